This design comes from an exercise in tuning for small area, a short achievable clock period and few clock cycles on the open sky130 flow, not from production work. In this exercise RTL edits were held to simulation tests only and were not proved equivalent to the original. Runs are listed by start time; runs that overlapped did not see each other's results, and the first one shown may already differ from the original design. Not every run is shown, and edits may drop behaviour that the tests do not exercise. Power is estimated from default activity; no workload was simulated.

==> flow/design.v <==
module delta_ctl (
    input  wire [3:0] cs,         
    input  wire [1:0] ovf,        
    input  wire [1:0] unf,        
    input  wire [7:0] delta,      
    input  wire       force_ovf,  
    output wire       escape,     
    output reg  [3:0] cs_next,
    output reg  [1:0] ovf_next,
    output reg  [1:0] unf_next
);
    localparam [3:0] CS_MIN = 4'd2;
    localparam [3:0] CS_MAX = 4'd8;
    reg signed [8:0] min_v, max_v, hmin_v, hmax_v;
    always @* begin
        case (cs)
            4'd2:    begin min_v = -9'sd2;   max_v = 9'sd1;   hmin_v = -9'sd1;  hmax_v = 9'sd0;  end
            4'd3:    begin min_v = -9'sd4;   max_v = 9'sd3;   hmin_v = -9'sd2;  hmax_v = 9'sd1;  end
            4'd4:    begin min_v = -9'sd8;   max_v = 9'sd7;   hmin_v = -9'sd4;  hmax_v = 9'sd3;  end
            4'd5:    begin min_v = -9'sd16;  max_v = 9'sd15;  hmin_v = -9'sd8;  hmax_v = 9'sd7;  end
            4'd6:    begin min_v = -9'sd32;  max_v = 9'sd31;  hmin_v = -9'sd16; hmax_v = 9'sd15; end
            4'd7:    begin min_v = -9'sd64;  max_v = 9'sd63;  hmin_v = -9'sd32; hmax_v = 9'sd31; end
            default: begin min_v = -9'sd128; max_v = 9'sd127; hmin_v = -9'sd64; hmax_v = 9'sd63; end
        endcase
    end
    wire signed [8:0] d = {delta[7], delta};
    assign escape = (d > max_v) || (d <= min_v);
    wire overflow  = force_ovf || escape;
    wire underflow = !overflow && (d > hmin_v) && (d <= hmax_v);
    always @* begin
        cs_next  = cs;
        ovf_next = ovf;
        unf_next = unf;
        if (overflow) begin
            unf_next = (unf != 2'd0) ? unf - 2'd1 : 2'd0;
            if (ovf == 2'd3) begin
                cs_next  = (cs < CS_MAX) ? cs + 4'd1 : CS_MAX;
                ovf_next = 2'd0;
                unf_next = 2'd0;
            end else begin
                ovf_next = ovf + 2'd1;
            end
        end else if (underflow) begin
            ovf_next = (ovf != 2'd0) ? ovf - 2'd1 : 2'd0;
            if (unf == 2'd3) begin
                cs_next  = (cs > CS_MIN) ? cs - 4'd1 : CS_MIN;
                ovf_next = 2'd0;
                unf_next = 2'd0;
            end else begin
                unf_next = unf + 2'd1;
            end
        end else begin
            ovf_next = (ovf != 2'd0) ? ovf - 2'd1 : 2'd0;
            unf_next = (unf != 2'd0) ? unf - 2'd1 : 2'd0;
        end
    end
endmodule
module delta_enc (
    input  wire       clk,
    input  wire       rst,
    input  wire       in_valid,
    output wire       in_ready,
    input  wire [7:0] in_data,
    input  wire       in_last,
    input  wire [3:0] in_cs,
    output wire       out_valid,
    input  wire       out_ready,
    output wire [7:0] out_data,
    output wire       out_last
);
    localparam [2:0] ST_ANCHOR = 3'd0,   
                     ST_STREAM = 3'd1,   
                     ST_ESC    = 3'd2,   
                     ST_TSENT  = 3'd3,   
                     ST_TBYTE  = 3'd4,   
                     ST_FLUSH  = 3'd5;   
    reg [2:0]  state;
    reg [3:0]  cs;
    reg [1:0]  ovf, unf;
    reg [7:0]  prev;
    reg        esc_last;   
    reg [15:0] acc;
    reg [4:0]  cnt;
    assign out_data  = acc[15:8];
    assign out_valid = (cnt >= 5'd8) || (state == ST_FLUSH && cnt != 5'd0);
    assign out_last  = (state == ST_FLUSH) && (cnt <= 5'd8);
    wire room = (cnt < 5'd8);   
    assign in_ready = room && (state == ST_ANCHOR || state == ST_STREAM);
    wire in_fire = in_valid && in_ready;
    wire [7:0] delta = in_data - prev;
    wire       escape;
    wire [3:0] cs_upd;
    wire [1:0] ovf_upd, unf_upd;
    delta_ctl u_ctl (
        .cs(cs), .ovf(ovf), .unf(unf), .delta(delta), .force_ovf(1'b0),
        .escape(escape), .cs_next(cs_upd), .ovf_next(ovf_upd), .unf_next(unf_upd)
    );
    wire [7:0] sentinel = 8'd1 << (cs - 4'd1);
    reg        xfer;
    reg [3:0]  xfer_n;
    reg [7:0]  xfer_v;
    always @* begin
        xfer   = 1'b0;
        xfer_n = 4'd8;
        xfer_v = 8'd0;
        case (state)
            ST_ANCHOR: if (in_fire) begin
                xfer = 1'b1; xfer_n = 4'd8; xfer_v = in_data;
            end
            ST_STREAM: if (in_fire) begin
                xfer = 1'b1; xfer_n = cs; xfer_v = escape ? sentinel : delta;
            end
            ST_ESC:   if (room) begin
                xfer = 1'b1; xfer_n = 4'd8; xfer_v = prev;
            end
            ST_TSENT: if (room) begin
                xfer = 1'b1; xfer_n = cs; xfer_v = sentinel;
            end
            ST_TBYTE: if (room) begin
                xfer = 1'b1; xfer_n = 4'd8; xfer_v = prev;
            end
            default: ;
        endcase
    end
    wire       pop     = out_valid && out_ready;
    wire [4:0] cnt_pop = pop ? ((cnt >= 5'd8) ? cnt - 5'd8 : 5'd0) : cnt;
    wire [15:0] acc_pop = pop ? {acc[7:0], 8'd0} : acc;
    wire [7:0] xfer_l  = xfer_v << (4'd8 - xfer_n);           
    wire [15:0] xfer_p = {xfer_l, 8'd0} >> cnt_pop;
    always @(posedge clk) begin
        if (rst) begin
            state    <= ST_ANCHOR;
            cs       <= 4'd2;
            ovf      <= 2'd0;
            unf      <= 2'd0;
            prev     <= 8'd0;
            esc_last <= 1'b0;
            acc      <= 16'd0;
            cnt      <= 5'd0;
        end else begin
            acc <= xfer ? (acc_pop | xfer_p) : acc_pop;
            cnt <= xfer ? (cnt_pop + {1'b0, xfer_n}) : cnt_pop;
            case (state)
                ST_ANCHOR: if (in_fire) begin
                    prev  <= in_data;
                    cs    <= in_cs;
                    ovf   <= 2'd0;
                    unf   <= 2'd0;
                    state <= in_last ? ST_TSENT : ST_STREAM;
                end
                ST_STREAM: if (in_fire) begin
                    prev <= in_data;
                    cs   <= cs_upd;
                    ovf  <= ovf_upd;
                    unf  <= unf_upd;
                    if (escape) begin
                        esc_last <= in_last;
                        state    <= ST_ESC;
                    end else begin
                        state    <= in_last ? ST_TSENT : ST_STREAM;
                    end
                end
                ST_ESC:   if (room) state <= esc_last ? ST_TSENT : ST_STREAM;
                ST_TSENT: if (room) state <= ST_TBYTE;
                ST_TBYTE: if (room) state <= ST_FLUSH;
                ST_FLUSH: if (pop && out_last) state <= ST_ANCHOR;
                default:  state <= ST_ANCHOR;
            endcase
        end
    end
endmodule
module delta_dec (
    input  wire       clk,
    input  wire       rst,
    input  wire       in_valid,
    output wire       in_ready,
    input  wire [7:0] in_data,
    input  wire       in_last,
    input  wire [3:0] in_cs,
    output reg        out_valid,
    input  wire       out_ready,
    output reg  [7:0] out_data,
    output reg        out_end
);
    localparam [2:0] DS_IDLE   = 3'd0,   
                     DS_ANCHOR = 3'd1,   
                     DS_CODE   = 3'd2,   
                     DS_RAW    = 3'd3,   
                     DS_DRAIN  = 3'd4;   
    reg [2:0]  state;
    reg [3:0]  cs;
    reg [1:0]  ovf, unf;
    reg [7:0]  prev;
    reg        seen_last;   
    reg [15:0] acc;
    reg [4:0]  cnt;
    assign in_ready = (state == DS_IDLE) || (state == DS_DRAIN && !seen_last) ||
                      (state != DS_DRAIN && !seen_last && cnt <= 5'd8);
    wire in_fire = in_valid && in_ready;
    wire       parsing  = (state == DS_ANCHOR || state == DS_CODE || state == DS_RAW);
    wire       out_free = !out_valid || out_ready;
    wire [3:0] need     = (state == DS_CODE) ? cs : 4'd8;
    wire       have     = (cnt >= {1'b0, need});
    wire       step     = parsing && out_free && have;
    wire       exhaust  = parsing && out_free && !have && seen_last;
    wire [7:0] field = acc[15:8] >> (4'd8 - need);
    wire [7:0] sext_mask = 8'hFF << cs;
    wire       code_neg  = |(field & (8'd1 << (cs - 4'd1)));
    wire [7:0] code_d    = code_neg ? (field | sext_mask) : field;
    wire [7:0] sentinel  = 8'd1 << (cs - 4'd1);
    wire       is_sent   = (field == sentinel);
    wire [7:0] recon     = prev + code_d;
    wire       raw   = (state == DS_RAW);
    wire       term  = raw && (field == prev);
    wire       escape_unused;
    wire [3:0] cs_upd;
    wire [1:0] ovf_upd, unf_upd;
    delta_ctl u_ctl (
        .cs(cs), .ovf(ovf), .unf(unf), .delta(code_d), .force_ovf(raw),
        .escape(escape_unused), .cs_next(cs_upd), .ovf_next(ovf_upd), .unf_next(unf_upd)
    );
    wire [4:0]  cnt_c = step ? cnt - {1'b0, need} : cnt;
    wire [15:0] acc_c = step ? (acc << need) : acc;
    wire [15:0] in_p  = {in_data, 8'd0} >> cnt_c;
    wire ending   = (step && term) || exhaust;
    wire last_now = seen_last || (in_fire && in_last);
    always @(posedge clk) begin
        if (rst) begin
            state     <= DS_IDLE;
            cs        <= 4'd2;
            ovf       <= 2'd0;
            unf       <= 2'd0;
            prev      <= 8'd0;
            seen_last <= 1'b0;
            acc       <= 16'd0;
            cnt       <= 5'd0;
            out_valid <= 1'b0;
            out_data  <= 8'd0;
            out_end   <= 1'b0;
        end else begin
            if (out_valid && out_ready)
                out_valid <= 1'b0;
            if (ending) begin
                out_valid <= 1'b1;
                out_data  <= 8'd0;
                out_end   <= 1'b1;
                acc       <= 16'd0;
                cnt       <= 5'd0;
                seen_last <= 1'b0;
                state     <= last_now ? DS_IDLE : DS_DRAIN;
            end else begin
                case (state)
                    DS_IDLE: if (in_fire) begin
                        cs        <= in_cs;
                        ovf       <= 2'd0;
                        unf       <= 2'd0;
                        seen_last <= in_last;
                        state     <= DS_ANCHOR;
                    end
                    DS_ANCHOR: if (step) begin
                        out_valid <= 1'b1;
                        out_data  <= field;
                        out_end   <= 1'b0;
                        prev      <= field;
                        state     <= DS_CODE;
                    end
                    DS_CODE: if (step) begin
                        if (is_sent) begin
                            state <= DS_RAW;
                        end else begin
                            out_valid <= 1'b1;
                            out_data  <= recon;
                            out_end   <= 1'b0;
                            prev      <= recon;
                            cs        <= cs_upd;
                            ovf       <= ovf_upd;
                            unf       <= unf_upd;
                        end
                    end
                    DS_RAW: if (step) begin
                        out_valid <= 1'b1;
                        out_data  <= field;
                        out_end   <= 1'b0;
                        prev      <= field;
                        cs        <= cs_upd;
                        ovf       <= ovf_upd;
                        unf       <= unf_upd;
                        state     <= DS_CODE;
                    end
                    DS_DRAIN: if (in_fire && in_last) state <= DS_IDLE;
                    default: state <= DS_IDLE;
                endcase
                if (state != DS_IDLE && state != DS_DRAIN && in_fire)
                    seen_last <= in_last;
                if (state == DS_DRAIN) begin
                    acc <= 16'd0;
                    cnt <= 5'd0;
                end else if (in_fire) begin
                    acc <= acc_c | in_p;
                    cnt <= cnt_c + 5'd8;
                end else begin
                    acc <= acc_c;
                    cnt <= cnt_c;
                end
            end
        end
    end
endmodule
module delta_codec (
    input  wire       clk,
    input  wire       rst,
    input  wire       enc_in_valid,
    output wire       enc_in_ready,
    input  wire [7:0] enc_in_data,
    input  wire       enc_in_last,
    input  wire [3:0] enc_in_cs,
    output wire       enc_out_valid,
    input  wire       enc_out_ready,
    output wire [7:0] enc_out_data,
    output wire       enc_out_last,
    input  wire       dec_in_valid,
    output wire       dec_in_ready,
    input  wire [7:0] dec_in_data,
    input  wire       dec_in_last,
    input  wire [3:0] dec_in_cs,
    output wire       dec_out_valid,
    input  wire       dec_out_ready,
    output wire [7:0] dec_out_data,
    output wire       dec_out_end
);
    delta_enc u_enc (
        .clk(clk), .rst(rst),
        .in_valid(enc_in_valid), .in_ready(enc_in_ready), .in_data(enc_in_data),
        .in_last(enc_in_last), .in_cs(enc_in_cs),
        .out_valid(enc_out_valid), .out_ready(enc_out_ready), .out_data(enc_out_data),
        .out_last(enc_out_last)
    );
    delta_dec u_dec (
        .clk(clk), .rst(rst),
        .in_valid(dec_in_valid), .in_ready(dec_in_ready), .in_data(dec_in_data),
        .in_last(dec_in_last), .in_cs(dec_in_cs),
        .out_valid(dec_out_valid), .out_ready(dec_out_ready), .out_data(dec_out_data),
        .out_end(dec_out_end)
    );
endmodule
==> flow/run.sh <==
#!/bin/bash
# synth_recipe.tcl (not shown) runs the flow's synth.tcl, then flattens the netlist and writes it again
# the make line also repeats each setting of config.mk as NAME=value (left out here)
make -C /OpenROAD-flow-scripts/flow DESIGN_CONFIG=/design/flow/config.mk WORK_HOME=/design/flow/orfs CLKGATE_MAP_FILE= SYNTH_SCRIPT=/design/flow/synth_recipe.tcl finish
==> flow/config.mk <==
export PLATFORM = sky130hd
export DESIGN_NAME = delta_codec
export DESIGN_NICKNAME = delta_codec
export VERILOG_FILES = /design/flow/design.v
export SDC_FILE = /design/flow/constraint.sdc
export NUM_CORES = 4
export LEC_CHECK = 0
export CAP_MARGIN = 20
export CORE_MARGIN = 2
export CORE_UTILIZATION = 40
export SLEW_MARGIN = 20
==> flow/constraint.sdc <==
create_clock -name core_clock -period 6.0 [get_ports {clk}]
set_input_delay 1.2000 -clock core_clock [delete_from_list [all_inputs] [get_ports {clk}]]
set_output_delay 1.2000 -clock core_clock [all_outputs]
set_load 0.01 [all_outputs]
==> impl_metrics.py, run 1 <==
metrics = {
    "setup_path": {
        "crit_fanout": 4,
        "reg2reg_slack_ns": 0.41,
        "cp.arrival_ns": 5.95,
        "cp-end-kind": "flip-flop",
        "crit_required_ns": 6.22,
        "cp_cell_sequence": "clkdlybuf4s50_1, inv_1, ha_1, inv_1, fa_1, a211oi_1, nor3_1, or3b_1, ha_1, and3_1, nand3_1, a21oi_2, o311ai_1, nand2_1, nor3_2, a221oi_1, a221oi_2, buf_4, mux2i_1, a22oi_1, o41ai_2",
        "slowest_stage": "clkdlybuf4s50_1",
        "critPathTopFamily": "compound AO/OA/AOI/OAI gates",
        "max_stage_delay_ns": 0.42,
        "cp_num_buf_inv": 4,
        "critPathLaunchType": "input pin",
        "path_class": "input pin to flip-flop",
    },
    "timing": {
        "min_period_over_period_pct": 95.47,
        "slew_viol_final": 0,
        "holdWs_ns": 0.4604,
        "setup_viol": 0,
        "hold_viol": 0,
        "maxSlewHeadroom_pct": 28.27,
        "min_period_ns": 5.728,
        "fin_skew_ns": 0.01087,
        "timing.fmax_ghz": 0.1746,
        "worst_slew_pin_slew_ns": 1.070,
    },
    "clock_tree": {
        "clk_pin_slew_ns": 0.07,
        "clk_latency_ns": 0.36,
        "cts_max_level": 3,
        "cts_root_buffer": "clkbuf_16",
        "numCtsBuffers": 9,
        "cts_max_path_buffers": 2,
        "cts_tree": "built",
        "clkSinkCount": 92,
    },
    "layout": {
        "fillers": 2450,
        "antenna_cells": 0,
        "fin_cells": 1714,
        "final_nets": 1530,
        "multiInputGateArea_um2": 7687,
        "ff_latch_area_um2": 1842,
        "areaGrowthSynthToFinish_pct": 14.28,
        "drive_gt1_share_pct": 9.856,
        "final_area_um2": 11470,
    },
    "yosys": {
        "synthFlopType": "dfxtp_1",
        "netlist_instances": 1334,
        "synth_seq_cells": 92,
        "syn_avg_cell_area_um2": 7.523,
        "synth-seq-area-share_pct": 18.35,
        "synth_async_sr_flop_share_pct": 0,
        "yosys_warnings": 3,
        "synth_nets": 1478,
        "synth.distinct_cells": 96,
        "syn_area_um2": 10040,
        "synth_edf_count": 0,
    },
    "global_route": {
        "antenna_found_initial": 0,
        "overflow": 0,
        "grt_pass1_vias": 9379,
        "grt_max_degree": 57,
        "grtUsageTotal_pct": 22.65,
        "grt_pass1_wl_um": 49130,
    },
    "pwr": {
        "power_frac_comb_pct": 79.0,
        "power.leakage_nw": 4.953,
        "intPower_mw": 3.367,
        "p_sw_share_pct": 53.65,
        "vdd_drop_max_mv": 0.2244,
        "p_per_area_nw_per_um2": 633.3,
        "pwr-share-seq_pct": 13.4,
        "clkPwrFrac_pct": 7.6,
        "net-switching-power_mw": 3.896,
    },
    "floorplan": {
        "start_util_pct": 41.03,
        "fp-row-count": 57,
        "dieArea_um2": 26370,
        "die_h_um": 162.4,
        "core_area_um2": 24460,
        "num_io_pins": 54,
        "die_x_um": 162.4,
    },
    "status": {
        "status": "finished clean",
    },
    "placed_design": {
        "dp_hpwl_um": 22880,
        "gp_congestion": 0.9149,
        "dp.cells": 1697,
        "post_dp_cell_area_um2": 11100,
        "port_buffers": 53,
    },
    "drt": {
        "antenna_left": 0,
        "avgRoutedWirePerCell_um": 17.28,
        "vias": 10030,
        "vias_per_cell": 5.853,
        "routed_wl_um": 29610,
        "drt-initial-drc-count": 856,
        "drc": 0,
        "first_pass_iters": 5,
    },
    "worst_hold_path": {
        "hold_path.class": "flip-flop to flip-flop",
    },
    "run": {
        "maxCapViolations": 0,
    },
}
==> worst reg2reg max path: cells and delay by family, from the launching register on <==
family,cells,cell delay (ns)
AND/OR/NAND/NOR,10,1.83
multiplexers,1,0.50
buffers and inverters,3,0.55
adder cells (fa/ha/maj),3,0.86
AO/OA/AOI/OAI,9,1.45
flip-flops,1,0.33
==> cell type report <==
cell class	count	share of cell area, %
Sequential cell	92	16.06
Clock buffer	10	1.997
Tap cell	324	3.535
Timing Repair Buffer	115	8.641
Multi-Input combinational cell	1095	67.03
Inverter	73	2.389
Clock inverter	5	0.3491
==> what timing repair did <==
item / in CTS / in global routing
setup buffers: 0 / 2
endpoints found under the setup margin: 0 / 18
hold buffers: 0 / 0
gates resized for setup: 0 / 19
==> per-stage QoR <==
step | setup TNS, ns | power (mW) | setup slack (ns) | utilization (%)
CTS | 0 | 7.125 | 0.1659 | 46.47
floorplan | 0 | 4.988 | 0.04402 | -
global route | -0.1443 | 8.028 | -0.04526 | 46.88
finish | 0 | 7.263 | 0.2719 | 46.88
global placement | -0.01385 | 6.479 | -0.008429 | 45.37
detailed placement | -0.5593 | 6.535 | -0.08849 | 45.37
==> cells in the final DEF (no fill, tap or decap), types with 6 or more instances in the layout <==
cell type,synthesis,final
nor4_1,12,12
a21o_1,24,24
buf_4,8,62
o31ai_1,11,11
nor3_2,6,6
ha_1,108,108
a31oi_1,15,15
nor2b_1,18,17
a221oi_1,13,13
nand3b_1,6,6
nor3_1,41,40
a311oi_1,7,7
a222oi_1,6,6
clkdlybuf4s50_1,0,52
dfxtp_1,92,92
o22ai_1,16,16
a22oi_1,6,6
inv_1,68,68
o211ai_1,14,14
clkbuf_16,0,9
nand3_1,40,40
and3_1,14,14
mux2i_1,69,69
nand4_1,13,13
nand2_1,155,153
xor2_1,8,8
a21oi_2,4,6
o21a_1,12,12
a211oi_1,39,36
o21ai_0,47,44
a21oi_1,98,96
nand2b_1,10,10
and2_1,14,14
nor2_1,126,125
xnor2_1,23,23
==> flip-flops by register name, indices dropped and copies added (netlist names) <==
name and flops:
u_dec.acc 16, u_dec.cnt 5, u_dec.cs 4, u_dec.out_data 8, u_dec.out_end 1, u_dec.out_valid 1, u_dec.ovf 2, u_dec.prev 8
u_dec.seen_last 1, u_dec.state 3, u_dec.unf 2, u_enc.acc 16, u_enc.cnt 5, u_enc.cs 4, u_enc.esc_last 1, u_enc.ovf 2
u_enc.prev 8, u_enc.state 3, u_enc.unf 2
==> path summary, 6_finish.rpt <==
kind	from	endpoint	depth (start not counted)
max	enc_in_data[0]	u_enc.acc[1]	21
min	u_enc.acc[0]	u_enc.acc[0]	2
max reg2reg	u_dec.state[2]	u_dec.cs[3]	26
min reg2reg	u_enc.acc[0]	u_enc.acc[0]	2
==> routing by layer <==
metal | vias up | track usage (%) | part of all wire [%]
met5 | - | 0 | 0
met4 | 0 | 6.637 | 1.7
met3 | 40 | 2.648 | 4.5
met2 | 271 | 34.06 | 42
met1 | 4699 | 33.80 | 51
li1 | 5022 | - | -
==> synthesized netlist by cell type, types with 5 or more instances <==
cell type	count	area, µm²
a22oi_1	6	45.04
and3_1	14	87.58
and2_1	14	87.58
xor2_1	8	70.07
a21o_1	24	180.2
a221oi_1	13	113.9
inv_1	68	255.2
buf_1	6	22.52
xnor2_1	23	201.4
nand3b_1	6	45.04
nor3_1	41	205.2
nor2_1	126	473.0
clkbuf_1	51	191.4
nor2b_1	18	112.6
a311oi_1	7	61.31
a31oi_1	15	93.84
buf_2	8	40.04
o22ai_1	16	100.1
o311ai_0	5	43.79
nand3_1	40	200.2
nor4_1	12	75.07
a21oi_1	98	490.5
dfxtp_1	92	1842
nand2b_1	10	62.56
o22a_1	5	43.79
o21ai_0	47	235.2
nand4_1	13	81.33
o211ai_1	14	105.1
o21a_1	12	90.09
nor3_2	6	60.06
ha_1	108	1351
a222oi_1	6	60.06
a211oi_1	39	292.8
buf_4	8	60.06
mux2i_1	69	690.7
a21boi_0	5	37.54
o31ai_1	11	82.58
nand2_1	155	581.8
or3_1	5	31.28
==> power by group through the flow <==
stage	Sequential, mW	Combinational, mW	Clock (mW)
2_1_floorplan	0.908	4.08	0
3_3_place_gp	0.976	5.50	0
3_5_place_dp	0.980	5.55	0
4_1_cts	0.967	5.59	0.570
5_1_grt	1.00	6.44	0.591
6_report	0.971	5.74	0.555
==> logic make-up after synthesis <==
group           share of synthesized area (%)
flops                                   18.35
compound gates                          26.76
xor+xnor                                2.868
mux                                     8.153
simple gates                            23.64
buf+inv                                 5.972
fa+ha+maj                               14.26
Testbench counts, summed over its fixed seeds: cycles 34,581.
==> inputs of run 2 (changes only) <==
==> flow/design.v (replaced) <==
module delta_ctl (
    input  wire [3:0] cs,
    input  wire [1:0] ovf,
    input  wire [1:0] unf,
    input  wire       over,
    input  wire       under,
    output reg  [3:0] cs_next,
    output reg  [1:0] ovf_next,
    output reg  [1:0] unf_next
);
    always @* begin
        cs_next  = cs;
        ovf_next = (ovf != 2'd0) ? ovf - 2'd1 : 2'd0;
        unf_next = (unf != 2'd0) ? unf - 2'd1 : 2'd0;
        if (over) begin
            if (ovf == 2'd3) begin
                if (cs != 4'd8) cs_next = cs + 4'd1;
                ovf_next = 2'd0;
                unf_next = 2'd0;
            end else begin
                ovf_next = ovf + 2'd1;
            end
        end else if (under) begin
            if (unf == 2'd3) begin
                if (cs != 4'd2) cs_next = cs - 4'd1;
                ovf_next = 2'd0;
                unf_next = 2'd0;
            end else begin
                unf_next = unf + 2'd1;
            end
        end
    end
endmodule
module delta_enc #(
    parameter W  = 32,                
    parameter CW = 6                  
) (
    input  wire       clk,
    input  wire       rst,
    input  wire       in_valid,
    output wire       in_ready,
    input  wire [7:0] in_data,
    input  wire       in_last,
    input  wire [3:0] in_cs,
    output wire       out_valid,
    input  wire       out_ready,
    output wire [7:0] out_data,
    output wire       out_last
);
    reg        v1, first1, last1, open;
    reg [7:0]  c1, d1;
    reg [3:0]  ics1;
    reg [3:0]  cs;
    reg [1:0]  ovf, unf;
    reg        term;    
    reg        fin;     
    reg [W-1:0] acc;
    reg [CW-1:0] cnt;
    reg        ov, ol;
    reg [7:0]  od;
    assign out_valid = ov;
    assign out_data  = od;
    assign out_last  = ol;
    wire [7:0] lt;
    assign lt[0] = (d1 == 8'd0);
    genvar k;
    generate
        for (k = 1; k < 8; k = k + 1) begin : g_lt
            assign lt[k] = (d1[7:k] == {(8-k){1'b0}}) ||
                           ((d1[7:k] == {(8-k){1'b1}}) && (d1[k-1:0] != {k{1'b0}}));
        end
    endgenerate
    wire fits  = lt[cs - 4'd1];
    wire under = lt[cs - 4'd2];
    wire app     = v1 && !fin && (cnt <= W - 16);
    wire consume = app && (term || !last1);
    assign in_ready = !v1 || consume;
    wire in_fire = in_valid && in_ready;
    wire anchor = first1 && !term;
    wire sent   = term || !fits;
    wire sel8   = anchor || sent;
    wire [7:0] low = sent ? (8'd1 << (cs - 4'd1)) : (d1 & ~(8'hFF << cs));
    wire [W-1:0] y  = anchor ? acc : ((acc << cs) | {{(W-8){1'b0}}, low});
    wire [W-1:0] an = sel8 ? {y[W-9:0], c1} : y;
    wire [CW-1:0] len = (anchor ? 0 : cs) + (sel8 ? 8 : 0);
    wire [3:0] cs_upd;
    wire [1:0] ovf_upd, unf_upd;
    delta_ctl u_ctl (
        .cs(cs), .ovf(ovf), .unf(unf), .over(!fits), .under(under),
        .cs_next(cs_upd), .ovf_next(ovf_upd), .unf_next(unf_upd)
    );
    wire free     = !ov || out_ready;
    wire rd_final = fin && (cnt <= 8);
    wire rd_norm  = (cnt > 8) || (cnt == 8 && !fin);
    wire rd       = free && (rd_final || rd_norm);
    wire [W+7:0] wsh = {acc, 8'd0} >> cnt;
    wire [CW-1:0] cnt_r = !rd ? cnt : (rd_final ? 0 : cnt - 8);
    always @(posedge clk) begin
        if (rst) begin
            v1   <= 1'b0;
            open <= 1'b0;
            term <= 1'b0;
            fin  <= 1'b0;
            cnt  <= 0;
            ov   <= 1'b0;
        end else begin
            if (in_fire) begin
                v1     <= 1'b1;
                c1     <= in_data;
                d1     <= in_data - c1;
                first1 <= !open;
                last1  <= in_last;
                ics1   <= in_cs;
                open   <= !in_last;
            end else if (consume) begin
                v1 <= 1'b0;
            end
            if (app) begin
                acc <= an;
                if (term) begin
                    term <= 1'b0;
                    fin  <= 1'b1;
                end else if (last1) begin
                    term <= 1'b1;
                end
                if (anchor) begin
                    cs  <= ics1;
                    ovf <= 2'd0;
                    unf <= 2'd0;
                end else if (!term) begin
                    cs  <= cs_upd;
                    ovf <= ovf_upd;
                    unf <= unf_upd;
                end
            end
            cnt <= cnt_r + (app ? len : 0);
            if (rd && rd_final) fin <= 1'b0;
            if (rd) begin
                ov <= 1'b1;
                od <= wsh[7:0];
                ol <= rd_final;
            end else if (out_ready) begin
                ov <= 1'b0;
            end
        end
    end
endmodule
module delta_dec #(
    parameter W  = 32,                
    parameter CW = 6                  
) (
    input  wire       clk,
    input  wire       rst,
    input  wire       in_valid,
    output wire       in_ready,
    input  wire [7:0] in_data,
    input  wire       in_last,
    input  wire [3:0] in_cs,
    output wire       out_valid,
    input  wire       out_ready,
    output wire [7:0] out_data,
    output wire       out_end
);
    localparam [1:0] DS_IDLE  = 2'd0,   
                     DS_ANCH  = 2'd1,   
                     DS_CODE  = 2'd2,   
                     DS_DRAIN = 2'd3;   
    reg [1:0]   st;
    reg [W-1:0] acc;
    reg [CW-1:0] cnt;
    reg [3:0]   cs;
    reg [1:0]   ovf, unf;
    reg         seen_last;
    reg         ov, oe;
    reg [7:0]   od;        
    assign out_valid = ov;
    assign out_data  = od;
    assign out_end   = oe;
    wire [W+15:0] wsh = {acc, 16'd0} >> cnt;
    wire [15:0]   win = wsh[15:0];
    wire [7:0]    t   = win[15:8];
    wire [7:0] zr;    
    wire [6:0] zr2;   
    assign zr[0]  = 1'b1;
    assign zr2[0] = 1'b1;
    genvar j;
    generate
        for (j = 1; j < 8; j = j + 1) begin : g_zr
            assign zr[j] = zr[j-1] & ~t[7-j];
        end
        for (j = 1; j < 7; j = j + 1) begin : g_zr2
            assign zr2[j] = zr2[j-1] & ~t[6-j];
        end
    endgenerate
    wire       is_sent = t[7] & zr[cs - 4'd1];
    wire       under   = (t[7] == t[6]) & ~(t[7] & zr2[cs - 4'd2]);
    wire [15:0] sx     = {{8{t[7]}}, t} >> (4'd8 - cs);
    wire [7:0] sd      = sx[7:0];
    wire [7:0] recon   = od + sd;
    wire [15:0] rsh    = win << cs;
    wire [7:0] raw     = rsh[15:8];
    wire       anch    = (st == DS_ANCH);
    wire       parsing = (st == DS_ANCH) || (st == DS_CODE);
    wire [CW-1:0] need = anch ? 8 : (is_sent ? cs + 8 : cs);
    wire       have    = (cnt >= need);
    wire       out_free = !ov || out_ready;
    wire       step    = parsing && out_free && have;
    wire       exhaust = parsing && out_free && !have && seen_last;
    wire       term    = step && !anch && is_sent && (raw == od);
    wire       ending  = term || exhaust;
    assign in_ready = (st == DS_IDLE) || (st == DS_DRAIN) ||
                      (parsing && !seen_last && cnt <= W - 8);
    wire in_fire = in_valid && in_ready;
    wire [3:0] cs_upd;
    wire [1:0] ovf_upd, unf_upd;
    delta_ctl u_ctl (
        .cs(cs), .ovf(ovf), .unf(unf), .over(is_sent), .under(under),
        .cs_next(cs_upd), .ovf_next(ovf_upd), .unf_next(unf_upd)
    );
    wire [CW-1:0] cnt_c = step ? cnt - need : cnt;
    always @(posedge clk) begin
        if (rst) begin
            st        <= DS_IDLE;
            cnt       <= 0;
            seen_last <= 1'b0;
            ov        <= 1'b0;
        end else begin
            if (in_fire)
                acc <= {acc[W-9:0], in_data};
            if (out_valid && out_ready)
                ov <= 1'b0;
            case (st)
                DS_IDLE: if (in_fire) begin
                    cs        <= in_cs;
                    ovf       <= 2'd0;
                    unf       <= 2'd0;
                    seen_last <= in_last;
                    cnt       <= 8;
                    st        <= DS_ANCH;
                end
                DS_DRAIN: if (in_fire && in_last) st <= DS_IDLE;
                default: begin
                    if (ending) begin
                        ov        <= 1'b1;
                        oe        <= 1'b1;
                        cnt       <= 0;
                        seen_last <= 1'b0;
                        st        <= (seen_last || (in_fire && in_last)) ? DS_IDLE : DS_DRAIN;
                    end else begin
                        cnt <= cnt_c + (in_fire ? 8 : 0);
                        if (in_fire) seen_last <= in_last;
                        if (step) begin
                            ov <= 1'b1;
                            oe <= 1'b0;
                            if (anch) begin
                                od <= t;
                                st <= DS_CODE;
                            end else begin
                                od  <= is_sent ? raw : recon;
                                cs  <= cs_upd;
                                ovf <= ovf_upd;
                                unf <= unf_upd;
                            end
                        end
                    end
                end
            endcase
        end
    end
endmodule
module delta_codec (
    input  wire       clk,
    input  wire       rst,
    input  wire       enc_in_valid,
    output wire       enc_in_ready,
    input  wire [7:0] enc_in_data,
    input  wire       enc_in_last,
    input  wire [3:0] enc_in_cs,
    output wire       enc_out_valid,
    input  wire       enc_out_ready,
    output wire [7:0] enc_out_data,
    output wire       enc_out_last,
    input  wire       dec_in_valid,
    output wire       dec_in_ready,
    input  wire [7:0] dec_in_data,
    input  wire       dec_in_last,
    input  wire [3:0] dec_in_cs,
    output wire       dec_out_valid,
    input  wire       dec_out_ready,
    output wire [7:0] dec_out_data,
    output wire       dec_out_end
);
    delta_enc u_enc (
        .clk(clk), .rst(rst),
        .in_valid(enc_in_valid), .in_ready(enc_in_ready), .in_data(enc_in_data),
        .in_last(enc_in_last), .in_cs(enc_in_cs),
        .out_valid(enc_out_valid), .out_ready(enc_out_ready), .out_data(enc_out_data),
        .out_last(enc_out_last)
    );
    delta_dec u_dec (
        .clk(clk), .rst(rst),
        .in_valid(dec_in_valid), .in_ready(dec_in_ready), .in_data(dec_in_data),
        .in_last(dec_in_last), .in_cs(dec_in_cs),
        .out_valid(dec_out_valid), .out_ready(dec_out_ready), .out_data(dec_out_data),
        .out_end(dec_out_end)
    );
endmodule
==> run 2 against run 1 <==
Effect of this change: still clean on timing, DRC and antenna; global-route usage grew 2.2 points; sequential cell count rose by 49; worst setup slack worse by 0.087 ns; sequential power is 47% higher; clock-buffer cell count up 8; critical path depth increased by 5; via count is 32% higher; highest routed layer unchanged.
==> impl_metrics.py, run 2 <==
metrics = {
    "drt": {
        "drt-initial-drc-count": 1471,
        "drc": 0,
        "avgRoutedWirePerCell_um": 21.84,
        "antenna_left": 0,
        "routed_wl_um": 45860,
        "vias_per_cell": 6.291,
        "vias": 13210,
        "first_pass_iters": 7,
    },
    "timing": {
        "worst_slew_pin_slew_ns": 0.8699,
        "hold_viol": 0,
        "fin_skew_ns": 0.02391,
        "timing.fmax_ghz": 0.1720,
        "min_period_over_period_pct": 96.92,
        "maxSlewHeadroom_pct": 41.47,
        "slew_viol_final": 0,
        "setup_viol": 0,
        "min_period_ns": 5.815,
    },
    "setup_path": {
        "r2r-start": "u_dec.cnt[1]",
        "crit_fanout": 6,
        "critPathLaunchType": "flip-flop",
        "cp-end-kind": "flip-flop",
        "cp-startpoint": "u_dec.cnt[1]",
        "cp.arrival_ns": 5.91,
        "path_class": "flip-flop to flip-flop",
        "crit_required_ns": 6.09,
    },
    "floorplan": {
        "dieArea_um2": 37240,
        "core_area_um2": 35400,
        "start_util_pct": 40.36,
        "fp-row-count": 69,
        "die_x_um": 193.0,
        "die_h_um": 193.0,
        "num_io_pins": 54,
    },
    "worst_hold_path": {
        "hold_path.class": "flip-flop to flip-flop",
        "hp-start": "u_enc.open",
    },
    "pwr": {
        "pwr-share-seq_pct": 26.2,
        "power_frac_comb_pct": 54.0,
        "vdd_drop_max_mv": 0.2247,
        "power.leakage_nw": 5.941,
        "clkPwrFrac_pct": 19.8,
        "intPower_mw": 3.129,
        "p_sw_share_pct": 42.81,
        "p_per_area_nw_per_um2": 335.9,
        "net-switching-power_mw": 2.343,
    },
    "yosys": {
        "synth_seq_cells": 141,
        "synth.distinct_cells": 101,
        "synthFlopType": "edfxtp_1",
        "synth_nets": 1671,
        "syn_avg_cell_area_um2": 9.081,
        "synth_edf_count": 120,
        "synthTopCellsByCount": "139 x a21oi_1, 137 x nand2_1, 135 x nor2_1",
        "synth_top_cell_by_area": "edfxtp_1",
        "yosys_warnings": 3,
        "syn_area_um2": 14280,
        "yosys.cell_count.top_type": "a21oi_1",
        "synth_async_sr_flop_share_pct": 0,
        "netlist_instances": 1573,
        "yosysTopAreaCellShare_pct": 25.23,
        "yosys-top-cells-area": "edfxtp_1 25%, mux4_2 9.9%, mux2i_1 6.2%",
        "synth-seq-area-share_pct": 28.17,
    },
    "global_route": {
        "antenna_found_initial": 0,
        "grt_max_degree": 56,
        "grt_pass1_wl_um": 71770,
        "grt_pass1_vias": 12400,
        "grtUsageTotal_pct": 24.86,
        "overflow": 0,
    },
    "layout": {
        "areaGrowthSynthToFinish_pct": 14.03,
        "final_nets": 1724,
        "largestRegisters": "u_dec.acc (32), u_enc.acc (32)",
        "drive_gt1_share_pct": 17.27,
        "mostFrequentLayoutCells": "138 x a21oi_1, 137 x nand2_1, 132 x nor2_1, 120 x edfxtp_1, 93 x buf_4",
        "fin_cells": 2100,
        "layout_commonest_cell": "a21oi_1",
        "antenna_cells": 0,
        "final_area_um2": 16290,
    },
    "clock_tree": {
        "cts_max_path_buffers": 2,
        "clkSinkCount": 141,
        "cts_max_level": 4,
        "clk_latency_ns": 0.46,
        "cts_tree": "built",
        "cts_root_buffer": "clkbuf_16",
        "cts_hold_buf": 0,
        "clk_pin_slew_ns": 0.07,
        "numCtsBuffers": 17,
    },
    "placed_design": {
        "gp_congestion": 0.9880,
        "dp.cells": 2053,
        "post_dp_cell_area_um2": 15500,
        "dp_hpwl_um": 33530,
        "port_buffers": 53,
    },
    "status": {
        "status": "finished clean",
    },
    "run": {
        "maxCapViolations": 0,
    },
}
==> run 2: worst max-delay path, stage by stage, from the launching register on <==
cell       delay (ns)
dfxtp_4          0.38
buf_4            0.18
buf_4            0.13
buf_4            0.14
mux2_4           0.33
mux4_2           0.51
a22o_1           0.21
nor3_2           0.22
and4_1           0.26
a2bb2oi_2        0.08
or2_2            0.30
clkinv_1         0.07
ha_1             0.22
nor2_1           0.10
ha_1             0.27
buf_4            0.15
nand4_1          0.09
nor2_1           0.04
or4_1            0.42
and3_4           0.21
o311a_1          0.12
nand4_1          0.10
a2111oi_2        0.06
and4b_4          0.27
nor2_8           0.10
nand2_4          0.07
a2111oi_4        0.42
==> run 2: cells by family after synthesis <==
logic type	synth area share (%)
AO/OA/AOI/OAI	22.29
buffers and inverters	5.492
adder cells (fa/ha/maj)	5.991
multiplexers	19.23
AND/OR/NAND/NOR	16.99
flip-flops	28.17
XOR/XNOR	1.839
==> run 2: per-layer routing <==
metal  share of wire [%]  vias to the layer above  routed length [µm]  track usage [%]
met5                   0                        -                   0                0
met4                 3.5                        0                1586            9.615
met3                 6.8                      108                3135            3.765
met2                  47                      610               21460            40.02
met1                  43                     6345               19670            33.73
li1                    -                     6149                   -                -
==> run 2: path summary, 6_finish.rpt <==
check / to / slack, ns / cells after the start
setup reg to reg: u_dec.unf[0] / 0.18 / 26
setup / recovery: u_dec.unf[0] / 0.18 / 26
hold / removal: u_enc.first1 / 0.46 / 1
hold reg to reg: u_enc.first1 / 0.46 / 1
==> run 2: metrics by stage <==
| stage | worst slack [ns] | hold slack (ns) | setup TNS [ns] | power (mW) | util [%] |
|---|---|---|---|---|---|
| after floorplan | 0.02384 | 0.4280 | 0 | 3.447 | - |
| after global placement | 0.08758 | 0.4438 | 0 | 4.286 | 43.80 |
| after detailed placement | -0.09014 | 0.4409 | -0.4995 | 4.305 | 43.80 |
| after CTS | 0.009992 | 0.4571 | 0 | 5.402 | 45.46 |
| after global routing | -0.02998 | 0.4676 | -0.1356 | 5.822 | 46.02 |
| final | 0.1848 | 0.4582 | 0 | 5.472 | 46.02 |
==> run 2: final cells by class <==
class | count | area [µm²]
clock buffer | 18 | 429.2
timing repair buffer | 150 | 1300
tap | 461 | 576.8
sequential | 141 | 4030
inverter | 68 | 262.8
multi-input combinational | 1248 | 9548
clock inverter | 14 | 142.6
fill | 3417 | 19110
==> run 2: what timing repair did <==
item,CTS,global route
gates cloned,0,0
setup endpoints to repair,8,25
setup buffers,1,14
resized for setup,0,18
pin swaps,0,6
==> run 2: power groups by stage <==
stage / clock network, mW / logic (mW) / registers [mW]
after global routing: 1.14 / 3.23 / 1.45
after CTS: 1.10 / 2.87 / 1.43
after detailed placement: 0 / 2.85 / 1.45
final: 1.08 / 2.96 / 1.43
after floorplan: 0 / 2.07 / 1.38
after global placement: 0 / 2.84 / 1.45
Testbench counts for the RTL of run 2, summed over its fixed seeds: cycles 20,679.
==> inputs of run 3 (changes only) <==
--- a/flow/config.mk
+++ b/flow/config.mk
@@ -7,2 +7,3 @@
 export LEC_CHECK = 0
+export ABC_CLOCK_PERIOD_IN_PS = 3500
 export CAP_MARGIN = 20
@@ -10,2 +11,3 @@
 export CORE_UTILIZATION = 40
+export SETUP_SLACK_MARGIN = 2.5
 export SLEW_MARGIN = 20
==> run 3 against run 2 <==
Effect of this change: die area stayed put; largest power group unchanged; non-clock buffer count grew 47; synthesized area is the same; highest routed layer unchanged; sequential share of layout area shrank 1.6 points.
==> impl_metrics.py, run 3 <==
metrics = {
    "status": {
        "status": "finished clean",
    },
    "clock_tree": {
        "cts_hold_buf": 0,
        "cts_max_path_buffers": 2,
        "clk_latency_ns": 0.45,
        "clkSinkCount": 141,
        "clk_pin_slew_ns": 0.07,
        "cts_max_level": 4,
        "numCtsBuffers": 17,
        "cts_tree": "built",
        "cts_root_buffer": "clkbuf_16",
    },
    "placed_design": {
        "gp_congestion": 0.9684,
        "port_buffers": 53,
        "post_dp_cell_area_um2": 15560,
        "dp_hpwl_um": 34020,
    },
    "pwr": {
        "vdd_drop_max_mv": 0.2928,
        "clkPwrFrac_pct": 17.5,
        "p_sw_share_pct": 42.98,
        "pwr-share-seq_pct": 24.0,
        "p_per_area_nw_per_um2": 342.6,
        "power.leakage_nw": 6.344,
        "intPower_mw": 3.406,
        "power_frac_comb_pct": 58.5,
        "net-switching-power_mw": 2.567,
    },
    "layout": {
        "areaGrowthSynthToFinish_pct": 22.04,
        "final_area_um2": 17430,
        "largestRegisters": "u_dec.acc (32), u_enc.acc (32)",
        "antenna_cells": 0,
        "drive_gt1_share_pct": 25.01,
        "layout_commonest_cell": "nand2_1",
        "final_nets": 1772,
        "mostFrequentLayoutCells": "133 x nand2_1, 125 x a21oi_1, 122 x nor2_1, 120 x buf_4, 120 x edfxtp_1",
    },
    "timing": {
        "rsz0062_at_grt": "true",
        "min_period_ns": 5.530,
        "worst_slew_pin_slew_ns": 0.9064,
        "min_period_over_period_pct": 92.16,
        "hold_viol": 0,
        "slew_viol_final": 0,
        "timing.fmax_ghz": 0.1808,
        "setup_viol": 0,
        "holdWs_ns": 0.4703,
        "maxSlewHeadroom_pct": 39.58,
        "fin_skew_ns": 0.01299,
    },
    "yosys": {
        "syn_area_um2": 14280,
        "yosys_warnings": 3,
        "synth_edf_count": 120,
        "synth_async_sr_flop_share_pct": 0,
        "synth_nets": 1671,
        "synth_top_cell_by_area": "edfxtp_1",
        "yosys.cell_count.top_type": "a21oi_1",
        "syn_avg_cell_area_um2": 9.081,
        "synth.distinct_cells": 101,
        "synth_seq_cells": 141,
        "synthFlopType": "edfxtp_1",
        "synthTopCellsByCount": "139 x a21oi_1, 137 x nand2_1, 135 x nor2_1",
        "netlist_instances": 1573,
        "synth-seq-area-share_pct": 28.17,
        "yosysTopAreaCellShare_pct": 25.23,
        "yosys-top-cells-area": "edfxtp_1 25%, mux4_2 9.9%, mux2i_1 6.2%",
    },
    "global_route": {
        "grt_max_degree": 53,
        "grt_pass1_vias": 12870,
        "grt_pass1_wl_um": 74780,
        "antenna_found_initial": 0,
        "grtUsageTotal_pct": 26.07,
        "overflow": 0,
    },
    "setup_path": {
        "max_stage_delay_ns": 0.48,
        "path_class": "flip-flop to flip-flop",
        "critPathTopFamily": "simple AND/OR/NAND/NOR gates",
        "slowest_stage": "mux4_2",
        "cp_num_buf_inv": 4,
        "cp.arrival_ns": 5.70,
        "critPathLaunchType": "flip-flop",
        "crit_required_ns": 6.17,
        "crit_fanout": 6,
        "cp-end-kind": "flip-flop",
    },
    "floorplan": {
        "num_io_pins": 54,
        "core_area_um2": 35400,
        "start_util_pct": 40.36,
        "die_x_um": 193.0,
        "fp-row-count": 69,
        "dieArea_um2": 37240,
        "die_h_um": 193.0,
    },
    "drt": {
        "vias_per_cell": 6.302,
        "antenna_left": 0,
        "drt-initial-drc-count": 1460,
        "first_pass_iters": 7,
        "routed_wl_um": 48630,
        "drc": 0,
        "avgRoutedWirePerCell_um": 22.64,
        "vias": 13540,
    },
    "worst_hold_path": {
        "hold_path.class": "flip-flop to flip-flop",
    },
    "run": {
        "maxCapViolations": 0,
    },
}
-- run 3: cell counts after synthesis --
Identical to the previous run, type by type.
-- run 3: worst register-to-register path, stage by stage (launching register included) --
cell	delay (ns)
dfxtp_4	0.40
buf_6	0.14
buf_12	0.13
mux2i_4	0.20
mux4_2	0.48
or2_1	0.24
a41o_1	0.28
and2_4	0.16
and4_1	0.18
a2bb2oi_2	0.16
or2_4	0.19
clkinv_8	0.06
ha_4	0.27
nor2_4	0.04
ha_4	0.27
a21oi_4	0.16
nor2_2	0.06
or4_4	0.41
and3_4	0.20
o311a_1	0.12
nand4_1	0.16
a2111oi_4	0.06
and4b_4	0.26
nor2_8	0.10
nand2_4	0.06
a2111oi_4	0.28
buf_4	0.19
-- run 3: path summary, 6_finish.rpt --
check        slack (ns)  cells past startpoint         start            to
max                0.47                     26  u_dec.cnt[1]  u_dec.unf[1]
min                0.47                      1    u_enc.open  u_enc.first1
max reg2reg        0.47                     26  u_dec.cnt[1]  u_dec.unf[1]
min reg2reg        0.47                      1    u_enc.open  u_enc.first1
-- run 3: cells by family (layout without fill, tap and decap cells) --
family,after synthesis,count (layout),synth area share (%)
xor gates and xnor gates,30,30,1.839
DFF,141,141,28.17
AOI/OAI and AO/OA,476,476,22.29
and+or+nand+nor,486,486,16.99
muxes,190,190,19.23
buffers and inverters,184,298,5.492
adders and majority gates,66,66,5.991
-- run 3: power groups by stage --
stage               Clock [mW]  Sequential (mW)  Combinational, mW
floorplan                    0             1.38               2.16
global route              1.09             1.45               3.78
CTS                       1.06             1.43               3.25
detailed placement           0             1.45               2.93
global placement             0             1.45               2.91
finish                    1.04             1.43               3.50
-- run 3: repair_timing --
item	in CTS	in global routing
endpoints found under the setup margin	60	49
setup buffers	55	19
gates resized for setup	83	57
pin swaps	21	29
cloned	4	1
-- run 3: routing by layer --
layer | up-vias | routed length [µm] | GRT usage [%]
met1 | 6551 | 20750 | 33.94
met4 | 0 | 1813 | 10.78
li1 | 6262 | - | -
met2 | 598 | 23170 | 43.26
met3 | 125 | 2901 | 4.090
met5 | - | 0 | 0
-- run 3: final cells by class --
| class | count | area, µm² |
|---|---|---|
| fillers | 3345 | 17960 |
| repair inverters | 1 | 6.256 |
| inverters | 68 | 299.0 |
| clock inverters | 13 | 117.6 |
| multi-input cells | 1248 | 10130 |
| well taps | 461 | 576.8 |
| repair buffers | 197 | 1839 |
| flip-flops and latches | 141 | 4030 |
| clock buffers | 19 | 432.9 |
-- run 3: metrics by stage --
stage	total power [mW]	setup slack [ns]	utilization [%]	setup TNS, ns	std cells
final	5.973	0.4702	49.25	0	2148
after global routing	6.325	0.2908	49.25	0	2148
after CTS	5.733	0.4586	48.04	0	2128
after detailed placement	4.377	-0.08707	43.97	-0.3480	2037
after global placement	4.359	0.09761	43.96	0	2037
after floorplan	3.539	0.3568	-	0	1573
==> inputs of run 4 (changes only) <==
--- a/flow/config.mk
+++ b/flow/config.mk
@@ -7,3 +7,3 @@
 export LEC_CHECK = 0
-export ABC_CLOCK_PERIOD_IN_PS = 3500
+export ABC_AREA = 1
 export CAP_MARGIN = 20
@@ -11,3 +11,3 @@
 export CORE_UTILIZATION = 40
-export SETUP_SLACK_MARGIN = 2.5
+export SETUP_SLACK_MARGIN = 2.0
 export SLEW_MARGIN = 20
==> run 4 against run 3 <==
Effect of this change: still clean on timing, DRC and antenna; design area decreased by 8.8%; clock power increased by 9.6%; synthesized cell count increased by 23%; critical path type unchanged.
==> impl_metrics.py, run 4 <==
metrics = {
    "yosys": {
        "yosys-top-cells-area": "edfxtp_1 27%, nand2_1 15%, nand3_1 8.2%",
        "synth_edf_count": 120,
        "yosysTopAreaCellShare_pct": 27.12,
        "synthTopCellsByCount": "548 x nand2_1, 217 x nand3_1, 204 x o21ai_0",
        "netlist_instances": 1942,
        "synth_async_sr_flop_share_pct": 0,
        "syn_area_um2": 13290,
        "yosys_warnings": 3,
        "synth_top_cell_by_area": "edfxtp_1",
        "yosys.cell_count.top_type": "nand2_1",
        "synthFlopType": "edfxtp_1",
        "synth.distinct_cells": 56,
        "syn_avg_cell_area_um2": 6.841,
        "synth_nets": 2040,
        "synth-seq-area-share_pct": 30.29,
        "synth_seq_cells": 141,
    },
    "placed_design": {
        "post_dp_cell_area_um2": 14110,
        "gp_congestion": 0.9250,
        "port_buffers": 53,
        "dp_hpwl_um": 31190,
    },
    "drt": {
        "vias": 13790,
        "antenna_left": 0,
        "drt-initial-drc-count": 1316,
        "vias_per_cell": 5.597,
        "first_pass_iters": 7,
        "routed_wl_um": 43300,
        "avgRoutedWirePerCell_um": 17.57,
        "drc": 0,
    },
    "layout": {
        "drive_gt1_share_pct": 15.68,
        "ff_latch_area_um2": 4038,
        "antenna_cells": 0,
        "final_area_um2": 15900,
        "mostFrequentLayoutCells": "511 x nand2_1, 194 x o21ai_0, 192 x nand3_1, 167 x inv_1, 120 x edfxtp_1",
        "multiInputGateArea_um2": 8444,
        "areaGrowthSynthToFinish_pct": 19.66,
        "layout_commonest_cell": "nand2_1",
        "fillers": 3328,
        "final_nets": 2108,
        "largestRegisters": "u_dec.acc (32), u_enc.acc (32)",
    },
    "clock_tree": {
        "clk_pin_slew_ns": 0.07,
        "clkSinkCount": 141,
        "numCtsBuffers": 17,
        "cts_root_buffer": "clkbuf_16",
        "cts_max_level": 4,
        "cts_tree": "built",
        "clk_latency_ns": 0.46,
        "cts_max_path_buffers": 2,
    },
    "timing": {
        "slew_viol_final": 0,
        "min_period_over_period_pct": 71.49,
        "maxSlewHeadroom_pct": 31.40,
        "setup_viol": 0,
        "timing.fmax_ghz": 0.2331,
        "fin_skew_ns": 0.01488,
        "min_period_ns": 4.289,
        "fin_tns_setup_ns": 0,
        "rsz0062_at_grt": "true",
        "worst_slew_pin_slew_ns": 1.025,
        "hold_viol": 0,
        "holdWs_ns": 0.4534,
    },
    "global_route": {
        "grt_pass1_wl_um": 68380,
        "antenna_found_initial": 0,
        "grt_max_degree": 71,
        "overflow": 0,
        "grt_pass1_vias": 13070,
        "grtUsageTotal_pct": 25.20,
    },
    "status": {
        "status": "finished clean",
    },
    "worst_hold_path": {
        "hold_path.class": "flip-flop to flip-flop",
        "hold_depth": 2,
        "holdPathEnd": "u_enc.open",
        "hp-start": "u_enc.open",
    },
    "setup_path": {
        "critPathLaunchType": "flip-flop",
        "path_class": "flip-flop to flip-flop",
        "path_common_cell": "nand2_1",
        "r2r-end": "u_dec.unf[0]",
        "cp.arrival_ns": 4.42,
        "crit_fanout": 11,
        "cp-end-kind": "flip-flop",
        "crit_required_ns": 6.13,
        "reg2reg_slack_ns": 1.71,
        "cp-startpoint": "u_dec.cnt[0]",
        "cp_num_buf_inv": 5,
        "max_stage_delay_ns": 0.42,
        "critPathTopFamily": "simple AND/OR/NAND/NOR gates",
        "r2r-start": "u_dec.cnt[0]",
        "slowest_stage": "dfxtp_4",
        "reg2reg_depth": 32,
    },
    "pwr": {
        "vdd_drop_max_mv": 0.2619,
        "p_sw_share_pct": 48.13,
        "p_per_area_nw_per_um2": 485.2,
        "intPower_mw": 4.001,
        "finalPower_mw": 7.714,
        "power.leakage_nw": 6.962,
        "net-switching-power_mw": 3.713,
        "clkPwrFrac_pct": 14.8,
        "pwr-share-seq_pct": 20.1,
        "power_frac_comb_pct": 65.1,
    },
    "floorplan": {
        "die_h_um": 186.2,
        "num_io_pins": 54,
        "die_x_um": 186.2,
        "dieArea_um2": 34690,
        "fp-row-count": 66,
        "core_area_um2": 32620,
        "start_util_pct": 40.73,
    },
    "run": {
        "maxCapViolations": 0,
    },
}
[run 4: through the flow]
| step | setup WS, ns | instances | util [%] |
|---|---|---|---|
| final | 1.711 | 2464 | 48.74 |
| after floorplan | 2.009 | 1942 | - |
| after CTS | 1.835 | 2443 | 47.65 |
| after detailed placement | 1.104 | 2364 | 43.25 |
| after global placement | 1.203 | 2363 | 43.21 |
| after global routing | 1.390 | 2464 | 48.74 |
[run 4: kinds of logic after synthesis]
| group | count (synthesis) | share of synthesized area (%) |
|---|---|---|
| compound gates | 409 | 17.76 |
| xor+xnor | 22 | 1.450 |
| fa+ha+maj | 66 | 6.442 |
| buf+inv | 293 | 9.230 |
| flops | 141 | 30.29 |
| mux | 36 | 2.712 |
| simple gates | 975 | 32.12 |
[run 4: what timing repair did]
action                                  CTS  global route
hold buffers                              0             0
cloned                                    6             0
setup buffers                            42            21
hold endpoints to repair                  0             0
endpoints found under the setup margin   40            38
pin swaps                                52            32
resized for setup                       102            55
[run 4: layer usage]
| layer | vias up | routed length, µm | track usage [%] |
|---|---|---|---|
| li1 | 6764 | - | - |
| met1 | 6474 | 18430 | 31.57 |
| met2 | 471 | 21710 | 44.57 |
| met3 | 81 | 2014 | 2.960 |
| met4 | 0 | 1148 | 9.260 |
| met5 | - | 0 | 0 |
[run 4: cell type report]
cell class              instances  share of cell area [%]
clock inverters                14                   1.204
clock buffers                  17                   2.676
multi-input cells            1508                   53.12
well taps                     442                   3.479
flip-flops and latches        141                   25.40
inverters                     194                   4.832
repair buffers                148                   9.295
[run 4: how the worst max path moves through the flow]
stage / to / slack (ns) / cells after the start
2_1_floorplan: u_dec.cnt[5] / 2.01 / 36
3_3_place_gp: u_dec.od[2] / 1.20 / 30
3_5_place_dp: u_dec.od[2] / 1.10 / 30
4_1_cts: u_dec.cnt[5] / 1.84 / 32
5_1_grt: u_dec.od[7] / 1.39 / 35
6_report: u_dec.unf[0] / 1.71 / 32
[run 4: power groups by stage]
| stage | Clock (mW) | Combinational (mW) | Sequential (mW) |
|---|---|---|---|
| 2_1_floorplan | 0 | 3.12 | 1.49 |
| 3_3_place_gp | 0 | 4.07 | 1.56 |
| 3_5_place_dp | 0 | 4.08 | 1.56 |
| 4_1_cts | 1.17 | 4.69 | 1.54 |
| 5_1_grt | 1.20 | 5.56 | 1.57 |
| 6_report | 1.14 | 5.02 | 1.55 |
[run 4: worst register-to-register path, delay by kind of cell (launching register included)]
kind                       cells  cell delay [ns]
AOI/OAI and AO/OA              4             0.49
adders and majority gates      2             0.52
buffers and inverters          5             0.57
DFF                            1             0.42
and+or+nand+nor               21             1.96
==> inputs of run 5 (changes only) <==
--- a/flow/design.v
+++ b/flow/design.v
@@ -1,8 +1,8 @@
 module delta_ctl (
-    input  wire [3:0] cs,
+    input  wire [2:0] c,
     input  wire [1:0] ovf,
     input  wire [1:0] unf,
-    input  wire       over,
-    input  wire       under,
-    output reg  [3:0] cs_next,
+    input  wire       over,       
+    input  wire       under,      
+    output reg  [2:0] c_next,
     output reg  [1:0] ovf_next,
@@ -11,3 +11,3 @@
     always @* begin
-        cs_next  = cs;
+        c_next   = c;
         ovf_next = (ovf != 2'd0) ? ovf - 2'd1 : 2'd0;
@@ -16,3 +16,3 @@
             if (ovf == 2'd3) begin
-                if (cs != 4'd8) cs_next = cs + 4'd1;
+                if (c != 3'd7) c_next = c + 3'd1;
                 ovf_next = 2'd0;
@@ -24,3 +24,3 @@
             if (unf == 2'd3) begin
-                if (cs != 4'd2) cs_next = cs - 4'd1;
+                if (c != 3'd1) c_next = c - 3'd1;
                 ovf_next = 2'd0;
@@ -49,13 +49,13 @@
 );
-    reg        v1, first1, last1, open;
-    reg [7:0]  c1, d1;
-    reg [3:0]  ics1;
-    reg [3:0]  cs;
-    reg [1:0]  ovf, unf;
-    reg        term;    
-    reg        fin;     
-    reg [W-1:0] acc;
-    reg [CW-1:0] cnt;
-    reg        ov, ol;
-    reg [7:0]  od;
+    reg          v1, first1, last1, open;
+    reg  [7:0]   c1, d1;
+    reg  [2:0]   ic1;     
+    reg  [2:0]   c;
+    reg  [1:0]   ovf, unf;
+    reg          term;    
+    reg          fin;     
+    reg  [W-1:0] acc;
+    reg  [CW-1:0] cnt;
+    reg          ov, ol;
+    reg  [7:0]   od;
     assign out_valid = ov;
@@ -72,4 +72,5 @@
     endgenerate
-    wire fits  = lt[cs - 4'd1];
-    wire under = lt[cs - 4'd2];
+    wire fits  = lt[c];                        
+    wire [7:0] ltm = {lt[6:0], 1'b0};
+    wire under = ltm[c];                       
     wire app     = v1 && !fin && (cnt <= W - 16);
@@ -81,11 +82,14 @@
     wire sel8   = anchor || sent;
-    wire [7:0] low = sent ? (8'd1 << (cs - 4'd1)) : (d1 & ~(8'hFF << cs));
-    wire [W-1:0] y  = anchor ? acc : ((acc << cs) | {{(W-8){1'b0}}, low});
-    wire [W-1:0] an = sel8 ? {y[W-9:0], c1} : y;
-    wire [CW-1:0] len = (anchor ? 0 : cs) + (sel8 ? 8 : 0);
-    wire [3:0] cs_upd;
+    wire [7:0] sentw = 8'd1 << c;              
+    wire [7:0] maskw = ~(8'hFE << c);          
+    wire [7:0] low   = sent ? sentw : (d1 & maskw);
+    wire [W-1:0] ysh = (acc << 1) << c;
+    wire [W-1:0] y   = anchor ? acc : (ysh | {{(W-8){1'b0}}, low});
+    wire [W-1:0] an  = sel8 ? {y[W-9:0], c1} : y;
+    wire [CW-1:0] len = (anchor ? 0 : c + 1) + (sel8 ? 8 : 0);
+    wire [2:0] c_upd;
     wire [1:0] ovf_upd, unf_upd;
     delta_ctl u_ctl (
-        .cs(cs), .ovf(ovf), .unf(unf), .over(!fits), .under(under),
-        .cs_next(cs_upd), .ovf_next(ovf_upd), .unf_next(unf_upd)
+        .c(c), .ovf(ovf), .unf(unf), .over(!fits), .under(under),
+        .c_next(c_upd), .ovf_next(ovf_upd), .unf_next(unf_upd)
     );
@@ -93,4 +97,3 @@
     wire rd_final = fin && (cnt <= 8);
-    wire rd_norm  = (cnt > 8) || (cnt == 8 && !fin);
-    wire rd       = free && (rd_final || rd_norm);
+    wire rd       = free && (fin || cnt >= 8);
     wire [W+7:0] wsh = {acc, 8'd0} >> cnt;
@@ -112,3 +115,3 @@
                 last1  <= in_last;
-                ics1   <= in_cs;
+                ic1    <= in_cs[2:0] - 3'd1;
                 open   <= !in_last;
@@ -126,3 +129,3 @@
                 if (anchor) begin
-                    cs  <= ics1;
+                    c   <= ic1;
                     ovf <= 2'd0;
@@ -130,3 +133,3 @@
                 end else if (!term) begin
-                    cs  <= cs_upd;
+                    c   <= c_upd;
                     ovf <= ovf_upd;
@@ -148,4 +151,4 @@
 module delta_dec #(
-    parameter W  = 32,                
-    parameter CW = 6                  
+    parameter W  = 28,                
+    parameter CW = 5                  
 ) (
@@ -167,10 +170,10 @@
                      DS_DRAIN = 2'd3;   
-    reg [1:0]   st;
-    reg [W-1:0] acc;
+    reg [1:0]    st;
+    reg [W-1:0]  acc;
     reg [CW-1:0] cnt;
-    reg [3:0]   cs;
-    reg [1:0]   ovf, unf;
-    reg         seen_last;
-    reg         ov, oe;
-    reg [7:0]   od;        
+    reg [2:0]    c;         
+    reg [1:0]    ovf, unf;
+    reg          seen_last;
+    reg          ov, oe;
+    reg [7:0]    od;        
     assign out_valid = ov;
@@ -182,5 +185,6 @@
     wire [7:0] zr;    
-    wire [6:0] zr2;   
+    wire [7:0] zr2;   
     assign zr[0]  = 1'b1;
     assign zr2[0] = 1'b1;
+    assign zr2[1] = 1'b1;
     genvar j;
@@ -190,12 +194,12 @@
         end
-        for (j = 1; j < 7; j = j + 1) begin : g_zr2
-            assign zr2[j] = zr2[j-1] & ~t[6-j];
+        for (j = 2; j < 8; j = j + 1) begin : g_zr2
+            assign zr2[j] = zr2[j-1] & ~t[7-j];
         end
     endgenerate
-    wire       is_sent = t[7] & zr[cs - 4'd1];
-    wire       under   = (t[7] == t[6]) & ~(t[7] & zr2[cs - 4'd2]);
-    wire [15:0] sx     = {{8{t[7]}}, t} >> (4'd8 - cs);
+    wire       is_sent = t[7] & zr[c];
+    wire       under   = (t[7] == t[6]) & ~(t[7] & zr2[c]);
+    wire [15:0] sx     = {{8{t[7]}}, t} >> (3'd7 - c);
     wire [7:0] sd      = sx[7:0];
     wire [7:0] recon   = od + sd;
-    wire [15:0] rsh    = win << cs;
+    wire [15:0] rsh    = (win << 1) << c;
     wire [7:0] raw     = rsh[15:8];
@@ -203,4 +207,6 @@
     wire       parsing = (st == DS_ANCH) || (st == DS_CODE);
-    wire [CW-1:0] need = anch ? 8 : (is_sent ? cs + 8 : cs);
-    wire       have    = (cnt >= need);
+    wire       h8      = (cnt >= 8);
+    wire       hc      = (cnt > c);
+    wire       hc8     = (cnt > c + 8);
+    wire       have    = anch ? h8 : (is_sent ? hc8 : hc);
     wire       out_free = !ov || out_ready;
@@ -213,9 +219,12 @@
     wire in_fire = in_valid && in_ready;
-    wire [3:0] cs_upd;
+    wire [2:0] c_upd;
     wire [1:0] ovf_upd, unf_upd;
     delta_ctl u_ctl (
-        .cs(cs), .ovf(ovf), .unf(unf), .over(is_sent), .under(under),
-        .cs_next(cs_upd), .ovf_next(ovf_upd), .unf_next(unf_upd)
+        .c(c), .ovf(ovf), .unf(unf), .over(is_sent), .under(under),
+        .c_next(c_upd), .ovf_next(ovf_upd), .unf_next(unf_upd)
     );
-    wire [CW-1:0] cnt_c = step ? cnt - need : cnt;
+    wire [CW-1:0] cnt_a = cnt - 8;
+    wire [CW-1:0] cnt_b = cnt - c - 1;
+    wire [CW-1:0] cnt_s = cnt - c - 9;
+    wire [CW-1:0] cnt_c = !step ? cnt : (anch ? cnt_a : (is_sent ? cnt_s : cnt_b));
     always @(posedge clk) begin
@@ -233,3 +242,3 @@
                 DS_IDLE: if (in_fire) begin
-                    cs        <= in_cs;
+                    c         <= in_cs[2:0] - 3'd1;
                     ovf       <= 2'd0;
@@ -259,3 +268,3 @@
                                 od  <= is_sent ? raw : recon;
-                                cs  <= cs_upd;
+                                c   <= c_upd;
                                 ovf <= ovf_upd;
--- a/flow/config.mk
+++ b/flow/config.mk
@@ -11,3 +11,3 @@
 export CORE_UTILIZATION = 40
-export SETUP_SLACK_MARGIN = 2.0
+export SETUP_SLACK_MARGIN = 3.0
 export SLEW_MARGIN = 20
==> run 5 against run 4 <==
Effect of this change: global-route usage decreased by 1.0 points; sequential share of layout area is 0.25 points higher; critical path depth decreased by 8; worst hold slack improved by 0.010 ns; synthesized cell count shrank 8.0%; clock-buffer cell count increased by 2; wire length shrank 13%; maximum frequency grew 23%; combinational power is 35% lower.
==> impl_metrics.py, run 5 <==
metrics = {
    "yosys": {
        "synth_seq_cells": 133,
        "yosys.cell_count.top_type": "nand2_1",
        "yosys_warnings": 3,
        "synth_nets": 1881,
        "yosysTopAreaCellShare_pct": 28.53,
        "synthFlopType": "edfxtp_1",
        "synth_edf_count": 113,
        "yosys-top-cells-area": "edfxtp_1 29%, nand2_1 17%, o21ai_0 9.4%",
        "synth_top_cell_by_area": "edfxtp_1",
        "synthTopCellsByCount": "527 x nand2_1, 223 x o21ai_0, 214 x nand3_1",
        "netlist_instances": 1786,
        "synth.distinct_cells": 47,
        "synth_async_sr_flop_share_pct": 0,
        "syn_avg_cell_area_um2": 6.659,
        "syn_area_um2": 11890,
        "synth-seq-area-share_pct": 31.90,
    },
    "pwr": {
        "vdd_drop_max_mv": 0.2284,
        "intPower_mw": 3.139,
        "p_sw_share_pct": 44.70,
        "net-switching-power_mw": 2.537,
        "power_frac_comb_pct": 57.5,
        "pwr-share-seq_pct": 24.4,
        "power.leakage_nw": 6.485,
        "finalPower_mw": 5.677,
        "p_per_area_nw_per_um2": 381.1,
        "clkPwrFrac_pct": 18.0,
    },
    "layout": {
        "antenna_cells": 0,
        "areaGrowthSynthToFinish_pct": 25.25,
        "mostFrequentLayoutCells": "467 x nand2_1, 199 x o21ai_0, 177 x nand3_1, 170 x inv_1, 113 x edfxtp_1",
        "final_core_util_pct": 50.53,
        "final_nets": 1967,
        "multiInputGateArea_um2": 7747,
        "layout_commonest_cell": "nand2_1",
        "ff_latch_area_um2": 3820,
        "largest-register": "u_enc.acc",
        "fin_cells": 2275,
        "drive_gt1_share_pct": 18.30,
        "largest_register_ff_count": 32,
        "largestRegisters": "u_enc.acc (32), u_dec.acc (28)",
        "fillers": 2892,
    },
    "placed_design": {
        "port_buffers": 51,
        "gp_congestion": 0.9224,
        "dp_hpwl_um": 25810,
        "dp_slack_ns": 1.566,
        "dp.cells": 2153,
    },
    "global_route": {
        "grtUsageTotal_pct": 24.20,
        "antenna_found_initial": 0,
        "overflow": 0,
        "grt_pass1_vias": 11710,
        "grt_pass1_wl_um": 60150,
        "grt_max_degree": 71,
    },
    "setup_path": {
        "cp-end-kind": "flip-flop",
        "critPathLaunchType": "flip-flop",
        "crit_required_ns": 6.18,
        "endpoint": "u_dec.od[6]",
        "r2r-end": "u_dec.od[6]",
        "cp.arrival_ns": 3.66,
        "r2r-start": "u_dec.cnt[0]",
        "crit_fanout": 7,
        "reg2reg_slack_ns": 2.52,
        "reg2reg_depth": 24,
        "path_class": "flip-flop to flip-flop",
        "cp-startpoint": "u_dec.cnt[0]",
    },
    "timing": {
        "min_period_over_period_pct": 57.93,
        "slew_viol_final": 0,
        "setup_viol": 0,
        "fin_skew_ns": 0.02326,
        "fin_ws_ns": 2.524,
        "timing.fmax_ghz": 0.2877,
        "hold_viol": 0,
        "rsz0062_at_grt": "true",
        "worst_slew_pin_slew_ns": 0.7769,
        "fin_tns_setup_ns": 0,
        "min_period_ns": 3.476,
        "maxSlewHeadroom_pct": 48.02,
    },
    "floorplan": {
        "die_h_um": 176.4,
        "start_util_pct": 40.34,
        "fp-row-count": 63,
        "dieArea_um2": 31130,
        "core_area_um2": 29480,
        "num_io_pins": 54,
        "die_x_um": 176.4,
    },
    "drt": {
        "vias": 12630,
        "routed_wl_um": 37860,
        "drt-initial-drc-count": 1136,
        "antenna_left": 0,
        "avgRoutedWirePerCell_um": 16.64,
        "first_pass_iters": 5,
        "drc": 0,
        "vias_per_cell": 5.550,
    },
    "clock_tree": {
        "clk_latency_ns": 0.45,
        "cts_tree": "built",
        "cts_max_level": 4,
        "cts_root_buffer": "clkbuf_16",
        "numCtsBuffers": 17,
        "cts_max_path_buffers": 2,
        "clkSinkCount": 133,
        "clk_pin_slew_ns": 0.08,
    },
    "status": {
        "status": "finished clean",
    },
    "run": {
        "maxCapViolations": 0,
    },
    "worst_hold_path": {
        "hold_path.class": "flip-flop to flip-flop",
    },
}
[run 5: cell count changes in the layout (fill, tap and decap cells not counted), moves of 7 or more]
| cell | previous run | this run |
|---|---|---|
| o22ai_1 | 19 | 6 |
| nand3_1 | 192 | 177 |
| nand2_2 | 65 | 55 |
| nor2_2 | 6 | 19 |
| nand4_1 | 15 | 22 |
| a21oi_1 | 81 | 61 |
| nor2_1 | 103 | 75 |
| o221ai_1 | 16 | 5 |
| o21ai_1 | 12 | 22 |
| buf_4 | 72 | 85 |
| mux2i_1 | 36 | 17 |
| nand2_1 | 511 | 467 |
| edfxtp_1 | 120 | 113 |
| nor2_4 | 8 | 16 |
[run 5: critical path, cell delays in order (launching register included)]
cell and delay, ns:
dfxtp_4 0.37, buf_12 0.13, buf_16 0.13, nand2_2 0.07, nand3_2 0.08, nand2_2 0.07, nor2_1 0.04, o21ai_1 0.17
nor2_2 0.07, nor2_4 0.16, inv_2 0.07, a21oi_2 0.17, nor2_1 0.06, nor2_1 0.13, o21ai_1 0.10, ha_1 0.34
buf_4 0.15, buf_4 0.13, nand2_1 0.07, o21ai_2 0.08, a21oi_2 0.12, o21ai_1 0.10, xor2_1 0.17, o21ai_1 0.17
o22ai_1 0.08
[run 5: how the worst min path moves through the flow]
stage	start	to	slack, ns	cells past startpoint
after floorplan	u_enc.open	u_enc.open	0.42	2
after global placement	u_enc.open	u_enc.open	0.45	2
after detailed placement	u_enc.open	u_enc.first1	0.45	1
after CTS	u_enc.open	u_enc.open	0.47	2
after global routing	u_enc.open	u_enc.open	0.51	2
final	u_enc.open	u_enc.open	0.46	2
[run 5: final cells by class]
class	instances	area share, %
multi-input combinational	1368	52.01
sequential	133	25.64
timing repair buffer	154	9.744
inverter	197	5.477
tap	390	3.276
clock buffer	19	2.906
clock inverter	13	0.8988
timing repair inverter	1	0.04200
[run 5: power by group through the flow]
stage	registers [mW]	clock network [mW]	logic (mW)
finish	1.39	1.02	3.27
global route	1.40	1.08	3.63
CTS	1.38	1.04	3.08
detailed placement	1.45	0	2.57
global placement	1.44	0	2.55
floorplan	1.35	0	2.02
[run 5: what timing repair did]
item | in CTS | in global routing
pin swaps | 62 | 46
cloned | 4 | 0
setup buffers | 77 | 9
hold buffers | 0 | 0
setup endpoints to repair | 76 | 65
resized for setup | 166 | 84
[run 5: per-layer routing]
layer / up-vias / track usage (%) / part of all wire [%]
li1: 6199 / - / -
met1: 5918 / 30.40 / 43
met2: 419 / 41.42 / 49
met3: 90 / 3.488 / 4.9
met4: 0 / 10.40 / 3.4
met5: - / 0 / 0
[run 5: logic make-up (layout without fill, tap and decap cells)]
| group | Yosys count | count (layout) | share of synthesized area, % |
|---|---|---|---|
| compound gates | 362 | 362 | 16.66 |
| flops | 133 | 133 | 31.90 |
| xor+xnor | 23 | 23 | 1.694 |
| buf+inv | 286 | 384 | 9.406 |
| mux | 17 | 17 | 1.431 |
| simple gates | 902 | 903 | 32.03 |
| fa+ha+maj | 63 | 63 | 6.881 |
[run 5: through the flow]
step                instance area, µm²  hold slack (ns)
global placement                 12760           0.4479
global route                     14900           0.5056
finish                           14900           0.4636
CTS                              14560           0.4715
floorplan                        12070           0.4247
detailed placement               12760           0.4495
Testbench counts for the RTL of run 5, summed over its fixed seeds: cycles 20,841.
==> inputs of run 6 (changes only) <==
--- a/flow/config.mk
+++ b/flow/config.mk
@@ -11,3 +11,3 @@
 export CORE_UTILIZATION = 40
-export SETUP_SLACK_MARGIN = 3.0
+export SETUP_SLACK_MARGIN = 2.2
 export SLEW_MARGIN = 20
==> run 6 against run 5 <==
Effect of this change: via count fell by 3.9%; critical path depth fell by 18; maximum frequency fell by 4.9%; clock skew fell by 0.0073 ns; clock-buffer cell count fell by 1; largest cell class unchanged; sequential cell count did not move; core utilization fell by 3.9 points.
==> impl_metrics.py, run 6 <==
metrics = {
    "layout": {
        "drive_gt1_share_pct": 7.781,
        "largest_register_ff_count": 32,
        "final_area_um2": 13740,
        "largest-register": "u_enc.acc",
        "areaGrowthSynthToFinish_pct": 15.55,
        "layout_commonest_cell": "nand2_1",
        "final_nets": 1907,
        "mostFrequentLayoutCells": "524 x nand2_1, 216 x o21ai_0, 213 x nand3_1, 178 x inv_1, 113 x edfxtp_1",
        "antenna_cells": 0,
        "largestRegisters": "u_enc.acc (32), u_dec.acc (28)",
        "fillers": 3069,
        "final_core_util_pct": 46.61,
    },
    "floorplan": {
        "die_x_um": 176.4,
        "core_area_um2": 29480,
        "die_h_um": 176.4,
        "dieArea_um2": 31130,
        "num_io_pins": 54,
        "start_util_pct": 40.34,
        "fp-row-count": 63,
    },
    "setup_path": {
        "reg2reg_depth": 23,
        "r2r-end": "u_dec.od[7]",
        "crit_fanout": 14,
        "cp-startpoint": "u_dec.cnt[4]",
        "crit_required_ns": 4.80,
        "r2r-start": "u_dec.cnt[1]",
        "reg2reg_slack_ns": 2.40,
        "cp.arrival_ns": 2.46,
        "cp-end-kind": "primary output",
        "path_class": "flip-flop to primary output",
        "critPathLaunchType": "flip-flop",
        "endpoint": "dec_in_ready",
    },
    "yosys": {
        "netlist_instances": 1786,
        "synth.distinct_cells": 47,
        "synthTopCellsByCount": "527 x nand2_1, 223 x o21ai_0, 214 x nand3_1",
        "synth_seq_cells": 133,
        "synth_async_sr_flop_share_pct": 0,
        "yosys_warnings": 3,
        "synth_edf_count": 113,
        "synthFlopType": "edfxtp_1",
        "yosys.cell_count.top_type": "nand2_1",
        "syn_area_um2": 11890,
        "yosys-top-cells-area": "edfxtp_1 29%, nand2_1 17%, o21ai_0 9.4%",
        "synth_top_cell_by_area": "edfxtp_1",
        "yosysTopAreaCellShare_pct": 28.53,
        "syn_avg_cell_area_um2": 6.659,
        "synth_nets": 1881,
        "synth-seq-area-share_pct": 31.90,
    },
    "drt": {
        "avgRoutedWirePerCell_um": 16.08,
        "route.met3.wl_um": 1716,
        "drc": 0,
        "antenna_left": 0,
        "first_pass_iters": 8,
        "wl_met1_um": 15320,
        "vias_per_cell": 5.479,
        "vias": 12140,
        "top_layer_used": "met4",
        "wl_met2_um": 17570,
        "drt-initial-drc-count": 1000,
        "routed_wl_um": 35620,
    },
    "clock_tree": {
        "cts_max_level": 4,
        "cts_max_path_buffers": 2,
        "cts_hold_buf": 0,
        "numCtsBuffers": 17,
        "cts_tree": "built",
        "clk_latency_ns": 0.44,
        "clk_pin_slew_ns": 0.06,
        "cts_root_buffer": "clkbuf_16",
        "clkSinkCount": 133,
    },
    "run": {
        "maxCapViolations": 0,
    },
    "global_route": {
        "grtUsageTotal_pct": 22.68,
        "overflow": 0,
        "antenna_found_initial": 0,
        "grt_max_degree": 71,
        "grt_pass1_vias": 11200,
        "grt_pass1_wl_um": 56520,
    },
    "timing": {
        "min_period_ns": 3.656,
        "timing.fmax_ghz": 0.2736,
        "maxSlewHeadroom_pct": 43.34,
        "setup_viol": 0,
        "rsz0062_at_grt": "true",
        "holdWs_ns": 0.4582,
        "slew_viol_final": 0,
        "fin_tns_setup_ns": 0,
        "hold_viol": 0,
        "fin_skew_ns": 0.01594,
        "worst_slew_pin_slew_ns": 0.8467,
        "min_period_over_period_pct": 60.93,
    },
    "status": {
        "status": "finished clean",
    },
    "worst_hold_path": {
        "hold_path.class": "flip-flop to flip-flop",
        "hold_depth": 2,
    },
    "pwr": {
        "vdd_drop_max_mv": 0.1995,
        "p_per_area_nw_per_um2": 387.3,
        "power.leakage_nw": 6.031,
        "finalPower_mw": 5.323,
    },
    "placed_design": {
        "gp_congestion": 0.9187,
        "post_dp_cell_area_um2": 12650,
        "dp_hpwl_um": 25620,
        "port_buffers": 51,
    },
}
==> run 6: kinds of logic (layout without fill, tap and decap cells) <==
| kind of cell | Yosys count | count (layout) | share of synthesized area, % |
|---|---|---|---|
| AO/OA/AOI/OAI | 362 | 362 | 16.66 |
| buffers and inverters | 286 | 323 | 9.406 |
| multiplexers | 17 | 17 | 1.431 |
| XOR/XNOR | 23 | 23 | 1.694 |
| flip-flops | 133 | 133 | 31.90 |
| adder cells (fa/ha/maj) | 63 | 63 | 6.881 |
| AND/OR/NAND/NOR | 902 | 904 | 32.03 |
==> run 6: critical path, stage by stage (launching register included) <==
cell	delay, ns
dfxtp_2	0.50
inv_1	0.22
nor2_4	0.17
buf_12	0.15
a31oi_1	0.15
o21ai_1	0.25
clkdlybuf4s50_1	0.58
==> run 6: final cells by class <==
cell class,instances,area [µm²],share of cell area (%)
Clock buffer,18,429.2,3.123
Clock inverter,14,172.7,1.256
Inverter,197,777.0,5.654
Multi-Input combinational cell,1369,7138,51.94
Sequential cell,133,3805,27.69
Tap cell,390,488.0,3.551
Timing Repair Buffer,93,927.1,6.747
Timing Repair inverter,1,5.005,0.03642
==> run 6: worst min-delay path by stage <==
stage                    end          from
3_3_place_gp      u_enc.open    u_enc.open
4_1_cts           u_enc.open    u_enc.open
3_5_place_dp      u_enc.open    u_enc.open
2_1_floorplan     u_enc.open    u_enc.open
5_1_grt        u_dec.acc[17]  u_dec.acc[9]
6_report          u_enc.open    u_enc.open
==> run 6: through the flow <==
stage               cells  setup slack, ns
finish               2215            2.344
global route         2215            2.118
CTS                  2191            2.157
detailed placement   2155            1.498
global placement     2155            1.504
floorplan            1786            2.509
==> run 6: where the power goes <==
part           leakage [nW]  internal (mW)  switching, mW
clock network         0.283          0.658          0.450
registers              1.22           1.24          0.166
logic                  4.53           1.04           1.78
total                  6.03           2.93           2.39
==> run 6: routing by layer <==
metal | GRT usage (%) | up-vias
li1 | - | 6072
met1 | 28.69 | 5643
met2 | 39.71 | 353
met3 | 2.821 | 67
met4 | 8.092 | 0
met5 | 0 | -
==> run 6: repair_timing <==
action                                  in CTS  in global routing
gates resized for setup                     31                 40
endpoints found under the setup margin      33                 27
pin swaps                                    2                 10
gates cloned                                 1                  3
setup buffers                                3                 19
==> inputs of run 7 (changes only) <==
--- a/flow/design.v
+++ b/flow/design.v
@@ -33,6 +33,3 @@
 endmodule
-module delta_enc #(
-    parameter W  = 32,                
-    parameter CW = 6                  
-) (
+module delta_enc (
     input  wire       clk,
@@ -49,5 +46,5 @@
 );
+    localparam W = 32;    
     reg          v1, first1, last1, open;
     reg  [7:0]   c1, d1;
-    reg  [2:0]   ic1;     
     reg  [2:0]   c;
@@ -57,3 +54,3 @@
     reg  [W-1:0] acc;
-    reg  [CW-1:0] cnt;
+    reg  [5:0]   cnt;     
     reg          ov, ol;
@@ -75,5 +72,9 @@
     wire under = ltm[c];                       
-    wire app     = v1 && !fin && (cnt <= W - 16);
+    wire le16    = !cnt[5] && (!cnt[4] || cnt[3:0] == 4'd0);
+    wire le8     = (cnt[5:4] == 2'd0) && (!cnt[3] || cnt[2:0] == 3'd0);
+    wire ge8     = (cnt[5:3] != 3'd0);
+    wire app     = v1 && !fin && le16;         
     wire consume = app && (term || !last1);
-    assign in_ready = !v1 || consume;
+    reg  rdy;                                  
+    assign in_ready = rdy;
     wire in_fire = in_valid && in_ready;
@@ -88,3 +89,2 @@
     wire [W-1:0] an  = sel8 ? {y[W-9:0], c1} : y;
-    wire [CW-1:0] len = (anchor ? 0 : c + 1) + (sel8 ? 8 : 0);
     wire [2:0] c_upd;
@@ -96,6 +96,17 @@
     wire free     = !ov || out_ready;
-    wire rd_final = fin && (cnt <= 8);
-    wire rd       = free && (fin || cnt >= 8);
+    wire rd_final = fin && le8;
+    wire rd       = free && (fin || ge8);
     wire [W+7:0] wsh = {acc, 8'd0} >> cnt;
-    wire [CW-1:0] cnt_r = !rd ? cnt : (rd_final ? 0 : cnt - 8);
+    wire [5:0] cnt_b  = (rd && rd_final) ? 6'd0 : cnt;
+    wire [5:0] cnt_lo = cnt_b + ((app && !anchor) ? {3'd0, c} + 6'd1 : 6'd0);
+    wire       up8    = app && sel8;
+    wire       dn8    = rd && !rd_final;
+    wire [2:0] hi_adj = (up8 && !dn8) ? 3'd1 : ((dn8 && !up8) ? 3'd7 : 3'd0);
+    wire [5:0] cnt_n  = {cnt_lo[5:3] + hi_adj, cnt_lo[2:0]};
+    wire v1_n    = in_fire || (v1 && !consume);
+    wire last1_n = in_fire ? in_last : last1;
+    wire term_n  = app ? (!term && last1) : term;
+    wire fin_n   = (app && term) || (fin && !(rd && rd_final));
+    wire le16_n  = !cnt_n[5] && (!cnt_n[4] || cnt_n[3:0] == 4'd0);
+    wire rdy_n   = !v1_n || (!fin_n && le16_n && (term_n || !last1_n));
     always @(posedge clk) begin
@@ -106,7 +117,12 @@
             fin  <= 1'b0;
-            cnt  <= 0;
+            cnt  <= 6'd0;
             ov   <= 1'b0;
+            rdy  <= 1'b1;
         end else begin
+            v1   <= v1_n;
+            term <= term_n;
+            fin  <= fin_n;
+            cnt  <= cnt_n;
+            rdy  <= rdy_n;
             if (in_fire) begin
-                v1     <= 1'b1;
                 c1     <= in_data;
@@ -115,6 +131,8 @@
                 last1  <= in_last;
-                ic1    <= in_cs[2:0] - 3'd1;
                 open   <= !in_last;
-            end else if (consume) begin
-                v1 <= 1'b0;
+                if (!open) begin
+                    c   <= in_cs[2:0] - 3'd1;
+                    ovf <= 2'd0;
+                    unf <= 2'd0;
+                end
             end
@@ -122,13 +140,3 @@
                 acc <= an;
-                if (term) begin
-                    term <= 1'b0;
-                    fin  <= 1'b1;
-                end else if (last1) begin
-                    term <= 1'b1;
-                end
-                if (anchor) begin
-                    c   <= ic1;
-                    ovf <= 2'd0;
-                    unf <= 2'd0;
-                end else if (!term) begin
+                if (!anchor && !term) begin
                     c   <= c_upd;
@@ -138,4 +146,2 @@
             end
-            cnt <= cnt_r + (app ? len : 0);
-            if (rd && rd_final) fin <= 1'b0;
             if (rd) begin
@@ -150,6 +156,3 @@
 endmodule
-module delta_dec #(
-    parameter W  = 28,                
-    parameter CW = 5                  
-) (
+module delta_dec (
     input  wire       clk,
@@ -170,5 +173,6 @@
                      DS_DRAIN = 2'd3;   
+    localparam W = 28;    
     reg [1:0]    st;
     reg [W-1:0]  acc;
-    reg [CW-1:0] cnt;
+    reg [4:0]    cnt;       
     reg [2:0]    c;         
@@ -207,5 +211,6 @@
     wire       parsing = (st == DS_ANCH) || (st == DS_CODE);
-    wire       h8      = (cnt >= 8);
-    wire       hc      = (cnt > c);
-    wire       hc8     = (cnt > c + 8);
+    wire [5:0] diff    = {1'b0, cnt} - {3'd0, c} - 6'd1;    
+    wire       h8      = (cnt[4:3] != 2'd0);
+    wire       hc      = !diff[5];
+    wire       hc8     = !diff[5] && (diff[4:3] != 2'd0);
     wire       have    = anch ? h8 : (is_sent ? hc8 : hc);
@@ -216,4 +221,4 @@
     wire       ending  = term || exhaust;
-    assign in_ready = (st == DS_IDLE) || (st == DS_DRAIN) ||
-                      (parsing && !seen_last && cnt <= W - 8);
+    reg  rdy;
+    assign in_ready = rdy;
     wire in_fire = in_valid && in_ready;
@@ -225,6 +230,35 @@
     );
-    wire [CW-1:0] cnt_a = cnt - 8;
-    wire [CW-1:0] cnt_b = cnt - c - 1;
-    wire [CW-1:0] cnt_s = cnt - c - 9;
-    wire [CW-1:0] cnt_c = !step ? cnt : (anch ? cnt_a : (is_sent ? cnt_s : cnt_b));
+    wire [4:0] cnt_lo = (step && !anch) ? diff[4:0] : cnt;
+    wire       dn8    = step && (anch || is_sent);
+    wire [1:0] hi_adj = (in_fire && !dn8) ? 2'd1 : ((dn8 && !in_fire) ? 2'd3 : 2'd0);
+    wire [4:0] cnt_n  = {cnt_lo[4:3] + hi_adj, cnt_lo[2:0]};
+    reg  [1:0] st_n;
+    reg  [4:0] cnt_nx;
+    reg        sl_n;
+    always @* begin
+        st_n   = st;
+        cnt_nx = cnt;
+        sl_n   = seen_last;
+        case (st)
+            DS_IDLE: if (in_fire) begin
+                st_n   = DS_ANCH;
+                cnt_nx = 5'd8;
+                sl_n   = in_last;
+            end
+            DS_DRAIN: if (in_fire && in_last) st_n = DS_IDLE;
+            default: begin
+                if (ending) begin
+                    st_n   = (seen_last || (in_fire && in_last)) ? DS_IDLE : DS_DRAIN;
+                    cnt_nx = 5'd0;
+                    sl_n   = 1'b0;
+                end else begin
+                    cnt_nx = cnt_n;
+                    if (in_fire) sl_n = in_last;
+                    if (step && anch) st_n = DS_CODE;
+                end
+            end
+        endcase
+    end
+    wire le20_n = !cnt_nx[4] || (!cnt_nx[3] && (!cnt_nx[2] || cnt_nx[1:0] == 2'd0));
+    wire rdy_n  = (st_n == DS_IDLE) || (st_n == DS_DRAIN) || (!sl_n && le20_n);
     always @(posedge clk) begin
@@ -232,46 +266,35 @@
             st        <= DS_IDLE;
-            cnt       <= 0;
+            cnt       <= 5'd0;
             seen_last <= 1'b0;
             ov        <= 1'b0;
+            rdy       <= 1'b1;
         end else begin
+            st        <= st_n;
+            cnt       <= cnt_nx;
+            seen_last <= sl_n;
+            rdy       <= rdy_n;
             if (in_fire)
                 acc <= {acc[W-9:0], in_data};
-            if (out_valid && out_ready)
-                ov <= 1'b0;
-            case (st)
-                DS_IDLE: if (in_fire) begin
-                    c         <= in_cs[2:0] - 3'd1;
-                    ovf       <= 2'd0;
-                    unf       <= 2'd0;
-                    seen_last <= in_last;
-                    cnt       <= 8;
-                    st        <= DS_ANCH;
-                end
-                DS_DRAIN: if (in_fire && in_last) st <= DS_IDLE;
-                default: begin
-                    if (ending) begin
-                        ov        <= 1'b1;
-                        oe        <= 1'b1;
-                        cnt       <= 0;
-                        seen_last <= 1'b0;
-                        st        <= (seen_last || (in_fire && in_last)) ? DS_IDLE : DS_DRAIN;
-                    end else begin
-                        cnt <= cnt_c + (in_fire ? 8 : 0);
-                        if (in_fire) seen_last <= in_last;
-                        if (step) begin
-                            ov <= 1'b1;
-                            oe <= 1'b0;
-                            if (anch) begin
-                                od <= t;
-                                st <= DS_CODE;
-                            end else begin
-                                od  <= is_sent ? raw : recon;
-                                c   <= c_upd;
-                                ovf <= ovf_upd;
-                                unf <= unf_upd;
-                            end
-                        end
-                    end
+            if (st == DS_IDLE && in_fire) begin
+                c   <= in_cs[2:0] - 3'd1;
+                ovf <= 2'd0;
+                unf <= 2'd0;
+            end
+            if (ending) begin
+                ov <= 1'b1;
+                oe <= 1'b1;
+            end else if (step) begin
+                ov <= 1'b1;
+                oe <= 1'b0;
+                if (anch) begin
+                    od <= t;
+                end else begin
+                    od  <= is_sent ? raw : recon;
+                    c   <= c_upd;
+                    ovf <= ovf_upd;
+                    unf <= unf_upd;
                 end
-            endcase
+            end else if (out_ready) begin
+                ov <= 1'b0;
+            end
         end
--- a/flow/config.mk
+++ b/flow/config.mk
@@ -11,3 +11,3 @@
 export CORE_UTILIZATION = 40
-export SETUP_SLACK_MARGIN = 2.2
+export SETUP_SLACK_MARGIN = 2.4
 export SLEW_MARGIN = 20
==> run 7 against run 6 <==
Effect of this change: worst hold slack better by 0.020 ns; worst setup slack gained 0.082 ns; clock power fell by 5%; design area increased by 5.1%; register-to-register slack improved by 0.03 ns; cell count grew 1.4%; non-clock buffer count rose by 55; synthesized area decreased by 0.80%; synthesized cell count fell by 0.95%; combinational power rose by 7.5%; via count rose by 2.0%; critical endpoint is now u_enc.rdy.
==> impl_metrics.py, run 7 <==
metrics = {
    "yosys": {
        "synthTopCellsByCount": "483 x nand2_1, 248 x nand3_1, 232 x o21ai_0",
        "synth_nets": 1859,
        "synthFlopType": "edfxtp_1",
        "syn_avg_cell_area_um2": 6.669,
        "yosys.cell_count.top_type": "nand2_1",
        "yosys_warnings": 3,
        "syn_area_um2": 11800,
        "yosys-top-cells-area": "edfxtp_1 28%, nand2_1 15%, nand3_1 11%",
        "synth_edf_count": 110,
        "synth-seq-area-share_pct": 31.73,
        "synth_seq_cells": 132,
        "synth.distinct_cells": 53,
        "netlist_instances": 1769,
        "yosysTopAreaCellShare_pct": 28.00,
        "synth_top_cell_by_area": "edfxtp_1",
        "synth_async_sr_flop_share_pct": 0,
    },
    "floorplan": {
        "dieArea_um2": 30880,
        "start_util_pct": 40.88,
        "die_h_um": 175.7,
        "fp-row-count": 62,
        "core_area_um2": 28860,
        "die_x_um": 175.7,
        "num_io_pins": 54,
    },
    "placed_design": {
        "gp_congestion": 0.9386,
        "dp_hpwl_um": 25410,
        "dp_slack_ns": 1.382,
        "port_buffers": 51,
    },
    "timing": {
        "fin_skew_ns": 0.01330,
        "hold_viol": 0,
        "worst_slew_pin_slew_ns": 0.7456,
        "fin_ws_ns": 2.427,
        "setup_viol": 0,
        "slew_viol_final": 0,
        "rsz0062_at_grt": "true",
        "min_period_ns": 3.574,
        "fin_tns_setup_ns": 0,
        "maxSlewHeadroom_pct": 50.11,
        "timing.fmax_ghz": 0.2798,
        "min_period_over_period_pct": 59.56,
    },
    "global_route": {
        "grt_pass1_wl_um": 58320,
        "grt_max_degree": 61,
        "overflow": 0,
        "antenna_found_initial": 0,
        "grtUsageTotal_pct": 23.49,
        "grt_pass1_vias": 11670,
    },
    "setup_path": {
        "cp.depth": 19,
        "r2r-start": "u_enc.cnt[4]",
        "cp-end-kind": "flip-flop",
        "cp.arrival_ns": 3.89,
        "critPathTopFamily": "adder cells",
        "cp_cell_sequence": "clkinv_2, a21oi_1, nor4_1, buf_4, inv_1, nor2_1, inv_1, nor2_1, ha_1, a21oi_1, nand2_1, xnor2_1, inv_1, ha_4, fa_2, xnor2_2, xnor2_1, xor2_1, o21ai_1",
        "crit_fanout": 12,
        "critPathLaunchType": "flip-flop",
        "reg2reg_depth": 19,
        "reg2reg_slack_ns": 2.43,
        "max_stage_delay_ns": 0.44,
        "cp-startpoint": "u_enc.cnt[4]",
        "slowest_stage": "dfxtp_4",
        "r2r-end": "u_enc.rdy",
        "cp_num_buf_inv": 5,
        "endpoint": "u_enc.rdy",
        "path_common_cell": "inv_1",
        "path_class": "flip-flop to flip-flop",
        "crit_required_ns": 6.31,
    },
    "run": {
        "maxCapViolations": 0,
    },
    "drt": {
        "drt-initial-drc-count": 1190,
        "vias": 12380,
        "antenna_left": 0,
        "drc": 0,
        "first_pass_iters": 5,
        "avgRoutedWirePerCell_um": 16.34,
        "routed_wl_um": 36690,
        "vias_per_cell": 5.513,
    },
    "clock_tree": {
        "cts_tree": "built",
        "clk_pin_slew_ns": 0.07,
        "cts_max_path_buffers": 2,
        "cts_hold_buf": 0,
        "cts_root_buffer": "clkbuf_16",
        "numCtsBuffers": 17,
        "cts_max_level": 4,
        "clk_latency_ns": 0.43,
        "clkSinkCount": 132,
    },
    "layout": {
        "largestRegisters": "u_enc.acc (32), u_dec.acc (28)",
        "drive_gt1_share_pct": 13.37,
        "areaGrowthSynthToFinish_pct": 22.44,
        "largest_register_ff_count": 32,
        "layout_commonest_cell": "nand2_1",
        "antenna_cells": 0,
        "largest-register": "u_enc.acc",
        "mostFrequentLayoutCells": "470 x nand2_1, 236 x nand3_1, 215 x o21ai_0, 171 x inv_1, 110 x edfxtp_1",
        "final_nets": 1939,
    },
    "pwr": {
        "pwr-share-seq_pct": 25.6,
        "net-switching-power_mw": 2.497,
        "power.leakage_nw": 6.273,
        "intPower_mw": 2.983,
        "vdd_drop_max_mv": 0.1941,
        "clkPwrFrac_pct": 19.3,
        "p_per_area_nw_per_um2": 379.4,
        "p_sw_share_pct": 45.56,
        "power_frac_comb_pct": 55.1,
    },
    "worst_hold_path": {
        "hp-start": "u_enc.open",
        "hold_path.class": "flip-flop to flip-flop",
    },
    "status": {
        "status": "finished clean",
    },
}
[run 7: logic make-up after synthesis]
logic type | count (synthesis) | synth area share (%)
AO/OA/AOI/OAI | 360 | 16.76
AND/OR/NAND/NOR | 887 | 31.88
adder cells (fa/ha/maj) | 58 | 6.469
XOR/XNOR | 28 | 2.079
multiplexers | 19 | 1.612
flip-flops | 132 | 31.73
buffers and inverters | 285 | 9.471
[run 7: layout make-up]
type / count / area, µm²
timing repair inverter: 1 / 16.27
multi-input combinational: 1352 / 7302
sequential: 132 / 3774
tap: 384 / 480.5
clock inverter: 14 / 151.4
inverter: 197 / 822.0
fill: 2902 / 14410
clock buffer: 18 / 429.2
timing repair buffer: 148 / 1470
[run 7: timing repair]
item,in CTS,in global routing
gates cloned,4,2
resized for setup,87,79
endpoints found under the setup margin,35,26
setup buffers,48,25
pin swaps,25,36
[run 7: how the worst min path moves through the flow]
stage	endpoint	depth (start not counted)
6_report	u_enc.first1	1
5_1_grt	u_enc.first1	1
4_1_cts	u_dec.acc[16]	0
3_5_place_dp	u_dec.acc[16]	0
3_3_place_gp	u_dec.acc[16]	0
2_1_floorplan	u_enc.v1	2
[run 7: metal layers]
layer	vias to the layer above	global-route usage (%)	share of wire, %
met5	-	0	0
met4	0	9.607	3.8
met3	88	2.706	4.4
met2	394	41.81	49
met1	5763	28.82	43
li1	6138	-	-
[run 7: power groups by stage]
stage	clock, mW	sequential, mW	combinational [mW]
2_1_floorplan	0	1.34	1.94
3_3_place_gp	0	1.43	2.49
3_5_place_dp	0	1.43	2.52
4_1_cts	1.07	1.40	2.79
5_1_grt	1.11	1.43	3.37
6_report	1.06	1.41	3.02
[run 7: stage by stage]
step / std cells / hold WS [ns] / instance area, µm² / utilization [%] / power (mW)
floorplan: 1769 / 0.4458 / 11810 / - / 3.278
global placement: 2134 / 0.4593 / 12550 / 43.51 / 3.922
detailed placement: 2134 / 0.4628 / 12560 / 43.52 / 3.954
CTS: 2218 / 0.4783 / 13870 / 48.05 / 5.268
global route: 2246 / 0.4992 / 14450 / 50.06 / 5.907
finish: 2246 / 0.4782 / 14450 / 50.06 / 5.480
Testbench counts for the RTL of run 7, summed over its fixed seeds: cycles 20,841.
==> inputs of run 8 (changes only) <==
--- a/flow/config.mk
+++ b/flow/config.mk
@@ -11,3 +11,3 @@
 export CORE_UTILIZATION = 40
-export SETUP_SLACK_MARGIN = 2.4
+export SETUP_SLACK_MARGIN = 2.9
 export SLEW_MARGIN = 20
==> run 8 against run 7 <==
Effect of this change: total power grew 9.5%; worst hold slack gained 0.0069 ns; critical path depth up 6; global-route usage increased by 2.1 points.
==> impl_metrics.py, run 8 <==
metrics = {
    "status": {
        "status": "finished clean",
    },
    "yosys": {
        "synth-seq-area-share_pct": 31.73,
        "syn_area_um2": 11800,
        "synth_nets": 1859,
        "synth_async_sr_flop_share_pct": 0,
        "synthFlopType": "edfxtp_1",
        "netlist_instances": 1769,
        "synthTopCellsByCount": "483 x nand2_1, 248 x nand3_1, 232 x o21ai_0",
        "yosysTopAreaCellShare_pct": 28.00,
        "yosys.cell_count.top_type": "nand2_1",
        "synth_top_cell_by_area": "edfxtp_1",
        "yosys-top-cells-area": "edfxtp_1 28%, nand2_1 15%, nand3_1 11%",
        "yosys_warnings": 3,
        "syn_avg_cell_area_um2": 6.669,
        "synth.distinct_cells": 53,
        "synth_seq_cells": 132,
        "synth_edf_count": 110,
    },
    "setup_path": {
        "path_class": "flip-flop to flip-flop",
        "critPathLaunchType": "flip-flop",
        "r2r-start": "u_enc.d1[6]",
        "cp-startpoint": "u_enc.d1[6]",
        "crit_required_ns": 6.37,
        "cp-end-kind": "flip-flop",
        "cp.arrival_ns": 4.03,
        "crit_fanout": 3,
        "reg2reg_depth": 25,
    },
    "timing": {
        "maxSlewHeadroom_pct": 29.08,
        "min_period_ns": 3.659,
        "fin_ws_ns": 2.341,
        "timing.fmax_ghz": 0.2733,
        "fin_tns_setup_ns": 0,
        "fin_skew_ns": 0.01501,
        "worst_slew_pin_slew_ns": 1.057,
        "slew_viol_final": 0,
        "rsz0062_at_grt": "true",
        "min_period_over_period_pct": 60.99,
        "hold_viol": 0,
        "setup_viol": 0,
    },
    "floorplan": {
        "die_h_um": 175.7,
        "start_util_pct": 40.88,
        "die_x_um": 175.7,
        "num_io_pins": 54,
        "fp-row-count": 62,
        "dieArea_um2": 30880,
        "core_area_um2": 28860,
    },
    "worst_hold_path": {
        "hp-start": "u_enc.open",
        "hold_path.class": "flip-flop to flip-flop",
        "hold_depth": 1,
    },
    "placed_design": {
        "gp_congestion": 0.9005,
        "dp_hpwl_um": 25490,
        "port_buffers": 51,
        "dp_slack_ns": 1.359,
        "dp.cells": 2129,
        "post_dp_cell_area_um2": 12610,
    },
    "layout": {
        "final_area_um2": 15740,
        "largest_register_ff_count": 32,
        "mostFrequentLayoutCells": "435 x nand2_1, 201 x nand3_1, 200 x o21ai_0, 161 x inv_1, 122 x buf_4",
        "largestRegisters": "u_enc.acc (32), u_dec.acc (28)",
        "antenna_cells": 0,
        "drive_gt1_share_pct": 22.48,
        "areaGrowthSynthToFinish_pct": 33.42,
        "largest-register": "u_enc.acc",
        "final_nets": 2008,
        "layout_commonest_cell": "nand2_1",
        "fin_cells": 2315,
    },
    "clock_tree": {
        "cts_root_buffer": "clkbuf_16",
        "clkSinkCount": 132,
        "cts_max_path_buffers": 2,
        "cts_max_level": 4,
        "numCtsBuffers": 17,
        "cts_hold_buf": 0,
        "cts_tree": "built",
        "clk_pin_slew_ns": 0.07,
        "clk_latency_ns": 0.44,
    },
    "global_route": {
        "grt_pass1_wl_um": 63410,
        "grt_max_degree": 62,
        "gr-usage-met3_pct": 3.463,
        "grt_pass1_vias": 12530,
        "met2_usage_pct": 46.06,
        "grt.busiest_layer": "met2",
        "grtUsageMet1_pct": 29.94,
        "antenna_found_initial": 0,
        "overflow": 0,
        "grtUsageTotal_pct": 25.54,
    },
    "drt": {
        "drt-initial-drc-count": 1386,
        "antenna_left": 0,
        "drc": 0,
        "routed_wl_um": 40560,
        "vias_per_cell": 5.641,
        "avgRoutedWirePerCell_um": 17.52,
        "first_pass_iters": 6,
        "vias": 13060,
    },
    "pwr": {
        "vdd_drop_max_mv": 0.1954,
        "power.leakage_nw": 6.892,
        "finalPower_mw": 6.003,
        "p_per_area_nw_per_um2": 381.4,
    },
    "run": {
        "maxCapViolations": 0,
    },
}
-- run 8: repair_timing --
item                       in CTS  in global routing
setup buffers                 106                 34
setup endpoints to repair      80                 79
gates cloned                   10                  4
pin swaps                      61                 73
resized for setup             188                133
-- run 8: power breakdown --
| group | internal [mW] | switching, mW |
|---|---|---|
| clock | 0.617 | 0.468 |
| combinational | 1.40 | 2.11 |
| sequential | 1.23 | 0.171 |
-- run 8: final timing paths --
kind | to | slack (ns)
worst max register to register | u_enc.cnt[5] | 2.34
worst min register to register | u_enc.first1 | 0.49
worst min-delay path | u_enc.first1 | 0.49
worst max-delay path | u_enc.cnt[5] | 2.34
-- run 8: logic make-up after synthesis --
| kind of cell | count (synthesis) | synth area share (%) |
|---|---|---|
| and+or+nand+nor | 887 | 31.88 |
| muxes | 19 | 1.612 |
| DFF | 132 | 31.73 |
| AOI/OAI and AO/OA | 360 | 16.76 |
| buffers and inverters | 285 | 9.471 |
| adders and majority gates | 58 | 6.469 |
| xor gates and xnor gates | 28 | 2.079 |
-- run 8: layout make-up --
type | count | area (µm²)
timing repair buffer | 214 | 2138
timing repair inverter | 4 | 40.04
sequential | 132 | 3772
clock buffer | 18 | 429.2
fill | 2749 | 13120
multi-input combinational | 1352 | 7875
inverter | 197 | 852.1
tap | 384 | 480.5
clock inverter | 14 | 152.6
-- run 8: per-stage QoR --
step / hold slack (ns) / util, %
2_1_floorplan: 0.4480 / -
3_3_place_gp: 0.4586 / 43.71
3_5_place_dp: 0.4724 / 43.71
4_1_cts: 0.4877 / 51.70
5_1_grt: 0.5229 / 54.54
6_report: 0.4850 / 54.54
-- run 8: layer usage --
metal,wire length (µm),vias up
li1,-,6270
met1,16190,6110
met2,20360,546
met3,2120,134
met4,1891,0
met5,0,-
-- run 8: critical path: stages, from the launching register on --
cell,delay [ns]
edfxtp_1,0.43
nor2_1,0.15
inv_1,0.07
nor2_2,0.14
inv_2,0.07
nor2_4,0.11
nand3_1,0.10
o31ai_2,0.08
nor2_1,0.07
o21ai_0,0.31
nand2_1,0.15
nand2_4,0.10
clkinvlp_4,0.10
nor2_4,0.12
buf_12,0.14
clkinv_16,0.05
nand2_8,0.05
ha_4,0.12
inv_2,0.04
ha_4,0.14
fa_2,0.35
xnor2_2,0.19
xnor2_2,0.15
xor2_1,0.20
inv_1,0.05
nor2_1,0.09
==> inputs of run 9 (changes only) <==
--- a/flow/design.v
+++ b/flow/design.v
@@ -46,3 +46,2 @@
 );
-    localparam W = 32;    
     reg          v1, first1, last1, open;
@@ -53,3 +52,3 @@
     reg          fin;     
-    reg  [W-1:0] acc;
+    reg  [31:0]  acc;
     reg  [5:0]   cnt;     
@@ -57,2 +56,3 @@
     reg  [7:0]   od;
+    reg          rdy;     
     assign out_valid = ov;
@@ -60,2 +60,3 @@
     assign out_last  = ol;
+    assign in_ready  = rdy;
     wire [7:0] lt;
@@ -72,19 +73,16 @@
     wire under = ltm[c];                       
-    wire le16    = !cnt[5] && (!cnt[4] || cnt[3:0] == 4'd0);
-    wire le8     = (cnt[5:4] == 2'd0) && (!cnt[3] || cnt[2:0] == 3'd0);
-    wire ge8     = (cnt[5:3] != 3'd0);
-    wire app     = v1 && !fin && le16;         
-    wire consume = app && (term || !last1);
-    reg  rdy;                                  
-    assign in_ready = rdy;
-    wire in_fire = in_valid && in_ready;
     wire anchor = first1 && !term;
-    wire sent   = term || !fits;
-    wire sel8   = anchor || sent;
+    wire sent   = !anchor && (term || !fits);
+    wire [2:0] ce    = anchor ? 3'd7 : c;
     wire [7:0] sentw = 8'd1 << c;              
     wire [7:0] maskw = ~(8'hFE << c);          
-    wire [7:0] low   = sent ? sentw : (d1 & maskw);
-    wire [W-1:0] ysh = (acc << 1) << c;
-    wire [W-1:0] y   = anchor ? acc : (ysh | {{(W-8){1'b0}}, low});
-    wire [W-1:0] an  = sel8 ? {y[W-9:0], c1} : y;
+    wire [7:0] low   = anchor ? c1 : (sent ? sentw : (d1 & maskw));
+    wire [5:0] cpl  = cnt + {3'd0, ce};
+    wire room       = (cpl <= 6'd23);
+    wire app        = v1 && !fin && room;
+    wire consume    = app && (term || !last1);
+    wire in_fire    = in_valid && rdy;
+    wire [31:0] ysh = (acc << 1) << ce;
+    wire [31:0] y   = {ysh[31:8], ysh[7:0] | low};
+    wire [31:0] an  = sent ? {y[23:0], c1} : y;
     wire [2:0] c_upd;
@@ -95,2 +93,4 @@
     );
+    wire le8      = (cnt[5:4] == 2'd0) && (!cnt[3] || cnt[2:0] == 3'd0);
+    wire ge8      = (cnt[5:3] != 3'd0);
     wire free     = !ov || out_ready;
@@ -98,6 +98,12 @@
     wire rd       = free && (fin || ge8);
-    wire [W+7:0] wsh = {acc, 8'd0} >> cnt;
+    wire [38:0] x  = {acc[30:0], 8'd0};
+    wire [22:0] s4 = cnt[4] ? x[38:16] : x[22:0];
+    wire [14:0] s3 = cnt[3] ? s4[22:8] : s4[14:0];
+    wire [10:0] s2 = cnt[2] ? s3[14:4] : s3[10:0];
+    wire [8:0]  s1 = cnt[1] ? s2[10:2] : s2[8:0];
+    wire [7:0]  s0 = cnt[0] ? s1[8:1]  : s1[7:0];
+    wire [7:0]  rbyte = cnt[5] ? acc[31:24] : s0;
     wire [5:0] cnt_b  = (rd && rd_final) ? 6'd0 : cnt;
-    wire [5:0] cnt_lo = cnt_b + ((app && !anchor) ? {3'd0, c} + 6'd1 : 6'd0);
-    wire       up8    = app && sel8;
+    wire [5:0] cnt_lo = cnt_b + (app ? {3'd0, ce} + 6'd1 : 6'd0);
+    wire       up8    = app && sent;
     wire       dn8    = rd && !rd_final;
@@ -105,8 +111,10 @@
     wire [5:0] cnt_n  = {cnt_lo[5:3] + hi_adj, cnt_lo[2:0]};
-    wire v1_n    = in_fire || (v1 && !consume);
-    wire last1_n = in_fire ? in_last : last1;
-    wire term_n  = app ? (!term && last1) : term;
-    wire fin_n   = (app && term) || (fin && !(rd && rd_final));
-    wire le16_n  = !cnt_n[5] && (!cnt_n[4] || cnt_n[3:0] == 4'd0);
-    wire rdy_n   = !v1_n || (!fin_n && le16_n && (term_n || !last1_n));
+    wire v1_n     = in_fire || (v1 && !consume);
+    wire first1_n = in_fire ? !open : first1;
+    wire last1_n  = in_fire ? in_last : last1;
+    wire term_n   = app ? (!term && last1) : term;
+    wire fin_n    = (app && term) || (fin && !(rd && rd_final));
+    wire [2:0] cb = (first1_n && !term_n) ? 3'd7 : ((c == 3'd7) ? 3'd7 : c + 3'd1);
+    wire room_n   = ((cnt_n + {3'd0, cb}) <= 6'd23);
+    wire rdy_n    = !v1_n || (!fin_n && room_n && (term_n || !last1_n));
     always @(posedge clk) begin
@@ -148,3 +156,3 @@
                 ov <= 1'b1;
-                od <= wsh[7:0];
+                od <= rbyte;
                 ol <= rd_final;
@@ -173,5 +181,4 @@
                      DS_DRAIN = 2'd3;   
-    localparam W = 28;    
     reg [1:0]    st;
-    reg [W-1:0]  acc;
+    reg [27:0]   acc;       
     reg [4:0]    cnt;       
@@ -182,2 +189,3 @@
     reg [7:0]    od;        
+    reg          rdy;       
     assign out_valid = ov;
@@ -185,5 +193,10 @@
     assign out_end   = oe;
-    wire [W+15:0] wsh = {acc, 16'd0} >> cnt;
-    wire [15:0]   win = wsh[15:0];
-    wire [7:0]    t   = win[15:8];
+    assign in_ready  = rdy;
+    wire [43:0] x  = {acc, 16'd0};
+    wire [30:0] s4 = cnt[4] ? {3'd0, x[43:16]} : x[30:0];
+    wire [22:0] s3 = cnt[3] ? s4[30:8] : s4[22:0];
+    wire [18:0] s2 = cnt[2] ? s3[22:4] : s3[18:0];
+    wire [16:0] s1 = cnt[1] ? s2[18:2] : s2[16:0];
+    wire [15:0] win = cnt[0] ? s1[16:1] : s1[15:0];
+    wire [7:0]  t   = win[15:8];
     wire [7:0] zr;    
@@ -202,16 +215,20 @@
     endgenerate
-    wire       is_sent = t[7] & zr[c];
-    wire       under   = (t[7] == t[6]) & ~(t[7] & zr2[c]);
-    wire [15:0] sx     = {{8{t[7]}}, t} >> (3'd7 - c);
-    wire [7:0] sd      = sx[7:0];
-    wire [7:0] recon   = od + sd;
-    wire [15:0] rsh    = (win << 1) << c;
-    wire [7:0] raw     = rsh[15:8];
     wire       anch    = (st == DS_ANCH);
     wire       parsing = (st == DS_ANCH) || (st == DS_CODE);
-    wire [5:0] diff    = {1'b0, cnt} - {3'd0, c} - 6'd1;    
-    wire       h8      = (cnt[4:3] != 2'd0);
+    wire       is_sent = !anch && t[7] && zr[c];
+    wire       under   = (t[7] == t[6]) & ~(t[7] & zr2[c]);
+    wire [2:0] k  = ~c;
+    wire [14:0] v  = {{7{t[7]}}, t};
+    wire [10:0] v2 = k[2] ? v[14:4] : v[10:0];
+    wire [8:0]  v1 = k[1] ? v2[10:2] : v2[8:0];
+    wire [7:0]  sd = k[0] ? v1[8:1] : v1[7:0];
+    wire [10:0] u2 = k[2] ? win[14:4] : win[10:0];
+    wire [8:0]  u1 = k[1] ? u2[10:2] : u2[8:0];
+    wire [7:0]  raw = k[0] ? u1[8:1] : u1[7:0];
+    wire [7:0] recon = od + sd;
+    wire [2:0] ce      = anch ? 3'd7 : c;
+    wire [5:0] diff    = {1'b0, cnt} - {3'd0, ce} - 6'd1;
     wire       hc      = !diff[5];
     wire       hc8     = !diff[5] && (diff[4:3] != 2'd0);
-    wire       have    = anch ? h8 : (is_sent ? hc8 : hc);
+    wire       have    = is_sent ? hc8 : hc;
     wire       out_free = !ov || out_ready;
@@ -219,7 +236,5 @@
     wire       exhaust = parsing && out_free && !have && seen_last;
-    wire       term    = step && !anch && is_sent && (raw == od);
+    wire       term    = step && is_sent && (raw == od);
     wire       ending  = term || exhaust;
-    reg  rdy;
-    assign in_ready = rdy;
-    wire in_fire = in_valid && in_ready;
+    wire       in_fire = in_valid && rdy;
     wire [2:0] c_upd;
@@ -230,4 +245,4 @@
     );
-    wire [4:0] cnt_lo = (step && !anch) ? diff[4:0] : cnt;
-    wire       dn8    = step && (anch || is_sent);
+    wire [4:0] cnt_lo = step ? diff[4:0] : cnt;
+    wire       dn8    = step && is_sent;
     wire [1:0] hi_adj = (in_fire && !dn8) ? 2'd1 : ((dn8 && !in_fire) ? 2'd3 : 2'd0);
@@ -276,3 +291,3 @@
             if (in_fire)
-                acc <= {acc[W-9:0], in_data};
+                acc <= {acc[19:0], in_data};
             if (st == DS_IDLE && in_fire) begin
--- a/flow/config.mk
+++ b/flow/config.mk
@@ -11,3 +11,3 @@
 export CORE_UTILIZATION = 40
-export SETUP_SLACK_MARGIN = 2.9
+export SETUP_SLACK_MARGIN = 2.2
 export SLEW_MARGIN = 20
==> run 9 against run 8 <==
Effect of this change: still clean on timing, DRC and antenna; first-iteration DRC count fell by 19%; cell count decreased by 12%; maximum frequency is 17% lower; die area decreased by 4.0%; clock power barely moved; wire length down 17%; worst hold slack worse by 0.043 ns; combinational power up 6.3%; register-to-register slack worse by 0.77 ns; largest cell class unchanged; highest routed layer unchanged.
==> impl_metrics.py, run 9 <==
metrics = {
    "setup_path": {
        "reg2reg_depth": 27,
        "cp.arrival_ns": 4.80,
        "critPathLaunchType": "flip-flop",
        "crit_fanout": 6,
        "r2r-end": "u_enc.rdy",
        "r2r-start": "u_enc.first1",
        "max_stage_delay_ns": 0.38,
        "path_class": "flip-flop to flip-flop",
        "cp-end-kind": "flip-flop",
        "reg2reg_slack_ns": 1.57,
        "crit_required_ns": 6.37,
        "slowest_stage": "edfxtp_1",
    },
    "clock_tree": {
        "clk_latency_ns": 0.44,
        "cts_max_path_buffers": 2,
        "cts_root_buffer": "clkbuf_16",
        "numCtsBuffers": 17,
        "cts_tree": "built",
        "cts_max_level": 4,
        "clk_pin_slew_ns": 0.07,
        "clkSinkCount": 132,
    },
    "worst_hold_path": {
        "hold_path.class": "flip-flop to flip-flop",
        "hp-start": "u_dec.acc[18]",
        "hold_depth": 0,
        "holdPathEnd": "u_dec.acc[26]",
    },
    "layout": {
        "antenna_cells": 0,
        "final_area_um2": 13840,
        "mostFrequentLayoutCells": "339 x nand2_1, 187 x nand3_1, 182 x o21ai_0, 171 x inv_1, 110 x edfxtp_1",
        "areaGrowthSynthToFinish_pct": 22.39,
        "final_nets": 1749,
        "layout_commonest_cell": "nand2_1",
        "largestRegisters": "u_enc.acc (32), u_dec.acc (28)",
        "largest_register_ff_count": 32,
        "drive_gt1_share_pct": 17.33,
        "largest-register": "u_enc.acc",
    },
    "drt": {
        "avgRoutedWirePerCell_um": 16.40,
        "antenna_left": 0,
        "vias": 11200,
        "drc": 0,
        "vias_per_cell": 5.488,
        "routed_wl_um": 33470,
        "drt-initial-drc-count": 1125,
        "first_pass_iters": 7,
    },
    "timing": {
        "min_period_ns": 4.428,
        "slew_viol_final": 0,
        "rsz0062_at_grt": "true",
        "fin_tns_setup_ns": 0,
        "setup_viol": 0,
        "timing.fmax_ghz": 0.2258,
        "maxSlewHeadroom_pct": 53.28,
        "hold_viol": 0,
        "min_period_over_period_pct": 73.80,
        "fin_skew_ns": 0.01620,
        "worst_slew_pin_slew_ns": 0.6983,
    },
    "global_route": {
        "overflow": 0,
        "antenna_found_initial": 0,
        "grt_pass1_wl_um": 53330,
        "grtUsageTotal_pct": 22.79,
        "grt_max_degree": 52,
        "grt_pass1_vias": 10590,
    },
    "placed_design": {
        "post_dp_cell_area_um2": 12140,
        "port_buffers": 51,
        "dp_hpwl_um": 22720,
        "gp_congestion": 0.9167,
    },
    "pwr": {
        "power.leakage_nw": 5.951,
        "p_per_area_nw_per_um2": 455.7,
        "vdd_drop_max_mv": 0.1742,
    },
    "yosys": {
        "synth.distinct_cells": 57,
        "synth_nets": 1660,
        "synthTopCellsByCount": "349 x nand2_1, 207 x nand3_1, 194 x o21ai_0",
        "synth-seq-area-share_pct": 33.09,
        "synth_top_cell_by_area": "edfxtp_1",
        "syn_area_um2": 11310,
        "yosys_warnings": 3,
        "synth_seq_cells": 132,
        "netlist_instances": 1560,
        "yosys-top-cells-area": "edfxtp_1 29%, nand2_1 12%, nand3_1 9.2%",
        "yosysTopAreaCellShare_pct": 29.20,
        "synthFlopType": "edfxtp_1",
        "yosys.cell_count.top_type": "nand2_1",
        "synth_edf_count": 110,
        "synth_async_sr_flop_share_pct": 0,
        "syn_avg_cell_area_um2": 7.251,
    },
    "floorplan": {
        "dieArea_um2": 29640,
        "start_util_pct": 40.72,
        "num_io_pins": 54,
        "die_x_um": 172.2,
        "fp-row-count": 61,
        "core_area_um2": 27780,
        "die_h_um": 172.2,
    },
    "status": {
        "status": "finished clean",
    },
    "run": {
        "maxCapViolations": 0,
    },
}
-- run 9: changes by cell type after synthesis, sizes merged, moves of 11 or more --
cell    delta
clkbuf    -11
nand2    -126
nor2      -26
o21ai     -38
mux2i     -12
nand3     -15
-- run 9: repair_timing --
item | 4_1_cts | 5_1_grt
endpoints found under the setup margin | 15 | 31
hold buffers | 0 | 0
cloned | 7 | 1
gates resized for setup | 83 | 50
setup buffers | 32 | 30
pin swaps | 18 | 19
-- run 9: metrics by stage --
step	setup slack, ns	utilization (%)	hold WS, ns	instances	power (mW)
finish	1.572	49.83	0.4424	2040	6.309
global route	1.294	49.83	0.4530	2040	6.841
global placement	1.121	43.71	0.4343	1938	4.667
detailed placement	1.113	43.71	0.4388	1938	4.703
floorplan	1.835	-	0.4264	1560	3.961
CTS	1.817	48.25	0.4473	2009	6.071
-- run 9: worst max-delay path by stage --
stage,start,to,slack (ns),cells after the start
global placement,u_enc.c[2],u_enc.rdy,1.12,26
detailed placement,u_enc.c[2],u_enc.rdy,1.11,26
global route,u_enc.first1,u_enc.rdy,1.29,27
CTS,u_enc.first1,u_enc.rdy,1.82,28
floorplan,u_enc.first1,u_enc.rdy,1.83,27
finish,u_enc.first1,u_enc.rdy,1.57,27
-- run 9: cells by family (layout without fill, tap and decap cells) --
kind of cell             count (synthesis)  count (layout)  synth area share [%]
AO/OA/AOI/OAI                          329             329                 16.40
XOR/XNOR                                30              30                 2.323
adder cells (fa/ha/maj)                 68              68                 7.986
buffers and inverters                  268             370                 9.722
flip-flops                             132             132                 33.09
multiplexers                             7               7                0.6194
AND/OR/NAND/NOR                        726             726                 29.85
-- run 9: routing by layer --
layer  up-vias  global-route usage [%]  part of all wire [%]  routed length [µm]
li1       5475                       -                     -                   -
met1      5225                   27.09                    41               13740
met2       412                   42.06                    51               17160
met3        83                   2.701                   4.8                1609
met4         0                   8.330                   2.8                 953
met5         -                       0                     0                   0
-- run 9: area by class of cell --
type / count / area, µm²
inverters: 199 / 809.5
fillers: 2770 / 13940
clock buffers: 17 / 425.4
flip-flops and latches: 132 / 3761
clock inverters: 15 / 172.7
well taps: 378 / 473.0
repair inverters: 3 / 20.02
multi-input cells: 1160 / 6847
repair buffers: 136 / 1336
-- run 9: worst max-delay path, delay by kind of cell (launching register included) --
kind / cells / cell delay (ns)
buffers and inverters: 6 / 0.49
AOI/OAI and AO/OA: 4 / 0.58
and+or+nand+nor: 8 / 1.03
DFF: 1 / 0.38
adders and majority gates: 4 / 0.94
xor gates and xnor gates: 5 / 0.94
-- run 9: report_power, final --
group	internal, mW	switching, mW
Clock	0.623	0.464
Sequential	1.30	0.195
Combinational	1.43	2.29
Testbench counts for the RTL of run 9, summed over its fixed seeds: cycles 20,445.
==> inputs of run 10 (changes only) <==
--- a/flow/config.mk
+++ b/flow/config.mk
@@ -11,3 +11,3 @@
 export CORE_UTILIZATION = 40
-export SETUP_SLACK_MARGIN = 2.2
+export SETUP_SLACK_MARGIN = 1.6
 export SLEW_MARGIN = 20
==> run 10 against run 9 <==
Effect of this change: still clean on timing, DRC and antenna; first-iteration DRC count decreased by 21%; clock-buffer cell count up 2; global-route usage shrank 1.2 points; synthesized cell count unchanged; via count shrank 3.2%; clock skew down 0.0047 ns; critical path type is now input pin to flip-flop.
==> impl_metrics.py, run 10 <==
metrics = {
    "drt": {
        "vias": 10830,
        "avgRoutedWirePerCell_um": 15.71,
        "vias_per_cell": 5.431,
        "drt-initial-drc-count": 890,
        "first_pass_iters": 5,
        "antenna_left": 0,
        "drc": 0,
        "routed_wl_um": 31330,
    },
    "clock_tree": {
        "cts_root_buffer": "clkbuf_16",
        "clk_pin_slew_ns": 0.06,
        "cts_hold_buf": 0,
        "clk_latency_ns": 0.44,
        "numCtsBuffers": 17,
        "clkSinkCount": 132,
        "cts_max_path_buffers": 2,
        "cts_max_level": 4,
        "cts_tree": "built",
    },
    "yosys": {
        "yosysTopAreaCellShare_pct": 29.20,
        "synth_compound_area_share_pct": 16.40,
        "synth.distinct_cells": 57,
        "synthTopCellsByCount": "349 x nand2_1, 207 x nand3_1, 194 x o21ai_0",
        "syn_area_um2": 11310,
        "synth_comb_area_leader": "simple AND/OR/NAND/NOR gates",
        "synth_nets": 1660,
        "syn_avg_cell_area_um2": 7.251,
        "synth_top_cell_by_area": "edfxtp_1",
        "synthAdderAreaFrac_pct": 7.986,
        "synth_edf_count": 110,
        "synthSimpleGateAreaFrac_pct": 29.85,
        "yosys-top-cells-area": "edfxtp_1 29%, nand2_1 12%, nand3_1 9.2%",
        "synthXorXnorAreaFrac_pct": 2.323,
        "synth_seq_cells": 132,
        "yosys_warnings": 3,
        "yosys.cell_count.top_type": "nand2_1",
        "synth_async_sr_flop_share_pct": 0,
        "synthMuxAreaShare_pct": 0.6194,
        "synthFlopType": "edfxtp_1",
        "netlist_instances": 1560,
        "synth-seq-area-share_pct": 33.09,
    },
    "layout": {
        "multiInputGateArea_um2": 6665,
        "areaGrowthSynthToFinish_pct": 15.79,
        "drive_gt1_share_pct": 11.81,
        "largestRegisters": "u_enc.acc (32), u_dec.acc (28)",
        "final_core_util_pct": 47.15,
        "largest_register_ff_count": 32,
        "ff_latch_area_um2": 3750,
        "antenna_cells": 0,
        "mostFrequentLayoutCells": "344 x nand2_1, 206 x nand3_1, 189 x o21ai_0, 175 x inv_1, 110 x edfxtp_1",
        "fillers": 2804,
        "layout_commonest_cell": "nand2_1",
        "final_nets": 1704,
        "largest-register": "u_enc.acc",
    },
    "global_route": {
        "grt.busiest_layer": "met2",
        "grtUsageTotal_pct": 21.60,
        "grt_max_degree": 52,
        "grt_pass1_wl_um": 50830,
        "grtUsageMet1_pct": 26.69,
        "overflow": 0,
        "grt_pass1_vias": 10210,
        "met2_usage_pct": 38.68,
        "gr-usage-met3_pct": 3.182,
        "antenna_found_initial": 0,
    },
    "timing": {
        "rsz0062_at_grt": "true",
        "timing.fmax_ghz": 0.2273,
        "min_period_ns": 4.399,
        "slew_viol_final": 0,
        "maxSlewHeadroom_pct": 38.39,
        "setup_viol": 0,
        "hold_viol": 0,
        "fin_skew_ns": 0.01154,
        "worst_slew_pin_slew_ns": 0.9232,
        "fin_ws_ns": 1.601,
        "fin_tns_setup_ns": 0,
        "min_period_over_period_pct": 73.32,
    },
    "floorplan": {
        "die_x_um": 172.2,
        "die_h_um": 172.2,
        "num_io_pins": 54,
        "start_util_pct": 40.72,
        "fp-row-count": 61,
        "dieArea_um2": 29640,
        "core_area_um2": 27780,
    },
    "placed_design": {
        "port_buffers": 51,
        "dp_hpwl_um": 22710,
        "dp_slack_ns": 0.9201,
        "gp_congestion": 0.8954,
    },
    "setup_path": {
        "crit_required_ns": 6.38,
        "critPathLaunchType": "input pin",
        "cp_cell_sequence": "clkdlybuf4s50_1, nor2_1, a31oi_1, inv_1, nor2_4, nor2_1, ha_2, fa_2, nand2_2, inv_2, o21ai_2, nand2_1, xor2_2, fa_2, xnor2_2, xor2_1, xor2_1, xor2_1, nand4_1, nand2_1",
        "reg2reg_slack_ns": 1.61,
        "r2r-start": "u_enc.first1",
        "cp_num_buf_inv": 3,
        "cp.arrival_ns": 4.78,
        "cp-end-kind": "flip-flop",
        "critPathTopFamily": "adder cells",
        "crit_fanout": 5,
        "path_common_cell": "xor2_1",
        "max_stage_delay_ns": 0.45,
        "cp-startpoint": "enc_out_ready",
        "path_class": "input pin to flip-flop",
        "slowest_stage": "clkdlybuf4s50_1",
    },
    "status": {
        "status": "finished clean",
    },
    "worst_hold_path": {
        "hold_path.class": "flip-flop to flip-flop",
        "hp-start": "u_dec.acc[18]",
    },
    "pwr": {
        "power.leakage_nw": 5.581,
        "p_per_area_nw_per_um2": 458.6,
        "vdd_drop_max_mv": 0.2464,
    },
    "run": {
        "maxCapViolations": 0,
    },
}
-- run 10: cell counts after synthesis --
No cell type changed its count.
-- run 10: worst reg2reg max path, stage by stage, from the launching register on --
cell and delay [ns]:
edfxtp_1 0.42, inv_2 0.10, nor2_4 0.06, nor2_4 0.15, clkinvlp_4 0.14, ha_4 0.18
fa_2 0.33, nand2_2 0.08, o21ai_1 0.07, nand2_1 0.10, nand2_2 0.08, nand2_4 0.08
nor2_2 0.04, ha_2 0.18, fa_2 0.40, nand2_2 0.07, inv_2 0.04, o21ai_2 0.10
nand2_1 0.09, xor2_2 0.16, fa_2 0.39, xnor2_2 0.19, xor2_1 0.20, xor2_1 0.27
xor2_1 0.17, nand4_1 0.12, nand2_1 0.09
-- run 10: worst paths after layout --
check / to / depth (start not counted)
worst max-delay path: u_enc.rdy / 20
worst min-delay path: u_dec.acc[26] / 0
worst max register to register: u_enc.rdy / 26
worst min register to register: u_dec.acc[26] / 0
-- run 10: cell families after synthesis --
| logic type | after synthesis |
|---|---|
| compound gates | 329 |
| mux | 7 |
| xor+xnor | 30 |
| simple gates | 726 |
| flops | 132 |
| buf+inv | 268 |
| fa+ha+maj | 68 |
-- run 10: per-layer routing --
metal  vias up  routed length, µm
li1       5395                  -
met4         0                787
met5         -                  0
met3        66               1273
met1      5048              13530
met2       325              15750
-- run 10: what timing repair did --
| action | in CTS | in global routing |
|---|---|---|
| endpoints found under the setup margin | 5 | 5 |
| hold endpoints to repair | 0 | 0 |
| setup buffers | 9 | 12 |
| pin swaps | 5 | 19 |
| cloned | 2 | 1 |
| resized for setup | 21 | 45 |
-- run 10: area by class of cell --
cell class | count | area share (%)
clock buffer | 19 | 3.305
clock inverter | 13 | 1.137
inverter | 199 | 5.894
multi-input combinational | 1160 | 50.88
sequential | 132 | 28.63
tap | 378 | 3.611
timing repair buffer | 93 | 6.505
timing repair inverter | 1 | 0.03821
-- run 10: power breakdown --
part	switching (mW)	leakage, nW	internal [mW]
registers	0.198	1.21	1.30
clock network	0.449	0.275	0.618
logic	2.18	4.09	1.26
-- run 10: per-stage QoR --
step                      cell area (µm²)  instances  power, mW  hold WS, ns
after floorplan                     11340       1560      3.911       0.4264
after global placement              12110       1939      4.644       0.4309
after detailed placement            12110       1939      4.690       0.4357
after CTS                           12840       1982      5.889       0.4504
after global routing                13100       1995      6.547       0.4728
final                               13100       1995      6.007       0.4475
==> inputs of run 11 (changes only) <==
--- a/flow/design.v
+++ b/flow/design.v
@@ -79,4 +79,3 @@
     wire [7:0] low   = anchor ? c1 : (sent ? sentw : (d1 & maskw));
-    wire [5:0] cpl  = cnt + {3'd0, ce};
-    wire room       = (cpl <= 6'd23);
+    reg  room;
     wire app        = v1 && !fin && room;
@@ -105,4 +104,4 @@
     wire [7:0]  rbyte = cnt[5] ? acc[31:24] : s0;
-    wire [5:0] cnt_b  = (rd && rd_final) ? 6'd0 : cnt;
-    wire [5:0] cnt_lo = cnt_b + (app ? {3'd0, ce} + 6'd1 : 6'd0);
+    wire       rdf    = rd && rd_final;
+    wire [5:0] cnt_a  = cnt + (app ? {3'd0, ce} + 6'd1 : 6'd0);
     wire       up8    = app && sent;
@@ -110,3 +109,3 @@
     wire [2:0] hi_adj = (up8 && !dn8) ? 3'd1 : ((dn8 && !up8) ? 3'd7 : 3'd0);
-    wire [5:0] cnt_n  = {cnt_lo[5:3] + hi_adj, cnt_lo[2:0]};
+    wire [5:0] cnt_n  = rdf ? 6'd0 : {cnt_a[5:3] + hi_adj, cnt_a[2:0]};
     wire v1_n     = in_fire || (v1 && !consume);
@@ -117,3 +116,6 @@
     wire [2:0] cb = (first1_n && !term_n) ? 3'd7 : ((c == 3'd7) ? 3'd7 : c + 3'd1);
-    wire room_n   = ((cnt_n + {3'd0, cb}) <= 6'd23);
+    wire [5:0] sb = cnt + (app ? {3'd0, ce} + 6'd1 : 6'd0) + {3'd0, cb};
+    wire room_n   = rdf ? 1'b1 :
+                    (up8 && !dn8) ? (sb <= 6'd15) :
+                    ((dn8 && !up8) ? (sb <= 6'd31) : (sb <= 6'd23));
     wire rdy_n    = !v1_n || (!fin_n && room_n && (term_n || !last1_n));
@@ -128,3 +130,5 @@
             rdy  <= 1'b1;
+            room <= 1'b1;
         end else begin
+            room <= room_n;
             v1   <= v1_n;
--- a/flow/config.mk
+++ b/flow/config.mk
@@ -11,3 +11,3 @@
 export CORE_UTILIZATION = 40
-export SETUP_SLACK_MARGIN = 1.6
+export SETUP_SLACK_MARGIN = 2.2
 export SLEW_MARGIN = 20
==> run 11 against run 10 <==
Effect of this change: cell count rose by 1.1%; first-iteration DRC count grew 13%; via count is 0.27% higher; still clean; sequential cell count rose by 1; clock power about the same; synthesized cell count increased by 0.38%; combinational power rose by 1%; highest routed layer unchanged; register-to-register slack gained 0.75 ns; maximum frequency up 21%; sequential power hardly changed.
==> impl_metrics.py, run 11 <==
metrics = {
    "status": {
        "status": "finished clean",
    },
    "timing": {
        "fin_tns_setup_ns": 0,
        "hold_viol": 0,
        "fin_skew_ns": 0.01199,
        "slew_viol_final": 0,
        "worst_slew_pin_slew_ns": 0.9931,
        "timing.fmax_ghz": 0.2749,
        "setup_viol": 0,
        "maxSlewHeadroom_pct": 33.72,
        "min_period_ns": 3.638,
        "min_period_over_period_pct": 60.63,
        "rsz0062_at_grt": "true",
    },
    "yosys": {
        "yosys.cell_count.top_type": "nand2_1",
        "synthFlopType": "edfxtp_1",
        "synthTopCellsByCount": "361 x nand2_1, 237 x nand3_1, 187 x inv_1",
        "yosys-top-cells-area": "edfxtp_1 30%, nand2_1 12%, nand3_1 11%",
        "syn_avg_cell_area_um2": 7.089,
        "synth_edf_count": 110,
        "synth_nets": 1664,
        "netlist_instances": 1566,
        "synth_seq_cells": 133,
        "synth_top_cell_by_area": "edfxtp_1",
        "synth_async_sr_flop_share_pct": 0,
        "yosysTopAreaCellShare_pct": 29.75,
        "synth-seq-area-share_pct": 33.90,
        "synth.distinct_cells": 59,
        "syn_area_um2": 11100,
        "yosys_warnings": 3,
    },
    "layout": {
        "ff_latch_area_um2": 3772,
        "largest-register": "u_enc.acc",
        "areaGrowthSynthToFinish_pct": 18.44,
        "final_area_um2": 13150,
        "final_core_util_pct": 48.52,
        "mostFrequentLayoutCells": "355 x nand2_1, 234 x nand3_1, 182 x inv_1, 168 x o21ai_0, 110 x edfxtp_1",
        "final_nets": 1730,
        "largestRegisters": "u_enc.acc (32), u_dec.acc (28)",
        "layout_commonest_cell": "nand2_1",
        "fillers": 2748,
        "largest_register_ff_count": 32,
        "drive_gt1_share_pct": 10.88,
        "multiInputGateArea_um2": 6397,
        "antenna_cells": 0,
    },
    "setup_path": {
        "slowest_stage": "dfxtp_1",
        "crit_required_ns": 6.36,
        "reg2reg_slack_ns": 2.36,
        "endpoint": "u_enc.cnt[5]",
        "cp.arrival_ns": 4.00,
        "cp-startpoint": "u_enc.term",
        "critPathLaunchType": "flip-flop",
        "crit_fanout": 10,
        "path_common_cell": "ha_1",
        "path_class": "flip-flop to flip-flop",
        "max_stage_delay_ns": 0.48,
        "r2r-end": "u_enc.cnt[5]",
        "reg2reg_depth": 19,
        "cp-end-kind": "flip-flop",
        "cp_cell_sequence": "nor2_4, nor2_4, buf_12, clkinv_4, ha_1, o21ai_1, a21oi_1, ha_1, a21oi_2, inv_1, a31oi_2, or2_2, nand2_2, inv_1, ha_1, fa_1, xor2_1, or2_2, a21oi_1",
        "r2r-start": "u_enc.term",
    },
    "floorplan": {
        "fp-row-count": 60,
        "dieArea_um2": 29100,
        "core_area_um2": 27100,
        "num_io_pins": 54,
        "die_x_um": 170.6,
        "start_util_pct": 40.96,
        "die_h_um": 170.6,
    },
    "drt": {
        "antenna_left": 0,
        "vias": 10860,
        "drt-initial-drc-count": 1004,
        "avgRoutedWirePerCell_um": 15.88,
        "drc": 0,
        "routed_wl_um": 32030,
        "vias_per_cell": 5.386,
        "first_pass_iters": 5,
    },
    "global_route": {
        "overflow": 0,
        "antenna_found_initial": 0,
        "grt_pass1_wl_um": 50940,
        "grt_pass1_vias": 10050,
        "grtUsageTotal_pct": 21.97,
        "grt_max_degree": 41,
    },
    "clock_tree": {
        "cts_max_level": 4,
        "cts_root_buffer": "clkbuf_16",
        "numCtsBuffers": 17,
        "cts_max_path_buffers": 2,
        "clk_latency_ns": 0.44,
        "clk_pin_slew_ns": 0.06,
        "cts_tree": "built",
        "clkSinkCount": 133,
    },
    "pwr": {
        "finalPower_mw": 6.024,
        "vdd_drop_max_mv": 0.1727,
        "power.leakage_nw": 5.764,
        "p_per_area_nw_per_um2": 458.2,
    },
    "worst_hold_path": {
        "hold_path.class": "flip-flop to flip-flop",
    },
    "run": {
        "maxCapViolations": 0,
    },
    "placed_design": {
        "port_buffers": 51,
        "dp_hpwl_um": 22290,
        "gp_congestion": 0.8956,
        "post_dp_cell_area_um2": 11840,
    },
}
run 11: cell count changes after synthesis, sizes merged, moves of 5 or more:
cell / before / now
a21oi: 57 / 62
a31oi: 9 / 14
clkbuf: 43 / 51
nand3: 235 / 243
nor2: 94 / 100
o2111ai: 6 / 1
o21ai: 199 / 186
o22ai: 13 / 7
run 11: cells by family (layout without fill, tap and decap cells):
group / count (synthesis) / in the layout / share of synthesized area, %
compound gates: 324 / 324 / 16.48
xor+xnor: 27 / 27 / 2.130
fa+ha+maj: 66 / 66 / 7.844
buf+inv: 275 / 354 / 9.850
flops: 133 / 133 / 33.90
mux: 8 / 8 / 0.7213
simple gates: 733 / 733 / 29.08
run 11: worst min-delay path by stage:
| stage | startpoint | end | cells after the start |
|---|---|---|---|
| floorplan | u_dec.acc[18] | u_dec.acc[26] | 0 |
| global placement | u_dec.acc[19] | u_dec.acc[27] | 0 |
| detailed placement | u_dec.acc[18] | u_dec.acc[26] | 0 |
| CTS | u_enc.open | u_enc.open | 2 |
| global route | u_dec.acc[18] | u_dec.acc[26] | 0 |
| finish | u_dec.acc[18] | u_dec.acc[26] | 0 |
run 11: stage by stage:
step | instances | setup slack (ns) | hold slack [ns]
after floorplan | 1566 | 2.212 | 0.4264
after global placement | 1927 | 1.417 | 0.4359
after detailed placement | 1927 | 1.366 | 0.4605
after CTS | 1973 | 2.214 | 0.4715
after global routing | 2017 | 2.058 | 0.4818
final | 2017 | 2.363 | 0.4653
run 11: routing by layer:
layer  GRT usage (%)  part of all wire, %  up-vias
met4           7.358                  2.2        0
met1           27.81                   44     5017
met5               0                    0        -
li1                -                    -     5444
met2           38.48                   49      341
met3           2.984                  4.7       61
run 11: worst max-delay path: cells and delay by family (launching register included):
| kind | cells | cell delay [ns] |
|---|---|---|
| xor gates and xnor gates | 1 | 0.18 |
| adders and majority gates | 4 | 1.17 |
| and+or+nand+nor | 5 | 0.93 |
| buffers and inverters | 4 | 0.33 |
| DFF | 1 | 0.48 |
| AOI/OAI and AO/OA | 5 | 0.45 |
run 11: cell type report:
cell class / instances / area share (%)
multi-input cells: 1158 / 48.65
inverters: 200 / 5.966
repair buffers: 119 / 8.612
clock inverters: 12 / 0.6661
well taps: 372 / 3.540
repair inverters: 3 / 0.1522
flip-flops and latches: 133 / 28.69
clock buffers: 20 / 3.721
run 11: report_power, final:
part           leakage [nW]  internal, mW  total [mW]  switching, mW
sequential             1.22          1.31        1.50          0.194
combinational          4.25          1.31        3.48           2.17
clock                 0.292         0.594        1.04          0.444
total                  5.76          3.21        6.02           2.81
run 11: what timing repair did:
action                     CTS  global route
pin swaps                    3             6
setup buffers                9            41
setup endpoints to repair   33            28
cloned                       5             3
hold buffers                 0             0
resized for setup           43            42
hold endpoints to repair     0             0
Testbench counts for the RTL of run 11, summed over its fixed seeds: cycles 20,445.
==> inputs of run 12 (changes only) <==
--- a/flow/config.mk
+++ b/flow/config.mk
@@ -11,3 +11,3 @@
 export CORE_UTILIZATION = 40
-export SETUP_SLACK_MARGIN = 2.2
+export SETUP_SLACK_MARGIN = 2.6
 export SLEW_MARGIN = 20
==> run 12 against run 11 <==
Effect of this change: clock skew up 0.0026 ns; first-iteration DRC count down 2.9%; design area up 7.1%; register-to-register slack better by 0.13 ns; synthesized area unchanged; critical path type unchanged; critical endpoint unchanged; largest cell class unchanged; largest power group unchanged.
==> impl_metrics.py, run 12 <==
metrics = {
    "timing": {
        "min_period_over_period_pct": 58.52,
        "min_period_ns": 3.511,
        "setup_viol": 0,
        "maxSlewHeadroom_pct": 44.89,
        "rsz0062_at_grt": "true",
        "fin_skew_ns": 0.01456,
        "worst_slew_pin_slew_ns": 0.8255,
        "fin_tns_setup_ns": 0,
        "timing.fmax_ghz": 0.2848,
        "slew_viol_final": 0,
        "hold_viol": 0,
    },
    "layout": {
        "largest_register_ff_count": 32,
        "layout_commonest_cell": "nand2_1",
        "final_nets": 1769,
        "final_area_um2": 14080,
        "drive_gt1_share_pct": 19.54,
        "largest-register": "u_enc.acc",
        "mostFrequentLayoutCells": "338 x nand2_1, 192 x nand3_1, 177 x inv_1, 148 x o21ai_0, 110 x edfxtp_1",
        "areaGrowthSynthToFinish_pct": 26.85,
        "largestRegisters": "u_enc.acc (32), u_dec.acc (28)",
        "antenna_cells": 0,
    },
    "setup_path": {
        "cp-startpoint": "u_enc.d1[7]",
        "path_class": "flip-flop to flip-flop",
        "reg2reg_slack_ns": 2.49,
        "critPathLaunchType": "flip-flop",
        "cp.arrival_ns": 3.87,
        "r2r-start": "u_enc.d1[7]",
        "reg2reg_depth": 19,
        "endpoint": "u_enc.cnt[5]",
        "cp-end-kind": "flip-flop",
        "crit_fanout": 4,
        "r2r-end": "u_enc.cnt[5]",
        "crit_required_ns": 6.36,
    },
    "clock_tree": {
        "cts_max_level": 4,
        "cts_root_buffer": "clkbuf_16",
        "cts_tree": "built",
        "cts_max_path_buffers": 2,
        "clk_latency_ns": 0.44,
        "clkSinkCount": 133,
        "numCtsBuffers": 17,
        "cts_hold_buf": 0,
        "clk_pin_slew_ns": 0.07,
    },
    "global_route": {
        "antenna_found_initial": 0,
        "gr-usage-met3_pct": 3.655,
        "grt_max_degree": 41,
        "grt_pass1_wl_um": 53450,
        "grtUsageTotal_pct": 23.04,
        "overflow": 0,
        "grtUsageMet1_pct": 34.43,
        "met2_usage_pct": 34.40,
        "grt_pass1_vias": 10130,
        "grt.busiest_layer": "met1",
    },
    "placed_design": {
        "gp_congestion": 0.8891,
        "post_dp_cell_area_um2": 11860,
        "port_buffers": 51,
        "dp_hpwl_um": 21960,
    },
    "drt": {
        "drc": 0,
        "antenna_left": 0,
        "first_pass_iters": 5,
        "avgRoutedWirePerCell_um": 16.43,
        "vias_per_cell": 5.395,
        "vias": 11090,
        "drt-initial-drc-count": 975,
        "routed_wl_um": 33770,
    },
    "yosys": {
        "synth_top_cell_by_area": "edfxtp_1",
        "synth_async_sr_flop_share_pct": 0,
        "yosysTopAreaCellShare_pct": 29.75,
        "synthFlopType": "edfxtp_1",
        "yosys_warnings": 3,
        "synth_nets": 1664,
        "netlist_instances": 1566,
        "synth_seq_cells": 133,
        "yosys-top-cells-area": "edfxtp_1 30%, nand2_1 12%, nand3_1 11%",
        "synthTopCellsByCount": "361 x nand2_1, 237 x nand3_1, 187 x inv_1",
        "yosys.cell_count.top_type": "nand2_1",
        "syn_avg_cell_area_um2": 7.089,
        "synth-seq-area-share_pct": 33.90,
        "synth.distinct_cells": 59,
        "synth_edf_count": 110,
        "syn_area_um2": 11100,
    },
    "floorplan": {
        "num_io_pins": 54,
        "die_h_um": 170.6,
        "dieArea_um2": 29100,
        "die_x_um": 170.6,
        "fp-row-count": 60,
        "core_area_um2": 27100,
        "start_util_pct": 40.96,
    },
    "status": {
        "status": "finished clean",
    },
    "run": {
        "maxCapViolations": 0,
    },
    "pwr": {
        "vdd_drop_max_mv": 0.1930,
        "p_per_area_nw_per_um2": 465.0,
        "power.leakage_nw": 6.122,
    },
    "worst_hold_path": {
        "hold_path.class": "flip-flop to flip-flop",
    },
}
## run 12: metrics by stage
step	setup WS [ns]	hold WS, ns	power (mW)	instances	utilization (%)
finish	2.489	0.4584	6.548	2056	51.96
global route	2.272	0.4753	7.071	2056	51.96
detailed placement	1.358	0.4426	4.609	1926	43.75
global placement	1.376	0.4345	4.565	1926	43.75
CTS	2.508	0.4605	6.209	2028	49.53
floorplan	2.550	0.4264	3.866	1566	-
## run 12: worst min-delay path by stage
stage | startpoint | to | slack, ns | cells after the start
6_report | u_dec.acc[19] | u_dec.acc[27] | 0.46 | 0
2_1_floorplan | u_dec.acc[18] | u_dec.acc[26] | 0.43 | 0
3_3_place_gp | u_dec.acc[18] | u_dec.acc[26] | 0.43 | 0
5_1_grt | u_dec.acc[18] | u_dec.acc[26] | 0.48 | 0
4_1_cts | u_dec.acc[19] | u_dec.acc[27] | 0.46 | 0
3_5_place_dp | u_dec.acc[19] | u_dec.acc[27] | 0.44 | 0
## run 12: timing repair
action	CTS	global route
setup buffers	59	28
hold endpoints to repair	0	0
pin swaps	28	42
gates cloned	11	0
endpoints found under the setup margin	58	44
gates resized for setup	113	125
## run 12: metal layers
layer	vias up	part of all wire [%]
li1	5506	-
met4	0	1.5
met5	-	0
met3	41	6.7
met1	5121	49
met2	425	43
## run 12: logic make-up (layout without fill, tap and decap cells)
family	Yosys count	count (layout)	share of synthesized area, %
compound gates	324	324	16.48
xor+xnor	27	27	2.130
fa+ha+maj	66	66	7.844
buf+inv	275	393	9.850
flops	133	133	33.90
mux	8	8	0.7213
simple gates	733	733	29.08
## run 12: area by class of cell
type / count / area (µm²)
clock buffers: 17 / 425.4
clock inverters: 15 / 157.7
fillers: 2602 / 13020
inverters: 200 / 799.5
multi-input cells: 1158 / 6933
flip-flops and latches: 133 / 3786
well taps: 372 / 465.4
repair buffers: 157 / 1490
repair inverters: 4 / 25.02
## run 12: power by group
group	leakage, nW	total (mW)	internal, mW	switching, mW
Sequential	1.23	1.52	1.31	0.206
Clock	0.287	1.08	0.590	0.488
Combinational	4.61	3.95	1.55	2.40
Total	6.12	6.55	3.46	3.09
## run 12: critical path, stage by stage, from the launching register on
cell and delay [ns]:
edfxtp_1 0.45, nor2_1 0.14, inv_1 0.08, nor3_2 0.16, nand3_1 0.20, o21ai_2 0.13
nand2_1 0.08, a221o_1 0.39, o21ai_4 0.09, nand2_2 0.11, nand2_1 0.14, nor2_2 0.08
inv_1 0.09, ha_1 0.14, inv_1 0.04, ha_1 0.20, fa_2 0.34, xor2_1 0.18
or2_2 0.31, a21oi_2 0.11
==> inputs of run 13 (changes only) <==
--- a/flow/design.v
+++ b/flow/design.v
@@ -97,4 +97,4 @@
     wire rd       = free && (fin || ge8);
-    wire [38:0] x  = {acc[30:0], 8'd0};
-    wire [22:0] s4 = cnt[4] ? x[38:16] : x[22:0];
+    wire [38:0] xw = {acc[30:0], 8'd0};
+    wire [22:0] s4 = cnt[4] ? xw[38:16] : xw[22:0];
     wire [14:0] s3 = cnt[3] ? s4[22:8] : s4[14:0];
@@ -105,18 +105,22 @@
     wire       rdf    = rd && rd_final;
-    wire [5:0] cnt_a  = cnt + (app ? {3'd0, ce} + 6'd1 : 6'd0);
     wire       up8    = app && sent;
     wire       dn8    = rd && !rd_final;
-    wire [2:0] hi_adj = (up8 && !dn8) ? 3'd1 : ((dn8 && !up8) ? 3'd7 : 3'd0);
-    wire [5:0] cnt_n  = rdf ? 6'd0 : {cnt_a[5:3] + hi_adj, cnt_a[2:0]};
+    wire       inc8   = up8 && !dn8;
+    wire       dec8   = dn8 && !up8;
+    wire [5:0] x      = app ? cnt + {3'd0, ce} + 6'd1 : cnt;
+    wire [2:0] xh_p   = x[5:3] + 3'd1;
+    wire [2:0] xh_m   = x[5:3] - 3'd1;
+    wire [5:0] cnt_n  = rdf  ? 6'd0 :
+                        inc8 ? {xh_p, x[2:0]} :
+                        dec8 ? {xh_m, x[2:0]} : x;
     wire v1_n     = in_fire || (v1 && !consume);
-    wire first1_n = in_fire ? !open : first1;
     wire last1_n  = in_fire ? in_last : last1;
     wire term_n   = app ? (!term && last1) : term;
-    wire fin_n    = (app && term) || (fin && !(rd && rd_final));
-    wire [2:0] cb = (first1_n && !term_n) ? 3'd7 : ((c == 3'd7) ? 3'd7 : c + 3'd1);
-    wire [5:0] sb = cnt + (app ? {3'd0, ce} + 6'd1 : 6'd0) + {3'd0, cb};
-    wire room_n   = rdf ? 1'b1 :
-                    (up8 && !dn8) ? (sb <= 6'd15) :
-                    ((dn8 && !up8) ? (sb <= 6'd31) : (sb <= 6'd23));
-    wire rdy_n    = !v1_n || (!fin_n && room_n && (term_n || !last1_n));
+    wire fin_n    = (app && term) || (fin && !rdf);
+    wire [2:0] cb  = (!open || first1 || c == 3'd7) ? 3'd7 : c + 3'd1;
+    wire [5:0] thr = 6'd23 - {3'd0, cb};
+    wire room_n    = rdf  ? 1'b1 :
+                     inc8 ? (x + 6'd8 <= thr) :
+                     dec8 ? (x <= thr + 6'd8) : (x <= thr);
+    wire rdy_n     = !v1_n || (!fin_n && room_n && (term_n || !last1_n));
     always @(posedge clk) begin
@@ -249,6 +253,17 @@
     );
-    wire [4:0] cnt_lo = step ? diff[4:0] : cnt;
     wire       dn8    = step && is_sent;
-    wire [1:0] hi_adj = (in_fire && !dn8) ? 2'd1 : ((dn8 && !in_fire) ? 2'd3 : 2'd0);
-    wire [4:0] cnt_n  = {cnt_lo[4:3] + hi_adj, cnt_lo[2:0]};
+    wire       inc8   = in_fire && !dn8;
+    wire       dec8   = dn8 && !in_fire;
+    wire [4:0] ya     = cnt;
+    wire [4:0] yb     = diff[4:0];
+    wire [1:0] ya_p   = ya[4:3] + 2'd1;
+    wire [1:0] ya_m   = ya[4:3] - 2'd1;
+    wire [1:0] yb_p   = yb[4:3] + 2'd1;
+    wire [1:0] yb_m   = yb[4:3] - 2'd1;
+    wire [4:0] cnt_na = inc8 ? {ya_p, ya[2:0]} : (dec8 ? {ya_m, ya[2:0]} : ya);
+    wire [4:0] cnt_nb = inc8 ? {yb_p, yb[2:0]} : (dec8 ? {yb_m, yb[2:0]} : yb);
+    wire [4:0] cnt_n  = step ? cnt_nb : cnt_na;
+    wire       lea    = inc8 ? (ya <= 5'd12) : (dec8 ? 1'b1 : (ya <= 5'd20));
+    wire       leb    = inc8 ? (yb <= 5'd12) : (dec8 ? 1'b1 : (yb <= 5'd20));
+    wire       le20_c = step ? leb : lea;
     reg  [1:0] st_n;
@@ -280,3 +295,3 @@
     end
-    wire le20_n = !cnt_nx[4] || (!cnt_nx[3] && (!cnt_nx[2] || cnt_nx[1:0] == 2'd0));
+    wire le20_n = !parsing || ending || le20_c;
     wire rdy_n  = (st_n == DS_IDLE) || (st_n == DS_DRAIN) || (!sl_n && le20_n);
--- a/flow/config.mk
+++ b/flow/config.mk
@@ -11,3 +11,3 @@
 export CORE_UTILIZATION = 40
-export SETUP_SLACK_MARGIN = 2.6
+export SETUP_SLACK_MARGIN = 2.2
 export SLEW_MARGIN = 20
==> run 13 against run 12 <==
Effect of this change: clock power is 7% higher; worst setup slack got worse by 0.11 ns; global-route usage down 1.2 points; maximum frequency shrank 2.9%; core utilization fell by 4.2 points; wire length fell by 3.7%; cell count is 0.29% lower; first-iteration DRC count up 26%; sequential cell count is the same; total power down 0.26%; largest cell class unchanged.
==> impl_metrics.py, run 13 <==
metrics = {
    "global_route": {
        "grt_max_degree": 50,
        "grt_pass1_vias": 9796,
        "antenna_found_initial": 0,
        "grtUsageTotal_pct": 21.79,
        "grt_pass1_wl_um": 50920,
        "overflow": 0,
    },
    "setup_path": {
        "r2r-end": "u_dec.od[7]",
        "r2r-start": "u_dec.cnt[4]",
        "path_class": "flip-flop to flip-flop",
        "crit_fanout": 17,
        "cp-end-kind": "flip-flop",
        "reg2reg_slack_ns": 2.38,
        "reg2reg_depth": 27,
        "crit_required_ns": 6.18,
        "cp.arrival_ns": 3.80,
        "critPathLaunchType": "flip-flop",
    },
    "yosys": {
        "synthTopCellsByCount": "382 x nand2_1, 230 x nand3_1, 208 x o21ai_0",
        "yosys-top-cells-area": "edfxtp_1 30%, nand2_1 13%, nand3_1 10%",
        "synth-seq-area-share_pct": 33.81,
        "yosysTopAreaCellShare_pct": 29.67,
        "synth_top_cell_by_area": "edfxtp_1",
        "yosys.cell_count.top_type": "nand2_1",
        "netlist_instances": 1600,
        "syn_area_um2": 11130,
        "synthFlopType": "edfxtp_1",
        "syn_avg_cell_area_um2": 6.958,
        "synth_nets": 1693,
        "yosys_warnings": 3,
        "synth_async_sr_flop_share_pct": 0,
        "synth_seq_cells": 133,
        "synth_edf_count": 110,
        "synth.distinct_cells": 58,
    },
    "drt": {
        "vias_per_cell": 5.437,
        "first_pass_iters": 7,
        "drc": 0,
        "avgRoutedWirePerCell_um": 15.86,
        "drt-initial-drc-count": 1224,
        "antenna_left": 0,
        "routed_wl_um": 32510,
        "vias": 11150,
    },
    "pwr": {
        "net-switching-power_mw": 3.078,
        "vdd_drop_max_mv": 0.2190,
        "clkPwrFrac_pct": 17.7,
        "intPower_mw": 3.453,
        "p_sw_share_pct": 47.13,
        "p_per_area_nw_per_um2": 495.0,
        "finalPower_mw": 6.531,
        "power.leakage_nw": 5.689,
        "pwr-share-seq_pct": 22.7,
        "power_frac_comb_pct": 59.6,
    },
    "clock_tree": {
        "cts_root_buffer": "clkbuf_16",
        "clk_latency_ns": 0.43,
        "clk_pin_slew_ns": 0.07,
        "cts_tree": "built",
        "cts_max_level": 4,
        "cts_hold_buf": 0,
        "cts_max_path_buffers": 2,
        "clkSinkCount": 133,
        "numCtsBuffers": 17,
    },
    "placed_design": {
        "dp_hpwl_um": 22460,
        "gp_congestion": 0.8957,
        "port_buffers": 51,
    },
    "status": {
        "status": "finished clean",
    },
    "floorplan": {
        "die_h_um": 170.8,
        "start_util_pct": 40.30,
        "core_area_um2": 27630,
        "num_io_pins": 54,
        "die_x_um": 170.8,
        "dieArea_um2": 29180,
        "fp-row-count": 61,
    },
    "timing": {
        "fin_tns_setup_ns": 0,
        "maxSlewHeadroom_pct": 45.40,
        "min_period_over_period_pct": 60.29,
        "slew_viol_final": 0,
        "rsz0062_at_grt": "true",
        "hold_viol": 0,
        "holdWs_ns": 0.4551,
        "timing.fmax_ghz": 0.2764,
        "min_period_ns": 3.617,
        "setup_viol": 0,
        "worst_slew_pin_slew_ns": 0.8160,
        "fin_skew_ns": 0.01266,
    },
    "layout": {
        "final_nets": 1752,
        "antenna_cells": 0,
        "largestRegisters": "u_enc.acc (32), u_dec.acc (28)",
        "layout_commonest_cell": "nand2_1",
        "fillers": 2856,
        "mostFrequentLayoutCells": "378 x nand2_1, 223 x nand3_1, 196 x o21ai_0, 176 x inv_1, 110 x edfxtp_1",
        "areaGrowthSynthToFinish_pct": 18.52,
        "largest_register_ff_count": 32,
        "largest-register": "u_enc.acc",
        "final_core_util_pct": 47.76,
        "drive_gt1_share_pct": 10.11,
    },
    "worst_hold_path": {
        "holdPathEnd": "u_dec.acc[25]",
        "hp-start": "u_dec.acc[17]",
        "hold_path.class": "flip-flop to flip-flop",
        "hold_depth": 0,
    },
    "run": {
        "maxCapViolations": 0,
    },
}
-- run 13: stage by stage --
stage | std cells | setup slack (ns) | area (µm²)
floorplan | 1600 | 2.298 | 11130
CTS | 2015 | 2.076 | 12700
global placement | 1973 | 1.550 | 11930
detailed placement | 1973 | 1.457 | 11930
finish | 2050 | 2.383 | 13200
global route | 2050 | 2.062 | 13200
-- run 13: how the worst max path moves through the flow --
stage                      start           to  slack [ns]  cells past startpoint
detailed placement  u_dec.cnt[2]  u_dec.od[7]        1.46                     24
finish              u_dec.cnt[4]  u_dec.od[7]        2.38                     27
CTS                 u_dec.cnt[3]  u_dec.od[7]        2.08                     25
global route        u_dec.cnt[4]  u_dec.od[7]        2.06                     27
global placement    u_dec.cnt[2]  u_dec.od[7]        1.55                     24
floorplan             u_dec.c[0]  u_dec.od[0]        2.30                     15
-- run 13: repair_timing --
item	CTS	global route
cloned	4	5
resized for setup	22	59
endpoints found under the setup margin	23	34
pin swaps	2	18
setup buffers	6	30
-- run 13: cell type report --
class	count	area, µm²	share of cell area [%]
clock buffer	20	456.7	3.461
clock inverter	12	175.2	1.328
inverter	197	772.0	5.851
multi-input combinational	1199	6485	49.15
sequential	133	3774	28.60
tap	378	473.0	3.584
timing repair buffer	106	1025	7.766
timing repair inverter	5	35.03	0.2655
-- run 13: critical path, stage by stage, from the launching register on --
cell      delay (ns)
dfxtp_4         0.40
buf_12          0.15
inv_12          0.06
nand2_2         0.07
nor2_1          0.04
nor2_1          0.10
nand2_1         0.11
nand3_2         0.10
nand2_2         0.08
o21ai_4         0.25
nor2_2          0.08
inv_1           0.10
o21ai_1         0.09
o21ai_1         0.21
nand2_1         0.09
o21ai_2         0.09
inv_1           0.06
ha_1            0.27
nand3_1         0.07
nand2_1         0.10
a21oi_1         0.08
o21bai_2        0.18
nand2_1         0.07
nand2_1         0.08
a21oi_2         0.06
xor2_1          0.15
o21ai_0         0.15
o21ai_0         0.08
-- run 13: kinds of logic after synthesis --
logic type,Yosys count,synth area share (%)
AO/OA/AOI/OAI,352,17.67
XOR/XNOR,23,1.809
adder cells (fa/ha/maj),61,7.125
buffers and inverters,268,9.429
flip-flops,133,33.81
multiplexers,4,0.3596
AND/OR/NAND/NOR,759,29.80
-- run 13: per-layer routing --
metal	up-vias	wire [µm]	GRT usage, %
li1	5558	-	-
met2	421	13920	32.25
met3	31	2017	3.146
met4	0	447	5.306
met1	5136	16130	33.21
met5	-	0	0
-- run 13: power by group through the flow --
stage	Clock [mW]	Sequential [mW]	Combinational [mW]
6_report	1.16	1.48	3.89
5_1_grt	1.21	1.50	4.39
4_1_cts	1.17	1.49	3.51
3_5_place_dp	0	1.51	3.40
3_3_place_gp	0	1.51	3.36
2_1_floorplan	0	1.42	2.65
Testbench counts for the RTL of run 13, summed over its fixed seeds: cycles 20,445.
==> inputs of run 14 (changes only) <==
--- a/flow/config.mk
+++ b/flow/config.mk
@@ -11,3 +11,3 @@
 export CORE_UTILIZATION = 40
-export SETUP_SLACK_MARGIN = 2.2
+export SETUP_SLACK_MARGIN = 2.5
 export SLEW_MARGIN = 20
==> run 14 against run 13 <==
Effect of this change: still clean on timing, DRC and antenna; sequential cell count unchanged; wire length increased by 5.2%; first-iteration DRC count decreased by 4.4%; worst setup slack improved by 0.089 ns; die area unchanged; sequential power about the same; design area increased by 5.2%; largest cell class unchanged; highest routed layer unchanged.
==> impl_metrics.py, run 14 <==
metrics = {
    "drt": {
        "avgRoutedWirePerCell_um": 16.53,
        "first_pass_iters": 6,
        "drt-initial-drc-count": 1170,
        "routed_wl_um": 34200,
        "vias": 11330,
        "vias_per_cell": 5.476,
        "drc": 0,
        "antenna_left": 0,
    },
    "yosys": {
        "yosys-top-cells-area": "edfxtp_1 30%, nand2_1 13%, nand3_1 10%",
        "synth_async_sr_flop_share_pct": 0,
        "synthFlopType": "edfxtp_1",
        "yosys.cell_count.top_type": "nand2_1",
        "netlist_instances": 1600,
        "syn_avg_cell_area_um2": 6.958,
        "yosysTopAreaCellShare_pct": 29.67,
        "syn_area_um2": 11130,
        "yosys_warnings": 3,
        "synth_edf_count": 110,
        "synthTopCellsByCount": "382 x nand2_1, 230 x nand3_1, 208 x o21ai_0",
        "synth_nets": 1693,
        "synth.distinct_cells": 58,
        "synth_seq_cells": 133,
        "synth-seq-area-share_pct": 33.81,
        "synth_top_cell_by_area": "edfxtp_1",
    },
    "status": {
        "status": "finished clean",
    },
    "clock_tree": {
        "cts_max_path_buffers": 2,
        "numCtsBuffers": 17,
        "cts_tree": "built",
        "clk_latency_ns": 0.44,
        "cts_hold_buf": 0,
        "clkSinkCount": 133,
        "cts_max_level": 4,
        "cts_root_buffer": "clkbuf_16",
        "clk_pin_slew_ns": 0.07,
    },
    "layout": {
        "antenna_cells": 0,
        "final_core_util_pct": 50.25,
        "ff_latch_area_um2": 3775,
        "final_nets": 1771,
        "largest-register": "u_enc.acc",
        "mostFrequentLayoutCells": "363 x nand2_1, 191 x o21ai_0, 172 x inv_1, 171 x nand3_1, 110 x edfxtp_1",
        "largest_register_ff_count": 32,
        "areaGrowthSynthToFinish_pct": 24.71,
        "largestRegisters": "u_enc.acc (32), u_dec.acc (28)",
        "drive_gt1_share_pct": 16.14,
        "fillers": 2777,
        "multiInputGateArea_um2": 6998,
        "layout_commonest_cell": "nand2_1",
    },
    "setup_path": {
        "crit_fanout": 14,
        "crit_required_ns": 6.12,
        "critPathLaunchType": "flip-flop",
        "path_class": "flip-flop to flip-flop",
        "cp-end-kind": "flip-flop",
        "cp.arrival_ns": 3.65,
    },
    "timing": {
        "min_period_ns": 3.528,
        "min_period_over_period_pct": 58.81,
        "slew_viol_final": 0,
        "setup_viol": 0,
        "timing.fmax_ghz": 0.2834,
        "maxSlewHeadroom_pct": 46.35,
        "fin_skew_ns": 0.01445,
        "fin_tns_setup_ns": 0,
        "hold_viol": 0,
        "worst_slew_pin_slew_ns": 0.8038,
        "rsz0062_at_grt": "true",
    },
    "global_route": {
        "overflow": 0,
        "grt_pass1_wl_um": 52650,
        "grt_max_degree": 50,
        "antenna_found_initial": 0,
        "grtUsageTotal_pct": 22.65,
        "grt_pass1_vias": 10160,
    },
    "floorplan": {
        "core_area_um2": 27630,
        "start_util_pct": 40.30,
        "die_h_um": 170.8,
        "num_io_pins": 54,
        "fp-row-count": 61,
        "dieArea_um2": 29180,
        "die_x_um": 170.8,
    },
    "pwr": {
        "finalPower_mw": 6.896,
        "power.leakage_nw": 5.935,
        "vdd_drop_max_mv": 0.2058,
        "p_per_area_nw_per_um2": 496.7,
    },
    "placed_design": {
        "dp_hpwl_um": 22710,
        "gp_congestion": 0.9159,
        "port_buffers": 51,
    },
    "run": {
        "maxCapViolations": 0,
    },
    "worst_hold_path": {
        "hold_path.class": "flip-flop to flip-flop",
    },
}
run 14: cell counts after synthesis:
No cell type changed its count.
run 14: where the power goes:
part | total (mW) | switching (mW) | leakage [nW] | internal [mW]
registers | 1.49 | 0.194 | 1.22 | 1.30
clock network | 1.06 | 0.476 | 0.275 | 0.581
logic | 4.35 | 2.68 | 4.44 | 1.67
run 14: area by class of cell:
cell class                 instances  share of cell area [%]
multi-input combinational       1200                   50.40
sequential                       133                   27.19
timing repair buffer             126                   9.093
inverter                         197                   5.686
tap                              378                   3.406
clock buffer                      17                   3.064
clock inverter                    15                   1.036
timing repair inverter             3                  0.1262
run 14: kinds of logic (layout without fill, tap and decap cells):
group           Yosys count  in the layout  synth area share (%)
fa+ha+maj                61             61                 7.125
mux                       4              4                0.3596
flops                   133            133                 33.81
buf+inv                 268            358                 9.429
simple gates            759            760                 29.80
compound gates          352            352                 17.67
xor+xnor                 23             23                 1.809
run 14: path summary, 6_finish.rpt:
| check | startpoint | endpoint | slack (ns) | cells after the start |
|---|---|---|---|---|
| setup / recovery | u_dec.cnt[4] | u_dec.c[1] | 2.47 | 23 |
| hold reg to reg | u_dec.acc[19] | u_dec.acc[27] | 0.45 | 0 |
| hold / removal | u_dec.acc[19] | u_dec.acc[27] | 0.45 | 0 |
| setup reg to reg | u_dec.cnt[4] | u_dec.c[1] | 2.47 | 23 |
run 14: worst max-delay path, stage by stage (launching register included):
cell and delay [ns]:
dfxtp_4 0.40, buf_12 0.15, clkinv_16 0.08, nor2_4 0.21, buf_4 0.16, buf_4 0.13, nand2_1 0.08, nand3_1 0.12
nand3_2 0.13, nand3_2 0.12, nand3_1 0.14, nand3_2 0.14, nand3_2 0.10, nand2_1 0.11, nand2_1 0.05, nand2_1 0.07
nand3_1 0.13, nor2_4 0.17, nand3_4 0.13, nand2_8 0.12, inv_2 0.07, nand3_4 0.12, inv_4 0.09, a31oi_4 0.18
run 14: repair_timing:
action,CTS,global route
setup buffers,19,36
gates resized for setup,57,143
endpoints found under the setup margin,61,50
pin swaps,7,40
cloned,4,7
run 14: metrics by stage:
stage	hold WS (ns)	setup WS [ns]	cells	cell area, µm²
final	0.4463	2.472	2069	13880
after global routing	0.4587	2.240	2069	13880
after CTS	0.4499	2.428	2026	12860
after detailed placement	0.4403	1.416	1971	11920
after global placement	0.4338	1.510	1971	11920
after floorplan	0.4264	2.530	1600	11140
run 14: layer usage:
metal / global-route usage (%) / share of wire, % / vias up
met5: 0 / 0 / -
met4: 6.595 / 2.1 / 0
met3: 2.799 / 6.6 / 62
met2: 33.55 / 43 / 410
met1: 34.33 / 48 / 5246
li1: - / - / 5612
==> inputs of run 15 (changes only) <==
--- a/flow/config.mk
+++ b/flow/config.mk
@@ -10,4 +10,4 @@
 export CORE_MARGIN = 2
-export CORE_UTILIZATION = 40
-export SETUP_SLACK_MARGIN = 2.5
+export CORE_UTILIZATION = 65
+export SETUP_SLACK_MARGIN = 2.2
 export SLEW_MARGIN = 20
==> run 15 against run 14 <==
Effect of this change: still clean; register-to-register slack got worse by 0.27 ns; maximum frequency fell by 7.0%; via count rose by 3.0%; critical path type unchanged; largest cell class unchanged; highest routed layer unchanged.
==> impl_metrics.py, run 15 <==
metrics = {
    "status": {
        "status": "finished clean",
    },
    "timing": {
        "fin_tns_setup_ns": 0,
        "min_period_ns": 3.795,
        "fin_skew_ns": 0.01237,
        "maxSlewHeadroom_pct": 45.27,
        "hold_viol": 0,
        "fin_ws_ns": 2.205,
        "timing.fmax_ghz": 0.2635,
        "slew_viol_final": 0,
        "rsz0062_at_grt": "true",
        "setup_viol": 0,
        "worst_slew_pin_slew_ns": 0.8198,
        "min_period_over_period_pct": 63.24,
    },
    "yosys": {
        "synthTopCellsByCount": "382 x nand2_1, 230 x nand3_1, 208 x o21ai_0",
        "netlist_instances": 1600,
        "syn_area_um2": 11130,
        "synth_nets": 1693,
        "syn_avg_cell_area_um2": 6.958,
        "synth_seq_cells": 133,
        "yosys_warnings": 3,
        "yosysTopAreaCellShare_pct": 29.67,
        "yosys.cell_count.top_type": "nand2_1",
        "synthFlopType": "edfxtp_1",
        "synth_top_cell_by_area": "edfxtp_1",
        "yosys-top-cells-area": "edfxtp_1 30%, nand2_1 13%, nand3_1 10%",
        "synth-seq-area-share_pct": 33.81,
        "synth_edf_count": 110,
        "synth.distinct_cells": 58,
        "synth_async_sr_flop_share_pct": 0,
    },
    "clock_tree": {
        "clkSinkCount": 133,
        "clk_latency_ns": 0.44,
        "numCtsBuffers": 17,
        "cts_root_buffer": "clkbuf_16",
        "cts_max_path_buffers": 2,
        "clk_pin_slew_ns": 0.06,
        "cts_tree": "built",
        "cts_max_level": 4,
    },
    "pwr": {
        "finalPower_mw": 6.538,
        "power_frac_comb_pct": 59.7,
        "vdd_drop_max_mv": 0.3964,
        "p_per_area_nw_per_um2": 506.1,
        "clkPwrFrac_pct": 17.3,
        "pwr-share-seq_pct": 23.0,
        "intPower_mw": 3.421,
        "power.leakage_nw": 5.651,
        "net-switching-power_mw": 3.117,
        "p_sw_share_pct": 47.67,
    },
    "layout": {
        "largest-register": "u_enc.acc",
        "final_nets": 1746,
        "antenna_cells": 0,
        "fin_cells": 1886,
        "ff_latch_area_um2": 3770,
        "layout_commonest_cell": "nand2_1",
        "drive_gt1_share_pct": 9.604,
        "final_core_util_pct": 77.63,
        "multiInputGateArea_um2": 6476,
        "areaGrowthSynthToFinish_pct": 16.04,
        "largestRegisters": "u_enc.acc (32), u_dec.acc (28)",
        "fillers": 1231,
        "mostFrequentLayoutCells": "378 x nand2_1, 225 x nand3_1, 195 x o21ai_0, 175 x inv_1, 110 x edfxtp_1",
        "largest_register_ff_count": 32,
    },
    "drt": {
        "vias": 11670,
        "avgRoutedWirePerCell_um": 17.07,
        "drt-initial-drc-count": 1792,
        "routed_wl_um": 32190,
        "vias_per_cell": 6.187,
        "antenna_left": 0,
        "first_pass_iters": 7,
        "drc": 0,
    },
    "floorplan": {
        "core_area_um2": 16640,
        "dieArea_um2": 18190,
        "start_util_pct": 66.90,
        "die_h_um": 134.9,
        "fp-row-count": 47,
        "die_x_um": 134.9,
        "num_io_pins": 54,
    },
    "setup_path": {
        "cp-end-kind": "flip-flop",
        "path_common_cell": "nand2_1",
        "cp_num_buf_inv": 4,
        "critPathLaunchType": "flip-flop",
        "crit_fanout": 23,
        "crit_required_ns": 6.18,
        "slowest_stage": "dfxtp_1",
        "max_stage_delay_ns": 0.35,
        "critPathTopFamily": "simple AND/OR/NAND/NOR gates",
        "path_class": "flip-flop to flip-flop",
        "cp.arrival_ns": 3.98,
    },
    "placed_design": {
        "dp_slack_ns": 1.602,
        "dp.cells": 1815,
        "port_buffers": 51,
        "dp_hpwl_um": 21190,
        "gp_congestion": 0.9527,
    },
    "global_route": {
        "grt_pass1_vias": 10020,
        "grtUsageTotal_pct": 33.55,
        "overflow": 0,
        "antenna_found_initial": 0,
        "grt_max_degree": 50,
        "grt_pass1_wl_um": 49030,
    },
    "worst_hold_path": {
        "hold_path.class": "flip-flop to flip-flop",
    },
    "run": {
        "maxCapViolations": 0,
    },
}
## run 15: cell count changes in the layout (fill, tap and decap cells not counted), sizes merged
cell | previous run | this run
clkinvlp | 10 | 11
nand2 | 387 | 386
clkinv | 11 | 10
clkbuf | 21 | 19
inv | 193 | 190
buf | 71 | 49
bufinv | 1 | 4
## run 15: path summary, 6_finish.rpt
path	startpoint	endpoint	slack, ns	depth (start not counted)
worst max-delay path	u_dec.cnt[3]	u_dec.od[7]	2.21	25
worst min-delay path	u_dec.acc[18]	u_dec.acc[26]	0.46	0
worst max register to register	u_dec.cnt[3]	u_dec.od[7]	2.21	25
worst min register to register	u_dec.acc[18]	u_dec.acc[26]	0.46	0
## run 15: area by class of cell
| cell class | count | share of cell area, % |
|---|---|---|
| Clock inverter | 15 | 1.569 |
| Multi-Input combinational cell | 1199 | 50.13 |
| Inverter | 197 | 5.976 |
| Timing Repair Buffer | 102 | 7.584 |
| Sequential cell | 133 | 29.18 |
| Clock buffer | 17 | 3.293 |
| Timing Repair inverter | 3 | 0.1356 |
| Tap cell | 220 | 2.131 |
## run 15: cell families (layout without fill, tap and decap cells)
kind of cell             Yosys count  count (layout)  share of synthesized area [%]
XOR/XNOR                          23              23                          1.809
adder cells (fa/ha/maj)           61              61                          7.125
multiplexers                       4               4                         0.3596
AND/OR/NAND/NOR                  759             759                          29.80
buffers and inverters            268             334                          9.429
AO/OA/AOI/OAI                    352             352                          17.67
flip-flops                       133             133                          33.81
## run 15: worst reg2reg max path: cells and delay by family, from the launching register on
family,cells,cell delay (ns)
adder cells (fa/ha/maj),1,0.27
AND/OR/NAND/NOR,11,1.19
flip-flops,1,0.35
buffers and inverters,4,0.48
XOR/XNOR,1,0.16
AO/OA/AOI/OAI,8,1.10
## run 15: stage by stage
stage               hold WS, ns  instance area (µm²)
floorplan                0.4264                11130
global placement         0.4311                11730
detailed placement       0.4432                11730
CTS                      0.4574                12470
global route             0.4860                12920
finish                   0.4647                12920
## run 15: per-layer routing
metal	track usage (%)	wire length, µm	up-vias
li1	-	-	5565
met1	49.98	13940	5268
met2	49.35	13830	743
met3	6.569	3656	92
met4	10.18	768	0
met5	0	0	-
## run 15: repair_timing
action                                  4_1_cts  5_1_grt
endpoints found under the setup margin       19       30
setup buffers                                 6       26
hold buffers                                  0        0
pin swaps                                     1       15
cloned                                        2        5
resized for setup                            14       64
## run 15: power by group through the flow
stage	Combinational [mW]	Clock (mW)	Sequential (mW)
global placement	3.28	0	1.50
finish	3.90	1.13	1.50
CTS	3.45	1.14	1.49
detailed placement	3.35	0	1.51
floorplan	2.65	0	1.42
global route	4.34	1.17	1.52
==> inputs of run 16 (changes only) <==
--- a/flow/config.mk
+++ b/flow/config.mk
@@ -11,3 +11,3 @@
 export CORE_UTILIZATION = 65
-export SETUP_SLACK_MARGIN = 2.2
+export SETUP_SLACK_MARGIN = 2.35
 export SLEW_MARGIN = 20
==> run 16 against run 15 <==
Effect of this change: sequential power is essentially flat; synthesized area is the same; critical path depth shrank 1; highest routed layer unchanged; sequential cell count is the same; register-to-register slack gained 0.19 ns; total power is essentially flat; sequential share of layout area shrank 0.31 points; first-iteration DRC count shrank 16%.
==> impl_metrics.py, run 16 <==
metrics = {
    "yosys": {
        "syn_area_um2": 11130,
        "synth.distinct_cells": 58,
        "netlist_instances": 1600,
        "synth_nets": 1693,
        "synth_top_cell_by_area": "edfxtp_1",
        "synth_edf_count": 110,
        "syn_avg_cell_area_um2": 6.958,
        "synth_async_sr_flop_share_pct": 0,
        "synthFlopType": "edfxtp_1",
        "yosys_warnings": 3,
        "yosys.cell_count.top_type": "nand2_1",
        "yosys-top-cells-area": "edfxtp_1 30%, nand2_1 13%, nand3_1 10%",
        "synthTopCellsByCount": "382 x nand2_1, 230 x nand3_1, 208 x o21ai_0",
        "yosysTopAreaCellShare_pct": 29.67,
        "synth-seq-area-share_pct": 33.81,
        "synth_seq_cells": 133,
    },
    "floorplan": {
        "core_area_um2": 16640,
        "dieArea_um2": 18190,
        "start_util_pct": 66.90,
        "num_io_pins": 54,
        "fp-row-count": 47,
        "die_h_um": 134.9,
        "die_x_um": 134.9,
    },
    "pwr": {
        "power.leakage_nw": 5.747,
        "p_per_area_nw_per_um2": 499.9,
        "vdd_drop_max_mv": 0.4183,
    },
    "drt": {
        "drt-initial-drc-count": 1505,
        "drc": 0,
        "antenna_left": 0,
        "vias": 11730,
        "routed_wl_um": 31590,
        "avgRoutedWirePerCell_um": 16.59,
        "vias_per_cell": 6.161,
        "first_pass_iters": 8,
    },
    "clock_tree": {
        "numCtsBuffers": 17,
        "cts_max_level": 4,
        "cts_tree": "built",
        "clk_latency_ns": 0.42,
        "clkSinkCount": 133,
        "cts_root_buffer": "clkbuf_16",
        "clk_pin_slew_ns": 0.07,
        "cts_max_path_buffers": 2,
    },
    "layout": {
        "mostFrequentLayoutCells": "377 x nand2_1, 216 x nand3_1, 192 x o21ai_0, 176 x inv_1, 110 x edfxtp_1",
        "fillers": 1253,
        "ff_latch_area_um2": 3772,
        "drive_gt1_share_pct": 11.10,
        "largest-register": "u_enc.acc",
        "antenna_cells": 0,
        "areaGrowthSynthToFinish_pct": 17.36,
        "multiInputGateArea_um2": 6556,
        "largestRegisters": "u_enc.acc (32), u_dec.acc (28)",
        "final_nets": 1765,
        "largest_register_ff_count": 32,
        "layout_commonest_cell": "nand2_1",
    },
    "timing": {
        "min_period_over_period_pct": 60.00,
        "setup_viol": 0,
        "slew_viol_final": 0,
        "timing.fmax_ghz": 0.2778,
        "maxSlewHeadroom_pct": 41.50,
        "min_period_ns": 3.600,
        "fin_ws_ns": 2.400,
        "fin_skew_ns": 0.01020,
        "hold_viol": 0,
        "fin_tns_setup_ns": 0,
        "rsz0062_at_grt": "true",
        "worst_slew_pin_slew_ns": 0.8765,
    },
    "setup_path": {
        "path_class": "flip-flop to flip-flop",
        "r2r-start": "u_dec.cnt[4]",
        "cp-end-kind": "flip-flop",
        "crit_fanout": 17,
        "crit_required_ns": 6.17,
        "critPathLaunchType": "flip-flop",
        "cp-startpoint": "u_dec.cnt[4]",
        "cp.arrival_ns": 3.77,
    },
    "global_route": {
        "grtUsageTotal_pct": 32.97,
        "grt_pass1_vias": 9684,
        "overflow": 0,
        "grt_pass1_wl_um": 48200,
        "grt_max_degree": 50,
        "antenna_found_initial": 0,
    },
    "placed_design": {
        "dp_slack_ns": 1.290,
        "dp_hpwl_um": 21320,
        "port_buffers": 51,
        "gp_congestion": 0.9411,
    },
    "run": {
        "maxCapViolations": 0,
    },
    "status": {
        "status": "finished clean",
    },
    "worst_hold_path": {
        "hp-start": "u_dec.acc[18]",
        "hold_path.class": "flip-flop to flip-flop",
    },
}
[run 16: cell count changes in the layout (fill, tap and decap cells not counted), sizes merged]
cell,delta
buf,+20
inv,-1
clkinv,+4
clkinvlp,-3
clkbuf,+1
bufinv,-3
[run 16: worst max-delay path, stage by stage, from the launching register on]
cell and delay, ns:
dfxtp_4 0.39, buf_12 0.15, inv_12 0.06, nor2_4 0.18
buf_4 0.17, nand2_1 0.08, nand3_2 0.12, nand3_4 0.09
nand3_4 0.12, nand3_1 0.09, nand2_1 0.09, nand2_1 0.07
nand2_1 0.06, nand2_1 0.05, o21ai_1 0.08, ha_2 0.19
inv_1 0.05, fa_2 0.36, o21ai_2 0.19, a21oi_1 0.12
o21ai_1 0.21, xnor2_1 0.15, nand2_1 0.07, o211ai_1 0.11
o21ai_1 0.10
[run 16: layer usage]
metal / vias to the layer above / part of all wire (%) / global-route usage (%)
li1: 5594 / - / -
met1: 5322 / 43 / 50.28
met2: 741 / 44 / 49.15
met3: 73 / 12 / 5.143
met4: 0 / 1.6 / 8.070
met5: - / 0 / 0
[run 16: timing repair]
action,4_1_cts,5_1_grt
cloned,2,3
hold buffers,0,0
resized for setup,26,70
setup endpoints to repair,38,34
setup buffers,12,42
pin swaps,4,15
[run 16: stage by stage]
step                cells  util [%]  area (µm²)  total power [mW]  hold WS [ns]
finish               1904     78.51       13070             6.532        0.4567
global route         1904     78.51       13070             7.038        0.4659
CTS                  1859     74.83       12450             5.964        0.4587
detailed placement   1814     70.48       11730             4.869        0.4428
global placement     1814     70.48       11730             4.777        0.4303
floorplan            1600         -       11140             4.073        0.4264
[run 16: cell type report]
class | count | share of cell area (%)
clock buffers | 18 | 3.284
clock inverters | 13 | 0.8618
inverters | 197 | 5.851
multi-input cells | 1199 | 50.18
flip-flops and latches | 133 | 28.87
well taps | 220 | 2.107
repair buffers | 122 | 8.733
repair inverters | 2 | 0.1149
[run 16: logic make-up (layout without fill, tap and decap cells)]
family | after synthesis | count (layout) | share of synthesized area, %
AO/OA/AOI/OAI | 352 | 352 | 17.67
XOR/XNOR | 23 | 23 | 1.809
adder cells (fa/ha/maj) | 61 | 61 | 7.125
buffers and inverters | 268 | 352 | 9.429
flip-flops | 133 | 133 | 33.81
multiplexers | 4 | 4 | 0.3596
AND/OR/NAND/NOR | 759 | 759 | 29.80
[run 16: report_power, final]
part           leakage [nW]  internal, mW  switching, mW
sequential             1.22          1.30          0.189
clock                 0.253         0.564          0.413
combinational          4.27          1.54           2.53
total                  5.75          3.40           3.13
[run 16: path summary, 6_finish.rpt]
check | slack (ns) | cells past startpoint | end
min | 0.46 | 0 | u_dec.acc[26]
max | 2.40 | 24 | u_dec.od[6]
max reg2reg | 2.40 | 24 | u_dec.od[6]
min reg2reg | 0.46 | 0 | u_dec.acc[26]
==> inputs of run 17 (changes only) <==
--- a/flow/config.mk
+++ b/flow/config.mk
@@ -10,4 +10,5 @@
 export CORE_MARGIN = 2
-export CORE_UTILIZATION = 65
-export SETUP_SLACK_MARGIN = 2.35
+export CORE_UTILIZATION = 40
+export CTS_BUF_LIST = sky130_fd_sc_hd__clkbuf_4 sky130_fd_sc_hd__clkbuf_8
+export SETUP_SLACK_MARGIN = 2.2
 export SLEW_MARGIN = 20
==> run 17 against run 16 <==
Effect of this change: register-to-register slack about the same; clock power decreased by 9.9%; sequential share of layout area increased by 0.19 points; combinational power decreased by 5%; largest cell class unchanged; largest power group unchanged.
==> impl_metrics.py, run 17 <==
metrics = {
    "timing": {
        "fin_tns_setup_ns": 0,
        "min_period_over_period_pct": 59.98,
        "holdWs_ns": 0.4569,
        "min_period_ns": 3.599,
        "worst_slew_pin_slew_ns": 0.8541,
        "rsz0062_at_grt": "true",
        "setup_viol": 0,
        "slew_viol_final": 0,
        "timing.fmax_ghz": 0.2779,
        "hold_viol": 0,
        "maxSlewHeadroom_pct": 42.85,
        "fin_skew_ns": 0.01808,
        "fin_ws_ns": 2.401,
    },
    "yosys": {
        "yosys.cell_count.top_type": "nand2_1",
        "yosys_warnings": 3,
        "syn_avg_cell_area_um2": 6.958,
        "synth_edf_count": 110,
        "netlist_instances": 1600,
        "yosys-top-cells-area": "edfxtp_1 30%, nand2_1 13%, nand3_1 10%",
        "synthFlopType": "edfxtp_1",
        "synth_seq_cells": 133,
        "synthTopCellsByCount": "382 x nand2_1, 230 x nand3_1, 208 x o21ai_0",
        "synth-seq-area-share_pct": 33.81,
        "synth_nets": 1693,
        "yosysTopAreaCellShare_pct": 29.67,
        "syn_area_um2": 11130,
        "synth_async_sr_flop_share_pct": 0,
        "synth.distinct_cells": 58,
        "synth_top_cell_by_area": "edfxtp_1",
    },
    "layout": {
        "antenna_cells": 0,
        "largest_register_ff_count": 32,
        "areaGrowthSynthToFinish_pct": 16.68,
        "largest-register": "u_enc.acc",
        "mostFrequentLayoutCells": "378 x nand2_1, 225 x nand3_1, 196 x o21ai_0, 175 x inv_1, 110 x edfxtp_1",
        "final_nets": 1754,
        "fillers": 2892,
        "layout_commonest_cell": "nand2_1",
        "largestRegisters": "u_enc.acc (32), u_dec.acc (28)",
        "drive_gt1_share_pct": 10.16,
        "final_area_um2": 12990,
    },
    "setup_path": {
        "critPathTopFamily": "simple AND/OR/NAND/NOR gates",
        "max_stage_delay_ns": 0.61,
        "path_class": "flip-flop to flip-flop",
        "crit_fanout": 11,
        "cp_cell_sequence": "nor2_1, ha_1, a21o_1, a21oi_1, xor2_2, ha_1, nand3_1, nand2_1, nand3_2, nand2_4, inv_2, nand3_4, inv_4, a31oi_2",
        "cp.arrival_ns": 3.74,
        "cp_num_buf_inv": 2,
        "critPathLaunchType": "flip-flop",
        "path_common_cell": "ha_1",
        "slowest_stage": "edfxtp_1",
        "crit_required_ns": 6.14,
        "cp-end-kind": "flip-flop",
    },
    "global_route": {
        "overflow": 0,
        "grt_pass1_wl_um": 50740,
        "grtUsageTotal_pct": 21.68,
        "grt_max_degree": 50,
        "antenna_found_initial": 0,
        "grt_pass1_vias": 9794,
    },
    "drt": {
        "drt-initial-drc-count": 1308,
        "avgRoutedWirePerCell_um": 15.74,
        "routed_wl_um": 32300,
        "vias_per_cell": 5.463,
        "drc": 0,
        "antenna_left": 0,
        "first_pass_iters": 7,
        "vias": 11210,
    },
    "clock_tree": {
        "clk_latency_ns": 0.46,
        "clkSinkCount": 133,
        "clk_pin_slew_ns": 0.09,
        "cts_max_level": 4,
        "cts_root_buffer": "clkbuf_8",
        "cts_max_path_buffers": 2,
        "cts_tree": "built",
        "numCtsBuffers": 17,
    },
    "worst_hold_path": {
        "hold_path.class": "flip-flop to flip-flop",
    },
    "placed_design": {
        "post_dp_cell_area_um2": 11930,
        "port_buffers": 51,
        "dp_slack_ns": 1.457,
        "dp_hpwl_um": 22460,
        "gp_congestion": 0.8957,
    },
    "pwr": {
        "p_per_area_nw_per_um2": 480.2,
        "finalPower_mw": 6.238,
        "vdd_drop_max_mv": 0.2050,
        "power.leakage_nw": 5.606,
    },
    "floorplan": {
        "start_util_pct": 40.30,
        "core_area_um2": 27630,
        "fp-row-count": 61,
        "num_io_pins": 54,
        "dieArea_um2": 29180,
        "die_h_um": 170.8,
        "die_x_um": 170.8,
    },
    "run": {
        "maxCapViolations": 0,
    },
    "status": {
        "status": "finished clean",
    },
}
-- run 17: cell counts after synthesis --
Identical to the previous run, type by type.
-- run 17: worst paths after layout --
check	startpoint	endpoint	slack [ns]	depth (start not counted)
min reg2reg	u_dec.acc[17]	u_dec.acc[25]	0.46	0
max	u_dec.c[1]	u_dec.c[2]	2.40	14
min	u_dec.acc[17]	u_dec.acc[25]	0.46	0
max reg2reg	u_dec.c[1]	u_dec.c[2]	2.40	14
-- run 17: cells by family after synthesis --
family	synth area share, %
compound gates	17.67
xor+xnor	1.809
fa+ha+maj	7.125
buf+inv	9.429
flops	33.81
mux	0.3596
simple gates	29.80
-- run 17: metrics by stage --
stage	std cells	utilization, %
2_1_floorplan	1600	-
3_3_place_gp	1973	43.18
3_5_place_dp	1973	43.18
4_1_cts	2015	45.28
5_1_grt	2052	47.02
6_report	2052	47.02
-- run 17: what timing repair did --
item	CTS	global route
setup buffers	6	33
resized for setup	22	58
hold buffers	0	0
pin swaps	2	13
gates cloned	4	4
setup endpoints to repair	23	36
-- run 17: worst reg2reg max path, stage by stage (launching register included) --
cell      delay [ns]
edfxtp_1        0.61
nor2_1          0.29
ha_1            0.27
a21o_1          0.16
a21oi_1         0.27
xor2_2          0.34
ha_1            0.25
nand3_1         0.15
nand2_1         0.11
nand3_2         0.15
nand2_4         0.18
inv_2           0.08
nand3_4         0.12
inv_4           0.08
a31oi_2         0.23
-- run 17: where the power goes --
group          total [mW]  internal (mW)  switching, mW  leakage [nW]
clock network       0.881          0.481          0.400         0.219
registers            1.48           1.30          0.183          1.22
logic                3.88           1.43           2.45          4.17
-- run 17: routing by layer --
| metal | share of wire, % | track usage [%] |
|---|---|---|
| met5 | 0 | 0 |
| met4 | 1.6 | 5.859 |
| met1 | 49 | 33.18 |
| met3 | 6.3 | 2.591 |
| met2 | 43 | 32.02 |
-- run 17: area by class of cell --
class | instances | area (µm²) | share of cell area [%]
multi-input combinational | 1199 | 6469 | 49.80
sequential | 133 | 3775 | 29.06
timing repair buffer | 108 | 1022 | 7.869
inverter | 197 | 772.0 | 5.943
tap | 378 | 473.0 | 3.641
clock buffer | 20 | 269.0 | 2.071
clock inverter | 12 | 175.2 | 1.348
timing repair inverter | 5 | 35.03 | 0.2697
==> inputs of run 18 (changes only) <==
--- a/flow/config.mk
+++ b/flow/config.mk
@@ -11,3 +11,5 @@
 export CORE_UTILIZATION = 40
-export CTS_BUF_LIST = sky130_fd_sc_hd__clkbuf_4 sky130_fd_sc_hd__clkbuf_8
+export CTS_BUF_LIST = sky130_fd_sc_hd__clkbuf_8
+export CTS_CLUSTER_DIAMETER = 60
+export CTS_CLUSTER_SIZE = 24
 export SETUP_SLACK_MARGIN = 2.2
==> run 18 against run 17 <==
Effect of this change: sequential share of layout area up 0.13 points; clock skew about the same; highest routed layer unchanged; synthesized cell count unchanged; worst hold slack about the same; wire length down 0.79%; core utilization down 0.25 points.
==> impl_metrics.py, run 18 <==
metrics = {
    "yosys": {
        "yosys-top-cells-area": "edfxtp_1 30%, nand2_1 13%, nand3_1 10%",
        "synthMuxAreaShare_pct": 0.3596,
        "syn_area_um2": 11130,
        "synthSimpleGateAreaFrac_pct": 29.80,
        "synth_comb_area_leader": "simple AND/OR/NAND/NOR gates",
        "synth_nets": 1693,
        "synth_top_cell_by_area": "edfxtp_1",
        "synthFlopType": "edfxtp_1",
        "synthTopCellsByCount": "382 x nand2_1, 230 x nand3_1, 208 x o21ai_0",
        "synthXorXnorAreaFrac_pct": 1.809,
        "netlist_instances": 1600,
        "synth.distinct_cells": 58,
        "synth_compound_area_share_pct": 17.67,
        "yosys.cell_count.top_type": "nand2_1",
        "synth-seq-area-share_pct": 33.81,
        "yosys_warnings": 3,
        "synth_edf_count": 110,
        "synth_async_sr_flop_share_pct": 0,
        "synthAdderAreaFrac_pct": 7.125,
        "syn_avg_cell_area_um2": 6.958,
        "yosysTopAreaCellShare_pct": 29.67,
        "synth_seq_cells": 133,
    },
    "global_route": {
        "grtUsageTotal_pct": 21.67,
        "antenna_found_initial": 0,
        "grt_pass1_wl_um": 50720,
        "grt_pass1_vias": 9800,
        "overflow": 0,
        "grt_max_degree": 50,
    },
    "clock_tree": {
        "numCtsBuffers": 17,
        "clk_pin_slew_ns": 0.09,
        "clk_latency_ns": 0.46,
        "cts_root_buffer": "clkbuf_8",
        "cts_hold_buf": 0,
        "cts_tree": "built",
        "cts_max_level": 4,
        "cts_max_path_buffers": 2,
        "clkSinkCount": 133,
    },
    "setup_path": {
        "slowest_stage": "fa_1",
        "path_class": "flip-flop to flip-flop",
        "cp_cell_sequence": "buf_12, inv_8, nand2_1, nor2_1, nor2_1, nand2_1, nand3_1, nand2_2, o21ai_4, nor2_2, inv_1, o21ai_0, o21ai_1, o21ai_1, ha_2, inv_1, fa_1, o21ai_2, a21oi_1, o21ai_1, xnor2_1, nand2_1, o211ai_1, o21ai_0",
        "crit_required_ns": 6.20,
        "cp-end-kind": "flip-flop",
        "reg2reg_depth": 24,
        "critPathLaunchType": "flip-flop",
        "crit_fanout": 17,
        "r2r-start": "u_dec.cnt[4]",
        "r2r-end": "u_dec.od[6]",
        "reg2reg_slack_ns": 2.28,
        "max_stage_delay_ns": 0.41,
        "cp.arrival_ns": 3.93,
    },
    "drt": {
        "antenna_left": 0,
        "vias": 11080,
        "drt-initial-drc-count": 1171,
        "routed_wl_um": 32040,
        "first_pass_iters": 6,
        "avgRoutedWirePerCell_um": 15.62,
        "drc": 0,
        "vias_per_cell": 5.398,
    },
    "timing": {
        "setup_viol": 0,
        "slew_viol_final": 0,
        "min_period_ns": 3.724,
        "timing.fmax_ghz": 0.2685,
        "maxSlewHeadroom_pct": 44.99,
        "fin_tns_setup_ns": 0,
        "worst_slew_pin_slew_ns": 0.8221,
        "min_period_over_period_pct": 62.07,
        "rsz0062_at_grt": "true",
        "fin_skew_ns": 0.01853,
        "hold_viol": 0,
    },
    "layout": {
        "mostFrequentLayoutCells": "380 x nand2_1, 228 x nand3_1, 201 x o21ai_0, 177 x inv_1, 110 x edfxtp_1",
        "largest-register": "u_enc.acc",
        "fin_cells": 2052,
        "largestRegisters": "u_enc.acc (32), u_dec.acc (28)",
        "antenna_cells": 0,
        "drive_gt1_share_pct": 9.498,
        "largest_register_ff_count": 32,
        "multiInputGateArea_um2": 6437,
        "final_nets": 1754,
        "areaGrowthSynthToFinish_pct": 16.06,
        "layout_commonest_cell": "nand2_1",
        "ff_latch_area_um2": 3771,
        "fillers": 2896,
    },
    "worst_hold_path": {
        "hold_depth": 0,
        "hp-start": "u_dec.acc[17]",
        "holdPathEnd": "u_dec.acc[25]",
        "hold_path.class": "flip-flop to flip-flop",
    },
    "pwr": {
        "vdd_drop_max_mv": 0.2032,
        "power.leakage_nw": 5.584,
        "finalPower_mw": 6.179,
        "p_per_area_nw_per_um2": 478.2,
    },
    "floorplan": {
        "die_h_um": 170.8,
        "start_util_pct": 40.30,
        "dieArea_um2": 29180,
        "num_io_pins": 54,
        "die_x_um": 170.8,
        "fp-row-count": 61,
        "core_area_um2": 27630,
    },
    "placed_design": {
        "gp_congestion": 0.8957,
        "port_buffers": 51,
        "dp_hpwl_um": 22460,
        "dp.cells": 1973,
    },
    "status": {
        "status": "finished clean",
    },
    "run": {
        "maxCapViolations": 0,
    },
}
==> run 18: cell counts after synthesis <==
No cell type changed its count.
==> run 18: what timing repair did <==
item | CTS | global route
gates cloned | 4 | 3
setup endpoints to repair | 23 | 35
setup buffers | 6 | 34
resized for setup | 22 | 37
pin swaps | 2 | 13
==> run 18: metrics by stage <==
step | area [µm²] | worst slack (ns) | utilization (%) | hold slack, ns
after floorplan | 11130 | 2.298 | - | 0.4264
after global placement | 11930 | 1.550 | 43.18 | 0.4344
after detailed placement | 11930 | 1.457 | 43.18 | 0.4418
after CTS | 12510 | 2.075 | 45.26 | 0.4601
after global routing | 12920 | 1.987 | 46.77 | 0.4706
final | 12920 | 2.276 | 46.77 | 0.4569
==> run 18: worst max path at each step <==
stage	start	endpoint	slack, ns	cells after the start
global route	u_dec.cnt[4]	u_dec.od[6]	1.99	24
global placement	u_dec.cnt[2]	u_dec.od[7]	1.55	24
finish	u_dec.cnt[4]	u_dec.od[6]	2.28	24
detailed placement	u_dec.cnt[2]	u_dec.od[7]	1.46	24
floorplan	u_dec.c[0]	u_dec.od[0]	2.30	15
CTS	u_dec.cnt[3]	u_dec.od[7]	2.08	25
==> run 18: cell families (layout without fill, tap and decap cells) <==
| kind of cell | after synthesis | after routing |
|---|---|---|
| simple gates | 759 | 759 |
| compound gates | 352 | 352 |
| buf+inv | 268 | 342 |
| flops | 133 | 133 |
| fa+ha+maj | 61 | 61 |
| xor+xnor | 23 | 23 |
| mux | 4 | 4 |
==> run 18: critical path, delay by kind of cell, from the launching register on <==
family                   cells  cell delay (ns)
buffers and inverters        4             0.40
adder cells (fa/ha/maj)      2             0.63
AO/OA/AOI/OAI                9             1.14
AND/OR/NAND/NOR              8             0.77
flip-flops                   1             0.37
XOR/XNOR                     1             0.15
==> run 18: cell type report <==
type	count	area share, %
repair buffers	108	7.718
inverters	197	5.936
clock buffers	19	2.024
repair inverters	5	0.2711
flip-flops and latches	133	29.19
well taps	378	3.660
clock inverters	13	1.385
multi-input cells	1199	49.82
==> run 18: layer usage <==
| metal | global-route usage (%) | wire [µm] | vias to the layer above |
|---|---|---|---|
| met1 | 33.12 | 16140 | 5110 |
| met4 | 5.859 | 534 | 0 |
| met5 | 0 | 0 | - |
| met3 | 2.591 | 1800 | 43 |
| met2 | 32.07 | 13570 | 356 |
| li1 | - | - | 5568 |
==> run 18: report_power, final <==
part           leakage (nW)  switching (mW)  internal [mW]  total (mW)
logic                  4.14            2.42           1.41        3.83
registers              1.22           0.180           1.29        1.47
clock network         0.220           0.403          0.474       0.877
==> inputs of run 19 (changes only) <==
--- a/flow/config.mk
+++ b/flow/config.mk
@@ -8,9 +8,7 @@
 export ABC_AREA = 1
-export CAP_MARGIN = 20
+export CAP_MARGIN = 5
 export CORE_MARGIN = 2
 export CORE_UTILIZATION = 40
-export CTS_BUF_LIST = sky130_fd_sc_hd__clkbuf_8
-export CTS_CLUSTER_DIAMETER = 60
-export CTS_CLUSTER_SIZE = 24
+export CTS_BUF_LIST = sky130_fd_sc_hd__clkbuf_4 sky130_fd_sc_hd__clkbuf_8
 export SETUP_SLACK_MARGIN = 2.2
-export SLEW_MARGIN = 20
+export SLEW_MARGIN = 5
==> run 19 against run 18 <==
Effect of this change: wire length up 0.80%; sequential power about the same; core utilization up 0.25 points; critical path depth down 10; largest power group unchanged.
==> impl_metrics.py, run 19 <==
metrics = {
    "global_route": {
        "grt.busiest_layer": "met1",
        "overflow": 0,
        "met2_usage_pct": 32.02,
        "grtUsageMet1_pct": 33.18,
        "grtUsageTotal_pct": 21.68,
        "gr-usage-met3_pct": 2.591,
        "grt_pass1_vias": 9794,
        "grt_pass1_wl_um": 50740,
        "antenna_found_initial": 0,
        "grt_max_degree": 50,
    },
    "timing": {
        "worst_slew_pin_slew_ns": 0.8541,
        "min_period_over_period_pct": 59.98,
        "holdWs_ns": 0.4569,
        "setup_viol": 0,
        "maxSlewHeadroom_pct": 42.85,
        "slew_viol_final": 0,
        "min_period_ns": 3.599,
        "fin_skew_ns": 0.01808,
        "timing.fmax_ghz": 0.2779,
        "hold_viol": 0,
        "rsz0062_at_grt": "true",
        "fin_tns_setup_ns": 0,
    },
    "drt": {
        "routed_wl_um": 32300,
        "vias_per_cell": 5.463,
        "first_pass_iters": 7,
        "antenna_left": 0,
        "drc": 0,
        "avgRoutedWirePerCell_um": 15.74,
        "drt-initial-drc-count": 1308,
        "vias": 11210,
    },
    "clock_tree": {
        "cts_hold_buf": 0,
        "cts_max_level": 4,
        "cts_root_buffer": "clkbuf_8",
        "clk_latency_ns": 0.46,
        "clk_pin_slew_ns": 0.09,
        "cts_max_path_buffers": 2,
        "cts_tree": "built",
        "clkSinkCount": 133,
        "numCtsBuffers": 17,
    },
    "pwr": {
        "p_per_area_nw_per_um2": 480.2,
        "finalPower_mw": 6.238,
        "intPower_mw": 3.206,
        "vdd_drop_max_mv": 0.2050,
        "p_sw_share_pct": 48.60,
        "clkPwrFrac_pct": 14.1,
        "net-switching-power_mw": 3.032,
        "power_frac_comb_pct": 62.2,
        "pwr-share-seq_pct": 23.7,
        "power.leakage_nw": 5.606,
    },
    "worst_hold_path": {
        "hold_depth": 0,
        "hp-start": "u_dec.acc[17]",
        "hold_path.class": "flip-flop to flip-flop",
        "holdPathEnd": "u_dec.acc[25]",
    },
    "yosys": {
        "synth.distinct_cells": 58,
        "synth_seq_cells": 133,
        "synth_nets": 1693,
        "yosys.cell_count.top_type": "nand2_1",
        "syn_avg_cell_area_um2": 6.958,
        "synthFlopType": "edfxtp_1",
        "synthTopCellsByCount": "382 x nand2_1, 230 x nand3_1, 208 x o21ai_0",
        "yosys_warnings": 3,
        "synth_async_sr_flop_share_pct": 0,
        "synth-seq-area-share_pct": 33.81,
        "yosys-top-cells-area": "edfxtp_1 30%, nand2_1 13%, nand3_1 10%",
        "yosysTopAreaCellShare_pct": 29.67,
        "netlist_instances": 1600,
        "synth_edf_count": 110,
        "synth_top_cell_by_area": "edfxtp_1",
        "syn_area_um2": 11130,
    },
    "floorplan": {
        "die_h_um": 170.8,
        "core_area_um2": 27630,
        "num_io_pins": 54,
        "fp-row-count": 61,
        "die_x_um": 170.8,
        "start_util_pct": 40.30,
        "dieArea_um2": 29180,
    },
    "layout": {
        "antenna_cells": 0,
        "final_nets": 1754,
        "mostFrequentLayoutCells": "378 x nand2_1, 225 x nand3_1, 196 x o21ai_0, 175 x inv_1, 110 x edfxtp_1",
        "largestRegisters": "u_enc.acc (32), u_dec.acc (28)",
        "areaGrowthSynthToFinish_pct": 16.68,
        "layout_commonest_cell": "nand2_1",
        "drive_gt1_share_pct": 10.16,
        "largest-register": "u_enc.acc",
        "largest_register_ff_count": 32,
        "final_area_um2": 12990,
    },
    "setup_path": {
        "max_stage_delay_ns": 0.61,
        "cp-startpoint": "u_dec.c[1]",
        "reg2reg_slack_ns": 2.40,
        "cp_cell_sequence": "nor2_1, ha_1, a21o_1, a21oi_1, xor2_2, ha_1, nand3_1, nand2_1, nand3_2, nand2_4, inv_2, nand3_4, inv_4, a31oi_2",
        "crit_fanout": 11,
        "critPathLaunchType": "flip-flop",
        "cp.arrival_ns": 3.74,
        "path_class": "flip-flop to flip-flop",
        "slowest_stage": "edfxtp_1",
        "path_common_cell": "ha_1",
        "critPathTopFamily": "simple AND/OR/NAND/NOR gates",
        "reg2reg_depth": 14,
        "cp-end-kind": "flip-flop",
        "crit_required_ns": 6.14,
        "cp_num_buf_inv": 2,
        "r2r-end": "u_dec.c[2]",
        "r2r-start": "u_dec.c[1]",
    },
    "placed_design": {
        "port_buffers": 51,
        "gp_congestion": 0.8957,
        "post_dp_cell_area_um2": 11930,
        "dp_hpwl_um": 22460,
    },
    "status": {
        "status": "finished clean",
    },
    "run": {
        "maxCapViolations": 0,
    },
}
[run 19: cell type report]
type | instances | area (µm²)
Fill cell | 2892 | 14640
Multi-Input combinational cell | 1199 | 6469
Sequential cell | 133 | 3775
Timing Repair Buffer | 108 | 1022
Inverter | 197 | 772.0
Tap cell | 378 | 473.0
Clock buffer | 20 | 269.0
Clock inverter | 12 | 175.2
Timing Repair inverter | 5 | 35.03
[run 19: timing repair]
action | 4_1_cts | 5_1_grt
cloned | 4 | 4
endpoints found under the setup margin | 23 | 36
resized for setup | 22 | 58
pin swaps | 2 | 13
setup buffers | 6 | 33
[run 19: worst max-delay path by stage]
stage,to,cells after the start
3_5_place_dp,u_dec.od[7],24
4_1_cts,u_dec.od[7],25
2_1_floorplan,u_dec.od[0],15
3_3_place_gp,u_dec.od[7],24
5_1_grt,u_dec.od[7],25
6_report,u_dec.c[2],14
[run 19: metrics by stage]
stage	setup WS (ns)	utilization, %	std cells
floorplan	2.298	-	1600
global placement	1.550	43.18	1973
detailed placement	1.457	43.18	1973
CTS	2.075	45.28	2015
global route	2.144	47.02	2052
finish	2.401	47.02	2052
[run 19: routing by layer]
| metal | part of all wire, % | wire (µm) |
|---|---|---|
| met4 | 1.6 | 529 |
| met5 | 0 | 0 |
| met1 | 49 | 15970 |
| met2 | 43 | 13750 |
| met3 | 6.3 | 2043 |
[run 19: cell families (layout without fill, tap and decap cells)]
kind of cell / after synthesis / in the layout / synth area share (%)
AND/OR/NAND/NOR: 759 / 759 / 29.80
AO/OA/AOI/OAI: 352 / 352 / 17.67
adder cells (fa/ha/maj): 61 / 61 / 7.125
flip-flops: 133 / 133 / 33.81
multiplexers: 4 / 4 / 0.3596
XOR/XNOR: 23 / 23 / 1.809
buffers and inverters: 268 / 342 / 9.429
[run 19: power by group through the flow]
stage                     clock [mW]  combinational, mW  sequential (mW)
after global placement             0               3.36             1.51
final                          0.881               3.88             1.48
after CTS                      0.896               3.51             1.49
after detailed placement           0               3.40             1.51
after global routing           0.931               4.38             1.50
after floorplan                    0               2.65             1.42
==> inputs of run 20 (changes only) <==
--- a/flow/config.mk
+++ b/flow/config.mk
@@ -8,3 +8,3 @@
 export ABC_AREA = 1
-export CAP_MARGIN = 5
+export CAP_MARGIN = 20
 export CORE_MARGIN = 2
@@ -12,3 +12,3 @@
 export CTS_BUF_LIST = sky130_fd_sc_hd__clkbuf_4 sky130_fd_sc_hd__clkbuf_8
-export SETUP_SLACK_MARGIN = 2.2
-export SLEW_MARGIN = 5
+export SETUP_SLACK_MARGIN = 2.35
+export SLEW_MARGIN = 20
==> run 20 against run 19 <==
Effect of this change: clock-buffer cell count fell by 2; sequential cell count did not move; clock skew fell by 0.0033 ns; synthesized cell count did not move; critical endpoint is now u_dec.od[6]; largest power group unchanged.
==> impl_metrics.py, run 20 <==
metrics = {
    "status": {
        "status": "finished clean",
    },
    "timing": {
        "setup_viol": 0,
        "min_period_over_period_pct": 58.36,
        "rsz0062_at_grt": "true",
        "hold_viol": 0,
        "fin_tns_setup_ns": 0,
        "slew_viol_final": 0,
        "worst_slew_pin_slew_ns": 0.8322,
        "maxSlewHeadroom_pct": 44.46,
        "fin_skew_ns": 0.01478,
        "min_period_ns": 3.502,
        "timing.fmax_ghz": 0.2856,
        "fin_ws_ns": 2.498,
    },
    "pwr": {
        "p_sw_share_pct": 50.33,
        "intPower_mw": 3.154,
        "vdd_drop_max_mv": 0.1892,
        "power.leakage_nw": 5.739,
        "net-switching-power_mw": 3.197,
        "finalPower_mw": 6.351,
        "p_per_area_nw_per_um2": 476.8,
        "pwr-share-seq_pct": 23.5,
        "power_frac_comb_pct": 65.3,
        "clkPwrFrac_pct": 11.2,
    },
    "yosys": {
        "synth_nets": 1693,
        "synthTopCellsByCount": "382 x nand2_1, 230 x nand3_1, 208 x o21ai_0",
        "synth_async_sr_flop_share_pct": 0,
        "synth_top_cell_by_area": "edfxtp_1",
        "synthFlopType": "edfxtp_1",
        "yosysTopAreaCellShare_pct": 29.67,
        "syn_avg_cell_area_um2": 6.958,
        "yosys_warnings": 3,
        "syn_area_um2": 11130,
        "synth_edf_count": 110,
        "synth.distinct_cells": 58,
        "synth_seq_cells": 133,
        "synth-seq-area-share_pct": 33.81,
        "netlist_instances": 1600,
        "yosys.cell_count.top_type": "nand2_1",
        "yosys-top-cells-area": "edfxtp_1 30%, nand2_1 13%, nand3_1 10%",
    },
    "floorplan": {
        "die_h_um": 170.8,
        "start_util_pct": 40.30,
        "fp-row-count": 61,
        "num_io_pins": 54,
        "dieArea_um2": 29180,
        "die_x_um": 170.8,
        "core_area_um2": 27630,
    },
    "setup_path": {
        "cp.arrival_ns": 3.72,
        "crit_required_ns": 6.22,
        "cp-end-kind": "flip-flop",
        "crit_fanout": 17,
        "path_class": "flip-flop to flip-flop",
        "r2r-start": "u_dec.cnt[4]",
        "critPathLaunchType": "flip-flop",
        "r2r-end": "u_dec.od[6]",
        "reg2reg_depth": 21,
        "reg2reg_slack_ns": 2.50,
    },
    "layout": {
        "layout_commonest_cell": "nand2_1",
        "areaGrowthSynthToFinish_pct": 19.63,
        "fillers": 2819,
        "largestRegisters": "u_enc.acc (32), u_dec.acc (28)",
        "drive_gt1_share_pct": 14.23,
        "mostFrequentLayoutCells": "368 x nand2_1, 189 x nand3_1, 189 x o21ai_0, 174 x inv_1, 110 x edfxtp_1",
        "largest_register_ff_count": 32,
        "largest-register": "u_enc.acc",
        "final_area_um2": 13320,
        "final_nets": 1766,
        "antenna_cells": 0,
        "ff_latch_area_um2": 3777,
        "multiInputGateArea_um2": 6800,
    },
    "clock_tree": {
        "clkSinkCount": 133,
        "cts_hold_buf": 0,
        "cts_max_path_buffers": 2,
        "clk_latency_ns": 0.47,
        "cts_max_level": 4,
        "clk_pin_slew_ns": 0.09,
        "cts_root_buffer": "clkbuf_8",
        "numCtsBuffers": 17,
        "cts_tree": "built",
    },
    "placed_design": {
        "port_buffers": 51,
        "dp_slack_ns": 1.160,
        "dp_hpwl_um": 22590,
        "post_dp_cell_area_um2": 11910,
        "gp_congestion": 0.8960,
    },
    "run": {
        "maxCapViolations": 0,
    },
    "drt": {
        "antenna_left": 0,
        "first_pass_iters": 6,
        "drt-initial-drc-count": 1341,
        "avgRoutedWirePerCell_um": 16.24,
        "drc": 0,
        "vias": 11310,
        "vias_per_cell": 5.480,
        "routed_wl_um": 33510,
    },
    "global_route": {
        "grtUsageTotal_pct": 22.38,
        "overflow": 0,
        "grt_max_degree": 50,
        "grt_pass1_wl_um": 52120,
        "grt_pass1_vias": 10000,
        "antenna_found_initial": 0,
    },
    "worst_hold_path": {
        "hold_depth": 0,
        "hp-start": "u_dec.acc[18]",
        "hold_path.class": "flip-flop to flip-flop",
        "holdPathEnd": "u_dec.acc[26]",
    },
}
[run 20: metrics by stage]
step / cells / hold slack, ns / util (%)
global placement: 1970 / 0.4320 / 43.11
detailed placement: 1970 / 0.4435 / 43.11
finish: 2064 / 0.4594 / 48.21
floorplan: 1600 / 0.4264 / -
global route: 2064 / 0.4740 / 48.21
CTS: 2023 / 0.4610 / 45.36
[run 20: logic make-up after synthesis]
| family | share of synthesized area [%] |
|---|---|
| AND/OR/NAND/NOR | 29.80 |
| XOR/XNOR | 1.809 |
| adder cells (fa/ha/maj) | 7.125 |
| flip-flops | 33.81 |
| buffers and inverters | 9.429 |
| multiplexers | 0.3596 |
| AO/OA/AOI/OAI | 17.67 |
[run 20: how the worst max path moves through the flow]
stage                            start  slack [ns]  cells after the start           to
final                     u_dec.cnt[4]        2.50                     21  u_dec.od[6]
after global routing      u_dec.cnt[4]        2.28                     23  u_dec.od[6]
after CTS                 u_dec.cnt[4]        2.35                     25  u_dec.od[7]
after detailed placement  u_dec.cnt[3]        1.16                     24  u_dec.od[7]
after global placement    u_dec.cnt[3]        1.23                     24  u_dec.od[7]
after floorplan             u_dec.c[0]        2.48                     19   u_dec.c[0]
[run 20: layout make-up]
cell class | instances | area share [%]
Inverter | 197 | 5.824
Sequential cell | 133 | 28.36
Multi-Input combinational cell | 1200 | 51.06
Clock buffer | 18 | 1.813
Clock inverter | 14 | 0.7985
Timing Repair Buffer | 121 | 8.464
Timing Repair inverter | 3 | 0.1315
Tap cell | 378 | 3.551
[run 20: what timing repair did]
action,4_1_cts,5_1_grt
setup buffers,18,35
pin swaps,6,41
gates resized for setup,36,117
endpoints found under the setup margin,59,43
cloned,3,6
[run 20: critical path, cell delays in order, from the launching register on]
cell and delay (ns):
dfxtp_4 0.41, buf_12 0.15, inv_16 0.06, nor2_4 0.20, nand2_2 0.11, nand3_2 0.11, nand3_2 0.12, nand3_2 0.14
nand2_2 0.09, o21ai_2 0.17, o21ai_2 0.10, o21ai_2 0.14, ha_2 0.20, inv_1 0.06, fa_2 0.40, o21ai_2 0.19
a21oi_2 0.09, o21ai_2 0.15, xnor2_1 0.13, nand2_1 0.07, o211ai_1 0.08, o21ai_1 0.09
[run 20: power by group through the flow]
stage          Combinational, mW  Clock [mW]  Sequential, mW
3_5_place_dp                3.37           0            1.54
3_3_place_gp                3.32           0            1.54
5_1_grt                     4.66       0.758            1.52
6_report                    4.15       0.709            1.49
4_1_cts                     3.60       0.731            1.48
2_1_floorplan               2.65           0            1.42
[run 20: layer usage]
layer / vias up / global-route usage, % / share of wire (%)
met5: - / 0 / 0
met4: 0 / 6.153 / 1.7
met3: 46 / 3.007 / 6.8
met2: 430 / 32.35 / 42
met1: 5229 / 34.58 / 49
li1: 5605 / - / -
==> inputs of run 21 (changes only) <==
--- a/flow/config.mk
+++ b/flow/config.mk
@@ -12,3 +12,5 @@
 export CTS_BUF_LIST = sky130_fd_sc_hd__clkbuf_4 sky130_fd_sc_hd__clkbuf_8
-export SETUP_SLACK_MARGIN = 2.35
+export GPL_ROUTABILITY_DRIVEN = 0
+export GPL_TIMING_DRIVEN = 0
+export SETUP_SLACK_MARGIN = 2.2
 export SLEW_MARGIN = 20
==> run 21 against run 20 <==
Effect of this change: largest power group unchanged; synthesized area did not move; non-clock buffer count up 19; clock-buffer cell count up 1; critical path type unchanged; register-to-register slack got worse by 0.17 ns; clock skew up 0.0085 ns; core utilization is 1.0 points lower.
==> impl_metrics.py, run 21 <==
metrics = {
    "yosys": {
        "synth-seq-area-share_pct": 33.81,
        "synth_seq_cells": 133,
        "syn_area_um2": 11130,
        "synthFlopType": "edfxtp_1",
        "synthTopCellsByCount": "382 x nand2_1, 230 x nand3_1, 208 x o21ai_0",
        "syn_avg_cell_area_um2": 6.958,
        "yosys.cell_count.top_type": "nand2_1",
        "synth_nets": 1693,
        "synth_edf_count": 110,
        "synth_top_cell_by_area": "edfxtp_1",
        "yosys-top-cells-area": "edfxtp_1 30%, nand2_1 13%, nand3_1 10%",
        "synth_async_sr_flop_share_pct": 0,
        "synth.distinct_cells": 58,
        "yosys_warnings": 3,
        "netlist_instances": 1600,
        "yosysTopAreaCellShare_pct": 29.67,
    },
    "pwr": {
        "power_frac_comb_pct": 62.4,
        "p_per_area_nw_per_um2": 484.6,
        "net-switching-power_mw": 3.075,
        "power.leakage_nw": 5.631,
        "p_sw_share_pct": 48.67,
        "intPower_mw": 3.243,
        "vdd_drop_max_mv": 0.2910,
        "clkPwrFrac_pct": 15.0,
        "pwr-share-seq_pct": 22.6,
    },
    "clock_tree": {
        "clkSinkCount": 133,
        "clk_latency_ns": 0.47,
        "cts_root_buffer": "clkbuf_8",
        "numCtsBuffers": 17,
        "cts_hold_buf": 0,
        "clk_pin_slew_ns": 0.09,
        "cts_tree": "built",
        "cts_max_level": 4,
        "cts_max_path_buffers": 2,
    },
    "layout": {
        "largest_register_ff_count": 32,
        "mostFrequentLayoutCells": "379 x nand2_1, 228 x nand3_1, 195 x o21ai_0, 178 x inv_1, 110 x edfxtp_1",
        "largest-register": "u_enc.acc",
        "largestRegisters": "u_enc.acc (32), u_dec.acc (28)",
        "fillers": 2893,
        "drive_gt1_share_pct": 9.465,
        "layout_commonest_cell": "nand2_1",
        "areaGrowthSynthToFinish_pct": 17.09,
        "final_area_um2": 13040,
        "antenna_cells": 0,
        "multiInputGateArea_um2": 6499,
        "final_core_util_pct": 47.18,
        "ff_latch_area_um2": 3775,
        "final_nets": 1781,
    },
    "placed_design": {
        "port_buffers": 51,
        "post_dp_cell_area_um2": 12190,
        "dp_hpwl_um": 25390,
    },
    "floorplan": {
        "die_x_um": 170.8,
        "start_util_pct": 40.30,
        "die_h_um": 170.8,
        "core_area_um2": 27630,
        "fp-row-count": 61,
        "dieArea_um2": 29180,
        "num_io_pins": 54,
    },
    "drt": {
        "routed_wl_um": 33340,
        "vias": 11290,
        "first_pass_iters": 6,
        "vias_per_cell": 5.430,
        "avgRoutedWirePerCell_um": 16.04,
        "antenna_left": 0,
        "drt-initial-drc-count": 1151,
        "drc": 0,
    },
    "global_route": {
        "antenna_found_initial": 0,
        "grt_pass1_vias": 10270,
        "grtUsageTotal_pct": 22.82,
        "grt_max_degree": 29,
        "grt_pass1_wl_um": 52960,
        "overflow": 0,
    },
    "timing": {
        "hold_viol": 0,
        "fin_tns_setup_ns": 0,
        "fin_skew_ns": 0.02324,
        "slew_viol_final": 0,
        "rsz0062_at_grt": "false",
        "maxSlewHeadroom_pct": 32.75,
        "worst_slew_pin_slew_ns": 1.009,
        "timing.fmax_ghz": 0.2727,
        "holdWs_ns": 0.4493,
        "min_period_over_period_pct": 61.12,
        "min_period_ns": 3.667,
        "setup_viol": 0,
    },
    "setup_path": {
        "cp-startpoint": "u_enc.c[0]",
        "cp-end-kind": "flip-flop",
        "r2r-start": "u_enc.c[0]",
        "crit_required_ns": 6.40,
        "path_class": "flip-flop to flip-flop",
        "critPathLaunchType": "flip-flop",
        "crit_fanout": 10,
        "cp.arrival_ns": 4.07,
    },
    "status": {
        "status": "finished clean",
    },
    "run": {
        "maxCapViolations": 0,
    },
    "worst_hold_path": {
        "hold_path.class": "flip-flop to flip-flop",
        "hp-start": "u_dec.acc[19]",
    },
}
-- run 21: cell counts after synthesis --
No cell type changed its count.
-- run 21: timing repair --
item | 4_1_cts | 5_1_grt
gates resized for setup | 38 | 72
pin swaps | 1 | 15
setup endpoints to repair | 35 | 30
endpoints found under the hold margin | 0 | 0
setup buffers | 2 | 13
-- run 21: layer usage --
| layer | track usage [%] | vias up | wire [µm] |
|---|---|---|---|
| li1 | - | 5626 | - |
| met3 | 3.100 | 68 | 2193 |
| met5 | 0 | - | 0 |
| met2 | 33.59 | 435 | 13860 |
| met4 | 8.475 | 0 | 862 |
| met1 | 33.88 | 5161 | 16430 |
-- run 21: critical path, cell delays in order (launching register included) --
cell and delay, ns:
edfxtp_1 0.43, buf_2 0.24, nor2_4 0.17, buf_4 0.21
clkbuf_4 0.23, ha_1 0.20, fa_1 0.41, or2_2 0.31
nand2_1 0.13, ha_1 0.28, a21oi_2 0.21, nor2_1 0.06
o311a_1 0.34, o21ai_2 0.18, nand3_1 0.09, nand2_1 0.11
-- run 21: worst paths after layout --
kind                   endpoint  slack, ns  cells after the start
setup reg to reg      u_enc.rdy       2.33                     15
setup / recovery      u_enc.rdy       2.33                     15
hold / removal    u_dec.acc[27]       0.45                      0
hold reg to reg   u_dec.acc[27]       0.45                      0
-- run 21: layout make-up --
class	count	area share, %
multi-input combinational	1199	49.85
inverter	197	5.739
tap	378	3.628
sequential	133	28.96
buffer	71	2.899
clock buffer	19	1.910
clock inverter	13	1.747
timing repair buffer	69	5.269
-- run 21: kinds of logic after synthesis --
| group | count (synthesis) | synth area share [%] |
|---|---|---|
| flops | 133 | 33.81 |
| mux | 4 | 0.3596 |
| simple gates | 759 | 29.80 |
| buf+inv | 268 | 9.429 |
| xor+xnor | 23 | 1.809 |
| compound gates | 352 | 17.67 |
| fa+ha+maj | 61 | 7.125 |
-- run 21: metrics by stage --
| stage | setup WS [ns] | total power [mW] | cells |
|---|---|---|---|
| after floorplan | 2.298 | 4.073 | 1600 |
| after global placement | 1.167 | 5.020 | 2029 |
| after detailed placement | 1.538 | 5.051 | 2032 |
| after CTS | 2.171 | 6.092 | 2066 |
| after global routing | 2.186 | 6.857 | 2079 |
| final | 2.333 | 6.318 | 2079 |
-- run 21: power groups by stage --
stage | clock [mW] | sequential [mW] | combinational [mW]
3_5_place_dp | 0 | 1.44 | 3.61
2_1_floorplan | 0 | 1.42 | 2.65
6_report | 0.946 | 1.43 | 3.95
3_3_place_gp | 0 | 1.44 | 3.58
4_1_cts | 0.965 | 1.42 | 3.71
5_1_grt | 1.00 | 1.45 | 4.41
==> inputs of run 22 (changes only) <==
--- a/flow/config.mk
+++ b/flow/config.mk
@@ -12,5 +12,3 @@
 export CTS_BUF_LIST = sky130_fd_sc_hd__clkbuf_4 sky130_fd_sc_hd__clkbuf_8
-export GPL_ROUTABILITY_DRIVEN = 0
-export GPL_TIMING_DRIVEN = 0
-export SETUP_SLACK_MARGIN = 2.2
+export SETUP_SLACK_MARGIN = 2.5
 export SLEW_MARGIN = 20
==> run 22 against run 21 <==
Effect of this change: largest power group unchanged; register-to-register slack improved by 0.16 ns; global-route usage decreased by 0.33 points; critical endpoint is now u_dec.c[2]; maximum frequency increased by 4.6%; clock-buffer cell count decreased by 2; total power increased by 5.3%; clock skew decreased by 0.0015 ns; sequential power increased by 4%.
==> impl_metrics.py, run 22 <==
metrics = {
    "clock_tree": {
        "cts_max_level": 4,
        "cts_max_path_buffers": 2,
        "cts_hold_buf": 0,
        "clk_pin_slew_ns": 0.08,
        "clk_latency_ns": 0.48,
        "cts_root_buffer": "clkbuf_8",
        "clkSinkCount": 133,
        "numCtsBuffers": 17,
        "cts_tree": "built",
    },
    "pwr": {
        "vdd_drop_max_mv": 0.1866,
        "finalPower_mw": 6.654,
        "power.leakage_nw": 5.874,
        "p_per_area_nw_per_um2": 484.7,
    },
    "yosys": {
        "yosys_warnings": 3,
        "synth_edf_count": 110,
        "synthTopCellsByCount": "382 x nand2_1, 230 x nand3_1, 208 x o21ai_0",
        "synthFlopType": "edfxtp_1",
        "synth-seq-area-share_pct": 33.81,
        "synth_nets": 1693,
        "synth_top_cell_by_area": "edfxtp_1",
        "synth_seq_cells": 133,
        "yosysTopAreaCellShare_pct": 29.67,
        "yosys.cell_count.top_type": "nand2_1",
        "syn_avg_cell_area_um2": 6.958,
        "syn_area_um2": 11130,
        "synth_async_sr_flop_share_pct": 0,
        "synth.distinct_cells": 58,
        "netlist_instances": 1600,
        "yosys-top-cells-area": "edfxtp_1 30%, nand2_1 13%, nand3_1 10%",
    },
    "placed_design": {
        "port_buffers": 51,
        "post_dp_cell_area_um2": 11920,
        "gp_congestion": 0.9159,
        "dp.cells": 1971,
        "dp_hpwl_um": 22710,
        "dp_slack_ns": 1.416,
    },
    "floorplan": {
        "start_util_pct": 40.30,
        "die_x_um": 170.8,
        "die_h_um": 170.8,
        "num_io_pins": 54,
        "fp-row-count": 61,
        "core_area_um2": 27630,
        "dieArea_um2": 29180,
    },
    "timing": {
        "slew_viol_final": 0,
        "hold_viol": 0,
        "fin_skew_ns": 0.02174,
        "worst_slew_pin_slew_ns": 0.8049,
        "setup_viol": 0,
        "fin_ws_ns": 2.496,
        "maxSlewHeadroom_pct": 46.28,
        "fin_tns_setup_ns": 0,
        "timing.fmax_ghz": 0.2854,
        "rsz0062_at_grt": "true",
        "min_period_ns": 3.504,
        "min_period_over_period_pct": 58.40,
    },
    "global_route": {
        "antenna_found_initial": 0,
        "overflow": 0,
        "grt_pass1_vias": 10090,
        "grt_pass1_wl_um": 52320,
        "grtUsageTotal_pct": 22.49,
        "grt_max_degree": 50,
    },
    "drt": {
        "first_pass_iters": 6,
        "antenna_left": 0,
        "vias": 11400,
        "routed_wl_um": 34310,
        "vias_per_cell": 5.497,
        "wl_met2_um": 14940,
        "wl_met1_um": 16420,
        "route.met3.wl_um": 2276,
        "drt-initial-drc-count": 1215,
        "drc": 0,
        "avgRoutedWirePerCell_um": 16.55,
        "top_layer_used": "met4",
    },
    "layout": {
        "areaGrowthSynthToFinish_pct": 23.31,
        "largest-register": "u_enc.acc",
        "drive_gt1_share_pct": 16.70,
        "mostFrequentLayoutCells": "359 x nand2_1, 191 x o21ai_0, 173 x nand3_1, 172 x inv_1, 110 x edfxtp_1",
        "largest_register_ff_count": 32,
        "fillers": 2801,
        "antenna_cells": 0,
        "layout_commonest_cell": "nand2_1",
        "final_area_um2": 13730,
        "largestRegisters": "u_enc.acc (32), u_dec.acc (28)",
        "fin_cells": 2073,
        "final_nets": 1775,
    },
    "worst_hold_path": {
        "hold_path.class": "flip-flop to flip-flop",
        "hp-start": "u_dec.acc[16]",
    },
    "setup_path": {
        "cp-startpoint": "u_dec.cnt[4]",
        "cp-end-kind": "flip-flop",
        "crit_required_ns": 6.16,
        "path_class": "flip-flop to flip-flop",
        "crit_fanout": 17,
        "r2r-start": "u_dec.cnt[4]",
        "cp.arrival_ns": 3.66,
        "critPathLaunchType": "flip-flop",
    },
    "status": {
        "status": "finished clean",
    },
    "run": {
        "maxCapViolations": 0,
    },
}
## run 22: worst paths after layout
check,cells past startpoint,to,slack [ns]
worst min register to register,0,u_dec.acc[24],0.46
worst max register to register,22,u_dec.c[2],2.50
worst max-delay path,22,u_dec.c[2],2.50
worst min-delay path,0,u_dec.acc[24],0.46
## run 22: per-stage QoR
step	utilization, %	hold slack [ns]
floorplan	-	0.4264
global placement	43.14	0.4338
detailed placement	43.14	0.4403
CTS	45.77	0.4510
global route	49.69	0.4602
finish	49.69	0.4561
## run 22: kinds of logic after synthesis
logic type | count (synthesis) | share of synthesized area (%)
xor gates and xnor gates | 23 | 1.809
AOI/OAI and AO/OA | 352 | 17.67
buffers and inverters | 268 | 9.429
DFF | 133 | 33.81
adders and majority gates | 61 | 7.125
muxes | 4 | 0.3596
and+or+nand+nor | 759 | 29.80
## run 22: area by class of cell
class	count	area (µm²)	area share [%]
Clock buffer	17	234.0	1.704
Sequential cell	133	3776	27.51
Inverter	197	795.8	5.797
Clock inverter	15	143.9	1.048
Timing Repair inverter	3	20.02	0.1458
Multi-Input combinational cell	1200	7005	51.03
Tap cell	378	473.0	3.445
Timing Repair Buffer	130	1280	9.324
## run 22: what timing repair did
item	4_1_cts	5_1_grt
endpoints found under the setup margin	62	51
gates cloned	4	6
gates resized for setup	51	162
setup buffers	19	41
pin swaps	6	43
endpoints found under the hold margin	0	0
## run 22: worst max-delay path, cell delays in order (launching register included)
cell and delay (ns):
dfxtp_4 0.38, buf_12 0.15, clkinv_16 0.09, nor2_4 0.24, buf_6 0.17, nand2_1 0.08, nand3_1 0.10, nand3_1 0.16
nand3_2 0.14, nand3_1 0.11, nand3_1 0.16, nand3_2 0.11, nand2_1 0.10, nand2_1 0.05, nand2_1 0.07, nand3_1 0.12
nor2_4 0.18, nand3_4 0.16, nand2_8 0.14, inv_2 0.07, nand3_4 0.13, inv_4 0.09, a31oi_4 0.18
## run 22: metal layers
metal	GRT usage (%)	vias to the layer above
met5	0	-
met4	6.006	0
met3	3.238	51
met2	33.08	436
met1	34.23	5282
li1	-	5627
## run 22: power breakdown
group	leakage, nW	switching, mW	internal (mW)
combinational	4.46	2.70	1.69
clock	0.188	0.441	0.338
sequential	1.22	0.191	1.30
==> inputs of run 23 (changes only) <==
--- a/flow/config.mk
+++ b/flow/config.mk
@@ -7,3 +7,3 @@
 export LEC_CHECK = 0
-export ABC_AREA = 1
+export ABC_AREA = 0
 export CAP_MARGIN = 20
@@ -12,3 +12,3 @@
 export CTS_BUF_LIST = sky130_fd_sc_hd__clkbuf_4 sky130_fd_sc_hd__clkbuf_8
-export SETUP_SLACK_MARGIN = 2.5
+export SETUP_SLACK_MARGIN = 2.35
 export SLEW_MARGIN = 20
==> run 23 against run 22 <==
Effect of this change: still clean; first-iteration DRC count down 13%; cell count fell by 12%; critical path depth is 2 lower; worst setup slack lost 0.75 ns; register-to-register slack worse by 0.75 ns; combinational power shrank 37%; critical path type unchanged; largest power group unchanged; highest routed layer unchanged.
==> impl_metrics.py, run 23 <==
metrics = {
    "timing": {
        "holdWs_ns": 0.4775,
        "setup_viol": 0,
        "fin_ws_ns": 1.741,
        "hold_viol": 0,
        "slew_viol_final": 0,
        "worst_slew_pin_slew_ns": 1.031,
        "min_period_ns": 4.259,
        "min_period_over_period_pct": 70.98,
        "fin_tns_setup_ns": 0,
        "rsz0062_at_grt": "true",
        "timing.fmax_ghz": 0.2348,
        "fin_skew_ns": 0.02426,
        "maxSlewHeadroom_pct": 31.16,
    },
    "yosys": {
        "syn_area_um2": 11850,
        "synth_edf_count": 110,
        "synthTopCellsByCount": "130 x nand2_1, 128 x mux2i_1, 121 x nor2_1",
        "netlist_instances": 1330,
        "synth_seq_cells": 133,
        "synth_nets": 1423,
        "syn_avg_cell_area_um2": 8.910,
        "synth-seq-area-share_pct": 31.76,
        "yosys.cell_count.top_type": "nand2_1",
        "synthFlopType": "edfxtp_1",
        "yosys-top-cells-area": "edfxtp_1 28%, mux2i_1 11%, ha_1 6.0%",
        "synth.distinct_cells": 93,
        "synth_async_sr_flop_share_pct": 0,
        "synth_top_cell_by_area": "edfxtp_1",
        "yosys_warnings": 3,
        "yosysTopAreaCellShare_pct": 27.87,
    },
    "placed_design": {
        "dp_hpwl_um": 23700,
        "port_buffers": 51,
        "gp_congestion": 0.8919,
        "dp_slack_ns": 1.055,
    },
    "setup_path": {
        "cp_num_buf_inv": 2,
        "endpoint": "u_dec.od[7]",
        "cp.depth": 20,
        "cp_cell_sequence": "buf_6, mux2i_4, mux4_2, a22o_1, a221o_2, mux4_2, nor2_2, a21oi_2, inv_1, ha_1, a21o_1, a21oi_2, o21bai_1, a21oi_2, o21bai_1, a21oi_1, xnor2_1, nor2_1, nor2_1, o22ai_1",
        "cp-end-kind": "flip-flop",
        "critPathLaunchType": "flip-flop",
        "crit_fanout": 7,
        "max_stage_delay_ns": 0.53,
        "reg2reg_slack_ns": 1.74,
        "crit_required_ns": 6.23,
        "reg2reg_depth": 20,
        "critPathTopFamily": "compound AO/OA/AOI/OAI gates",
        "slowest_stage": "mux4_2",
        "path_class": "flip-flop to flip-flop",
        "path_common_cell": "a21oi_2",
        "r2r-end": "u_dec.od[7]",
        "cp-startpoint": "u_dec.cnt[4]",
        "r2r-start": "u_dec.cnt[4]",
        "cp.arrival_ns": 4.49,
    },
    "layout": {
        "antenna_cells": 0,
        "drive_gt1_share_pct": 18.70,
        "areaGrowthSynthToFinish_pct": 19.81,
        "largestRegisters": "u_enc.acc (32), u_dec.acc (28)",
        "layout_commonest_cell": "nand2_1",
        "fillers": 2766,
        "final_nets": 1508,
        "largest-register": "u_enc.acc",
        "largest_register_ff_count": 32,
        "mostFrequentLayoutCells": "127 x nand2_1, 124 x mux2i_1, 110 x nor2_1, 110 x edfxtp_1, 89 x a21oi_1",
    },
    "floorplan": {
        "core_area_um2": 29400,
        "dieArea_um2": 31020,
        "die_h_um": 176.1,
        "fp-row-count": 63,
        "num_io_pins": 54,
        "start_util_pct": 40.30,
        "die_x_um": 176.1,
    },
    "drt": {
        "first_pass_iters": 5,
        "drc": 0,
        "vias": 10680,
        "routed_wl_um": 34780,
        "vias_per_cell": 5.873,
        "drt-initial-drc-count": 1062,
        "antenna_left": 0,
        "avgRoutedWirePerCell_um": 19.13,
    },
    "worst_hold_path": {
        "hp-start": "u_dec.acc[19]",
        "hold_path.class": "flip-flop to flip-flop",
    },
    "clock_tree": {
        "cts_root_buffer": "clkbuf_8",
        "cts_max_path_buffers": 2,
        "cts_tree": "built",
        "numCtsBuffers": 17,
        "clkSinkCount": 133,
        "cts_hold_buf": 0,
        "cts_max_level": 4,
        "clk_latency_ns": 0.49,
        "clk_pin_slew_ns": 0.10,
    },
    "global_route": {
        "grt_pass1_vias": 10080,
        "grtUsageMet1_pct": 32.53,
        "met2_usage_pct": 33.99,
        "grt_max_degree": 33,
        "antenna_found_initial": 0,
        "grt.busiest_layer": "met2",
        "overflow": 0,
        "gr-usage-met3_pct": 4.048,
        "grt_pass1_wl_um": 55570,
        "grtUsageTotal_pct": 22.48,
    },
    "run": {
        "maxCapViolations": 0,
    },
    "status": {
        "status": "finished clean",
    },
    "pwr": {
        "vdd_drop_max_mv": 0.1187,
        "p_per_area_nw_per_um2": 353.2,
        "power.leakage_nw": 5.437,
    },
}
run 23: cell count changes after synthesis, moves of 14 or more:
cell	delta
mux2_2	+24
nor2b_1	+20
nand2b_1	+19
o21ai_0	-126
nor3_1	+14
a211oi_1	+24
mux2i_1	+124
nor2_1	+25
inv_1	-128
nand3_1	-204
a21oi_1	+38
and3_1	+18
nand2_1	-252
run 23: final cells by class:
class | count | area, µm² | share of cell area, %
clock buffer | 18 | 241.5 | 1.701
sequential | 133 | 3779 | 26.61
clock inverter | 14 | 162.7 | 1.146
multi-input combinational | 1060 | 7936 | 55.90
timing repair buffer | 144 | 1363 | 9.597
tap | 390 | 488.0 | 3.437
inverter | 59 | 227.7 | 1.604
run 23: cells by family (layout without fill, tap and decap cells):
logic type | after synthesis | in the layout | synth area share (%)
compound gates | 365 | 365 | 20.50
xor+xnor | 33 | 33 | 2.439
fa+ha+maj | 65 | 65 | 7.032
buf+inv | 140 | 235 | 4.952
flops | 133 | 133 | 31.76
mux | 168 | 169 | 15.93
simple gates | 426 | 428 | 17.38
run 23: repair_timing:
action / 4_1_cts / 5_1_grt
endpoints found under the hold margin: 0 / 0
cloned: 5 / 0
gates resized for setup: 58 / 35
setup buffers: 56 / 13
endpoints found under the setup margin: 61 / 62
pin swaps: 29 / 20
run 23: metal layers:
layer / up-vias / part of all wire, % / routed length, µm
li1: 5156 / - / -
met1: 5150 / 48 / 16680
met2: 323 / 45 / 15510
met3: 49 / 5.4 / 1893
met4: 0 / 2.0 / 696
met5: - / 0 / 0
run 23: how the worst min path moves through the flow:
stage	endpoint	depth (start not counted)	slack, ns
final	u_dec.acc[27]	0	0.48
after floorplan	u_dec.acc[27]	0	0.43
after global routing	u_dec.acc[27]	0	0.50
after CTS	u_dec.acc[27]	0	0.48
after global placement	u_dec.acc[27]	0	0.43
after detailed placement	u_dec.acc[27]	0	0.44
run 23: power breakdown:
group	switching, mW	total, mW	internal, mW
Clock	0.434	0.820	0.386
Combinational	1.56	2.76	1.20
Sequential	0.194	1.43	1.23
Total	2.19	5.01	2.83
run 23: through the flow:
stage,util [%],std cells,area [µm²],power [mW]
after detailed placement,43.45,1712,12780,3.863
after CTS,47.52,1805,13970,4.915
after floorplan,-,1330,12060,3.297
final,48.29,1818,14200,5.014
after global placement,43.45,1712,12780,3.831
after global routing,48.29,1818,14200,5.377
==> inputs of run 24 (changes only) <==
--- a/flow/config.mk
+++ b/flow/config.mk
@@ -7,6 +7,6 @@
 export LEC_CHECK = 0
-export ABC_AREA = 0
+export ABC_AREA = 1
 export CAP_MARGIN = 20
 export CORE_MARGIN = 2
-export CORE_UTILIZATION = 40
+export CORE_UTILIZATION = 50
 export CTS_BUF_LIST = sky130_fd_sc_hd__clkbuf_4 sky130_fd_sc_hd__clkbuf_8
==> run 24 against run 23 <==
Effect of this change: sequential share of layout area rose by 2.3 points; still clean on timing, DRC and antenna; core utilization increased by 12 points; synthesized cell count increased by 20%; critical path depth increased by 4; register-to-register slack improved by 0.75 ns; non-clock buffer count decreased by 31; clock power up 6.1%; sequential power increased by 4%; first-iteration DRC count rose by 22%; design area down 7.8%; cell count up 7.5%.
==> impl_metrics.py, run 24 <==
metrics = {
    "status": {
        "status": "finished clean",
    },
    "timing": {
        "hold_viol": 0,
        "fin_tns_setup_ns": 0,
        "rsz0062_at_grt": "true",
        "min_period_ns": 3.504,
        "worst_slew_pin_slew_ns": 0.8758,
        "setup_viol": 0,
        "timing.fmax_ghz": 0.2854,
        "fin_skew_ns": 0.01325,
        "maxSlewHeadroom_pct": 41.43,
        "min_period_over_period_pct": 58.40,
        "fin_ws_ns": 2.496,
        "holdWs_ns": 0.4668,
        "slew_viol_final": 0,
    },
    "global_route": {
        "grtUsageTotal_pct": 26.83,
        "overflow": 0,
        "grt_pass1_vias": 9886,
        "grt_pass1_wl_um": 51380,
        "grt_max_degree": 49,
        "antenna_found_initial": 0,
    },
    "worst_hold_path": {
        "hold_path.class": "flip-flop to flip-flop",
    },
    "floorplan": {
        "die_x_um": 153.2,
        "die_h_um": 153.2,
        "num_io_pins": 54,
        "start_util_pct": 51.01,
        "fp-row-count": 54,
        "core_area_um2": 21820,
        "dieArea_um2": 23480,
    },
    "drt": {
        "antenna_left": 0,
        "drt-initial-drc-count": 1291,
        "routed_wl_um": 32570,
        "first_pass_iters": 6,
        "drc": 0,
        "avgRoutedWirePerCell_um": 16.66,
        "vias": 11200,
        "vias_per_cell": 5.728,
    },
    "placed_design": {
        "dp_slack_ns": 1.487,
        "dp_hpwl_um": 22540,
        "post_dp_cell_area_um2": 11780,
        "gp_congestion": 0.9006,
        "port_buffers": 51,
    },
    "layout": {
        "antenna_cells": 0,
        "drive_gt1_share_pct": 12.36,
        "largestRegisters": "u_enc.acc (32), u_dec.acc (28)",
        "mostFrequentLayoutCells": "371 x nand2_1, 210 x nand3_1, 194 x o21ai_0, 174 x inv_1, 110 x edfxtp_1",
        "final_nets": 1756,
        "largest-register": "u_enc.acc",
        "areaGrowthSynthToFinish_pct": 17.57,
        "layout_commonest_cell": "nand2_1",
        "largest_register_ff_count": 32,
        "final_core_util_pct": 59.98,
        "final_area_um2": 13090,
    },
    "yosys": {
        "synthTopCellsByCount": "382 x nand2_1, 230 x nand3_1, 208 x o21ai_0",
        "syn_avg_cell_area_um2": 6.958,
        "synth.distinct_cells": 58,
        "synth-seq-area-share_pct": 33.81,
        "yosys-top-cells-area": "edfxtp_1 30%, nand2_1 13%, nand3_1 10%",
        "syn_area_um2": 11130,
        "yosys.cell_count.top_type": "nand2_1",
        "synth_async_sr_flop_share_pct": 0,
        "yosysTopAreaCellShare_pct": 29.67,
        "yosys_warnings": 3,
        "synth_nets": 1693,
        "synth_edf_count": 110,
        "synth_top_cell_by_area": "edfxtp_1",
        "synth_seq_cells": 133,
        "netlist_instances": 1600,
        "synthFlopType": "edfxtp_1",
    },
    "setup_path": {
        "crit_fanout": 17,
        "crit_required_ns": 6.22,
        "cp-end-kind": "flip-flop",
        "path_class": "flip-flop to flip-flop",
        "cp.arrival_ns": 3.73,
        "critPathLaunchType": "flip-flop",
    },
    "clock_tree": {
        "cts_tree": "built",
        "cts_max_path_buffers": 2,
        "cts_max_level": 4,
        "numCtsBuffers": 17,
        "cts_root_buffer": "clkbuf_8",
        "cts_hold_buf": 0,
        "clk_latency_ns": 0.46,
        "clk_pin_slew_ns": 0.09,
        "clkSinkCount": 133,
    },
    "pwr": {
        "clkPwrFrac_pct": 13.6,
        "net-switching-power_mw": 3.125,
        "vdd_drop_max_mv": 0.2077,
        "intPower_mw": 3.280,
        "p_per_area_nw_per_um2": 489.4,
        "pwr-share-seq_pct": 23.3,
        "power_frac_comb_pct": 63.1,
        "power.leakage_nw": 5.700,
        "p_sw_share_pct": 48.79,
    },
    "run": {
        "maxCapViolations": 0,
    },
}
==> run 24: cell count changes after synthesis, sizes merged, moves of 15 or more <==
cell | before | now
inv | 56 | 191
a21oi | 99 | 60
nor2b | 20 | 0
nand2b | 19 | 0
mux2 | 26 | 0
nor2 | 122 | 98
nor3 | 23 | 8
o21ai | 85 | 218
nand3 | 27 | 237
a211oi | 28 | 2
and3 | 19 | 0
mux2i | 129 | 4
nand2 | 131 | 386
==> run 24: path summary, 6_finish.rpt <==
kind / from / to / slack, ns / cells past startpoint
worst max-delay path: u_dec.cnt[4] / u_dec.od[7] / 2.50 / 24
worst min-delay path: u_dec.acc[19] / u_dec.acc[27] / 0.47 / 0
worst max register to register: u_dec.cnt[4] / u_dec.od[7] / 2.50 / 24
worst min register to register: u_dec.acc[19] / u_dec.acc[27] / 0.47 / 0
==> run 24: cells by family after synthesis <==
group,after synthesis,share of synthesized area [%]
flip-flops,133,33.81
buffers and inverters,268,9.429
multiplexers,4,0.3596
adder cells (fa/ha/maj),61,7.125
XOR/XNOR,23,1.809
AND/OR/NAND/NOR,759,29.80
AO/OA/AOI/OAI,352,17.67
==> run 24: per-layer routing <==
metal  track usage (%)  up-vias  share of wire [%]
li1                  -     5560                  -
met1             41.73     5136                 48
met2             38.90      469                 42
met3             4.508       34                8.8
met4             5.908        0                1.2
met5                 0        -                  0
==> run 24: layout make-up <==
type                       count  area (µm²)
inverter                     197       788.3
fill                        2078        8735
tap                          280       350.3
timing repair inverter         2       12.51
sequential                   133        3779
clock inverter                14       201.4
timing repair buffer         113        1096
multi-input combinational   1199        6628
clock buffer                  17       234.0
==> run 24: stage by stage <==
step | power, mW | cells
after CTS | 5.939 | 1921
after detailed placement | 4.906 | 1871
after global routing | 6.980 | 1955
after global placement | 4.866 | 1871
after floorplan | 4.073 | 1600
final | 6.406 | 1955
==> run 24: power by group through the flow <==
stage | sequential, mW | combinational (mW) | clock, mW
CTS | 1.48 | 3.57 | 0.884
floorplan | 1.42 | 2.65 | 0
global route | 1.51 | 4.55 | 0.919
finish | 1.49 | 4.04 | 0.870
detailed placement | 1.53 | 3.37 | 0
global placement | 1.53 | 3.34 | 0
==> run 24: repair_timing <==
action / 4_1_cts / 5_1_grt
endpoints found under the setup margin: 40 / 31
cloned: 2 / 5
resized for setup: 29 / 91
setup buffers: 17 / 29
pin swaps: 4 / 17
==> run 24: critical path: stages (launching register included) <==
cell and delay, ns:
dfxtp_4 0.39, buf_12 0.15, inv_16 0.09, nand2_1 0.07, nand3_1 0.10, nand3_1 0.15
nand3_1 0.17, nand3_2 0.10, nand2_1 0.22, o21ai_2 0.08, nand2_1 0.08, nand2_1 0.10
nand2_1 0.07, o21ai_1 0.06, ha_1 0.36, a21oi_2 0.18, nand2_2 0.08, a21oi_2 0.12
o21bai_1 0.10, nand2_1 0.06, nand2_1 0.06, a21oi_2 0.16, xor2_1 0.09, o21ai_1 0.13
o21ai_1 0.06
==> inputs of run 25 (changes only) <==
==> flow/design.v: back to that of run 11 <==
==> run 25 against run 24 <==
Effect of this change: via count down 2.2%; highest routed layer unchanged; critical path depth rose by 4; register-to-register slack lost 0.09 ns.
==> impl_metrics.py, run 25 <==
metrics = {
    "status": {
        "status": "finished clean",
    },
    "yosys": {
        "synthFlopType": "edfxtp_1",
        "netlist_instances": 1566,
        "synthMuxAreaShare_pct": 0.7213,
        "synthSimpleGateAreaFrac_pct": 29.08,
        "synth_comb_area_leader": "simple AND/OR/NAND/NOR gates",
        "synthTopCellsByCount": "361 x nand2_1, 237 x nand3_1, 187 x inv_1",
        "yosys.cell_count.top_type": "nand2_1",
        "synthXorXnorAreaFrac_pct": 2.130,
        "synth_seq_cells": 133,
        "synth_edf_count": 110,
        "synth_async_sr_flop_share_pct": 0,
        "synth_top_cell_by_area": "edfxtp_1",
        "syn_avg_cell_area_um2": 7.089,
        "yosys_warnings": 3,
        "synth_compound_area_share_pct": 16.48,
        "syn_area_um2": 11100,
        "synth-seq-area-share_pct": 33.90,
        "synth_nets": 1664,
        "synth.distinct_cells": 59,
        "synthAdderAreaFrac_pct": 7.844,
        "yosys-top-cells-area": "edfxtp_1 30%, nand2_1 12%, nand3_1 11%",
        "yosysTopAreaCellShare_pct": 29.75,
    },
    "timing": {
        "rsz0062_at_grt": "true",
        "timing.fmax_ghz": 0.2784,
        "fin_tns_setup_ns": 0,
        "min_period_over_period_pct": 59.86,
        "maxSlewHeadroom_pct": 34.60,
        "slew_viol_final": 0,
        "worst_slew_pin_slew_ns": 0.9799,
        "fin_skew_ns": 0.02520,
        "setup_viol": 0,
        "hold_viol": 0,
        "min_period_ns": 3.592,
    },
    "pwr": {
        "pwr-share-seq_pct": 25.3,
        "net-switching-power_mw": 2.912,
        "p_per_area_nw_per_um2": 450.7,
        "vdd_drop_max_mv": 0.1808,
        "p_sw_share_pct": 48.86,
        "power.leakage_nw": 5.771,
        "clkPwrFrac_pct": 12.8,
        "power_frac_comb_pct": 61.9,
        "intPower_mw": 3.048,
    },
    "clock_tree": {
        "clkSinkCount": 133,
        "cts_max_level": 4,
        "clk_pin_slew_ns": 0.09,
        "numCtsBuffers": 17,
        "cts_tree": "built",
        "clk_latency_ns": 0.47,
        "cts_max_path_buffers": 2,
        "cts_root_buffer": "clkbuf_8",
    },
    "global_route": {
        "grtUsageMet1_pct": 33.22,
        "grt.busiest_layer": "met2",
        "grt_pass1_vias": 10320,
        "grt_max_degree": 41,
        "grt_pass1_wl_um": 52330,
        "overflow": 0,
        "gr-usage-met3_pct": 3.657,
        "grtUsageTotal_pct": 27.57,
        "met2_usage_pct": 51.23,
        "antenna_found_initial": 0,
    },
    "drt": {
        "drt-initial-drc-count": 756,
        "routed_wl_um": 33220,
        "avgRoutedWirePerCell_um": 17.20,
        "antenna_left": 0,
        "vias": 10950,
        "vias_per_cell": 5.670,
        "first_pass_iters": 6,
        "drc": 0,
    },
    "floorplan": {
        "die_h_um": 153.0,
        "num_io_pins": 54,
        "fp-row-count": 54,
        "core_area_um2": 21820,
        "dieArea_um2": 23410,
        "start_util_pct": 50.87,
        "die_x_um": 153.0,
    },
    "placed_design": {
        "gp_congestion": 0.8768,
        "dp.cells": 1836,
        "post_dp_cell_area_um2": 11740,
        "dp_hpwl_um": 22270,
        "port_buffers": 51,
    },
    "layout": {
        "fin_cells": 1932,
        "final_area_um2": 13230,
        "largestRegisters": "u_enc.acc (32), u_dec.acc (28)",
        "mostFrequentLayoutCells": "340 x nand2_1, 209 x nand3_1, 180 x inv_1, 166 x o21ai_0, 110 x edfxtp_1",
        "drive_gt1_share_pct": 15.13,
        "layout_commonest_cell": "nand2_1",
        "final_nets": 1737,
        "largest-register": "u_enc.acc",
        "areaGrowthSynthToFinish_pct": 19.13,
        "fillers": 2093,
        "largest_register_ff_count": 32,
        "antenna_cells": 0,
    },
    "setup_path": {
        "cp.arrival_ns": 3.80,
        "crit_fanout": 6,
        "slowest_stage": "dfxtp_4",
        "max_stage_delay_ns": 0.37,
        "critPathLaunchType": "flip-flop",
        "cp-end-kind": "flip-flop",
        "path_class": "flip-flop to flip-flop",
        "cp_num_buf_inv": 4,
        "critPathTopFamily": "simple AND/OR/NAND/NOR gates",
        "crit_required_ns": 6.21,
    },
    "run": {
        "maxCapViolations": 0,
    },
    "worst_hold_path": {
        "hold_path.class": "flip-flop to flip-flop",
    },
}
==> run 25: cell count changes after synthesis, sizes merged, moves of 6 or more <==
cell and delta:
xor2 +6, nand3 +6, o21ai -32, nand4 -6, nand2 -20, or2 -7
==> run 25: path summary, 6_finish.rpt <==
kind | from | end | slack [ns] | depth (start not counted)
setup / recovery | u_dec.cnt[4] | u_dec.od[7] | 2.41 | 28
hold / removal | u_dec.acc[18] | u_dec.acc[26] | 0.46 | 0
setup reg to reg | u_dec.cnt[4] | u_dec.od[7] | 2.41 | 28
hold reg to reg | u_dec.acc[18] | u_dec.acc[26] | 0.46 | 0
==> run 25: layer usage <==
metal	vias to the layer above	wire length (µm)
met4	0	770
met3	63	1463
met2	300	17510
li1	5446	-
met1	5145	13480
met5	-	0
==> run 25: stage by stage <==
stage | hold WS [ns] | power, mW | util [%] | setup slack (ns)
floorplan | 0.4264 | 3.851 | - | 2.405
detailed placement | 0.4403 | 4.638 | 53.81 | 1.322
global route | 0.4887 | 6.493 | 60.60 | 2.086
CTS | 0.4686 | 5.639 | 57.58 | 2.328
global placement | 0.4349 | 4.596 | 53.81 | 1.397
finish | 0.4639 | 5.960 | 60.60 | 2.408
==> run 25: cells by family after synthesis <==
group,Yosys count
mux,8
compound gates,324
simple gates,733
flops,133
buf+inv,275
xor+xnor,27
fa+ha+maj,66
==> run 25: layout make-up <==
cell class                 count  area [µm²]  share of cell area, %
timing repair buffer         123        1195                  9.035
sequential                   133        3779                  28.57
clock inverter                13       125.1                 0.9461
clock buffer                  19       255.2                  1.930
tap                          280       350.3                  2.649
timing repair inverter         4       35.03                 0.2649
inverter                     200       804.5                  6.083
multi-input combinational   1160        6681                  50.52
==> run 25: what timing repair did <==
| action | in CTS | in global routing |
|---|---|---|
| endpoints found under the setup margin | 35 | 30 |
| gates cloned | 8 | 4 |
| hold buffers | 0 | 0 |
| gates resized for setup | 62 | 101 |
| pin swaps | 6 | 35 |
| setup buffers | 20 | 32 |
==> run 25: power groups by stage <==
stage / Clock [mW] / Combinational (mW) / Sequential (mW)
2_1_floorplan: 0 / 2.42 / 1.43
3_3_place_gp: 0 / 3.03 / 1.56
3_5_place_dp: 0 / 3.08 / 1.56
4_1_cts: 0.780 / 3.36 / 1.50
5_1_grt: 0.817 / 4.15 / 1.53
6_report: 0.766 / 3.69 / 1.51
Testbench counts for the RTL of run 25, summed over its fixed seeds: cycles 20,445.
==> inputs of run 26 (changes only) <==
==> flow/design.v: back to that of run 13 <==
--- a/flow/config.mk
+++ b/flow/config.mk
@@ -14 +14,2 @@
 export SLEW_MARGIN = 20
+export TNS_END_PERCENT = 30
==> run 26 against run 25 <==
Effect of this change: synthesized area rose by 0.28%; non-clock buffer count increased by 1; cell count is 1.8% higher; wire length decreased by 1.2%; sequential power hardly changed; worst hold slack gained 0.0021 ns; clock skew fell by 0.012 ns; design area increased by 0.96%; clock power up 13%; sequential share of layout area shrank 0.28 points; worst setup slack gained 0.017 ns.
==> impl_metrics.py, run 26 <==
metrics = {
    "status": {
        "status": "finished clean",
    },
    "timing": {
        "min_period_over_period_pct": 59.59,
        "timing.fmax_ghz": 0.2797,
        "slew_viol_final": 0,
        "fin_skew_ns": 0.01296,
        "fin_tns_setup_ns": 0,
        "min_period_ns": 3.575,
        "worst_slew_pin_slew_ns": 0.8752,
        "setup_viol": 0,
        "maxSlewHeadroom_pct": 41.47,
        "rsz0062_at_grt": "true",
        "hold_viol": 0,
    },
    "yosys": {
        "synth-seq-area-share_pct": 33.81,
        "synth.distinct_cells": 58,
        "synth_seq_cells": 133,
        "synth_top_cell_by_area": "edfxtp_1",
        "synthFlopType": "edfxtp_1",
        "syn_area_um2": 11130,
        "synthTopCellsByCount": "382 x nand2_1, 230 x nand3_1, 208 x o21ai_0",
        "yosys.cell_count.top_type": "nand2_1",
        "yosys_warnings": 3,
        "yosysTopAreaCellShare_pct": 29.67,
        "yosys-top-cells-area": "edfxtp_1 30%, nand2_1 13%, nand3_1 10%",
        "netlist_instances": 1600,
        "synth_async_sr_flop_share_pct": 0,
        "synth_nets": 1693,
        "syn_avg_cell_area_um2": 6.958,
        "synth_edf_count": 110,
    },
    "clock_tree": {
        "cts_max_level": 4,
        "clk_latency_ns": 0.46,
        "numCtsBuffers": 17,
        "clk_pin_slew_ns": 0.09,
        "clkSinkCount": 133,
        "cts_root_buffer": "clkbuf_8",
        "cts_tree": "built",
        "cts_max_path_buffers": 2,
    },
    "setup_path": {
        "crit_required_ns": 6.22,
        "max_stage_delay_ns": 0.38,
        "slowest_stage": "dfxtp_4",
        "critPathTopFamily": "compound AO/OA/AOI/OAI gates",
        "cp.arrival_ns": 3.79,
        "cp_num_buf_inv": 3,
        "cp-end-kind": "flip-flop",
        "path_class": "flip-flop to flip-flop",
        "path_common_cell": "nand2_1",
        "crit_fanout": 5,
        "critPathLaunchType": "flip-flop",
    },
    "layout": {
        "largest-register": "u_enc.acc",
        "drive_gt1_share_pct": 14.35,
        "ff_latch_area_um2": 3777,
        "fin_cells": 1966,
        "final_nets": 1767,
        "largestRegisters": "u_enc.acc (32), u_dec.acc (28)",
        "largest_register_ff_count": 32,
        "antenna_cells": 0,
        "mostFrequentLayoutCells": "370 x nand2_1, 194 x o21ai_0, 186 x nand3_1, 174 x inv_1, 110 x edfxtp_1",
        "multiInputGateArea_um2": 6782,
        "layout_commonest_cell": "nand2_1",
        "areaGrowthSynthToFinish_pct": 19.94,
        "fillers": 2045,
    },
    "pwr": {
        "power_frac_comb_pct": 63.9,
        "net-switching-power_mw": 3.181,
        "power.leakage_nw": 5.815,
        "intPower_mw": 3.349,
        "pwr-share-seq_pct": 22.8,
        "vdd_drop_max_mv": 0.2162,
        "clkPwrFrac_pct": 13.3,
        "finalPower_mw": 6.530,
        "p_per_area_nw_per_um2": 489.1,
        "p_sw_share_pct": 48.72,
    },
    "drt": {
        "drc": 0,
        "vias_per_cell": 5.755,
        "drt-initial-drc-count": 1117,
        "avgRoutedWirePerCell_um": 16.69,
        "vias": 11320,
        "routed_wl_um": 32820,
        "first_pass_iters": 6,
        "antenna_left": 0,
    },
    "placed_design": {
        "port_buffers": 51,
        "gp_congestion": 0.9006,
        "dp.cells": 1871,
        "dp_hpwl_um": 22540,
    },
    "floorplan": {
        "start_util_pct": 51.01,
        "die_x_um": 153.2,
        "die_h_um": 153.2,
        "core_area_um2": 21820,
        "fp-row-count": 54,
        "num_io_pins": 54,
        "dieArea_um2": 23480,
    },
    "global_route": {
        "overflow": 0,
        "grtUsageTotal_pct": 26.74,
        "grt_pass1_wl_um": 51250,
        "grt_pass1_vias": 9875,
        "antenna_found_initial": 0,
        "grt_max_degree": 49,
    },
    "run": {
        "maxCapViolations": 0,
    },
    "worst_hold_path": {
        "hold_path.class": "flip-flop to flip-flop",
    },
}
run 26: cell count changes after synthesis, sizes merged, moves of 6 or more:
cell / previous run / this run
o21ai: 186 / 218
nand2: 366 / 386
or2: 4 / 11
nand3: 243 / 237
nand4: 6 / 12
xor2: 22 / 16
run 26: final timing paths:
kind	startpoint	end	slack [ns]	cells past startpoint
setup / recovery	u_dec.cnt[4]	u_dec.od[7]	2.42	27
hold / removal	u_dec.acc[19]	u_dec.acc[27]	0.47	0
setup reg to reg	u_dec.cnt[4]	u_dec.od[7]	2.42	27
hold reg to reg	u_dec.acc[19]	u_dec.acc[27]	0.47	0
run 26: cell type report:
cell class	count	area share [%]
Multi-Input combinational cell	1199	50.79
Sequential cell	133	28.29
Timing Repair Buffer	124	8.949
Inverter	197	5.997
Tap cell	280	2.624
Clock buffer	17	1.752
Clock inverter	14	1.509
Timing Repair inverter	2	0.09370
run 26: cell families (layout without fill, tap and decap cells):
| kind of cell | Yosys count | count (layout) | synth area share (%) |
|---|---|---|---|
| AND/OR/NAND/NOR | 759 | 759 | 29.80 |
| flip-flops | 133 | 133 | 33.81 |
| XOR/XNOR | 23 | 23 | 1.809 |
| adder cells (fa/ha/maj) | 61 | 61 | 7.125 |
| multiplexers | 4 | 4 | 0.3596 |
| buffers and inverters | 268 | 354 | 9.429 |
| AO/OA/AOI/OAI | 352 | 352 | 17.67 |
run 26: power groups by stage:
stage	sequential (mW)	clock (mW)	combinational, mW
finish	1.49	0.869	4.17
global route	1.51	0.920	4.68
CTS	1.49	0.884	3.55
detailed placement	1.53	0	3.37
global placement	1.53	0	3.34
floorplan	1.42	0	2.65
run 26: worst register-to-register path: cells and delay by family (launching register included):
kind / cells / cell delay [ns]
AO/OA/AOI/OAI: 9 / 1.06
XOR/XNOR: 1 / 0.09
adder cells (fa/ha/maj): 1 / 0.37
buffers and inverters: 3 / 0.39
flip-flops: 1 / 0.38
AND/OR/NAND/NOR: 13 / 1.05
run 26: per-stage QoR:
stage,area [µm²],hold WS (ns),utilization (%),setup slack [ns]
2_1_floorplan,11140,0.4264,-,2.477
3_3_place_gp,11780,0.4302,53.98,1.543
3_5_place_dp,11780,0.4441,53.98,1.487
4_1_cts,12430,0.4701,56.95,2.277
5_1_grt,13350,0.4804,61.19,2.173
6_report,13350,0.4661,61.19,2.425
run 26: timing repair:
item,in CTS,in global routing
pin swaps,3,31
gates resized for setup,28,124
hold buffers,0,0
endpoints found under the setup margin,40,41
endpoints found under the hold margin,0,0
setup buffers,15,42
gates cloned,2,5
run 26: per-layer routing:
metal  global-route usage, %  up-vias  share of wire (%)
met5                       0        -                  0
met4                   5.996        0                1.4
met3                   4.508       37                8.5
met2                   38.80      473                 42
met1                   41.52     5217                 48
li1                        -     5588                  -
Testbench counts for the RTL of run 26, summed over its fixed seeds: cycles 20,445.
==> inputs of run 27 (changes only) <==
--- a/flow/config.mk
+++ b/flow/config.mk
@@ -10,3 +10,3 @@
 export CORE_MARGIN = 2
-export CORE_UTILIZATION = 50
+export CORE_UTILIZATION = 55
 export CTS_BUF_LIST = sky130_fd_sc_hd__clkbuf_4 sky130_fd_sc_hd__clkbuf_8
@@ -14,2 +14 @@
 export SLEW_MARGIN = 20
-export TNS_END_PERCENT = 30
==> run 27 against run 26 <==
Effect of this change: synthesized cell count stayed put; sequential power about the same; synthesized area stayed put; sequential cell count stayed put; core utilization increased by 4.3 points; die area shrank 8.9%; critical path depth down 3; critical path type unchanged; critical endpoint unchanged; largest cell class unchanged.
==> impl_metrics.py, run 27 <==
metrics = {
    "clock_tree": {
        "clk_latency_ns": 0.48,
        "cts_root_buffer": "clkbuf_8",
        "cts_hold_buf": 0,
        "clk_pin_slew_ns": 0.11,
        "cts_max_path_buffers": 2,
        "cts_max_level": 4,
        "numCtsBuffers": 17,
        "cts_tree": "built",
        "clkSinkCount": 133,
    },
    "setup_path": {
        "path_class": "flip-flop to flip-flop",
        "cp.arrival_ns": 3.74,
        "crit_required_ns": 6.21,
        "cp_cell_sequence": "buf_12, buf_4, nand2_1, nand3_2, nand3_1, nand3_2, nand2_2, o21ai_4, nor2_4, inv_2, o21ai_2, o21ai_1, o21ai_1, ha_1, a21oi_2, nand2_2, a21oi_2, o21bai_1, nand2_1, nand2_2, a21oi_2, xor2_1, o21ai_1, o21ai_1",
        "critPathLaunchType": "flip-flop",
        "crit_fanout": 6,
        "slowest_stage": "dfxtp_4",
        "path_common_cell": "o21ai_1",
        "max_stage_delay_ns": 0.42,
        "cp-end-kind": "flip-flop",
    },
    "yosys": {
        "synth_edf_count": 110,
        "synth-seq-area-share_pct": 33.81,
        "syn_avg_cell_area_um2": 6.958,
        "synth_async_sr_flop_share_pct": 0,
        "netlist_instances": 1600,
        "synth_seq_cells": 133,
        "yosys-top-cells-area": "edfxtp_1 30%, nand2_1 13%, nand3_1 10%",
        "yosys_warnings": 3,
        "synth.distinct_cells": 58,
        "synth_nets": 1693,
        "synthTopCellsByCount": "382 x nand2_1, 230 x nand3_1, 208 x o21ai_0",
        "syn_area_um2": 11130,
        "synth_top_cell_by_area": "edfxtp_1",
        "yosys.cell_count.top_type": "nand2_1",
        "synthFlopType": "edfxtp_1",
        "yosysTopAreaCellShare_pct": 29.67,
    },
    "timing": {
        "fin_tns_setup_ns": 0,
        "fin_skew_ns": 0.03198,
        "holdWs_ns": 0.4623,
        "hold_viol": 0,
        "slew_viol_final": 0,
        "min_period_ns": 3.531,
        "rsz0062_at_grt": "true",
        "maxSlewHeadroom_pct": 43.40,
        "worst_slew_pin_slew_ns": 0.8464,
        "setup_viol": 0,
        "min_period_over_period_pct": 58.85,
        "timing.fmax_ghz": 0.2832,
    },
    "layout": {
        "areaGrowthSynthToFinish_pct": 17.88,
        "layout_commonest_cell": "nand2_1",
        "largestRegisters": "u_enc.acc (32), u_dec.acc (28)",
        "final_area_um2": 13120,
        "drive_gt1_share_pct": 13.37,
        "largest-register": "u_enc.acc",
        "mostFrequentLayoutCells": "367 x nand2_1, 202 x nand3_1, 193 x o21ai_0, 173 x inv_1, 110 x edfxtp_1",
        "antenna_cells": 0,
        "final_core_util_pct": 65.49,
        "largest_register_ff_count": 32,
        "final_nets": 1764,
    },
    "drt": {
        "vias": 11320,
        "drt-initial-drc-count": 1206,
        "avgRoutedWirePerCell_um": 16.25,
        "routed_wl_um": 31740,
        "antenna_left": 0,
        "vias_per_cell": 5.798,
        "drc": 0,
        "first_pass_iters": 6,
    },
    "worst_hold_path": {
        "hold_path.class": "flip-flop to flip-flop",
    },
    "floorplan": {
        "dieArea_um2": 21400,
        "fp-row-count": 52,
        "die_h_um": 146.3,
        "die_x_um": 146.3,
        "core_area_um2": 20040,
        "num_io_pins": 54,
        "start_util_pct": 55.56,
    },
    "global_route": {
        "grt_max_degree": 49,
        "grtUsageTotal_pct": 29.11,
        "grt_pass1_wl_um": 50610,
        "overflow": 0,
        "antenna_found_initial": 0,
        "grt_pass1_vias": 9901,
    },
    "status": {
        "status": "finished clean",
    },
    "placed_design": {
        "dp_hpwl_um": 22100,
        "post_dp_cell_area_um2": 11790,
        "gp_congestion": 0.9349,
        "port_buffers": 51,
    },
    "run": {
        "maxCapViolations": 0,
    },
    "pwr": {
        "power.leakage_nw": 5.702,
        "p_per_area_nw_per_um2": 484.7,
        "vdd_drop_max_mv": 0.2219,
    },
}
[run 27: cell counts after synthesis]
No cell type changed its count.
[run 27: path summary, 6_finish.rpt]
kind / startpoint / endpoint / slack [ns] / cells after the start
worst max-delay path: u_dec.cnt[4] / u_dec.od[7] / 2.47 / 24
worst min-delay path: u_dec.acc[18] / u_dec.acc[26] / 0.46 / 0
worst max register to register: u_dec.cnt[4] / u_dec.od[7] / 2.47 / 24
worst min register to register: u_dec.acc[18] / u_dec.acc[26] / 0.46 / 0
[run 27: layout make-up]
cell class | count | area [µm²]
fill | 1917 | 6915
timing repair inverter | 4 | 25.02
sequential | 133 | 3772
timing repair buffer | 119 | 1117
tap | 270 | 337.8
inverter | 197 | 773.2
clock inverter | 14 | 177.7
clock buffer | 17 | 234.0
multi-input combinational | 1199 | 6686
[run 27: logic make-up (layout without fill, tap and decap cells)]
family	Yosys count	after routing	share of synthesized area, %
AND/OR/NAND/NOR	759	759	29.80
AO/OA/AOI/OAI	352	352	17.67
multiplexers	4	4	0.3596
buffers and inverters	268	351	9.429
flip-flops	133	133	33.81
XOR/XNOR	23	23	1.809
adder cells (fa/ha/maj)	61	61	7.125
[run 27: what timing repair did]
item                       4_1_cts  5_1_grt
resized for setup               30      100
pin swaps                        4       25
setup endpoints to repair       39       30
cloned                           4        3
setup buffers                   17       34
[run 27: through the flow]
stage / setup slack (ns) / total power, mW / cells
floorplan: 2.477 / 4.073 / 1600
global placement: 1.557 / 4.837 / 1864
detailed placement: 1.491 / 4.891 / 1864
CTS: 2.308 / 5.879 / 1916
global route: 2.279 / 6.916 / 1953
finish: 2.469 / 6.361 / 1953
[run 27: metal layers]
metal | up-vias | routed length (µm) | global-route usage (%)
li1 | 5601 | - | -
met1 | 5209 | 15200 | 45.62
met2 | 470 | 13400 | 41.37
met3 | 43 | 2686 | 5.250
met4 | 0 | 460 | 7.039
met5 | - | 0 | 0
[run 27: critical path, delay by kind of cell (launching register included)]
kind	cells	cell delay, ns
AOI/OAI and AO/OA	10	1.34
and+or+nand+nor	9	0.70
DFF	1	0.42
adders and majority gates	1	0.38
buffers and inverters	3	0.34
xor gates and xnor gates	1	0.08
[run 27: power by group]
part	internal (mW)	leakage [nW]	switching, mW	total [mW]
combinational	1.53	4.29	2.51	4.05
clock	0.414	0.195	0.416	0.830
sequential	1.29	1.22	0.186	1.48
==> inputs of run 28 (changes only) <==
--- a/flow/config.mk
+++ b/flow/config.mk
@@ -10,5 +10,5 @@
 export CORE_MARGIN = 2
-export CORE_UTILIZATION = 55
+export CORE_UTILIZATION = 50
 export CTS_BUF_LIST = sky130_fd_sc_hd__clkbuf_4 sky130_fd_sc_hd__clkbuf_8
-export SETUP_SLACK_MARGIN = 2.35
+export SETUP_SLACK_MARGIN = 2.25
 export SLEW_MARGIN = 20
==> run 28 against run 27 <==
Effect of this change: still clean on timing, DRC and antenna; wire length increased by 2.4%; global-route usage fell by 2.3 points; synthesized cell count did not move; die area rose by 9.7%; total power shrank 0.47%; clock skew fell by 0.013 ns; combinational power shrank 4%; maximum frequency fell by 0.10%; non-clock buffer count is 11 lower; critical path type unchanged; largest cell class unchanged.
==> impl_metrics.py, run 28 <==
metrics = {
    "setup_path": {
        "crit_required_ns": 6.22,
        "r2r-start": "u_dec.cnt[3]",
        "path_common_cell": "nand2_1",
        "path_class": "flip-flop to flip-flop",
        "crit_fanout": 23,
        "critPathLaunchType": "flip-flop",
        "max_stage_delay_ns": 0.37,
        "cp.arrival_ns": 3.75,
        "slowest_stage": "ha_1",
        "cp-startpoint": "u_dec.cnt[3]",
        "cp-end-kind": "flip-flop",
    },
    "timing": {
        "maxSlewHeadroom_pct": 45.92,
        "rsz0062_at_grt": "true",
        "slew_viol_final": 0,
        "holdWs_ns": 0.4655,
        "fin_skew_ns": 0.01918,
        "worst_slew_pin_slew_ns": 0.8083,
        "timing.fmax_ghz": 0.2829,
        "fin_tns_setup_ns": 0,
        "min_period_ns": 3.535,
        "setup_viol": 0,
        "fin_ws_ns": 2.465,
        "min_period_over_period_pct": 58.91,
        "hold_viol": 0,
    },
    "yosys": {
        "netlist_instances": 1600,
        "yosys.cell_count.top_type": "nand2_1",
        "synth_seq_cells": 133,
        "synth-seq-area-share_pct": 33.81,
        "synthFlopType": "edfxtp_1",
        "synth_nets": 1693,
        "synth_edf_count": 110,
        "synth_top_cell_by_area": "edfxtp_1",
        "synth_async_sr_flop_share_pct": 0,
        "synthTopCellsByCount": "382 x nand2_1, 230 x nand3_1, 208 x o21ai_0",
        "yosys_warnings": 3,
        "syn_avg_cell_area_um2": 6.958,
        "syn_area_um2": 11130,
        "synth.distinct_cells": 58,
        "yosysTopAreaCellShare_pct": 29.67,
        "yosys-top-cells-area": "edfxtp_1 30%, nand2_1 13%, nand3_1 10%",
    },
    "drt": {
        "avgRoutedWirePerCell_um": 16.65,
        "vias": 11000,
        "first_pass_iters": 7,
        "antenna_left": 0,
        "drc": 0,
        "vias_per_cell": 5.632,
        "routed_wl_um": 32510,
        "drt-initial-drc-count": 1055,
    },
    "layout": {
        "largest-register": "u_enc.acc",
        "drive_gt1_share_pct": 11.30,
        "layout_commonest_cell": "nand2_1",
        "mostFrequentLayoutCells": "370 x nand2_1, 215 x nand3_1, 196 x o21ai_0, 174 x inv_1, 110 x edfxtp_1",
        "fillers": 2084,
        "largest_register_ff_count": 32,
        "largestRegisters": "u_enc.acc (32), u_dec.acc (28)",
        "final_nets": 1753,
        "areaGrowthSynthToFinish_pct": 16.51,
        "antenna_cells": 0,
    },
    "worst_hold_path": {
        "hold_path.class": "flip-flop to flip-flop",
        "hp-start": "u_dec.acc[17]",
    },
    "clock_tree": {
        "cts_max_level": 4,
        "cts_root_buffer": "clkbuf_8",
        "clk_latency_ns": 0.47,
        "clk_pin_slew_ns": 0.09,
        "numCtsBuffers": 17,
        "cts_tree": "built",
        "cts_max_path_buffers": 2,
        "clkSinkCount": 133,
    },
    "pwr": {
        "p_sw_share_pct": 48.36,
        "p_per_area_nw_per_um2": 488.1,
        "intPower_mw": 3.269,
        "power.leakage_nw": 5.669,
        "power_frac_comb_pct": 61.4,
        "pwr-share-seq_pct": 23.3,
        "clkPwrFrac_pct": 15.2,
        "vdd_drop_max_mv": 0.2786,
        "net-switching-power_mw": 3.062,
        "finalPower_mw": 6.331,
    },
    "floorplan": {
        "die_x_um": 153.2,
        "dieArea_um2": 23480,
        "die_h_um": 153.2,
        "core_area_um2": 21820,
        "num_io_pins": 54,
        "start_util_pct": 51.01,
        "fp-row-count": 54,
    },
    "global_route": {
        "overflow": 0,
        "grt_pass1_wl_um": 51230,
        "grt_pass1_vias": 9844,
        "met2_usage_pct": 38.16,
        "antenna_found_initial": 0,
        "gr-usage-met3_pct": 4.593,
        "grt.busiest_layer": "met1",
        "grtUsageMet1_pct": 42.34,
        "grt_max_degree": 50,
        "grtUsageTotal_pct": 26.82,
    },
    "status": {
        "status": "finished clean",
    },
    "placed_design": {
        "port_buffers": 51,
        "gp_congestion": 0.8929,
        "dp_slack_ns": 1.564,
        "dp_hpwl_um": 22490,
    },
    "run": {
        "maxCapViolations": 0,
    },
}
-- run 28: cell counts after synthesis --
Identical to the previous run, type by type.
-- run 28: cell type report --
cell class | instances | area (µm²) | share of cell area [%]
clock buffers | 18 | 241.5 | 1.862
flip-flops and latches | 133 | 3771 | 29.07
repair inverters | 4 | 25.02 | 0.1929
well taps | 280 | 350.3 | 2.701
multi-input cells | 1199 | 6545 | 50.46
inverters | 197 | 772.0 | 5.952
clock inverters | 14 | 246.5 | 1.900
repair buffers | 108 | 1020 | 7.861
-- run 28: timing repair --
item | CTS | global route
gates cloned | 3 | 4
endpoints found under the setup margin | 21 | 23
hold buffers | 0 | 0
pin swaps | 2 | 13
setup buffers | 7 | 30
gates resized for setup | 21 | 79
-- run 28: worst max-delay path, delay by kind of cell (launching register included) --
kind | cells | cell delay, ns
AO/OA/AOI/OAI | 8 | 0.93
XOR/XNOR | 1 | 0.16
adder cells (fa/ha/maj) | 1 | 0.37
buffers and inverters | 3 | 0.38
flip-flops | 1 | 0.36
AND/OR/NAND/NOR | 12 | 1.08
-- run 28: through the flow --
step                      cells  util (%)  instance area, µm²
after floorplan            1600         -               11130
after global placement     1877     54.17               11820
after detailed placement   1877     54.17               11820
after CTS                  1919     57.02               12440
after global routing       1953     59.44               12970
final                      1953     59.44               12970
-- run 28: power by group through the flow --
stage               clock [mW]  combinational, mW  sequential, mW
finish                   0.965               3.89            1.48
global route              1.01               4.40            1.50
CTS                      0.980               3.53            1.48
detailed placement           0               3.42            1.50
global placement             0               3.39            1.50
floorplan                    0               2.65            1.42
-- run 28: logic make-up after synthesis --
| logic type | Yosys count | synth area share [%] |
|---|---|---|
| AND/OR/NAND/NOR | 759 | 29.80 |
| AO/OA/AOI/OAI | 352 | 17.67 |
| buffers and inverters | 268 | 9.429 |
| flip-flops | 133 | 33.81 |
| adder cells (fa/ha/maj) | 61 | 7.125 |
| XOR/XNOR | 23 | 1.809 |
| multiplexers | 4 | 0.3596 |
-- run 28: routing by layer --
metal | wire, µm | vias up
met5 | 0 | -
met4 | 452 | 0
met3 | 2183 | 34
met2 | 13530 | 405
met1 | 16340 | 5001
li1 | - | 5560
-- run 28: path summary, 6_finish.rpt --
kind                    to  slack [ns]  cells past startpoint
max reg2reg    u_dec.od[7]        2.47                     25
min          u_dec.acc[25]        0.47                      0
max            u_dec.od[7]        2.47                     25
min reg2reg  u_dec.acc[25]        0.47                      0

-- separate check: timing with driven ports --
In the flow no input, the clock included, has a driving cell. The finished layouts below were timed again as built, in two steps. Step 1 (the two cells are an assumption about what drives the block):
set clk [get_ports {clk}]
set_driving_cell -lib_cell sky130_fd_sc_hd__clkbuf_16 $clk
set_driving_cell -lib_cell sky130_fd_sc_hd__buf_2 [delete_from_list [all_inputs] $clk]
Step 2 times the ports against the registers' clock, not the clock port: input delays grow and output delays shrink by t, the midpoint of the rising clock arrivals with the driver on. Three values: no drivers, after step 1, after step 2; two values: the first two.
| run | t, ns | setup slack, ns | worst setup path at the end | worst register clock-pin slew, ns | worst slew at a driven data input, ns |
|---|---|---|---|---|---|
| run 1 | 0.406 | 0.272 / 0.298 / -0.108 | input to register | 0.08 / 0.08 | 0.04 |
| run 2 | 0.498 | 0.185 / 0.185 / 0.185 | register to register | 0.08 / 0.08 | 0.05 |
| run 3 | 0.504 | 0.470 / 0.470 / 0.470 | register to register | 0.07 / 0.07 | 0.05 |
| run 4 | 0.500 | 1.711 / 1.711 / 1.711 | register to register | 0.07 / 0.07 | 0.04 |
| run 5 | 0.481 | 2.524 / 2.524 / 2.524 | register to register | 0.08 / 0.08 | 0.05 |
| run 6 | 0.477 | 2.344 / 2.297 / 2.399 | register to register | 0.07 / 0.07 | 0.05 |
| run 7 | 0.469 | 2.426 / 2.426 / 2.039 | input to register | 0.07 / 0.07 | 0.04 |
| run 8 | 0.482 | 2.341 / 2.341 / 2.175 | input to register | 0.07 / 0.07 | 0.04 |
| run 9 | 0.482 | 1.572 / 1.572 / 1.307 | input to register | 0.07 / 0.07 | 0.04 |
| run 10 | 0.482 | 1.601 / 1.611 / 1.144 | input to register | 0.07 / 0.07 | 0.04 |
| run 11 | 0.482 | 2.363 / 2.362 / 2.068 | input to register | 0.07 / 0.07 | 0.05 |
| run 12 | 0.481 | 2.489 / 2.489 / 2.223 | input to register | 0.07 / 0.07 | 0.04 |
| run 13 | 0.475 | 2.383 / 2.383 / 2.383 | register to register | 0.07 / 0.07 | 0.04 |
| run 14 | 0.480 | 2.472 / 2.472 / 2.472 | register to register | 0.07 / 0.07 | 0.04 |
| run 15 | 0.477 | 2.205 / 2.205 / 2.205 | register to register | 0.07 / 0.07 | 0.03 |
| run 16 | 0.464 | 2.400 / 2.400 / 2.400 | register to register | 0.07 / 0.07 | 0.03 |
| run 17 | 0.493 | 2.401 / 2.401 / 2.401 | register to register | 0.10 / 0.10 | 0.04 |
| run 18 | 0.495 | 2.276 / 2.276 / 2.276 | register to register | 0.10 / 0.10 | 0.04 |
| run 19 | 0.493 | 2.401 / 2.401 / 2.401 | register to register | 0.10 / 0.10 | 0.04 |
| run 20 | 0.510 | 2.498 / 2.498 / 2.498 | register to register | 0.09 / 0.09 | 0.04 |
| run 21 | 0.507 | 2.333 / 2.333 / 2.333 | register to register | 0.10 / 0.10 | 0.04 |
| run 22 | 0.509 | 2.496 / 2.496 / 2.496 | register to register | 0.10 / 0.10 | 0.04 |
| run 23 | 0.528 | 1.741 / 1.741 / 1.741 | register to register | 0.10 / 0.10 | 0.04 |
| run 24 | 0.498 | 2.496 / 2.496 / 2.331 | input to register | 0.09 / 0.09 | 0.03 |
| run 25 | 0.497 | 2.408 / 2.408 / 2.005 | input to register | 0.10 / 0.10 | 0.04 |
| run 26 | 0.494 | 2.425 / 2.425 / 2.320 | input to register | 0.09 / 0.09 | 0.03 |
| run 27 | 0.504 | 2.469 / 2.469 / 2.417 | input to register | 0.11 / 0.11 | 0.03 |
| run 28 | 0.503 | 2.465 / 2.465 / 2.465 | register to register | 0.10 / 0.10 | 0.03 |
With both steps, setup timing fails in run 1, where it was met with ideal ports. The setup slack of run 10, which loses most, moves by +0.010 ns with the drivers and by -0.457 ns with both steps.
